This design comes from an exercise in tuning for a short achievable clock period and few clock cycles on the open sky130 flow, not from production work. At most, simulation tests tie the RTL to the original design; equivalence was not proved. Order is by start time. A run may have started before the one above it ended, and the first run may already hold edits. The series may have gaps, and a smaller design here may also do less where the tests do not look. Only the layout flow was run in run 3; the RTL was not checked for function there. Power is estimated from default activity; no workload was simulated.

$ cat design/flow/config.mk
export PLATFORM = sky130hd
export DESIGN_NAME = ad57xx_ctrl
export DESIGN_NICKNAME = ad57xx_ctrl
export VERILOG_FILES = /design/flow/design.v
export SDC_FILE = /design/flow/constraint.sdc
export NUM_CORES = 4
export LEC_CHECK = 0
export CAP_MARGIN = 20
export CORE_MARGIN = 2
export CORE_UTILIZATION = 40
export PLACE_DENSITY = 0.6
export SLEW_MARGIN = 20
$ cat design/flow/design.v
module ad57xx_ctrl (
    input  wire        clk,
    input  wire        rst,            
    input  wire        cfg_dual,       
    input  wire        cfg_readback,   
    input  wire        req_valid,
    output wire        req_ready,
    input  wire [3:0]  req_op,
    input  wire [1:0]  req_kind,
    input  wire [2:0]  req_sel,
    input  wire [2:0]  req_tag,
    input  wire [15:0] req_val,
    input  wire [2:0]  req_ch,
    input  wire        req_on,
    input  wire [15:0] req_value,
    input  wire [3:0]  req_cfg,
    input  wire [2:0]  req_range,
    input  wire [15:0] req_raw,
    output reg         rsp_valid,
    output reg  [1:0]  rsp_result,
    output reg  [2:0]  rsp_tag,
    output reg  [23:0] rsp_data,
    output reg  [7:0]  rsp_terr,
    output wire        tx_valid,
    output wire        tx_xfer,
    output wire [23:0] tx_frame,
    input  wire        tx_done,
    input  wire        tx_err,
    input  wire [7:0]  tx_ecode,
    input  wire [23:0] tx_rx
);
    localparam [3:0] OP_ENCODE    = 4'h0;
    localparam [3:0] OP_WRITE     = 4'h1;
    localparam [3:0] OP_READ      = 4'h2;
    localparam [3:0] OP_SET_POWER = 4'h3;
    localparam [3:0] OP_SET_DAC   = 4'h4;
    localparam [3:0] OP_SET_CFG   = 4'h5;
    localparam [3:0] OP_GET_CFG   = 4'h6;
    localparam [3:0] OP_SET_RANGE = 4'h7;
    localparam [3:0] OP_CLEAR     = 4'h8;
    localparam [3:0] OP_LOAD      = 4'h9;
    localparam [3:0] OP_DESTROY   = 4'hA;
    localparam [3:0] OP_DECODE    = 4'hB;
    localparam [2:0] TAG_NONE  = 3'd0;
    localparam [2:0] TAG_DAC   = 3'd1;
    localparam [2:0] TAG_RANGE = 3'd2;
    localparam [2:0] TAG_PWR   = 3'd3;
    localparam [2:0] TAG_CTL   = 3'd4;
    localparam [1:0] K_DAC   = 2'd0;
    localparam [1:0] K_RANGE = 2'd1;
    localparam [1:0] K_PWR   = 2'd2;
    localparam [1:0] K_CTL   = 2'd3;
    localparam [2:0] FN_NOP     = 3'b000;
    localparam [2:0] FN_CONFIG  = 3'b001;
    localparam [2:0] FN_CLEAR   = 3'b100;
    localparam [2:0] FN_LOAD    = 3'b101;
    localparam [2:0] POWER_ADDR = 3'b000;
    localparam [1:0] R_OK    = 2'd0;
    localparam [1:0] R_INVAL = 2'd1;
    localparam [1:0] R_RDERR = 2'd2;
    localparam [1:0] R_TXERR = 2'd3;
    localparam [1:0] S_IDLE = 2'd0;
    localparam [1:0] S_EXEC = 2'd1;
    localparam [1:0] S_TX   = 2'd2;
    localparam [1:0] S_FIN  = 2'd3;
    localparam [1:0] ST_RDREQ = 2'd0;
    localparam [1:0] ST_XCHG  = 2'd1;
    localparam [1:0] ST_WRITE = 2'd2;
    localparam [23:0] XCHG_FRAME = 24'h180000;
    reg [1:0]  state;
    reg [1:0]  step;
    reg        released;
    reg [3:0]  cfg_shadow;
    reg [15:0] pwr_shadow;
    reg [15:0] rx_word;
    reg [3:0]  op_q;
    reg [1:0]  kind_q;
    reg [2:0]  sel_q;
    reg [2:0]  tag_q;
    reg [15:0] val_q;
    reg [2:0]  ch_q;
    reg        on_q;
    reg [15:0] value_q;
    reg [3:0]  cfg_q;
    reg [2:0]  range_q;
    reg [15:0] raw_q;
    assign req_ready = (state == S_IDLE);
    wire accept = req_valid && req_ready;
    wire refuse = released || (req_op >= 4'hC);
    function legal_ch;
        input       dual;
        input [2:0] a;
        begin
            if (dual)
                legal_ch = (a == 3'd0) || (a == 3'd2) || (a == 3'd4);
            else
                legal_ch = (a <= 3'd4);
        end
    endfunction
    function [15:0] pumask;
        input       dual;
        input [2:0] a;
        begin
            if (a == 3'd4)
                pumask = dual ? 16'h0005 : 16'h000F;
            else
                pumask = 16'h0001 << a;
        end
    endfunction
    function fn_ok;
        input [2:0] f;
        begin
            fn_ok = (f == FN_NOP) || (f == FN_CONFIG) ||
                    (f == FN_CLEAR) || (f == FN_LOAD);
        end
    endfunction
    function cmd_ok;
        input       dual;
        input [1:0] kind;
        input [2:0] sel;
        begin
            case (kind)
                K_DAC, K_RANGE: cmd_ok = legal_ch(dual, sel);
                K_PWR:          cmd_ok = 1'b1;
                default:        cmd_ok = fn_ok(sel);
            endcase
        end
    endfunction
    function [2:0] cmd_addr;
        input [1:0] kind;
        input [2:0] sel;
        begin
            cmd_addr = (kind == K_PWR) ? POWER_ADDR : sel;
        end
    endfunction
    reg [1:0]  e_kind;
    reg [2:0]  e_sel;
    reg [2:0]  e_tag;
    reg [15:0] e_val;
    wire [15:0] pwr_base = cfg_readback ? rx_word : pwr_shadow;
    wire [15:0] pwr_new  = on_q ? (pwr_base | pumask(cfg_dual, ch_q))
                                : (pwr_base & ~pumask(cfg_dual, ch_q));
    always @* begin
        e_kind = kind_q;
        e_sel  = sel_q;
        e_tag  = tag_q;
        e_val  = val_q;
        case (op_q)
            OP_SET_POWER: begin
                e_kind = K_PWR;   e_sel = POWER_ADDR; e_tag = TAG_PWR;  e_val = pwr_new;
            end
            OP_SET_DAC: begin
                e_kind = K_DAC;   e_sel = ch_q;       e_tag = TAG_DAC;  e_val = value_q;
            end
            OP_SET_CFG: begin
                e_kind = K_CTL;   e_sel = FN_CONFIG;  e_tag = TAG_CTL;  e_val = {12'd0, cfg_q};
            end
            OP_GET_CFG: begin
                e_kind = K_CTL;   e_sel = FN_CONFIG;  e_tag = TAG_CTL;  e_val = 16'd0;
            end
            OP_SET_RANGE: begin
                e_kind = K_RANGE; e_sel = ch_q;       e_tag = TAG_RANGE; e_val = {13'd0, range_q};
            end
            OP_CLEAR: begin
                e_kind = K_CTL;   e_sel = FN_CLEAR;   e_tag = TAG_NONE; e_val = 16'd0;
            end
            OP_LOAD: begin
                e_kind = K_CTL;   e_sel = FN_LOAD;    e_tag = TAG_NONE; e_val = 16'd0;
            end
            default: ;
        endcase
    end
    reg        enc_ok;
    reg [15:0] enc_payload;
    always @* begin
        enc_ok      = 1'b0;
        enc_payload = 16'd0;
        case (e_kind)
            K_DAC: begin
                enc_ok      = legal_ch(cfg_dual, e_sel) && (e_tag == TAG_DAC);
                enc_payload = e_val;
            end
            K_RANGE: begin
                enc_ok      = legal_ch(cfg_dual, e_sel) && (e_tag == TAG_RANGE) &&
                              (e_val[15:3] == 13'd0) && (e_val[2:0] <= 3'd5);
                enc_payload = {13'd0, e_val[2:0]};
            end
            K_PWR: begin
                enc_ok      = (e_tag == TAG_PWR);
                enc_payload = e_val;
            end
            default: begin
                if (e_sel == FN_CONFIG) begin
                    enc_ok      = (e_tag == TAG_CTL) && (e_val[15:4] == 12'd0);
                    enc_payload = {12'd0, e_val[3:0]};
                end else begin
                    enc_ok      = fn_ok(e_sel) && (e_tag == TAG_NONE);
                    enc_payload = 16'd0;
                end
            end
        endcase
    end
    wire [23:0] wr_frame = {1'b0, 1'b0, 1'b0, e_kind, cmd_addr(e_kind, e_sel), enc_payload};
    wire [23:0] rd_frame = {1'b1, 1'b0, 1'b0, e_kind, cmd_addr(e_kind, e_sel), 16'd0};
    reg        dec_rderr;
    reg [2:0]  dec_tag;
    reg [15:0] dec_val;
    reg [15:0] dec_raw;
    always @* begin
        dec_raw   = (op_q == OP_DECODE) ? raw_q : rx_word;
        dec_rderr = 1'b0;
        dec_tag   = TAG_NONE;
        dec_val   = 16'd0;
        case (e_kind)
            K_DAC: begin
                dec_tag = TAG_DAC;
                dec_val = dec_raw;
            end
            K_RANGE: begin
                dec_tag = TAG_RANGE;
                dec_val = (dec_raw[2:0] <= 3'd5) ? {13'd0, dec_raw[2:0]} : 16'hFFFF;
            end
            K_PWR: begin
                dec_tag = TAG_PWR;
                dec_val = dec_raw;
            end
            default: begin
                if (e_sel == FN_CONFIG) begin
                    dec_tag = TAG_CTL;
                    dec_val = {12'd0, dec_raw[3:0]};
                end else begin
                    dec_rderr = 1'b1;
                end
            end
        endcase
    end
    wire is_read_seq = (op_q == OP_READ) ||
                       ((op_q == OP_GET_CFG)   && cfg_readback) ||
                       ((op_q == OP_SET_POWER) && cfg_readback);
    reg invalid;
    always @* begin
        case (op_q)
            OP_READ, OP_DECODE: invalid = !cmd_ok(cfg_dual, kind_q, sel_q);
            OP_SET_POWER:       invalid = !legal_ch(cfg_dual, ch_q);
            OP_GET_CFG,
            OP_DESTROY:         invalid = 1'b0;
            default:            invalid = !enc_ok;
        endcase
    end
    assign tx_valid = (state == S_TX);
    assign tx_xfer  = (step == ST_XCHG);
    assign tx_frame = (step == ST_RDREQ) ? rd_frame :
                      (step == ST_XCHG)  ? XCHG_FRAME : wr_frame;
    always @(posedge clk) begin
        if (rst) begin
            state      <= S_IDLE;
            step       <= ST_RDREQ;
            released   <= 1'b0;
            cfg_shadow <= 4'b0100;
            pwr_shadow <= 16'h0000;
            rsp_valid  <= 1'b0;
        end else begin
            rsp_valid <= 1'b0;
            case (state)
                S_IDLE: begin
                    if (accept) begin
                        op_q    <= req_op;
                        kind_q  <= req_kind;
                        sel_q   <= req_sel;
                        tag_q   <= req_tag;
                        val_q   <= req_val;
                        ch_q    <= req_ch;
                        on_q    <= req_on;
                        value_q <= req_value;
                        cfg_q   <= req_cfg;
                        range_q <= req_range;
                        raw_q   <= req_raw;
                        if (!refuse)
                            state <= S_EXEC;
                    end
                end
                S_EXEC: begin
                    rsp_result <= R_OK;
                    rsp_tag    <= TAG_NONE;
                    rsp_data   <= 24'd0;
                    rsp_terr   <= 8'd0;
                    if (invalid) begin
                        rsp_valid  <= 1'b1;
                        rsp_result <= R_INVAL;
                        state      <= S_IDLE;
                    end else begin
                        case (op_q)
                            OP_ENCODE: begin
                                rsp_valid <= 1'b1;
                                rsp_data  <= wr_frame;
                                state     <= S_IDLE;
                            end
                            OP_DECODE: begin
                                rsp_valid <= 1'b1;
                                if (dec_rderr) begin
                                    rsp_result <= R_RDERR;
                                end else begin
                                    rsp_tag  <= dec_tag;
                                    rsp_data <= {8'd0, dec_val};
                                end
                                state <= S_IDLE;
                            end
                            OP_DESTROY: begin
                                rsp_valid <= 1'b1;
                                released  <= 1'b1;
                                state     <= S_IDLE;
                            end
                            OP_GET_CFG: begin
                                if (cfg_readback) begin
                                    step  <= ST_RDREQ;
                                    state <= S_TX;
                                end else begin
                                    rsp_valid <= 1'b1;
                                    rsp_tag   <= TAG_CTL;
                                    rsp_data  <= {20'd0, cfg_shadow};
                                    state     <= S_IDLE;
                                end
                            end
                            default: begin
                                step  <= is_read_seq ? ST_RDREQ : ST_WRITE;
                                state <= S_TX;
                            end
                        endcase
                    end
                end
                S_TX: begin
                    if (tx_done) begin
                        if (tx_err) begin
                            rsp_valid  <= 1'b1;
                            rsp_result <= R_TXERR;
                            rsp_terr   <= tx_ecode;
                            state      <= S_IDLE;
                        end else begin
                            case (step)
                                ST_RDREQ: step <= ST_XCHG;
                                ST_XCHG: begin
                                    rx_word <= tx_rx[15:0];
                                    if (op_q == OP_SET_POWER)
                                        step <= ST_WRITE;
                                    else
                                        state <= S_FIN;
                                end
                                default: begin
                                    if (e_kind == K_CTL && e_sel == FN_CONFIG)
                                        cfg_shadow <= e_val[3:0];
                                    if (e_kind == K_PWR)
                                        pwr_shadow <= e_val;
                                    rsp_valid <= 1'b1;
                                    state     <= S_IDLE;
                                end
                            endcase
                        end
                    end
                end
                default: begin   
                    rsp_valid <= 1'b1;
                    if (dec_rderr) begin
                        rsp_result <= R_RDERR;
                    end else begin
                        rsp_tag  <= dec_tag;
                        rsp_data <= {8'd0, dec_val};
                        if (op_q == OP_GET_CFG)
                            cfg_shadow <= dec_val[3:0];
                    end
                    state <= S_IDLE;
                end
            endcase
        end
    end
endmodule
$ cat design/flow/run.sh
#!/bin/bash
# synth_recipe.tcl (not shown) runs the flow's synth.tcl, then flattens the netlist and writes it again
# the make line also repeats each setting of config.mk as NAME=value (left out here)
make -C /OpenROAD-flow-scripts/flow DESIGN_CONFIG=/design/flow/config.mk WORK_HOME=/design/flow/orfs CLKGATE_MAP_FILE= SYNTH_SCRIPT=/design/flow/synth_recipe.tcl finish
$ cat design/flow/constraint.sdc
create_clock -name core_clock -period 6.0 [get_ports {clk}]
set_input_delay 1.2000 -clock core_clock [delete_from_list [all_inputs] [get_ports {clk}]]
set_output_delay 1.2000 -clock core_clock [all_outputs]
set_load 0.01 [all_outputs]
==> notes.md, run 1 <==
CTS tree -> built
Clock Sinks -> 147
Total negative slack -> 0 ns
Final period util -> 0.890
First-pass GRT wire length -> 34100 µm
Placeable core area -> 18800 µm²
# fillers -> 1652
Post-CTS Hold Buffers -> 0
Crit-path max FO -> 16
GRT Residual Overflow -> 0
GRT Overall Usage -> 0.222
Layout Nets -> 962
Place WS -> 0.918 ns
Synth top area cells -> edfxtp_1 47%, dfxtp_1 6.8%, mux2i_1 5.6%
Initial Util -> 0.409
Worst hold path type -> reg2reg
Yosys reg bits -> 147
RSZ-0062 raised after global routing -> no
Critical path type -> reg2out
Post-synth top area cell -> edfxtp_1
Critical-path top delay cell -> edfxtp_1
Sequential area share after synthesis -> 0.541
Setup ws final -> 0.663 ns
# DRC -> 0
Syn-to-layout area delta -> 31.2%
Pwr/cell area -> 272 nW/µm²
Post-synth EDFFs -> 121
DRT Pass-1 Iters -> 6
CTS root buffer -> clkbuf_16
Seq pwr share -> 0.440
IO Pins -> 175
Combinational cell fraction of total power -> 0.167
Yosys cell types -> 85
Peak VDD IR -> 203 µV
Dominant synthesized flop cell -> edfxtp_1
Cells after synthesis -> 694
DIE HEIGHT -> 143 µm
Max-cap viol count -> 0
Largest stage delay, worst path -> 0.74 ns
Fin crit period -> 5.34 ns
Post-CTS Setup Inserts -> 0
Final hold vios -> 0
Synth warnings -> 1
Worst Max-Slew Pin Slew -> 0.958 ns
Syn Area/Cell -> 11.1 µm²
Buf+Inv Stages, Crit Path -> 2
CP top delay family -> buffers and inverters
Die area -> 20300 µm²
Async S/R FF share, synth -> 0
Worst setup EP type -> output port
Vias in the first global route -> 6005
Critical Path RT -> 4.80 ns
Commonest cells in the synthesized netlist -> 121 x edfxtp_1, 64 x nor2_1, 47 x nand2_1
Most frequent CP cell -> nor2_1
Most frequent cell after synthesis -> edfxtp_1
Tot Pwr -> 0.00274 W
Max Slew Vio Count -> 0
Routability congestion estimate -> 0.894
Top-area cell type share of the netlist area -> 0.473
F_max -> 0.187 GHz
Antenna diode count -> 0
Layout Skew -> 0.0121 ns
TritonCTS buffer count -> 17
WL/cell -> 20.7 µm
DR vias/cell -> 5.77
Relative slew slack -> 0.362
Outcome -> timing/DRC/antenna clean
Clock Path Buffers -> 2
FP Rows -> 50
DRT Wirelength -> 22500 µm
Share of post-route cells with drive strength above 1 -> 0.0946
Critical Path AT -> 4.14 ns
Resized Gates After CTS -> 0
Chip width -> 143 µm
LEAKAGE -> 3.50 nW
Setup violators final -> 0
Synth Cell Area -> 7680 µm²
H-tree Lvls -> 4
Startpoint Class -> register
Pint -> 0.00200 W
Vias -> 6294
Port bufs -> 161
Clk latency of the worst-skew pair -> 0.43 ns
Largest net degree at the start of global routing -> 72
Psw -> 0.000742 W
Post-DP HPWL -> 16500 µm
Worst-path cell chain -> clkinv_1 -> o22ai_1 -> o21a_1 -> ha_1 -> nor2_1 -> nor2_1 -> nand2_1 -> nor2b_1 -> clkdlybuf4s50_1
Remaining antenna violation count after routing -> 0
Clk pwr share -> 0.392
Initial antenna violation count -> 0
Iter 0 DRT Violations -> 496
Clk pin slew, worst setup/hold paths -> 0.07 ns
Sw frac -> 0.271
## layer usage
metal  global-route usage  vias to the layer above  wire length, µm
met4               0.0735                        0              400
met2                0.341                      248            10400
met3               0.0397                       34             1330
met5                    0                        -                0
met1                0.320                     3092            10400
li1                     -                     2920                -
## cell families (layout without fill, tap and decap cells)
group / Yosys count / count (layout) / synth area share
other: 1 / 5 / 0.000488
AND/OR/NAND/NOR: 224 / 224 / 0.156
flip-flops: 147 / 147 / 0.541
XOR/XNOR: 2 / 2 / 0.00228
adder cells (fa/ha/maj): 10 / 10 / 0.0161
AO/OA/AOI/OAI: 184 / 184 / 0.171
multiplexers: 53 / 53 / 0.0707
buffers and inverters: 73 / 231 / 0.0425
## metrics by stage
step | cells | area (µm²) | utilization | hold slack (ns)
after detailed placement | 1058 | 9500 | 0.506 | 0.469
after floorplan | 698 | 7700 | - | 0.426
final | 1090 | 10100 | 0.537 | 0.475
after global placement | 1058 | 9500 | 0.506 | 0.450
after CTS | 1090 | 10100 | 0.537 | 0.487
after global routing | 1090 | 10100 | 0.537 | 0.518
## final cells by class
class                   instances  area, µm²  share of cell area
flip-flops and latches        147       4150               0.412
repair buffers                178       1740               0.173
inverters                      21       78.8             0.00782
clock buffers                  20        437              0.0433
well taps                     234        293              0.0291
multi-input cells             478       3230               0.321
clock inverters                12        146              0.0145
## placed cells by master (no fill, tap or decap), types with 10 or more instances in the layout
| cell | n |
|---|---|
| o21ai_0 | 37 |
| nor2_1 | 63 |
| edfxtp_1 | 121 |
| a22oi_1 | 15 |
| o211ai_1 | 11 |
| mux2i_1 | 43 |
| nand2b_1 | 12 |
| buf_4 | 17 |
| clkbuf_16 | 17 |
| clkdlybuf4s50_1 | 161 |
| o2bb2ai_1 | 16 |
| and2_1 | 12 |
| inv_1 | 18 |
| a21oi_1 | 37 |
| nand2_1 | 47 |
| dfxtp_1 | 26 |
| nor3_1 | 20 |
| o22ai_1 | 10 |
## power by group through the flow
stage	combinational [W]	clock [W]	sequential, W
after global routing	0.000494	0.00114	0.00121
after CTS	0.000458	0.00109	0.00121
after floorplan	0.000256	0	0.00122
final	0.000459	0.00108	0.00121
after detailed placement	0.000455	0	0.00123
after global placement	0.000448	0	0.00123
## tightest hold or removal path, cell delays in order (launching register included)
cell      delay (ns)
dfxtp_1         0.33
nand2b_1        0.07
o41ai_2         0.05
## flip-flops by register name, indices dropped and copies added, names as in the netlist, 3 cells and up
| signal | count |
|---|---|
| op_q | 4 |
| cfg_shadow | 4 |
| rsp_terr | 8 |
| cfg_q | 4 |
| value_q | 16 |
| rsp_data | 21 |
| pwr_shadow | 16 |
| sel_q | 3 |
| rsp_tag | 3 |
| range_q | 3 |
| ch_q | 3 |
| val_q | 16 |
| rx_word | 16 |
| raw_q | 16 |
| tag_q | 3 |
## path summary, 6_finish.rpt
| check | from | slack, ns | to | depth (start not counted) |
|---|---|---|---|---|
| hold / removal | released | 0.48 | released | 2 |
| hold reg to reg | released | 0.48 | released | 2 |
| setup / recovery | op_q[1] | 0.66 | tx_frame[6] | 9 |
| setup reg to reg | op_q[2] | 1.57 | rsp_data[3] | 10 |
Testbench counts, summed over its fixed seeds: cycles 81,139.
==> inputs of run 2 (changes only) <==
==> design/flow/design.v (replaced) <==
module ad57xx_ctrl (
    input  wire        clk,
    input  wire        rst,            
    input  wire        cfg_dual,       
    input  wire        cfg_readback,   
    input  wire        req_valid,
    output wire        req_ready,
    input  wire [3:0]  req_op,
    input  wire [1:0]  req_kind,
    input  wire [2:0]  req_sel,
    input  wire [2:0]  req_tag,
    input  wire [15:0] req_val,
    input  wire [2:0]  req_ch,
    input  wire        req_on,
    input  wire [15:0] req_value,
    input  wire [3:0]  req_cfg,
    input  wire [2:0]  req_range,
    input  wire [15:0] req_raw,
    output reg         rsp_valid,
    output reg  [1:0]  rsp_result,
    output reg  [2:0]  rsp_tag,
    output reg  [23:0] rsp_data,
    output reg  [7:0]  rsp_terr,
    output wire        tx_valid,
    output wire        tx_xfer,
    output wire [23:0] tx_frame,
    input  wire        tx_done,
    input  wire        tx_err,
    input  wire [7:0]  tx_ecode,
    input  wire [23:0] tx_rx
);
    localparam [3:0] OP_ENCODE    = 4'h0;
    localparam [3:0] OP_WRITE     = 4'h1;
    localparam [3:0] OP_READ      = 4'h2;
    localparam [3:0] OP_SET_POWER = 4'h3;
    localparam [3:0] OP_SET_DAC   = 4'h4;
    localparam [3:0] OP_SET_CFG   = 4'h5;
    localparam [3:0] OP_GET_CFG   = 4'h6;
    localparam [3:0] OP_SET_RANGE = 4'h7;
    localparam [3:0] OP_CLEAR     = 4'h8;
    localparam [3:0] OP_LOAD      = 4'h9;
    localparam [3:0] OP_DESTROY   = 4'hA;
    localparam [3:0] OP_DECODE    = 4'hB;
    localparam [2:0] TAG_NONE  = 3'd0;
    localparam [2:0] TAG_DAC   = 3'd1;
    localparam [2:0] TAG_RANGE = 3'd2;
    localparam [2:0] TAG_PWR   = 3'd3;
    localparam [2:0] TAG_CTL   = 3'd4;
    localparam [1:0] K_DAC   = 2'd0;
    localparam [1:0] K_RANGE = 2'd1;
    localparam [1:0] K_PWR   = 2'd2;
    localparam [1:0] K_CTL   = 2'd3;
    localparam [2:0] FN_NOP     = 3'b000;
    localparam [2:0] FN_CONFIG  = 3'b001;
    localparam [2:0] FN_CLEAR   = 3'b100;
    localparam [2:0] FN_LOAD    = 3'b101;
    localparam [1:0] R_OK    = 2'd0;
    localparam [1:0] R_INVAL = 2'd1;
    localparam [1:0] R_RDERR = 2'd2;
    localparam [1:0] R_TXERR = 2'd3;
    localparam [23:0] XCHG_FRAME = 24'h180000;
    reg        busy;         
    reg        rdy;          
    reg        released;
    reg [3:0]  cfg_shadow;
    reg [15:0] pwr_shadow;
    reg        xfer_q;
    reg [23:0] frame_q;
    reg        last_q;       
    reg        spw_q;        
    reg        wcfg_q;       
    reg        wpwr_q;       
    reg        gcfg_q;       
    reg        on_q;
    reg [3:0]  mask_q;       
    reg        dm_rng_q;     
    reg        dm_cfg_q;     
    reg        dm_err_q;     
    reg [2:0]  dm_tag_q;
    assign req_ready = rdy;
    assign tx_valid  = busy;
    assign tx_xfer   = xfer_q;
    assign tx_frame  = frame_q;
    wire refuse = released || (req_op[3] && req_op[2]);
    function legal_ch;
        input       dual;
        input [2:0] a;
        begin
            if (dual)
                legal_ch = (a == 3'd0) || (a == 3'd2) || (a == 3'd4);
            else
                legal_ch = (a <= 3'd4);
        end
    endfunction
    function fn_ok;
        input [2:0] f;
        begin
            fn_ok = (f == FN_NOP) || (f == FN_CONFIG) ||
                    (f == FN_CLEAR) || (f == FN_LOAD);
        end
    endfunction
    wire sel_legal = legal_ch(cfg_dual, req_sel);
    wire ch_legal  = legal_ch(cfg_dual, req_ch);
    wire cmd_ok    = (req_kind == K_PWR) ? 1'b1 :
                     (req_kind == K_CTL) ? fn_ok(req_sel) : sel_legal;
    wire is_cfgfn  = (req_sel == FN_CONFIG);
    reg        enc_ok;
    reg [15:0] enc_payload;
    always @* begin
        enc_ok      = 1'b0;
        enc_payload = 16'd0;
        case (req_kind)
            K_DAC: begin
                enc_ok      = sel_legal && (req_tag == TAG_DAC);
                enc_payload = req_val;
            end
            K_RANGE: begin
                enc_ok      = sel_legal && (req_tag == TAG_RANGE) &&
                              (req_val[15:3] == 13'd0) && (req_val[2:0] <= 3'd5);
                enc_payload = {13'd0, req_val[2:0]};
            end
            K_PWR: begin
                enc_ok      = (req_tag == TAG_PWR);
                enc_payload = req_val;
            end
            default: begin
                if (is_cfgfn) begin
                    enc_ok      = (req_tag == TAG_CTL) && (req_val[15:4] == 12'd0);
                    enc_payload = {12'd0, req_val[3:0]};
                end else begin
                    enc_ok      = fn_ok(req_sel) && (req_tag == TAG_NONE);
                    enc_payload = 16'd0;
                end
            end
        endcase
    end
    wire [2:0]  cmd_addr = (req_kind == K_PWR) ? 3'd0 : req_sel;
    wire [23:0] enc_frame = {3'b000, req_kind, cmd_addr, enc_payload};
    wire [23:0] rdq_frame = {3'b100, req_kind, cmd_addr, 16'd0};
    wire        dmr_rng = (req_kind == K_RANGE);
    wire        dmr_cfg = (req_kind == K_CTL) && is_cfgfn;
    wire        dmr_err = (req_kind == K_CTL) && !is_cfgfn;
    wire [2:0]  dmr_tag = (req_kind == K_CTL) ? (is_cfgfn ? TAG_CTL : TAG_NONE)
                                              : {1'b0, req_kind} + 3'd1;
    wire [15:0] dec_val = dmr_rng ? ((req_raw[2:0] <= 3'd5) ? {13'd0, req_raw[2:0]} : 16'hFFFF) :
                          dmr_cfg ? {12'd0, req_raw[3:0]} : req_raw;
    wire [3:0]  ch_mask = (req_ch == 3'd4) ? (cfg_dual ? 4'h5 : 4'hF) :
                          (4'h1 << req_ch[1:0]);
    wire [15:0] pwr_new0 = req_on ? (pwr_shadow | {12'd0, ch_mask})
                                  : (pwr_shadow & ~{12'd0, ch_mask});
    reg        a_tx;         
    reg        a_inval;
    reg [1:0]  a_result;     
    reg [2:0]  a_tag;
    reg [23:0] a_data;
    reg [23:0] a_frame;      
    reg        a_last;
    reg        a_spw, a_wcfg, a_wpwr, a_gcfg;
    reg        a_rng, a_cfg, a_err;
    reg [2:0]  a_dtag;
    always @* begin
        a_tx     = 1'b0;
        a_inval  = 1'b0;
        a_result = R_OK;
        a_tag    = TAG_NONE;
        a_data   = 24'd0;
        a_frame  = enc_frame;
        a_last   = 1'b1;
        a_spw    = 1'b0;
        a_wcfg   = 1'b0;
        a_wpwr   = 1'b0;
        a_gcfg   = 1'b0;
        a_rng    = dmr_rng;
        a_cfg    = dmr_cfg;
        a_err    = dmr_err;
        a_dtag   = dmr_tag;
        case (req_op)
            OP_ENCODE: begin
                a_inval = !enc_ok;
                a_data  = enc_frame;
            end
            OP_WRITE: begin
                a_inval = !enc_ok;
                a_tx    = 1'b1;
                a_wcfg  = (req_kind == K_CTL) && is_cfgfn;
                a_wpwr  = (req_kind == K_PWR);
            end
            OP_READ: begin
                a_inval = !cmd_ok;
                a_tx    = 1'b1;
                a_frame = rdq_frame;
                a_last  = 1'b0;
            end
            OP_SET_POWER: begin
                a_inval = !ch_legal;
                a_tx    = 1'b1;
                a_wpwr  = 1'b1;
                if (cfg_readback) begin
                    a_frame = 24'h900000;
                    a_last  = 1'b0;
                    a_spw   = 1'b1;
                end else begin
                    a_frame = {8'h10, pwr_new0};
                end
            end
            OP_SET_DAC: begin
                a_inval = !ch_legal;
                a_tx    = 1'b1;
                a_frame = {5'b00000, req_ch, req_value};
            end
            OP_SET_CFG: begin
                a_tx    = 1'b1;
                a_frame = {8'h19, 12'd0, req_cfg};
                a_wcfg  = 1'b1;
            end
            OP_GET_CFG: begin
                a_rng  = 1'b0;
                a_cfg  = 1'b1;
                a_err  = 1'b0;
                a_dtag = TAG_CTL;
                a_tag  = TAG_CTL;
                a_data = {20'd0, cfg_shadow};
                if (cfg_readback) begin
                    a_tx    = 1'b1;
                    a_frame = 24'h990000;
                    a_last  = 1'b0;
                    a_gcfg  = 1'b1;
                end
            end
            OP_SET_RANGE: begin
                a_inval = !ch_legal || (req_range > 3'd5);
                a_tx    = 1'b1;
                a_frame = {5'b00001, req_ch, 13'd0, req_range};
            end
            OP_CLEAR: begin
                a_tx    = 1'b1;
                a_frame = 24'h1C0000;
            end
            OP_LOAD: begin
                a_tx    = 1'b1;
                a_frame = 24'h1D0000;
            end
            OP_DESTROY: ;
            default: begin   
                a_inval = !cmd_ok;
                if (dmr_err) begin
                    a_result = R_RDERR;
                end else begin
                    a_tag  = dmr_tag;
                    a_data = {8'd0, dec_val};
                end
            end
        endcase
        if (a_inval) begin
            a_tx     = 1'b0;
            a_result = R_INVAL;
            a_tag    = TAG_NONE;
            a_data   = 24'd0;
        end
    end
    wire        ok_done  = tx_done && !tx_err;
    wire        fin      = tx_done && (tx_err || last_q);
    wire [15:0] rx       = tx_rx[15:0];
    wire [15:0] rx_new   = on_q ? (rx | {12'd0, mask_q}) : (rx & ~{12'd0, mask_q});
    wire        rd_fin   = xfer_q && !spw_q;      
    wire [15:0] rx_dec   = dm_rng_q ? ((rx[2:0] <= 3'd5) ? {13'd0, rx[2:0]} : 16'hFFFF) :
                           dm_cfg_q ? {12'd0, rx[3:0]} : rx;
    always @(posedge clk) begin
        if (rst) begin
            busy       <= 1'b0;
            rdy        <= 1'b1;
            released   <= 1'b0;
            cfg_shadow <= 4'b0100;
            pwr_shadow <= 16'h0000;
            rsp_valid  <= 1'b0;
        end else if (!busy) begin
            rsp_valid <= req_valid && !refuse && !a_tx;
            busy      <= req_valid && !refuse && a_tx;
            rdy       <= !(req_valid && !refuse && a_tx);
            if (req_valid && !refuse && (req_op == OP_DESTROY))
                released <= 1'b1;
        end else begin
            rsp_valid <= fin;
            busy      <= !fin;
            rdy       <= fin;
            if (ok_done && !xfer_q && !frame_q[23] && last_q) begin
                if (wcfg_q) cfg_shadow <= frame_q[3:0];
                if (wpwr_q) pwr_shadow <= frame_q[15:0];
            end
            if (ok_done && rd_fin && gcfg_q)
                cfg_shadow <= rx[3:0];
        end
    end
    always @(posedge clk) begin
        if (!busy) begin
            rsp_result <= a_result;
            rsp_tag    <= a_tag;
            rsp_data   <= a_data;
            rsp_terr   <= 8'd0;
            xfer_q     <= 1'b0;
            frame_q    <= a_frame;
            last_q     <= a_last;
            spw_q      <= a_spw;
            wcfg_q     <= a_wcfg;
            wpwr_q     <= a_wpwr;
            gcfg_q     <= a_gcfg;
            on_q       <= req_on;
            mask_q     <= ch_mask;
            dm_rng_q   <= a_rng;
            dm_cfg_q   <= a_cfg;
            dm_err_q   <= a_err;
            dm_tag_q   <= a_dtag;
        end else begin
            if (tx_err) begin
                rsp_result <= R_TXERR;
                rsp_tag    <= TAG_NONE;
                rsp_data   <= 24'd0;
                rsp_terr   <= tx_ecode;
            end else if (rd_fin && dm_err_q) begin
                rsp_result <= R_RDERR;
                rsp_tag    <= TAG_NONE;
                rsp_data   <= 24'd0;
                rsp_terr   <= 8'd0;
            end else if (rd_fin) begin
                rsp_result <= R_OK;
                rsp_tag    <= dm_tag_q;
                rsp_data   <= {8'd0, rx_dec};
                rsp_terr   <= 8'd0;
            end else begin
                rsp_result <= R_OK;
                rsp_tag    <= TAG_NONE;
                rsp_data   <= 24'd0;
                rsp_terr   <= 8'd0;
            end
            if (ok_done) begin
                if (frame_q[23]) begin
                    xfer_q  <= 1'b1;
                    frame_q <= XCHG_FRAME;
                    last_q  <= !spw_q;
                end else if (xfer_q) begin
                    xfer_q  <= 1'b0;
                    frame_q <= {8'h10, rx_new};
                    last_q  <= 1'b1;
                end
            end
        end
    end
endmodule
--- a/design/flow/config.mk
+++ b/design/flow/config.mk
@@ -6,7 +6,9 @@
 export NUM_CORES = 4
 export LEC_CHECK = 0
+export ABC_CLOCK_PERIOD_IN_PS = 1500
 export CAP_MARGIN = 20
 export CORE_MARGIN = 2
 export CORE_UTILIZATION = 40
 export PLACE_DENSITY = 0.6
+export SETUP_SLACK_MARGIN = 4.0
 export SLEW_MARGIN = 20
==> notes.md, run 2 <==
CTS root buffer -> clkbuf_16
Antenna diode count -> 0
Layout Nets -> 878
Post-CTS Hold Buffers -> 0
H-tree Lvls -> 3
Worst setup EP type -> register
Final period util -> 0.428
Vias -> 5440
F_max -> 0.389 GHz
FP Rows -> 40
Post-DP HPWL -> 13200 µm
Fin crit period -> 2.57 ns
WHS Endpoint -> pwr_shadow[9]
Placeable core area -> 12200 µm²
Place WS -> 1.68 ns
Synth warnings -> 1
Clock Sinks -> 96
Startpoint Class -> input port
Sw frac -> 0.303
Sequential area share after synthesis -> 0.456
Worst hold stages -> 2
Die area -> 13500 µm²
Relative slew slack -> 0.422
CTS tree -> built
Clk pin slew, worst setup/hold paths -> 0.07 ns
Yosys cell types -> 65
Final hold vios -> 0
Worst Max-Slew Pin Slew -> 0.867 ns
Share of post-route cells with drive strength above 1 -> 0.434
# fillers -> 1003
Max Slew Vio Count -> 0
WL/cell -> 21.6 µm
DR vias/cell -> 5.81
Yosys reg bits -> 96
Setup violators final -> 0
First-pass GRT wire length -> 29400 µm
Port bufs -> 161
Tot Pwr -> 0.00183 W
Initial antenna violation count -> 0
LEAKAGE -> 3.27 nW
DIE HEIGHT -> 116 µm
Remaining antenna violation count after routing -> 0
Synth Cell Area -> 5030 µm²
Worst hold path type -> reg2reg
IO Pins -> 175
Critical Path AT -> 2.78 ns
Max-cap viol count -> 0
Post-synth EDFFs -> 37
Pint -> 0.00128 W
Post-synth top area cell -> dfxtp_1
Initial Util -> 0.413
Clock Path Buffers -> 2
R2R Path End -> rsp_data[14]
Commonest cells in the synthesized netlist -> 80 x nand2_1, 60 x a21oi_1, 59 x dfxtp_1
Chip width -> 116 µm
Psw -> 0.000554 W
Synth top area cells -> dfxtp_1 23%, edfxtp_1 22%, a21oi_1 6.0%
Worst R2R Path Depth -> 5
Reg-to-Reg Start -> busy
TritonCTS buffer count -> 9
Routability congestion estimate -> 0.929
HP Start -> pwr_shadow[9]
Most frequent cell after synthesis -> nand2_1
DRT Pass-1 Iters -> 6
GRT Residual Overflow -> 0
Critical Path RT -> 6.21 ns
Pwr/cell area -> 222 nW/µm²
Cells after synthesis -> 552
Crit-path max FO -> 7
R2R Setup Slk -> 3.99 ns
Biggest regs -> frame_q x22, rsp_data x21, pwr_shadow x16
Critical path type -> in2reg
Clk pwr share -> 0.293
Top-area cell type share of the netlist area -> 0.235
Vias in the first global route -> 5130
Biggest register -> frame_q
Iter 0 DRT Violations -> 631
Setup ws final -> 3.43 ns
DRT Wirelength -> 20200 µm
Commonest non-fill, non-tap cell in the layout -> clkdlybuf4s50_1
Layout Skew -> 0.00449 ns
Syn-to-layout area delta -> 64.1%
Peak VDD IR -> 147 µV
Seq pwr share -> 0.423
Combinational cell fraction of total power -> 0.284
GRT Overall Usage -> 0.295
Largest net degree at the start of global routing -> 26
Syn Area/Cell -> 9.11 µm²
# DRC -> 0
RSZ-0062 raised after global routing -> yes
Dominant synthesized flop cell -> dfxtp_1
Total negative slack -> 0 ns
Outcome -> timing/DRC/antenna clean
Async S/R FF share, synth -> 0
Number of flip-flops in the largest register -> 22
Clk latency of the worst-skew pair -> 0.35 ns
Most frequent cells in the layout -> 65 x clkdlybuf4s50_1, 61 x nand2_1, 53 x buf_2, 47 x buf_6
-- run 2: cell count changes after synthesis, sizes merged, moves of 9 or more --
cell	before	now
o211ai	11	2
dfxtp	26	59
mux2	10	1
nor2	66	47
a21oi	37	60
nor3	20	11
inv	18	9
nand2	47	81
edfxtp	121	37
mux2i	43	17
-- run 2: how the worst max path moves through the flow --
| stage | startpoint | cells after the start | slack, ns | endpoint |
|---|---|---|---|---|
| finish | req_kind[1] | 11 | 3.43 | rsp_data[14] |
| global route | req_kind[1] | 11 | 3.41 | rsp_data[9] |
| CTS | req_val[10] | 9 | 3.43 | rsp_data[5] |
| detailed placement | req_op[0] | 6 | 1.68 | rsp_tag[1] |
| global placement | req_op[0] | 6 | 1.72 | rsp_tag[1] |
| floorplan | req_kind[1] | 10 | 3.24 | rsp_data[10] |
-- run 2: critical path, cell delays in order --
cell	delay, ns
buf_12	0.12
inv_16	0.04
ha_4	0.16
nand2_4	0.06
a2111oi_4	0.04
a32o_2	0.29
a221oi_4	0.36
o31ai_4	0.11
buf_4	0.15
buf_12	0.13
o2bb2ai_2	0.11
-- run 2: area by class of cell --
| type | instances | area (µm²) | area share |
|---|---|---|---|
| timing repair buffer | 234 | 2180 | 0.264 |
| inverter | 9 | 62.6 | 0.00758 |
| sequential | 96 | 2320 | 0.281 |
| clock inverter | 5 | 33.8 | 0.00409 |
| multi-input combinational | 414 | 3210 | 0.389 |
| tap | 168 | 210 | 0.0255 |
| clock buffer | 11 | 233 | 0.0282 |
-- run 2: power by group through the flow --
stage          registers (W)  logic, W  clock network [W]
2_1_floorplan       0.000803  0.000186                  0
3_3_place_gp        0.000788  0.000414                  0
3_5_place_dp        0.000789  0.000416                  0
4_1_cts             0.000772  0.000491           0.000539
5_1_grt             0.000780  0.000547           0.000569
6_report            0.000775  0.000519           0.000537
-- run 2: kinds of logic (layout without fill, tap and decap cells) --
kind of cell             after synthesis  count (layout)  share of synthesized area
buffers and inverters                 50             259                     0.0465
AND/OR/NAND/NOR                      208             212                      0.201
adder cells (fa/ha/maj)                4               4                    0.00995
multiplexers                          18              18                     0.0361
flip-flops                            96              96                      0.456
AO/OA/AOI/OAI                        175             175                      0.250
other                                  1               5                   0.000746
-- run 2: per-layer routing --
| metal | up-vias | wire length [µm] | global-route usage | share of wire |
|---|---|---|---|---|
| met5 | - | 0 | 0 | 0 |
| met3 | 39 | 1480 | 0.0576 | 0.073 |
| met4 | 0 | 550 | 0.102 | 0.027 |
| li1 | 2480 | - | - | - |
| met2 | 269 | 9820 | 0.494 | 0.49 |
| met1 | 2652 | 8380 | 0.385 | 0.41 |
-- run 2: timing repair --
| action | in CTS | in global routing |
|---|---|---|
| setup endpoints to repair | 167 | 127 |
| pin swaps | 61 | 45 |
| gates cloned | 6 | 1 |
| setup buffers | 58 | 8 |
| resized for setup | 510 | 86 |
-- run 2: through the flow --
stage | instance area, µm² | util | hold WS [ns] | instances
5_1_grt | 8250 | 0.678 | 0.485 | 937
3_3_place_gp | 6920 | 0.569 | 0.442 | 848
2_1_floorplan | 5390 | - | 0.432 | 556
6_report | 8250 | 0.678 | 0.460 | 937
3_5_place_dp | 6920 | 0.569 | 0.451 | 848
4_1_cts | 7910 | 0.651 | 0.461 | 928
Testbench counts for the RTL of run 2, summed over its fixed seeds: cycles 62,976.
==> inputs of run 3 (changes only) <==
--- a/design/flow/design.v
+++ b/design/flow/design.v
@@ -17,9 +17,9 @@
     input  wire [2:0]  req_range,
     input  wire [15:0] req_raw,
-    output reg         rsp_valid,
-    output reg  [1:0]  rsp_result,
-    output reg  [2:0]  rsp_tag,
-    output reg  [23:0] rsp_data,
-    output reg  [7:0]  rsp_terr,
+    output wire        rsp_valid,
+    output wire [1:0]  rsp_result,
+    output wire [2:0]  rsp_tag,
+    output wire [23:0] rsp_data,
+    output wire [7:0]  rsp_terr,
     output wire        tx_valid,
     output wire        tx_xfer,
@@ -78,5 +78,18 @@
     reg        dm_err_q;     
     reg [2:0]  dm_tag_q;
-    assign req_ready = rdy;
+    reg        rv_q;
+    reg [1:0]  rr_q;
+    reg [2:0]  rt_q;
+    reg [23:0] rd_q;
+    wire       fin;
+    reg  [1:0] d_result;
+    reg  [2:0] d_tag;
+    reg [23:0] d_data;
+    assign req_ready = !busy || fin;
+    assign rsp_valid = busy ? fin : rv_q;
+    assign rsp_result = busy ? d_result : rr_q;
+    assign rsp_tag = busy ? d_tag : rt_q;
+    assign rsp_data = busy ? d_data : rd_q;
+    assign rsp_terr = (busy && tx_err) ? tx_ecode : 8'd0;
     assign tx_valid  = busy;
     assign tx_xfer   = xfer_q;
@@ -147,6 +160,10 @@
     wire [3:0]  ch_mask = (req_ch == 3'd4) ? (cfg_dual ? 4'h5 : 4'hF) :
                           (4'h1 << req_ch[1:0]);
-    wire [15:0] pwr_new0 = req_on ? (pwr_shadow | {12'd0, ch_mask})
-                                  : (pwr_shadow & ~{12'd0, ch_mask});
+    wire        wr_fin = busy && tx_done && !tx_err && !xfer_q && !frame_q[23] && last_q;
+    wire        gc_fin = busy && tx_done && !tx_err && xfer_q && !spw_q && gcfg_q;
+    wire [15:0] pwr_fwd = (wr_fin && wpwr_q) ? frame_q[15:0] : pwr_shadow;
+    wire [3:0]  cfg_fwd = (wr_fin && wcfg_q) ? frame_q[3:0] : gc_fin ? tx_rx[3:0] : cfg_shadow;
+    wire [15:0] pwr_new0 = req_on ? (pwr_fwd | {12'd0, ch_mask})
+                                  : (pwr_fwd & ~{12'd0, ch_mask});
     reg        a_tx;         
     reg        a_inval;
@@ -220,5 +237,5 @@
                 a_dtag = TAG_CTL;
                 a_tag  = TAG_CTL;
-                a_data = {20'd0, cfg_shadow};
+                a_data = {20'd0, cfg_fwd};
                 if (cfg_readback) begin
                     a_tx    = 1'b1;
@@ -260,5 +277,5 @@
     end
     wire        ok_done  = tx_done && !tx_err;
-    wire        fin      = tx_done && (tx_err || last_q);
+    assign      fin      = tx_done && (tx_err || last_q);
     wire [15:0] rx       = tx_rx[15:0];
     wire [15:0] rx_new   = on_q ? (rx | {12'd0, mask_q}) : (rx & ~{12'd0, mask_q});
@@ -266,4 +283,15 @@
     wire [15:0] rx_dec   = dm_rng_q ? ((rx[2:0] <= 3'd5) ? {13'd0, rx[2:0]} : 16'hFFFF) :
                            dm_cfg_q ? {12'd0, rx[3:0]} : rx;
+    always @* begin
+        if (tx_err) begin
+            d_result = R_TXERR; d_tag = TAG_NONE; d_data = 24'd0;
+        end else if (rd_fin && dm_err_q) begin
+            d_result = R_RDERR; d_tag = TAG_NONE; d_data = 24'd0;
+        end else if (rd_fin) begin
+            d_result = R_OK; d_tag = dm_tag_q; d_data = {8'd0, rx_dec};
+        end else begin
+            d_result = R_OK; d_tag = TAG_NONE; d_data = 24'd0;
+        end
+    end
     always @(posedge clk) begin
         if (rst) begin
@@ -273,7 +301,7 @@
             cfg_shadow <= 4'b0100;
             pwr_shadow <= 16'h0000;
-            rsp_valid  <= 1'b0;
-        end else if (!busy) begin
-            rsp_valid <= req_valid && !refuse && !a_tx;
+            rv_q  <= 1'b0;
+        end else if (!busy || fin) begin
+            rv_q <= req_valid && !refuse && !a_tx;
             busy      <= req_valid && !refuse && a_tx;
             rdy       <= !(req_valid && !refuse && a_tx);
@@ -281,21 +309,18 @@
                 released <= 1'b1;
         end else begin
-            rsp_valid <= fin;
-            busy      <= !fin;
-            rdy       <= fin;
-            if (ok_done && !xfer_q && !frame_q[23] && last_q) begin
-                if (wcfg_q) cfg_shadow <= frame_q[3:0];
-                if (wpwr_q) pwr_shadow <= frame_q[15:0];
-            end
-            if (ok_done && rd_fin && gcfg_q)
-                cfg_shadow <= rx[3:0];
+            rv_q <= 1'b0;
+        end
+        if (!rst && busy && ok_done && !xfer_q && !frame_q[23] && last_q) begin
+            if (wcfg_q) cfg_shadow <= frame_q[3:0];
+            if (wpwr_q) pwr_shadow <= frame_q[15:0];
         end
+        if (!rst && busy && ok_done && rd_fin && gcfg_q)
+            cfg_shadow <= rx[3:0];
     end
     always @(posedge clk) begin
-        if (!busy) begin
-            rsp_result <= a_result;
-            rsp_tag    <= a_tag;
-            rsp_data   <= a_data;
-            rsp_terr   <= 8'd0;
+        if (!busy || fin) begin
+            rr_q <= a_result;
+            rt_q    <= a_tag;
+            rd_q   <= a_data;
             xfer_q     <= 1'b0;
             frame_q    <= a_frame;
@@ -312,25 +337,4 @@
             dm_tag_q   <= a_dtag;
         end else begin
-            if (tx_err) begin
-                rsp_result <= R_TXERR;
-                rsp_tag    <= TAG_NONE;
-                rsp_data   <= 24'd0;
-                rsp_terr   <= tx_ecode;
-            end else if (rd_fin && dm_err_q) begin
-                rsp_result <= R_RDERR;
-                rsp_tag    <= TAG_NONE;
-                rsp_data   <= 24'd0;
-                rsp_terr   <= 8'd0;
-            end else if (rd_fin) begin
-                rsp_result <= R_OK;
-                rsp_tag    <= dm_tag_q;
-                rsp_data   <= {8'd0, rx_dec};
-                rsp_terr   <= 8'd0;
-            end else begin
-                rsp_result <= R_OK;
-                rsp_tag    <= TAG_NONE;
-                rsp_data   <= 24'd0;
-                rsp_terr   <= 8'd0;
-            end
             if (ok_done) begin
                 if (frame_q[23]) begin
==> notes.md, run 3 <==
Fin crit period -> 3.35 ns
DIE HEIGHT -> 119 µm
Vias in the first global route -> 5684
Sequential area share after synthesis -> 0.448
Critical-path top delay cell -> nor3b_4
Async S/R FF share, synth -> 0
Pwr/cell area -> 188 nW/µm²
DR vias/cell -> 5.86
Max Slew Vio Count -> 0
IO Pins -> 175
FP Rows -> 42
Dominant synthesized flop cell -> edfxtp_1
Initial antenna violation count -> 2
Critical Path AT -> 2.15 ns
Placed cell count -> 875
Synth warnings -> 1
Startpoint Class -> input port
Largest net degree at the start of global routing -> 24
Syn Area/Cell -> 9.23 µm²
Commonest cells in the synthesized netlist -> 63 x edfxtp_1, 60 x nand2_1, 50 x a21oi_1
Worst setup EP type -> output port
Outcome -> timing/DRC/antenna clean
LEAKAGE -> 3.72 nW
Final hold vios -> 0
Biggest regs -> frame_q x22, rd_q x21, pwr_shadow x16
CTS tree -> built
Post-synth top area cell -> edfxtp_1
Worst hold path type -> reg2reg
Layout Skew -> 0.0105 ns
CTS root buffer -> clkbuf_16
Top-area cell type share of the netlist area -> 0.357
Placeable core area -> 13100 µm²
Met3 wire len -> 1720 µm
F_max -> 0.299 GHz
Routability congestion estimate -> 0.917
H-tree Lvls -> 3
Synth top area cells -> edfxtp_1 36%, dfxtp_1 9.1%, a21oi_1 4.7%
Relative slew slack -> 0.531
Worst Max-Slew Pin Slew -> 0.703 ns
# DRC -> 0
Clock Path Buffers -> 2
Syn-to-layout area delta -> 80.7%
First-pass GRT wire length -> 33400 µm
Critical path type -> in2out
Detailed-routed wire length on met2 -> 10800 µm
WL/cell -> 22.4 µm
Remaining antenna violation count after routing -> 0
Initial Util -> 0.405
GRT Residual Overflow -> 0
Share of post-route cells with drive strength above 1 -> 0.507
DRT Pass-1 Iters -> 5
Commonest non-fill, non-tap cell in the layout -> buf_4
Critical Path RT -> 4.80 ns
Synth Cell Area -> 5300 µm²
Post-DP HPWL -> 13900 µm
Total negative slack -> 0 ns
Cells after synthesis -> 574
RSZ-0062 raised after global routing -> yes
Non-Filler Instances -> 997
GRT Overall Usage -> 0.312
Buf+Inv Stages, Crit Path -> 4
Iter 0 DRT Violations -> 501
Clk latency of the worst-skew pair -> 0.36 ns
Port bufs -> 161
Setup violators final -> 0
Yosys cell types -> 64
Layout Nets -> 929
Post-synth EDFFs -> 63
Number of flip-flops in the largest register -> 22
Most frequent cells in the layout -> 67 x buf_4, 63 x edfxtp_1, 54 x nand2_1, 47 x buf_2, 44 x clkdlybuf4s50_1
CP top delay family -> buffers and inverters
Chip width -> 119 µm
Final period util -> 0.558
Clock Sinks -> 87
Crit-path max FO -> 6
Most frequent CP cell -> buf_8
M1 wire length -> 9300 µm
Largest stage delay, worst path -> 0.19 ns
Die area -> 14200 µm²
# fillers -> 917
DRT Wirelength -> 22400 µm
Max-cap viol count -> 0
Clk pin slew, worst setup/hold paths -> 0.08 ns
Most frequent cell after synthesis -> edfxtp_1
Peak VDD IR -> 145 µV
Worst-path cell chain -> buf_8 -> nor3b_4 -> buf_6 -> buf_8 -> o21ai_2 -> o21ai_1 -> buf_2
Biggest register -> frame_q
Top sig layer -> met5
Yosys reg bits -> 87
TritonCTS buffer count -> 9
Vias -> 5844
run 3: changes by cell type after synthesis, moves of 10 or more:
cell	before	now
nand2_1	80	60
nor2_1	46	34
edfxtp_1	37	63
dfxtp_1	59	24
a2bb2oi_1	0	12
o2bb2ai_2	10	0
inv_1	8	31
o21ai_0	21	33
o22ai_1	4	17
a22oi_1	8	28
a21oi_1	60	50
o21ai_1	13	3
run 3: cell families (layout without fill, tap and decap cells):
kind of cell / after synthesis / count (layout) / synth area share
AOI/OAI and AO/OA: 186 / 187 / 0.235
other: 1 / 6 / 0.000708
DFF: 87 / 87 / 0.448
muxes: 17 / 17 / 0.0345
adders and majority gates: 4 / 4 / 0.00945
buffers and inverters: 79 / 317 / 0.0669
and+or+nand+nor: 200 / 203 / 0.205
run 3: area by class of cell:
cell class,instances,area [µm²],share of cell area
tap,176,220,0.0230
clock inverter,7,68.8,0.00719
multi-input combinational,416,3770,0.394
clock buffer,9,225,0.0235
timing repair buffer,270,2760,0.288
sequential,87,2380,0.249
antenna,1,2.50,0.000262
inverter,31,141,0.0148
run 3: per-layer routing:
layer | track usage | up-vias
li1 | - | 2640
met1 | 0.418 | 2868
met2 | 0.501 | 290
met3 | 0.0661 | 44
met4 | 0.107 | 2
met5 | 0 | -
run 3: worst min-delay path, stage by stage (launching register included):
cell	delay, ns
dfxtp_1	0.32
nand2_1	0.05
a21oi_1	0.05
run 3: per-stage QoR:
step	hold slack (ns)	cell area [µm²]	total power [W]	setup WS, ns	util
detailed placement	0.451	7490	0.00112	1.32	0.573
global placement	0.443	7490	0.00112	1.30	0.573
CTS	0.462	9200	0.00177	2.69	0.703
global route	0.485	9570	0.00186	2.63	0.731
finish	0.473	9570	0.00180	2.65	0.731
floorplan	0.436	6070	0.000933	2.90	-
run 3: power by group:
part	internal, W	switching, W	total [W]
combinational	0.000259	0.000259	0.000519
clock	0.000294	0.000280	0.000574
sequential	0.000689	0.0000222	0.000711
total	0.00124	0.000562	0.00180
run 3: worst paths after layout:
path	startpoint	end	slack (ns)	depth (start not counted)
max	tx_err	rsp_data[0]	2.65	7
min reg2reg	pwr_shadow[10]	pwr_shadow[10]	0.47	2
min	pwr_shadow[10]	pwr_shadow[10]	0.47	2
max reg2reg	busy	frame_q[1]	3.50	7
run 3: repair_timing:
item | 4_1_cts | 5_1_grt
pin swaps | 53 | 25
setup buffers | 71 | 21
resized for setup | 607 | 59
cloned | 13 | 0
setup endpoints to repair | 206 | 194
hold buffers | 0 | 0
==> inputs of run 4 (changes only) <==
==> design/flow/design.v (replaced) <==
module ad57xx_ctrl (
    input  wire        clk,
    input  wire        rst,            
    input  wire        cfg_dual,       
    input  wire        cfg_readback,   
    input  wire        req_valid,
    output wire        req_ready,
    input  wire [3:0]  req_op,
    input  wire [1:0]  req_kind,
    input  wire [2:0]  req_sel,
    input  wire [2:0]  req_tag,
    input  wire [15:0] req_val,
    input  wire [2:0]  req_ch,
    input  wire        req_on,
    input  wire [15:0] req_value,
    input  wire [3:0]  req_cfg,
    input  wire [2:0]  req_range,
    input  wire [15:0] req_raw,
    output reg         rsp_valid,
    output reg  [1:0]  rsp_result,
    output reg  [2:0]  rsp_tag,
    output reg  [23:0] rsp_data,
    output reg  [7:0]  rsp_terr,
    output wire        tx_valid,
    output wire        tx_xfer,
    output wire [23:0] tx_frame,
    input  wire        tx_done,
    input  wire        tx_err,
    input  wire [7:0]  tx_ecode,
    input  wire [23:0] tx_rx
);
    localparam [3:0] OP_ENCODE    = 4'h0;
    localparam [3:0] OP_WRITE     = 4'h1;
    localparam [3:0] OP_READ      = 4'h2;
    localparam [3:0] OP_SET_POWER = 4'h3;
    localparam [3:0] OP_SET_DAC   = 4'h4;
    localparam [3:0] OP_SET_CFG   = 4'h5;
    localparam [3:0] OP_GET_CFG   = 4'h6;
    localparam [3:0] OP_SET_RANGE = 4'h7;
    localparam [3:0] OP_CLEAR     = 4'h8;
    localparam [3:0] OP_LOAD      = 4'h9;
    localparam [3:0] OP_DESTROY   = 4'hA;
    localparam [3:0] OP_DECODE    = 4'hB;
    localparam [2:0] TAG_NONE  = 3'd0;
    localparam [2:0] TAG_DAC   = 3'd1;
    localparam [2:0] TAG_RANGE = 3'd2;
    localparam [2:0] TAG_PWR   = 3'd3;
    localparam [2:0] TAG_CTL   = 3'd4;
    localparam [1:0] K_DAC   = 2'd0;
    localparam [1:0] K_RANGE = 2'd1;
    localparam [1:0] K_PWR   = 2'd2;
    localparam [1:0] K_CTL   = 2'd3;
    localparam [2:0] FN_NOP     = 3'b000;
    localparam [2:0] FN_CONFIG  = 3'b001;
    localparam [2:0] FN_CLEAR   = 3'b100;
    localparam [2:0] FN_LOAD    = 3'b101;
    localparam [1:0] R_OK    = 2'd0;
    localparam [1:0] R_INVAL = 2'd1;
    localparam [1:0] R_RDERR = 2'd2;
    localparam [1:0] R_TXERR = 2'd3;
    localparam [23:0] XCHG_FRAME = 24'h180000;
    reg        busy;         
    reg        rdy;          
    reg        released;
    reg [3:0]  cfg_shadow;
    reg [15:0] pwr_shadow;
    reg        xfer_q;
    reg [23:0] frame_q;
    reg        last_q;       
    reg        spw_q;        
    reg        wcfg_q;       
    reg        wpwr_q;       
    reg        gcfg_q;       
    reg        on_q;
    reg [3:0]  mask_q;       
    reg        dm_rng_q;     
    reg        dm_cfg_q;     
    reg        dm_err_q;     
    reg [1:0]  dm_kind_q;    
    assign req_ready = rdy;
    assign tx_valid  = busy;
    assign tx_xfer   = xfer_q;
    assign tx_frame  = frame_q;
    reg [3:0]  p_op;
    reg [1:0]  p_kind;
    reg [2:0]  p_sel;
    reg [2:0]  p_tag;
    reg [15:0] p_val;
    reg [2:0]  p_ch;
    reg        p_on;
    reg [15:0] p_value;
    reg [3:0]  p_cfg;
    reg [2:0]  p_range;
    reg [15:0] p_raw;
    reg        p_dual;       
    reg        p_rb;         
    reg        pf;           
    reg        pend;         
    always @(posedge clk) begin
        p_op    <= req_op;
        p_kind  <= req_kind;
        p_sel   <= req_sel;
        p_tag   <= req_tag;
        p_val   <= req_val;
        p_ch    <= req_ch;
        p_on    <= req_on;
        p_value <= req_value;
        p_cfg   <= req_cfg;
        p_range <= req_range;
        p_raw   <= req_raw;
        p_dual  <= cfg_dual;
        p_rb    <= cfg_readback;
    end
    wire accept = req_valid && rdy;
    wire proc   = (accept && pf) || pend;    
    wire op_enc = (p_op == OP_ENCODE);
    wire op_wr  = (p_op == OP_WRITE);
    wire op_rd  = (p_op == OP_READ);
    wire op_sp  = (p_op == OP_SET_POWER);
    wire op_sd  = (p_op == OP_SET_DAC);
    wire op_sc  = (p_op == OP_SET_CFG);
    wire op_gc  = (p_op == OP_GET_CFG);
    wire op_sr  = (p_op == OP_SET_RANGE);
    wire op_cl  = (p_op == OP_CLEAR);
    wire op_ld  = (p_op == OP_LOAD);
    wire op_dy  = (p_op == OP_DESTROY);
    wire op_dc  = (p_op == OP_DECODE);
    wire refuse = released || (p_op[3] && p_op[2]);
    wire k_dac = (p_kind == K_DAC);
    wire k_rng = (p_kind == K_RANGE);
    wire k_pwr = (p_kind == K_PWR);
    wire k_ctl = (p_kind == K_CTL);
    wire t_none = (p_tag == TAG_NONE);
    wire t_dac  = (p_tag == TAG_DAC);
    wire t_rng  = (p_tag == TAG_RANGE);
    wire t_pwr  = (p_tag == TAG_PWR);
    wire t_ctl  = (p_tag == TAG_CTL);
    wire sel_legal = p_dual ? (!p_sel[0] && !(p_sel[2] && p_sel[1]))
                              : (!p_sel[2] || (!p_sel[1] && !p_sel[0]));
    wire ch_legal  = p_dual ? (!p_ch[0] && !(p_ch[2] && p_ch[1]))
                              : (!p_ch[2] || (!p_ch[1] && !p_ch[0]));
    wire fn_cfg  = (p_sel == FN_CONFIG);
    wire fn_ok   = !p_sel[1];    
    wire v_hi3z  = (p_val[15:3] == 13'd0);
    wire v_hi4z  = (p_val[15:4] == 12'd0);
    wire v_rngok = !(p_val[2] && p_val[1]);         
    wire enc_full = (k_dac && sel_legal && t_dac) || (k_pwr && t_pwr);
    wire enc_rng  = k_rng && sel_legal && t_rng && v_hi3z && v_rngok;
    wire enc_cfg  = k_ctl && fn_cfg && t_ctl && v_hi4z;
    wire enc_fn   = k_ctl && !fn_cfg && fn_ok && t_none;
    wire enc_ok   = enc_full || enc_rng || enc_cfg || enc_fn;
    wire cmd_ok   = ((k_dac || k_rng) && sel_legal) || k_pwr || (k_ctl && fn_ok);
    wire inval = ((op_enc || op_wr) && !enc_ok) ||
                 ((op_rd || op_dc) && !cmd_ok) ||
                 ((op_sp || op_sd) && !ch_legal) ||
                 (op_sr && (!ch_legal || (p_range[2] && p_range[1])));
    wire tx_op = op_wr || op_rd || op_sp || op_sd || op_sc || (op_gc && p_rb) ||
                 op_sr || op_cl || op_ld;
    wire start = tx_op && !inval;
    wire answer = !(tx_op && !inval);
    wire e_full = op_enc && enc_full;               
    wire e_low  = op_enc && (enc_rng || enc_cfg);   
    wire e_any  = op_enc && enc_ok;                 
    wire d_full = op_dc && ((k_dac && sel_legal) || k_pwr);
    wire d_rng  = op_dc && k_rng && sel_legal;
    wire d_cfg  = op_dc && k_ctl && fn_cfg;
    wire d_err  = op_dc && k_ctl && !fn_cfg && fn_ok;
    wire g_cfg  = op_gc && !p_rb;
    wire r_rngbad = p_raw[2] && p_raw[1];       
    wire [23:0] a_data;
    assign a_data[23:21] = 3'b000;
    assign a_data[20:19] = {2{e_any}} & p_kind;
    assign a_data[18:16] = {3{e_any && !k_pwr}} & p_sel;
    assign a_data[15:4]  = ({12{e_full}} & p_val[15:4]) |
                           ({12{d_full}} & p_raw[15:4]) |
                           {12{d_rng && r_rngbad}};
    assign a_data[3]     = ((e_full || (op_enc && enc_cfg)) && p_val[3]) |
                           ((d_full || d_cfg) && p_raw[3]) |
                           (d_rng && r_rngbad) |
                           (g_cfg && cfg_shadow[3]);
    assign a_data[2:0]   = ({3{e_full || e_low}} & p_val[2:0]) |
                           ({3{d_full || d_cfg || d_rng}} & p_raw[2:0]) |
                           {3{d_rng && r_rngbad}} |
                           ({3{g_cfg}} & cfg_shadow[2:0]);
    wire [2:0] a_tag = ({3{d_full}} & {1'b0, p_kind[1], 1'b1}) |   
                       ({3{d_rng}} & TAG_RANGE) |
                       ({3{d_cfg || g_cfg}} & TAG_CTL);
    wire [1:0] a_result = {d_err, inval};
    wire [2:0]  cmd_addr = k_pwr ? 3'd0 : p_sel;
    wire [3:0]  ch_mask  = (p_ch == 3'd4) ? (p_dual ? 4'h5 : 4'hF) :
                           (4'h1 << p_ch[1:0]);
    wire [15:0] pwr_new0 = p_on ? (pwr_shadow | {12'd0, ch_mask})
                                  : (pwr_shadow & ~{12'd0, ch_mask});
    reg [23:0] a_frame;
    always @* begin
        case (p_op)
            OP_WRITE:     a_frame = {3'b000, p_kind, cmd_addr,
                                     p_val & {16{!(k_ctl && !fn_cfg)}}};
            OP_READ:      a_frame = {3'b100, p_kind, cmd_addr, 16'd0};
            OP_SET_POWER: a_frame = p_rb ? 24'h900000 : {8'h10, pwr_new0};
            OP_SET_DAC:   a_frame = {5'b00000, p_ch, p_value};
            OP_SET_CFG:   a_frame = {8'h19, 12'd0, p_cfg};
            OP_GET_CFG:   a_frame = 24'h990000;
            OP_SET_RANGE: a_frame = {5'b00001, p_ch, 13'd0, p_range};
            OP_CLEAR:     a_frame = 24'h1C0000;
            default:      a_frame = 24'h1D0000;   
        endcase
    end
    wire a_last = !(op_rd || ((op_sp || op_gc) && p_rb));
    wire a_spw  = op_sp;
    wire a_wcfg = op_sc || (op_wr && k_ctl && fn_cfg);
    wire a_wpwr = (op_sp && !p_rb) || (op_wr && k_pwr);
    wire a_gcfg = op_gc;
    wire a_rng  = op_rd && k_rng;
    wire a_cfg  = op_gc || (k_ctl && fn_cfg);
    wire a_err  = op_rd && k_ctl && !fn_cfg;
    wire [1:0] a_dkind = p_kind;
    wire        ok_done  = tx_done && !tx_err;
    wire        fin      = tx_done && (tx_err || last_q);
    wire [15:0] rx       = tx_rx[15:0];
    wire [15:0] rx_new   = on_q ? (rx | {12'd0, mask_q}) : (rx & ~{12'd0, mask_q});
    wire        rd_fin   = xfer_q && !spw_q;      
    wire        rx_bad   = dm_rng_q && rx[2] && rx[1];
    wire [15:0] rx_dec   = {({12{!dm_rng_q && !dm_cfg_q}} & rx[15:4]) | {12{rx_bad}},
                            (!dm_rng_q && rx[3]) || rx_bad,
                            rx[2:0] | {3{rx_bad}}};
    always @(posedge clk) begin
        if (rst) begin
            busy       <= 1'b0;
            rdy        <= 1'b1;
            pend       <= 1'b0;
            pf         <= 1'b0;
            released   <= 1'b0;
            cfg_shadow <= 4'b0100;
            pwr_shadow <= 16'h0000;
            rsp_valid  <= 1'b0;
        end else if (!busy) begin
            rsp_valid <= proc && !refuse && answer;
            busy      <= proc && !refuse && start;
            pend      <= accept && !pf;
            pf        <= req_valid && !accept;
            rdy       <= !(proc && !refuse && start) && !(accept && !pf) &&
                         !(req_valid && accept);
            if (proc && !refuse && op_dy)
                released <= 1'b1;
        end else begin
            rsp_valid <= fin;
            busy      <= !fin;
            pend      <= 1'b0;
            pf        <= req_valid;
            rdy       <= fin;
            if (ok_done && (wcfg_q || (gcfg_q && xfer_q)))
                cfg_shadow <= wcfg_q ? frame_q[3:0] : rx[3:0];
            if (ok_done && wpwr_q)
                pwr_shadow <= frame_q[15:0];
        end
    end
    always @(posedge clk) begin
        if (!busy) begin
            rsp_result <= a_result;
            rsp_tag    <= a_tag;
            rsp_data   <= a_data;
            rsp_terr   <= 8'd0;
            xfer_q     <= 1'b0;
            frame_q    <= a_frame;
            last_q     <= a_last;
            spw_q      <= a_spw;
            wcfg_q     <= a_wcfg;
            wpwr_q     <= a_wpwr;
            gcfg_q     <= a_gcfg;
            on_q       <= p_on;
            mask_q     <= ch_mask;
            dm_rng_q   <= a_rng;
            dm_cfg_q   <= a_cfg;
            dm_err_q   <= a_err;
            dm_kind_q  <= a_dkind;
        end else begin
            rsp_result <= tx_err ? R_TXERR : (rd_fin && dm_err_q) ? R_RDERR : R_OK;
            rsp_tag    <= (tx_err || !rd_fin || dm_err_q) ? TAG_NONE :
                          dm_cfg_q ? TAG_CTL : ({1'b0, dm_kind_q} + 3'd1);
            rsp_data   <= (!tx_err && rd_fin && !dm_err_q) ? {8'd0, rx_dec} : 24'd0;
            rsp_terr   <= tx_err ? tx_ecode : 8'd0;
            if (tx_done) begin
                if (frame_q[23]) begin
                    xfer_q  <= 1'b1;
                    frame_q <= XCHG_FRAME;
                    last_q  <= !spw_q;
                end else begin
                    xfer_q  <= 1'b0;
                    frame_q <= {8'h10, rx_new};
                    last_q  <= 1'b1;
                    wpwr_q  <= 1'b1;
                end
            end
        end
    end
endmodule
==> notes.md, run 4 <==
Routability congestion estimate -> 0.935
Peak VDD IR -> 219 µV
DIE HEIGHT -> 128 µm
Clock Path Buffers -> 2
Vias -> 5376
WL/cell -> 19.9 µm
Async S/R FF share, synth -> 0
M1 wire length -> 8430 µm
Top-area cell type share of the netlist area -> 0.436
Most frequent cells in the layout -> 101 x dfxtp_1, 95 x clkdlybuf4s50_1, 67 x nand2_1, 44 x a21oi_1
Top sig layer -> met4
TritonCTS buffer count -> 17
R2R Setup Slk -> 4.01 ns
Biggest register -> frame_q
Number of flip-flops in the largest register -> 22
Port bufs -> 161
LEAKAGE -> 3.60 nW
Worst setup EP type -> output port
HP Start -> pf
Post-synthesis xor/xnor area fraction -> 0.00284
Largest stage delay, worst path -> 0.44 ns
Clk pwr share -> 0.437
Psw -> 0.000643 W
Post-DP HPWL -> 13300 µm
CP top delay family -> flip-flops
Simple-Gate Fraction of Synth Area -> 0.148
DRT Wirelength -> 19300 µm
IO Pins -> 175
Crit-path max FO -> 2
Non-Filler Instances -> 966
Final hold vios -> 0
Mux cell area share after synthesis -> 0.0301
Max-cap viol count -> 0
Dominant synthesized flop cell -> dfxtp_1
Cells after synthesis -> 583
Critical-path top delay cell -> edfxtp_1
FP Rows -> 45
Relative slew slack -> 0.529
Antenna diode count -> 0
Placeable core area -> 15100 µm²
Commonest non-fill, non-tap cell in the layout -> dfxtp_1
R2R Path End -> rdy
Syn-to-layout area delta -> 46.3%
Iter 0 DRT Violations -> 608
Sw frac -> 0.237
Worst-path cell chain -> buf_2
Commonest cells in the synthesized netlist -> 134 x dfxtp_1, 71 x nand2_1, 48 x nor2_1
Worst R2R Path Depth -> 6
Combinational cell fraction of total power -> 0.093
Clk latency of the worst-skew pair -> 0.44 ns
DR vias/cell -> 5.57
Layout Skew -> 0.0123 ns
Reg-to-Reg Start -> p_val[3]
Critical Path RT -> 4.80 ns
Synth top area cells -> dfxtp_1 44%, edfxtp_1 18%, nand2_1 4.3%
Clk pin slew, worst setup/hold paths -> 0.07 ns
Area of the multi-input gates -> 2410 µm²
GRT Overall Usage -> 0.236
Synth Cell Area -> 6160 µm²
Most frequent cell after synthesis -> dfxtp_1
Max Slew Vio Count -> 0
Die area -> 16400 µm²
WHS Endpoint -> pend
# DRC -> 0
Startpoint Class -> register
DRT Pass-1 Iters -> 6
Post-route design area -> 9010 µm²
Worst hold path type -> reg2reg
Detailed-routed wire length on met2 -> 8840 µm
DP Area -> 7870 µm²
Yosys cell types -> 58
Worst Max-Slew Pin Slew -> 0.704 ns
Synthesized-area fraction occupied by adder cells -> 0.00366
Post-synth top area cell -> dfxtp_1
Chip width -> 128 µm
RSZ-0062 raised after global routing -> yes
GRT Residual Overflow -> 0
Sequential area share after synthesis -> 0.616
Fin util -> 0.595
Initial Util -> 0.407
Main combinational cell family by area after synthesis -> compound AO/OA/AOI/OAI gates
Total negative slack -> 0 ns
Clock Sinks -> 171
Share of post-route cells with drive strength above 1 -> 0.274
Storage element area -> 3850 µm²
Largest net degree at the start of global routing -> 26
F_max -> 0.446 GHz
CTS tree -> built
H-tree Lvls -> 4
First-pass GRT wire length -> 28700 µm
Pint -> 0.00207 W
Post-synthesis compound-gate area fraction -> 0.164
Post-synth EDFFs -> 37
Met3 wire len -> 1610 µm
CTS root buffer -> clkbuf_16
Pwr/cell area -> 301 nW/µm²
Worst hold stages -> 1
Final period util -> 0.374
Vias in the first global route -> 5155
Synth warnings -> 1
# fillers -> 1248
Yosys reg bits -> 171
Biggest regs -> frame_q x22, rsp_data x21
Initial antenna violation count -> 0
Fin crit period -> 2.24 ns
Critical Path AT -> 1.04 ns
Seq pwr share -> 0.471
Remaining antenna violation count after routing -> 0
Placed cell count -> 899
Critical path type -> reg2out
Syn Area/Cell -> 10.6 µm²
Cell depth of the worst setup path -> 1
Outcome -> timing/DRC/antenna clean
Buf+Inv Stages, Crit Path -> 1
Layout Nets -> 876
Setup violators final -> 0
==> run 4: through the flow <==
stage / power (W) / setup slack, ns / hold slack (ns)
finish: 0.00272 / 3.76 / 0.453
global route: 0.00280 / 3.73 / 0.477
CTS: 0.00271 / 3.75 / 0.454
detailed placement: 0.00152 / 2.68 / 0.423
global placement: 0.00152 / 2.72 / 0.406
floorplan: 0.00138 / 3.98 / 0.398
==> run 4: repair_timing <==
action,in CTS,in global routing
hold buffers,0,0
setup buffers,22,10
setup endpoints to repair,153,118
gates cloned,3,0
resized for setup,322,57
pin swaps,9,12
==> run 4: logic make-up (layout without fill, tap and decap cells) <==
family,Yosys count,after routing
AO/OA/AOI/OAI,151,151
XOR/XNOR,2,2
adder cells (fa/ha/maj),2,2
buffers and inverters,49,239
flip-flops,171,171
multiplexers,18,18
other,1,5
AND/OR/NAND/NOR,189,190
==> run 4: layout make-up <==
class	count	area share
multi-input combinational	368	0.268
clock inverter	15	0.0236
timing repair buffer	197	0.203
inverter	10	0.00431
tap	188	0.0261
sequential	171	0.428
clock buffer	17	0.0472
==> run 4: how the worst max path moves through the flow <==
| stage | startpoint | slack [ns] | to |
|---|---|---|---|
| floorplan | tx_done | 3.98 | pwr_shadow[10] |
| global placement | tx_err | 2.72 | rsp_data[1] |
| detailed placement | tx_err | 2.68 | rsp_data[2] |
| CTS | frame_q[23] | 3.75 | tx_frame[23] |
| global route | frame_q[23] | 3.73 | tx_frame[23] |
| finish | frame_q[23] | 3.76 | tx_frame[23] |
==> run 4: layer usage <==
layer / track usage / up-vias
met5: 0 / -
met4: 0.0743 / 0
met3: 0.0614 / 27
met2: 0.361 / 269
met1: 0.327 / 2588
li1: - / 2492
==> run 4: power groups by stage <==
stage	sequential (W)	clock (W)	combinational, W
2_1_floorplan	0.00129	0	0.0000947
3_3_place_gp	0.00130	0	0.000222
3_5_place_dp	0.00130	0	0.000224
4_1_cts	0.00128	0.00120	0.000238
5_1_grt	0.00128	0.00125	0.000270
6_report	0.00128	0.00119	0.000251
Testbench counts for the RTL of run 4, summed over its fixed seeds: cycles 68,758.
==> inputs of run 5 (changes only) <==
--- a/design/flow/design.v
+++ b/design/flow/design.v
@@ -113,5 +113,4 @@
     end
     wire accept = req_valid && rdy;
-    wire proc   = (accept && pf) || pend;    
     wire op_enc = (p_op == OP_ENCODE);
     wire op_wr  = (p_op == OP_WRITE);
@@ -216,4 +215,64 @@
     wire a_err  = op_rd && k_ctl && !fn_cfg;
     wire [1:0] a_dkind = p_kind;
+    wire [3:0] o = req_op;
+    wire x_simple = (!o[3] && ((o[1] && o[0] && !o[2]) || (o[2] && !(o[1] && o[0])))) ||
+                    (o[3] && !o[2] && !o[1]);
+    wire xo_sp = o[1] && o[0];
+    wire xo_sd = o[2] && !o[1] && !o[0];
+    wire xo_sc = o[2] && o[0];
+    wire xo_gc = o[2] && o[1];
+    wire xo_cl = o[3] && !o[0];
+    wire xo_ld = o[3] && o[0];
+    wire x_ch_legal  = p_dual ? (!req_ch[0] && !(req_ch[2] && req_ch[1]))
+                              : (!req_ch[2] || (!req_ch[1] && !req_ch[0]));
+    wire x_inval = (xo_sp || xo_sd) && !x_ch_legal;
+    wire x_gcfg0 = xo_gc && !p_rb;               
+    wire x_start = !x_inval && !x_gcfg0;
+    wire [1:0]  x_result = {1'b0, x_inval};
+    wire [2:0]  x_tag    = {x_gcfg0, 2'b00};
+    wire [23:0] x_data   = {20'd0, cfg_shadow & {4{x_gcfg0}}};
+    wire [3:0]  x_mask   = (req_ch == 3'd4) ? (p_dual ? 4'h5 : 4'hF) :
+                           (4'h1 << req_ch[1:0]);
+    wire [3:0]  x_pwr    = req_on ? (pwr_shadow[3:0] | x_mask)
+                                  : (pwr_shadow[3:0] & ~x_mask);
+    wire        x_spw0   = xo_sp && !p_rb;       
+    wire [23:0] x_frame;
+    assign x_frame[23]    = o[1] && ((o[0] && p_rb) || o[2]);
+    assign x_frame[22:21] = 2'b00;
+    assign x_frame[20]    = !xo_sd;
+    assign x_frame[19]    = o[3] || (o[2] && (o[0] || o[1]));
+    assign x_frame[18]    = (xo_sd && req_ch[2]) || o[3];
+    assign x_frame[17]    = xo_sd && req_ch[1];
+    assign x_frame[16]    = (xo_sd && req_ch[0]) || (o[2] && (o[0] || o[1])) || (o[3] && o[0]);
+    assign x_frame[15:4]  = ({12{xo_sd}} & req_value[15:4]) | ({12{x_spw0}} & pwr_shadow[15:4]);
+    assign x_frame[3:0]   = ({4{xo_sd}} & req_value[3:0]) | ({4{x_spw0}} & x_pwr) |
+                            ({4{xo_sc}} & req_cfg);
+    wire x_last = !(xo_sp && p_rb) && !(xo_gc && p_rb);
+    wire x_spw  = xo_sp;
+    wire x_wcfg = xo_sc;
+    wire x_wpwr = x_spw0;
+    wire x_gcfg = xo_gc;
+    wire x_rng  = 1'b0;
+    wire x_cfg  = xo_gc;
+    wire x_err  = 1'b0;
+    wire        usep    = pf || pend;
+    wire        go      = usep ? (accept || pend) : (accept && x_simple);
+    wire        f_ref   = usep ? refuse : released;
+    wire        f_start = usep ? start : x_start;
+    wire [1:0]  f_result = usep ? a_result : x_result;
+    wire [2:0]  f_tag    = usep ? a_tag : x_tag;
+    wire [23:0] f_data   = usep ? a_data : x_data;
+    wire [23:0] f_frame  = usep ? a_frame : x_frame;
+    wire        f_last   = usep ? a_last : x_last;
+    wire        f_spw    = usep ? a_spw : x_spw;
+    wire        f_wcfg   = usep ? a_wcfg : x_wcfg;
+    wire        f_wpwr   = usep ? a_wpwr : x_wpwr;
+    wire        f_gcfg   = usep ? a_gcfg : x_gcfg;
+    wire        f_on     = usep ? p_on : req_on;
+    wire [3:0]  f_mask   = usep ? ch_mask : x_mask;
+    wire        f_rng    = usep ? a_rng : x_rng;
+    wire        f_cfg    = usep ? a_cfg : x_cfg;
+    wire        f_err    = usep ? a_err : x_err;
+    wire [1:0]  f_dkind  = a_dkind;
     wire        ok_done  = tx_done && !tx_err;
     wire        fin      = tx_done && (tx_err || last_q);
@@ -236,11 +295,10 @@
             rsp_valid  <= 1'b0;
         end else if (!busy) begin
-            rsp_valid <= proc && !refuse && answer;
-            busy      <= proc && !refuse && start;
-            pend      <= accept && !pf;
+            rsp_valid <= go && !f_ref && !f_start;
+            busy      <= go && !f_ref && f_start;
+            pend      <= accept && !pf && !x_simple;
             pf        <= req_valid && !accept;
-            rdy       <= !(proc && !refuse && start) && !(accept && !pf) &&
-                         !(req_valid && accept);
-            if (proc && !refuse && op_dy)
+            rdy       <= !(go && !f_ref && f_start) && !(accept && !pf && !x_simple);
+            if (usep && (accept || pend) && !refuse && op_dy)
                 released <= 1'b1;
         end else begin
@@ -258,21 +316,21 @@
     always @(posedge clk) begin
         if (!busy) begin
-            rsp_result <= a_result;
-            rsp_tag    <= a_tag;
-            rsp_data   <= a_data;
+            rsp_result <= f_result;
+            rsp_tag    <= f_tag;
+            rsp_data   <= f_data;
             rsp_terr   <= 8'd0;
             xfer_q     <= 1'b0;
-            frame_q    <= a_frame;
-            last_q     <= a_last;
-            spw_q      <= a_spw;
-            wcfg_q     <= a_wcfg;
-            wpwr_q     <= a_wpwr;
-            gcfg_q     <= a_gcfg;
-            on_q       <= p_on;
-            mask_q     <= ch_mask;
-            dm_rng_q   <= a_rng;
-            dm_cfg_q   <= a_cfg;
-            dm_err_q   <= a_err;
-            dm_kind_q  <= a_dkind;
+            frame_q    <= f_frame;
+            last_q     <= f_last;
+            spw_q      <= f_spw;
+            wcfg_q     <= f_wcfg;
+            wpwr_q     <= f_wpwr;
+            gcfg_q     <= f_gcfg;
+            on_q       <= f_on;
+            mask_q     <= f_mask;
+            dm_rng_q   <= f_rng;
+            dm_cfg_q   <= f_cfg;
+            dm_err_q   <= f_err;
+            dm_kind_q  <= f_dkind;
         end else begin
             rsp_result <= tx_err ? R_TXERR : (rd_fin && dm_err_q) ? R_RDERR : R_OK;
==> design/flow/flow/run.sh (new file) <==
#!/bin/bash
# Layout flow: the standard layout (standard.sh: ORFS synthesis through
# finish, unchanged scripts and settings), with one difference: the slow
# stacked-PMOS cells (4-input OR/NOR and the 2111 AOI/OAI cells) are added
# to the platform's don't-use list, so that neither ABC nor the resizer
# places them on the request-decode paths.  Registers are untouched: the
# don't-use list only names combinational cells.
set -euo pipefail
here=$(cd "$(dirname "${BASH_SOURCE[0]}")" && pwd)
du="$(tr '\n' ' ' < "$here/dont_use_platform.txt") $(tr '\n' ' ' < "$here/dont_use_slow.txt")"
bash standard.sh "DONT_USE_CELLS=$du" finish > standard_flow.log 2>&1
test -f out/final.def
==> design/flow/flow/dont_use_platform.txt (new file) <==
sky130_fd_sc_hd__lpflow_bleeder_1 sky130_fd_sc_hd__lpflow_clkbufkapwr_1 sky130_fd_sc_hd__lpflow_clkbufkapwr_16 sky130_fd_sc_hd__lpflow_clkbufkapwr_2 sky130_fd_sc_hd__lpflow_clkbufkapwr_4 sky130_fd_sc_hd__lpflow_clkbufkapwr_8 sky130_fd_sc_hd__lpflow_clkinvkapwr_1 sky130_fd_sc_hd__lpflow_clkinvkapwr_16 sky130_fd_sc_hd__lpflow_clkinvkapwr_2 sky130_fd_sc_hd__lpflow_clkinvkapwr_4 sky130_fd_sc_hd__lpflow_clkinvkapwr_8 sky130_fd_sc_hd__lpflow_decapkapwr_12 sky130_fd_sc_hd__lpflow_decapkapwr_3 sky130_fd_sc_hd__lpflow_decapkapwr_4 sky130_fd_sc_hd__lpflow_decapkapwr_6 sky130_fd_sc_hd__lpflow_decapkapwr_8 sky130_fd_sc_hd__lpflow_inputiso0n_1 sky130_fd_sc_hd__lpflow_inputiso0p_1 sky130_fd_sc_hd__lpflow_inputiso1n_1 sky130_fd_sc_hd__lpflow_inputiso1p_1 sky130_fd_sc_hd__lpflow_inputisolatch_1 sky130_fd_sc_hd__lpflow_isobufsrc_1 sky130_fd_sc_hd__lpflow_isobufsrc_16 sky130_fd_sc_hd__lpflow_isobufsrc_2 sky130_fd_sc_hd__lpflow_isobufsrc_4 sky130_fd_sc_hd__lpflow_isobufsrc_8 sky130_fd_sc_hd__lpflow_isobufsrckapwr_16 sky130_fd_sc_hd__lpflow_lsbuf_lh_hl_isowell_tap_1 sky130_fd_sc_hd__lpflow_lsbuf_lh_hl_isowell_tap_2 sky130_fd_sc_hd__lpflow_lsbuf_lh_hl_isowell_tap_4 sky130_fd_sc_hd__lpflow_lsbuf_lh_isowell_4 sky130_fd_sc_hd__lpflow_lsbuf_lh_isowell_tap_1 sky130_fd_sc_hd__lpflow_lsbuf_lh_isowell_tap_2 sky130_fd_sc_hd__lpflow_lsbuf_lh_isowell_tap_4 sky130_fd_sc_hd__probe_p_8 sky130_fd_sc_hd__probec_p_8 
==> design/flow/flow/dont_use_slow.txt (new file) <==
sky130_fd_sc_hd__or4_1
sky130_fd_sc_hd__or4_2
sky130_fd_sc_hd__or4_4
sky130_fd_sc_hd__or4b_1
sky130_fd_sc_hd__or4b_2
sky130_fd_sc_hd__or4b_4
sky130_fd_sc_hd__or4bb_1
sky130_fd_sc_hd__or4bb_2
sky130_fd_sc_hd__or4bb_4
sky130_fd_sc_hd__nor4_1
sky130_fd_sc_hd__nor4_2
sky130_fd_sc_hd__nor4_4
sky130_fd_sc_hd__nor4b_1
sky130_fd_sc_hd__nor4b_2
sky130_fd_sc_hd__nor4b_4
sky130_fd_sc_hd__nor4bb_1
sky130_fd_sc_hd__nor4bb_2
sky130_fd_sc_hd__nor4bb_4
sky130_fd_sc_hd__a2111o_1
sky130_fd_sc_hd__a2111o_2
sky130_fd_sc_hd__a2111o_4
sky130_fd_sc_hd__a2111oi_0
sky130_fd_sc_hd__a2111oi_1
sky130_fd_sc_hd__a2111oi_2
sky130_fd_sc_hd__a2111oi_4
sky130_fd_sc_hd__o2111a_1
sky130_fd_sc_hd__o2111a_2
sky130_fd_sc_hd__o2111a_4
sky130_fd_sc_hd__o2111ai_1
sky130_fd_sc_hd__o2111ai_2
sky130_fd_sc_hd__o2111ai_4
==> design/flow/standard.sh (new file) <==
#!/bin/bash
# synth_recipe.tcl (not shown) runs the flow's synth.tcl, then flattens the netlist and writes it again
# the make line also repeats each setting of config.mk as NAME=value (left out here)
make -C /OpenROAD-flow-scripts/flow DESIGN_CONFIG=/design/flow/config.mk WORK_HOME=/design/flow/orfs CLKGATE_MAP_FILE= SYNTH_SCRIPT=/design/flow/synth_recipe.tcl "${@:-finish}"
removed: design/flow/run.sh
==> notes.md, run 5 <==
Synth Cell Area -> 6840 µm²
Worst Max-Slew Pin Slew -> 0.672 ns
Post-route design area -> 10100 µm²
Layout Nets -> 1003
Commonest non-fill, non-tap cell in the layout -> dfxtp_1
Vias -> 6334
Critical Path AT -> 2.43 ns
Final hold vios -> 0
CTS tree -> built
Post-DP HPWL -> 16400 µm
Critical Path RT -> 6.17 ns
Main combinational cell family by area after synthesis -> compound AO/OA/AOI/OAI gates
Syn Area/Cell -> 9.87 µm²
F_max -> 0.443 GHz
Cell depth of the worst setup path -> 7
Post-CTS Hold Buffers -> 0
Most frequent cell after synthesis -> dfxtp_1
Iter 0 DRT Violations -> 655
Tot Pwr -> 0.00302 W
Non-Filler Instances -> 1124
Critical path type -> in2reg
Synth top area cells -> dfxtp_1 39%, edfxtp_1 16%, a21oi_1 4.7%
Crit-path max FO -> 5
Simple-Gate Fraction of Synth Area -> 0.153
Initial Util -> 0.411
Startpoint Class -> input port
Mux cell area share after synthesis -> 0.0375
DRT Pass-1 Iters -> 6
Worst Setup EP -> frame_q[3]
Worst hold path type -> reg2reg
Commonest cells in the synthesized netlist -> 134 x dfxtp_1, 64 x a21oi_1, 64 x nor2_1
Buf+Inv Stages, Crit Path -> 1
Synthesized-area fraction occupied by adder cells -> 0.00329
Relative slew slack -> 0.550
Biggest regs -> frame_q x22, rsp_data x21
First-pass GRT wire length -> 35100 µm
Placed cell count -> 1033
Syn-to-layout area delta -> 48.3%
Top-area cell type share of the netlist area -> 0.392
IO Pins -> 175
Antenna diode count -> 0
GRT Residual Overflow -> 0
Sequential area share after synthesis -> 0.555
Setup violators final -> 0
TritonCTS buffer count -> 17
Post-synthesis xor/xnor area fraction -> 0.00384
Remaining antenna violation count after routing -> 0
Die area -> 18200 µm²
Number of flip-flops in the largest register -> 22
Cells after synthesis -> 693
# fillers -> 1365
Async S/R FF share, synth -> 0
Post-synth top area cell -> dfxtp_1
Largest stage delay, worst path -> 0.32 ns
Fin crit period -> 2.26 ns
RSZ-0062 raised after global routing -> yes
DRT Wirelength -> 23600 µm
Yosys reg bits -> 171
Max-cap viol count -> 0
Worst R2R Path Depth -> 6
Routability congestion estimate -> 0.919
Post-synthesis compound-gate area fraction -> 0.205
R2R Path End -> frame_q[3]
Reg-to-Reg Start -> p_ch[0]
Vias in the first global route -> 5916
Peak VDD IR -> 222 µV
Clock Path Buffers -> 2
Storage element area -> 3860 µm²
FP Rows -> 47
CP top delay family -> compound AO/OA/AOI/OAI gates
Worst-path cell chain -> buf_12 -> and2_4 -> a21oi_4 -> mux2_4 -> a22oi_2 -> nor3_2 -> a211o_1
CTS root buffer -> clkbuf_16
Most frequent cells in the layout -> 101 x dfxtp_1, 81 x clkdlybuf4s50_1, 58 x nand2_1, 56 x nor2_1, 51 x buf_4
Critical-path top delay cell -> mux2_4
Total negative slack -> 0 ns
Synth warnings -> 1
H-tree Lvls -> 4
Yosys cell types -> 63
Port bufs -> 161
Initial antenna violation count -> 0
DIE HEIGHT -> 135 µm
Layout Skew -> 0.0114 ns
Dominant synthesized flop cell -> dfxtp_1
LEAKAGE -> 4.03 nW
Placeable core area -> 16600 µm²
Outcome -> timing/DRC/antenna clean
Final period util -> 0.376
GRT Overall Usage -> 0.257
DP Area -> 8700 µm²
Clk latency of the worst-skew pair -> 0.43 ns
Worst setup EP type -> register
Pwr/cell area -> 297 nW/µm²
Chip width -> 135 µm
Biggest register -> frame_q
R2R Setup Slk -> 3.87 ns
Post-synth EDFFs -> 37
DR vias/cell -> 5.64
WL/cell -> 21.0 µm
Area of the multi-input gates -> 3240 µm²
Hold slack -> 0.462 ns
Share of post-route cells with drive strength above 1 -> 0.327
Largest net degree at the start of global routing -> 26
Setup crit start -> req_ch[0]
Clock Sinks -> 171
Clk pin slew, worst setup/hold paths -> 0.06 ns
Max Slew Vio Count -> 0
# DRC -> 0
[run 5: cell count changes after synthesis, moves of 5 or more]
cell	previous run	this run
a22oi_1	0	32
a21oi_1	45	64
nor2_1	48	64
a222oi_1	13	0
nor3_1	10	21
o21ai_1	1	11
mux2_2	4	13
nand2_1	71	62
a22o_1	0	7
o21ai_0	28	21
inv_1	9	14
nor4_1	5	0
[run 5: area by class of cell]
type                    count  share of cell area
well taps                 220              0.0271
inverters                  14             0.00592
flip-flops and latches    171               0.381
clock buffers              25              0.0532
multi-input cells         463               0.320
repair buffers            225               0.209
clock inverters             6             0.00432
[run 5: cells by family after synthesis]
| family | after synthesis |
|---|---|
| AND/OR/NAND/NOR | 217 |
| AO/OA/AOI/OAI | 212 |
| flip-flops | 171 |
| buffers and inverters | 63 |
| multiplexers | 24 |
| XOR/XNOR | 3 |
| adder cells (fa/ha/maj) | 2 |
| other | 1 |
[run 5: report_power, final]
part	internal, W	total (W)	leakage, nW	switching [W]
sequential	0.00129	0.00136	1.54	0.0000726
clock	0.000628	0.00108	0.291	0.000449
combinational	0.000279	0.000578	2.21	0.000299
total	0.00220	0.00302	4.03	0.000820
[run 5: worst register-to-register path, delay by kind of cell (launching register included)]
kind / cells / cell delay, ns
multiplexers: 1 / 0.37
flip-flops: 1 / 0.36
AO/OA/AOI/OAI: 3 / 0.72
AND/OR/NAND/NOR: 2 / 0.42
[run 5: what timing repair did]
item                       in CTS  in global routing
gates resized for setup       413                 52
gates cloned                    3                  0
pin swaps                      26                 14
setup endpoints to repair     165                105
setup buffers                  41                 16
[run 5: routing by layer]
layer / routed length [µm] / GRT usage / vias up
li1: - / - / 2933
met1: 10600 / 0.372 / 3042
met2: 10500 / 0.382 / 313
met3: 1950 / 0.0608 / 46
met4: 566 / 0.0778 / 0
met5: 0 / 0 / -
[run 5: stage by stage]
stage | setup WS [ns] | util
6_report | 3.74 | 0.609
5_1_grt | 3.74 | 0.609
4_1_cts | 3.77 | 0.589
3_5_place_dp | 2.19 | 0.523
3_3_place_gp | 2.25 | 0.523
2_1_floorplan | 3.50 | -
[run 5: worst min path at each step]
stage / from / end / slack (ns) / cells past startpoint
CTS: pwr_shadow[4] / pwr_shadow[4] / 0.46 / 2
detailed placement: pwr_shadow[4] / pwr_shadow[4] / 0.45 / 2
global placement: pwr_shadow[4] / pwr_shadow[4] / 0.45 / 2
floorplan: p_kind[0] / dm_kind_q[0] / 0.41 / 0
finish: pwr_shadow[4] / pwr_shadow[4] / 0.46 / 2
global route: pwr_shadow[12] / pwr_shadow[12] / 0.49 / 2
Testbench counts for the RTL of run 5, summed over its fixed seeds: cycles 65,204.
==> inputs of run 6 (changes only) <==
==> design/flow/run.sh (new file) <==
#!/bin/bash
# synth_recipe.tcl (not shown) runs the flow's synth.tcl, then flattens the netlist and writes it again
# the make line also repeats each setting of config.mk as NAME=value (left out here)
make -C /OpenROAD-flow-scripts/flow DESIGN_CONFIG=/design/flow/config.mk WORK_HOME=/design/flow/orfs CLKGATE_MAP_FILE= SYNTH_SCRIPT=/design/flow/synth_recipe.tcl finish
removed: design/flow/flow/run.sh
removed: design/flow/flow/dont_use_platform.txt
removed: design/flow/flow/dont_use_slow.txt
removed: design/flow/standard.sh
==> notes.md, run 6 <==
Outcome -> timing/DRC/antenna clean
Worst hold path type -> reg2reg
H-tree Lvls -> 4
Layout Skew -> 0.0125 ns
Die area -> 18200 µm²
Clock Path Buffers -> 2
Port bufs -> 161
Initial Util -> 0.411
Total negative slack -> 0 ns
Fin crit period -> 2.38 ns
Placeable core area -> 16700 µm²
Remaining antenna violation count after routing -> 0
Vias in the first global route -> 6194
Worst R2R Path Depth -> 6
Post-synth top area cell -> dfxtp_1
Antenna diode count -> 0
DR vias/cell -> 5.77
Clk latency of the worst-skew pair -> 0.44 ns
Yosys reg bits -> 171
CTS tree -> built
Layout Nets -> 982
Final period util -> 0.396
First-pass GRT wire length -> 35200 µm
Clk pin slew, worst setup/hold paths -> 0.07 ns
F_max -> 0.421 GHz
Fin util -> 0.604
Worst setup EP type -> register
WL/cell -> 21.3 µm
Reg-to-Reg Start -> p_ch[0]
# DRC -> 0
Vias -> 6368
Critical path type -> in2reg
Iter 0 DRT Violations -> 716
DIE HEIGHT -> 135 µm
Startpoint Class -> input port
Synth warnings -> 1
Number of flip-flops in the largest register -> 22
Max-cap viol count -> 0
Critical Path AT -> 2.73 ns
GRT Overall Usage -> 0.256
TritonCTS buffer count -> 17
Yosys cell types -> 72
R2R Path End -> frame_q[3]
Crit-path max FO -> 5
Share of post-route cells with drive strength above 1 -> 0.330
Relative slew slack -> 0.434
Pwr/cell area -> 299 nW/µm²
Setup crit start -> req_op[3]
Most frequent cells in the layout -> 103 x dfxtp_1, 80 x clkdlybuf4s50_1, 54 x nand2_1, 45 x nor2_1, 45 x buf_4
Setup violators final -> 0
Biggest regs -> frame_q x22, rsp_data x21
Biggest register -> frame_q
Sequential area share after synthesis -> 0.552
Commonest non-fill, non-tap cell in the layout -> dfxtp_1
LEAKAGE -> 3.98 nW
R2R Setup Slk -> 3.85 ns
Hold slack -> 0.456 ns
Syn-to-layout area delta -> 46.8%
Critical Path RT -> 6.35 ns
GRT Residual Overflow -> 0
Post-route design area -> 10100 µm²
Initial antenna violation count -> 0
Post-DP HPWL -> 16100 µm
Peak VDD IR -> 244 µV
Tot Pwr -> 0.00302 W
FP Rows -> 47
Cells after synthesis -> 680
DP Area -> 8680 µm²
Post-synth EDFFs -> 37
Largest net degree at the start of global routing -> 38
Synth Cell Area -> 6870 µm²
CTS root buffer -> clkbuf_16
IO Pins -> 175
Worst Max-Slew Pin Slew -> 0.842 ns
RSZ-0062 raised after global routing -> yes
Clock Sinks -> 171
Synth top area cells -> dfxtp_1 39%, edfxtp_1 16%, a21oi_1 3.5%
Syn Area/Cell -> 10.1 µm²
Dominant synthesized flop cell -> dfxtp_1
# fillers -> 1433
DRT Pass-1 Iters -> 5
Most frequent cell after synthesis -> dfxtp_1
Routability congestion estimate -> 0.966
Post-CTS Hold Buffers -> 0
Max Slew Vio Count -> 0
Commonest cells in the synthesized netlist -> 134 x dfxtp_1, 59 x nand2_1, 51 x nor2_1
Chip width -> 135 µm
Worst Setup EP -> rsp_valid
Top-area cell type share of the netlist area -> 0.391
Async S/R FF share, synth -> 0
Final hold vios -> 0
DRT Wirelength -> 23500 µm
[run 6: worst min path at each step]
stage | start | to | slack, ns | cells past startpoint
after floorplan | p_kind[1] | dm_kind_q[1] | 0.41 | 0
after global placement | pwr_shadow[8] | pwr_shadow[8] | 0.44 | 2
after detailed placement | pwr_shadow[6] | pwr_shadow[6] | 0.45 | 2
after CTS | pwr_shadow[6] | pwr_shadow[6] | 0.46 | 2
after global routing | pwr_shadow[11] | pwr_shadow[11] | 0.48 | 2
final | pwr_shadow[11] | pwr_shadow[11] | 0.46 | 2
[run 6: kinds of logic (layout without fill, tap and decap cells)]
family,after synthesis,in the layout,synth area share
and+or+nand+nor,206,207,0.153
buffers and inverters,65,264,0.0430
xor gates and xnor gates,4,4,0.00510
DFF,171,171,0.552
other,1,5,0.000546
muxes,23,23,0.0359
adders and majority gates,2,2,0.00328
AOI/OAI and AO/OA,208,208,0.207
[run 6: worst max-delay path, stage by stage]
cell and delay [ns]:
buf_4 0.14, xnor2_1 0.12, nor2_1 0.18, nor3_2 0.07
or4_4 0.52, or4_4 0.43, o221ai_2 0.07
[run 6: metrics by stage]
stage | setup slack, ns | cells
2_1_floorplan | 3.34 | 684
3_3_place_gp | 2.44 | 1016
3_5_place_dp | 2.37 | 1016
4_1_cts | 3.65 | 1084
5_1_grt | 3.56 | 1104
6_report | 3.62 | 1104
[run 6: routing by layer]
| metal | wire (µm) | global-route usage | part of all wire | vias to the layer above |
|---|---|---|---|---|
| met5 | 0 | 0 | 0 | - |
| met3 | 1810 | 0.0646 | 0.077 | 41 |
| met1 | 10200 | 0.353 | 0.43 | 3105 |
| li1 | - | - | - | 2910 |
| met2 | 11000 | 0.398 | 0.47 | 312 |
| met4 | 442 | 0.0781 | 0.019 | 0 |
[run 6: cell type report]
cell class | instances | area (µm²) | share of cell area
Clock buffer | 20 | 478 | 0.0474
Clock inverter | 12 | 103 | 0.0102
Inverter | 13 | 58.8 | 0.00583
Multi-Input combinational cell | 449 | 3300 | 0.328
Sequential cell | 171 | 3850 | 0.382
Tap cell | 220 | 275 | 0.0273
Timing Repair Buffer | 219 | 2020 | 0.200
[run 6: timing repair]
item | 4_1_cts | 5_1_grt
gates resized for setup | 405 | 74
gates cloned | 1 | 1
setup endpoints to repair | 167 | 127
setup buffers | 35 | 19
pin swaps | 33 | 33
hold endpoints to repair | 0 | 0
[run 6: where the power goes]
group / switching (W) / total, W / internal (W) / leakage (nW)
logic: 0.000301 / 0.000574 / 0.000273 / 2.16
clock network: 0.000486 / 0.00107 / 0.000588 / 0.288
registers: 0.0000795 / 0.00137 / 0.00129 / 1.53
total: 0.000867 / 0.00302 / 0.00215 / 3.98
==> inputs of run 7 (changes only) <==
--- a/design/flow/design.v
+++ b/design/flow/design.v
@@ -60,5 +60,6 @@
     localparam [1:0] R_TXERR = 2'd3;
     localparam [23:0] XCHG_FRAME = 24'h180000;
-    reg        busy;         
+    reg        idle;         
+    wire       busy = !idle;
     reg        rdy;          
     reg        released;
@@ -79,7 +80,10 @@
     reg [1:0]  dm_kind_q;    
     assign req_ready = rdy;
-    assign tx_valid  = busy;
-    assign tx_xfer   = xfer_q;
-    assign tx_frame  = frame_q;
+    reg        txv;
+    reg        txx;
+    reg [23:0] txf;
+    assign tx_valid  = txv;
+    assign tx_xfer   = txx;
+    assign tx_frame  = txf;
     reg [3:0]  p_op;
     reg [1:0]  p_kind;
@@ -216,15 +220,24 @@
     wire [1:0] a_dkind = p_kind;
     wire [3:0] o = req_op;
-    wire x_simple = (!o[3] && ((o[1] && o[0] && !o[2]) || (o[2] && !(o[1] && o[0])))) ||
-                    (o[3] && !o[2] && !o[1]);
-    wire xo_sp = o[1] && o[0];
+    wire x_simple = (!o[3] && (o[2] || o[1])) || (o[3] && !o[2] && !o[1]);
+    wire xo_rd = !o[2] && o[1] && !o[0];
+    wire xo_sp = !o[2] && o[1] && o[0];
     wire xo_sd = o[2] && !o[1] && !o[0];
-    wire xo_sc = o[2] && o[0];
-    wire xo_gc = o[2] && o[1];
+    wire xo_sc = o[2] && !o[1] && o[0];
+    wire xo_gc = o[2] && o[1] && !o[0];
+    wire xo_sr = o[2] && o[1] && o[0];
     wire xo_cl = o[3] && !o[0];
     wire xo_ld = o[3] && o[0];
     wire x_ch_legal  = p_dual ? (!req_ch[0] && !(req_ch[2] && req_ch[1]))
                               : (!req_ch[2] || (!req_ch[1] && !req_ch[0]));
-    wire x_inval = (xo_sp || xo_sd) && !x_ch_legal;
+    wire x_sel_legal = p_dual ? (!req_sel[0] && !(req_sel[2] && req_sel[1]))
+                              : (!req_sel[2] || (!req_sel[1] && !req_sel[0]));
+    wire xk_pwr   = req_kind[1] && !req_kind[0];
+    wire xk_ctl   = req_kind[1] && req_kind[0];
+    wire x_fn_cfg = (req_sel == FN_CONFIG);
+    wire x_cmd_ok = (!req_kind[1] && x_sel_legal) || xk_pwr || (xk_ctl && !req_sel[1]);
+    wire x_inval = ((xo_sp || xo_sd) && !x_ch_legal) ||
+                   (xo_sr && (!x_ch_legal || (req_range[2] && req_range[1]))) ||
+                   (xo_rd && !x_cmd_ok);
     wire x_gcfg0 = xo_gc && !p_rb;               
     wire x_start = !x_inval && !x_gcfg0;
@@ -232,28 +245,36 @@
     wire [2:0]  x_tag    = {x_gcfg0, 2'b00};
     wire [23:0] x_data   = {20'd0, cfg_shadow & {4{x_gcfg0}}};
-    wire [3:0]  x_mask   = (req_ch == 3'd4) ? (p_dual ? 4'h5 : 4'hF) :
-                           (4'h1 << req_ch[1:0]);
-    wire [3:0]  x_pwr    = req_on ? (pwr_shadow[3:0] | x_mask)
-                                  : (pwr_shadow[3:0] & ~x_mask);
+    wire [3:0]  x_mask;
+    assign x_mask[0] = !req_ch[2] ? (req_ch[1:0] == 2'd0) : !req_ch[1] && !req_ch[0];
+    assign x_mask[1] = !req_ch[2] ? (req_ch[1:0] == 2'd1) : !req_ch[1] && !req_ch[0] && !p_dual;
+    assign x_mask[2] = !req_ch[2] ? (req_ch[1:0] == 2'd2) : !req_ch[1] && !req_ch[0];
+    assign x_mask[3] = !req_ch[2] ? (req_ch[1:0] == 2'd3) : !req_ch[1] && !req_ch[0] && !p_dual;
+    wire [3:0]  x_pwr;
+    assign x_pwr[0] = x_mask[0] ? req_on : pwr_shadow[0];
+    assign x_pwr[1] = x_mask[1] ? req_on : pwr_shadow[1];
+    assign x_pwr[2] = x_mask[2] ? req_on : pwr_shadow[2];
+    assign x_pwr[3] = x_mask[3] ? req_on : pwr_shadow[3];
     wire        x_spw0   = xo_sp && !p_rb;       
     wire [23:0] x_frame;
-    assign x_frame[23]    = o[1] && ((o[0] && p_rb) || o[2]);
+    assign x_frame[23]    = xo_rd || (xo_sp && p_rb) || xo_gc;
     assign x_frame[22:21] = 2'b00;
-    assign x_frame[20]    = !xo_sd;
-    assign x_frame[19]    = o[3] || (o[2] && (o[0] || o[1]));
-    assign x_frame[18]    = (xo_sd && req_ch[2]) || o[3];
-    assign x_frame[17]    = xo_sd && req_ch[1];
-    assign x_frame[16]    = (xo_sd && req_ch[0]) || (o[2] && (o[0] || o[1])) || (o[3] && o[0]);
+    assign x_frame[20]    = xo_rd ? req_kind[1] : !(xo_sd || xo_sr);
+    assign x_frame[19]    = xo_rd ? req_kind[0] : !(xo_sd || xo_sp);
+    assign x_frame[18]    = (xo_rd && !xk_pwr && req_sel[2]) || ((xo_sd || xo_sr) && req_ch[2]) || o[3];
+    assign x_frame[17]    = (xo_rd && !xk_pwr && req_sel[1]) || ((xo_sd || xo_sr) && req_ch[1]);
+    assign x_frame[16]    = (xo_rd && !xk_pwr && req_sel[0]) || ((xo_sd || xo_sr) && req_ch[0]) ||
+                            xo_sc || xo_gc || xo_ld;
     assign x_frame[15:4]  = ({12{xo_sd}} & req_value[15:4]) | ({12{x_spw0}} & pwr_shadow[15:4]);
-    assign x_frame[3:0]   = ({4{xo_sd}} & req_value[3:0]) | ({4{x_spw0}} & x_pwr) |
-                            ({4{xo_sc}} & req_cfg);
-    wire x_last = !(xo_sp && p_rb) && !(xo_gc && p_rb);
+    assign x_frame[3]     = (xo_sd && req_value[3]) || (x_spw0 && x_pwr[3]) || (xo_sc && req_cfg[3]);
+    assign x_frame[2:0]   = ({3{xo_sd}} & req_value[2:0]) | ({3{x_spw0}} & x_pwr[2:0]) |
+                            ({3{xo_sc}} & req_cfg[2:0]) | ({3{xo_sr}} & req_range);
+    wire x_last = !xo_rd && !(xo_sp && p_rb) && !(xo_gc && p_rb);
     wire x_spw  = xo_sp;
     wire x_wcfg = xo_sc;
     wire x_wpwr = x_spw0;
     wire x_gcfg = xo_gc;
-    wire x_rng  = 1'b0;
-    wire x_cfg  = xo_gc;
-    wire x_err  = 1'b0;
+    wire x_rng  = xo_rd && !req_kind[1] && req_kind[0];
+    wire x_cfg  = xo_gc || (xk_ctl && x_fn_cfg);
+    wire x_err  = xo_rd && xk_ctl && !x_fn_cfg;
     wire        usep    = pf || pend;
     wire        go      = usep ? (accept || pend) : (accept && x_simple);
@@ -274,5 +295,5 @@
     wire        f_cfg    = usep ? a_cfg : x_cfg;
     wire        f_err    = usep ? a_err : x_err;
-    wire [1:0]  f_dkind  = a_dkind;
+    wire [1:0]  f_dkind  = usep ? a_dkind : req_kind;
     wire        ok_done  = tx_done && !tx_err;
     wire        fin      = tx_done && (tx_err || last_q);
@@ -284,7 +305,21 @@
                             (!dm_rng_q && rx[3]) || rx_bad,
                             rx[2:0] | {3{rx_bad}}};
+    wire [23:0] next_frame = frame_q[23] ? XCHG_FRAME : {8'h10, rx_new};
+    always @(posedge clk) begin
+        if (!busy) begin
+            txx <= 1'b0;
+            txf <= go ? f_frame : 24'd0;
+        end else if (tx_done) begin
+            txx <= frame_q[23];
+            txf <= next_frame;
+        end else begin
+            txx <= xfer_q;
+            txf <= frame_q;
+        end
+    end
     always @(posedge clk) begin
         if (rst) begin
-            busy       <= 1'b0;
+            idle       <= 1'b1;
+            txv        <= 1'b0;
             rdy        <= 1'b1;
             pend       <= 1'b0;
@@ -296,5 +331,6 @@
         end else if (!busy) begin
             rsp_valid <= go && !f_ref && !f_start;
-            busy      <= go && !f_ref && f_start;
+            idle      <= !(go && !f_ref && f_start);
+            txv       <= go && !f_ref && f_start;
             pend      <= accept && !pf && !x_simple;
             pf        <= req_valid && !accept;
@@ -304,5 +340,6 @@
         end else begin
             rsp_valid <= fin;
-            busy      <= !fin;
+            idle      <= fin;
+            txv       <= !fin;
             pend      <= 1'b0;
             pf        <= req_valid;
@@ -340,11 +377,10 @@
             rsp_terr   <= tx_err ? tx_ecode : 8'd0;
             if (tx_done) begin
+                frame_q <= next_frame;
                 if (frame_q[23]) begin
                     xfer_q  <= 1'b1;
-                    frame_q <= XCHG_FRAME;
                     last_q  <= !spw_q;
                 end else begin
                     xfer_q  <= 1'b0;
-                    frame_q <= {8'h10, rx_new};
                     last_q  <= 1'b1;
                     wpwr_q  <= 1'b1;
==> design/flow/flow/run.sh (new file) <==
#!/bin/bash
# Layout flow: the standard layout (standard.sh: ORFS synthesis through
# finish, unchanged scripts and settings), with one difference: the slow
# stacked-PMOS cells (4-input OR/NOR and the 2111 AOI/OAI cells) are added
# to the platform's don't-use list, so that neither ABC nor the resizer
# places them on the request-decode paths.  Registers are untouched: the
# don't-use list only names combinational cells.
set -euo pipefail
here=$(cd "$(dirname "${BASH_SOURCE[0]}")" && pwd)
du="$(tr '\n' ' ' < "$here/dont_use_platform.txt") $(tr '\n' ' ' < "$here/dont_use_slow.txt")"
bash standard.sh "DONT_USE_CELLS=$du" finish > standard_flow.log 2>&1
test -f out/final.def
==> design/flow/flow/dont_use_platform.txt (new file) <==
sky130_fd_sc_hd__lpflow_bleeder_1 sky130_fd_sc_hd__lpflow_clkbufkapwr_1 sky130_fd_sc_hd__lpflow_clkbufkapwr_16 sky130_fd_sc_hd__lpflow_clkbufkapwr_2 sky130_fd_sc_hd__lpflow_clkbufkapwr_4 sky130_fd_sc_hd__lpflow_clkbufkapwr_8 sky130_fd_sc_hd__lpflow_clkinvkapwr_1 sky130_fd_sc_hd__lpflow_clkinvkapwr_16 sky130_fd_sc_hd__lpflow_clkinvkapwr_2 sky130_fd_sc_hd__lpflow_clkinvkapwr_4 sky130_fd_sc_hd__lpflow_clkinvkapwr_8 sky130_fd_sc_hd__lpflow_decapkapwr_12 sky130_fd_sc_hd__lpflow_decapkapwr_3 sky130_fd_sc_hd__lpflow_decapkapwr_4 sky130_fd_sc_hd__lpflow_decapkapwr_6 sky130_fd_sc_hd__lpflow_decapkapwr_8 sky130_fd_sc_hd__lpflow_inputiso0n_1 sky130_fd_sc_hd__lpflow_inputiso0p_1 sky130_fd_sc_hd__lpflow_inputiso1n_1 sky130_fd_sc_hd__lpflow_inputiso1p_1 sky130_fd_sc_hd__lpflow_inputisolatch_1 sky130_fd_sc_hd__lpflow_isobufsrc_1 sky130_fd_sc_hd__lpflow_isobufsrc_16 sky130_fd_sc_hd__lpflow_isobufsrc_2 sky130_fd_sc_hd__lpflow_isobufsrc_4 sky130_fd_sc_hd__lpflow_isobufsrc_8 sky130_fd_sc_hd__lpflow_isobufsrckapwr_16 sky130_fd_sc_hd__lpflow_lsbuf_lh_hl_isowell_tap_1 sky130_fd_sc_hd__lpflow_lsbuf_lh_hl_isowell_tap_2 sky130_fd_sc_hd__lpflow_lsbuf_lh_hl_isowell_tap_4 sky130_fd_sc_hd__lpflow_lsbuf_lh_isowell_4 sky130_fd_sc_hd__lpflow_lsbuf_lh_isowell_tap_1 sky130_fd_sc_hd__lpflow_lsbuf_lh_isowell_tap_2 sky130_fd_sc_hd__lpflow_lsbuf_lh_isowell_tap_4 sky130_fd_sc_hd__probe_p_8 sky130_fd_sc_hd__probec_p_8 
==> design/flow/flow/dont_use_slow.txt (new file) <==
sky130_fd_sc_hd__or4_1
sky130_fd_sc_hd__or4_2
sky130_fd_sc_hd__or4_4
sky130_fd_sc_hd__or4b_1
sky130_fd_sc_hd__or4b_2
sky130_fd_sc_hd__or4b_4
sky130_fd_sc_hd__or4bb_1
sky130_fd_sc_hd__or4bb_2
sky130_fd_sc_hd__or4bb_4
sky130_fd_sc_hd__nor4_1
sky130_fd_sc_hd__nor4_2
sky130_fd_sc_hd__nor4_4
sky130_fd_sc_hd__nor4b_1
sky130_fd_sc_hd__nor4b_2
sky130_fd_sc_hd__nor4b_4
sky130_fd_sc_hd__nor4bb_1
sky130_fd_sc_hd__nor4bb_2
sky130_fd_sc_hd__nor4bb_4
sky130_fd_sc_hd__a2111o_1
sky130_fd_sc_hd__a2111o_2
sky130_fd_sc_hd__a2111o_4
sky130_fd_sc_hd__a2111oi_0
sky130_fd_sc_hd__a2111oi_1
sky130_fd_sc_hd__a2111oi_2
sky130_fd_sc_hd__a2111oi_4
sky130_fd_sc_hd__o2111a_1
sky130_fd_sc_hd__o2111a_2
sky130_fd_sc_hd__o2111a_4
sky130_fd_sc_hd__o2111ai_1
sky130_fd_sc_hd__o2111ai_2
sky130_fd_sc_hd__o2111ai_4
==> design/flow/standard.sh (new file) <==
#!/bin/bash
# synth_recipe.tcl (not shown) runs the flow's synth.tcl, then flattens the netlist and writes it again
# the make line also repeats each setting of config.mk as NAME=value (left out here)
make -C /OpenROAD-flow-scripts/flow DESIGN_CONFIG=/design/flow/config.mk WORK_HOME=/design/flow/orfs CLKGATE_MAP_FILE= SYNTH_SCRIPT=/design/flow/synth_recipe.tcl "${@:-finish}"
removed: design/flow/run.sh
==> notes.md, run 7 <==
Initial Util -> 0.407
Post-synth top area cell -> dfxtp_1
Post-synthesis xor/xnor area fraction -> 0.00555
Mux cell area share after synthesis -> 0.0325
Vias -> 7423
HP Start -> frame_q[15]
Reg-to-Reg Start -> p_rb
Worst Max-Slew Pin Slew -> 0.912 ns
Clock Sinks -> 197
DRT Pass-1 Iters -> 7
DR vias/cell -> 5.66
F_max -> 0.430 GHz
Commonest non-fill, non-tap cell in the layout -> dfxtp_1
Post-synthesis compound-gate area fraction -> 0.237
CTS tree -> built
Yosys reg bits -> 197
Top-area cell type share of the netlist area -> 0.462
First-pass GRT wire length -> 40800 µm
H-tree Lvls -> 4
Peak VDD IR -> 183 µV
# fillers -> 1737
Biggest regs -> frame_q x24, txf x22, rsp_data x21
Clk pin slew, worst setup/hold paths -> 0.07 ns
Post-synth EDFFs -> 15
Worst hold stages -> 2
Vias in the first global route -> 7108
Routability congestion estimate -> 0.919
Layout Skew -> 0.0121 ns
Setup ws final -> 3.67 ns
Critical Path RT -> 6.29 ns
Clock Path Buffers -> 2
Post-CTS Hold Buffers -> 0
Main combinational cell family by area after synthesis -> compound AO/OA/AOI/OAI gates
# DRC -> 0
Detailed-routed wire length on met2 -> 13100 µm
WHS Endpoint -> pwr_shadow[15]
GRT Overall Usage -> 0.260
Yosys cell types -> 64
Initial antenna violation count -> 0
Total negative slack -> 0 ns
Largest stage delay, worst path -> 0.33 ns
Area of the multi-input gates -> 4050 µm²
TritonCTS buffer count -> 17
Syn Area/Cell -> 9.39 µm²
Critical-path top delay cell -> a211oi_2
Layout Nets -> 1145
Port bufs -> 163
Top sig layer -> met4
Outcome -> timing/DRC/antenna clean
Pwr/cell area -> 291 nW/µm²
Relative slew slack -> 0.390
CTS root buffer -> clkbuf_16
Synth Cell Area -> 7890 µm²
Synth warnings -> 1
Max-cap viol count -> 0
Final period util -> 0.388
Clk latency of the worst-skew pair -> 0.44 ns
DRT Wirelength -> 28100 µm
GRT Residual Overflow -> 0
Worst-path cell chain -> clkdlybuf4s15_2 -> a211oi_4 -> o41ai_4 -> a211oi_2 -> o21ai_2 -> nand4bb_1 -> o22ai_2
Cells after synthesis -> 841
Chip width -> 144 µm
R2R Path End -> last_q
Max Slew Vio Count -> 0
Place WS -> 2.25 ns
LEAKAGE -> 4.48 nW
Most frequent cell after synthesis -> dfxtp_1
Worst setup EP type -> register
Startpoint Class -> input port
DIE HEIGHT -> 144 µm
Number of flip-flops in the largest register -> 24
Iter 0 DRT Violations -> 754
Largest net degree at the start of global routing -> 28
Syn-to-layout area delta -> 45.2%
RSZ-0062 raised after global routing -> yes
FP Rows -> 51
Die area -> 20900 µm²
Most frequent cells in the layout -> 142 x dfxtp_1, 96 x nand2_1, 77 x clkdlybuf4s50_1, 71 x a21oi_1, 42 x buf_6
Hold slack -> 0.467 ns
R2R Setup Slk -> 3.97 ns
Worst R2R Path Depth -> 6
WL/cell -> 21.4 µm
Post-DP HPWL -> 18400 µm
Biggest register -> frame_q
Simple-Gate Fraction of Synth Area -> 0.164
IO Pins -> 175
Synth top area cells -> dfxtp_1 46%, edfxtp_1 5.7%, a21oi_1 5.3%
CP top delay family -> compound AO/OA/AOI/OAI gates
Critical path type -> in2reg
Buf+Inv Stages, Crit Path -> 1
M1 wire length -> 11900 µm
Placeable core area -> 19400 µm²
Worst hold path type -> reg2reg
Storage element area -> 4160 µm²
Final hold vios -> 0
Share of post-route cells with drive strength above 1 -> 0.331
Met3 wire len -> 2460 µm
Remaining antenna violation count after routing -> 0
Async S/R FF share, synth -> 0
Crit-path max FO -> 5
Commonest cells in the synthesized netlist -> 182 x dfxtp_1, 108 x nand2_1, 83 x a21oi_1
Dominant synthesized flop cell -> dfxtp_1
Synthesized-area fraction occupied by adder cells -> 0.00159
Critical Path AT -> 2.62 ns
Setup violators final -> 0
Fin crit period -> 2.33 ns
Sequential area share after synthesis -> 0.519
Antenna diode count -> 0
run 7: cell types whose count changed after synthesis, sizes merged, moves of 14 or more:
cell | before | now
and2 | 4 | 19
nand2 | 59 | 108
a21oi | 49 | 83
a22oi | 32 | 18
o21ai | 33 | 48
dfxtp | 134 | 182
edfxtp | 37 | 15
a221o | 5 | 28
o221ai | 2 | 16
run 7: worst max path at each step:
stage	from	to	slack [ns]	depth (start not counted)
after floorplan	req_ch[0]	txf[3]	3.45	7
after global placement	req_op[2]	txv	2.24	7
after detailed placement	req_op[2]	txv	2.25	7
after CTS	req_ch[0]	txf[1]	3.74	7
after global routing	req_sel[0]	rsp_valid	3.70	7
final	req_sel[0]	rsp_valid	3.67	7
run 7: power breakdown:
part | switching, W | total (W) | internal [W]
Sequential | 0.0000907 | 0.00154 | 0.00145
Combinational | 0.000341 | 0.000662 | 0.000322
Clock | 0.000546 | 0.00113 | 0.000585
Total | 0.000978 | 0.00333 | 0.00236
run 7: worst register-to-register path, stage by stage (launching register included):
cell and delay (ns):
dfxtp_1 0.61, inv_1 0.33, o21ai_0 0.28, nand3_1 0.10, a21o_1 0.21, a21oi_2 0.16, a31oi_1 0.07
run 7: cell families (layout without fill, tap and decap cells):
logic type	count (synthesis)	count (layout)
buf+inv	75	276
compound gates	273	273
fa+ha+maj	1	1
flops	197	197
mux	24	24
other cells	1	3
xor+xnor	5	5
simple gates	265	268
run 7: timing repair:
item / in CTS / in global routing
hold endpoints to repair: 0 / 0
setup buffers: 35 / 19
cloned: 4 / 4
resized for setup: 449 / 108
setup endpoints to repair: 185 / 148
pin swaps: 51 / 48
run 7: area by class of cell:
type | instances | area share
sequential | 197 | 0.363
multi-input combinational | 574 | 0.354
timing repair buffer | 230 | 0.200
clock buffer | 18 | 0.0375
tap | 265 | 0.0289
clock inverter | 14 | 0.0126
inverter | 14 | 0.00491
run 7: per-layer routing:
layer  global-route usage  vias to the layer above
li1                     -                     3457
met1                0.350                     3558
met2                0.412                      346
met3               0.0579                       62
met4               0.0899                        0
met5                    0                        -
run 7: per-stage QoR:
stage / instance area [µm²] / total power (W) / instances / util
2_1_floorplan: 8100 / 0.00184 / 843 / -
3_3_place_gp: 9750 / 0.00208 / 1218 / 0.502
3_5_place_dp: 9750 / 0.00208 / 1218 / 0.502
4_1_cts: 10900 / 0.00326 / 1289 / 0.561
5_1_grt: 11500 / 0.00345 / 1312 / 0.591
6_report: 11500 / 0.00333 / 1312 / 0.591
Testbench counts for the RTL of run 7, summed over its fixed seeds: cycles 64,223.
==> inputs of run 8 (changes only) <==
--- a/design/flow/design.v
+++ b/design/flow/design.v
@@ -116,5 +116,4 @@
         p_rb    <= cfg_readback;
     end
-    wire accept = req_valid && rdy;
     wire op_enc = (p_op == OP_ENCODE);
     wire op_wr  = (p_op == OP_WRITE);
@@ -242,4 +241,12 @@
     wire x_gcfg0 = xo_gc && !p_rb;               
     wire x_start = !x_inval && !x_gcfg0;
+    wire x_rngbad = req_range[2] && req_range[1];
+    wire x_notx = !o[3] && (o[2] ? (o[1] ? (o[0] ? (!x_ch_legal || x_rngbad) : !p_rb)
+                                         : (!o[0] && !x_ch_legal))
+                                 : (o[1] && (o[0] ? !x_ch_legal : !x_cmd_ok)));
+    wire x_go   = o[3] ? (!o[2] && !o[1])
+                       : (o[2] ? (o[1] ? (o[0] ? (x_ch_legal && !x_rngbad) : p_rb)
+                                       : (o[0] || x_ch_legal))
+                               : (o[1] && (o[0] ? x_ch_legal : x_cmd_ok)));
     wire [1:0]  x_result = {1'b0, x_inval};
     wire [2:0]  x_tag    = {x_gcfg0, 2'b00};
@@ -265,8 +272,13 @@
     assign x_frame[16]    = (xo_rd && !xk_pwr && req_sel[0]) || ((xo_sd || xo_sr) && req_ch[0]) ||
                             xo_sc || xo_gc || xo_ld;
-    assign x_frame[15:4]  = ({12{xo_sd}} & req_value[15:4]) | ({12{x_spw0}} & pwr_shadow[15:4]);
-    assign x_frame[3]     = (xo_sd && req_value[3]) || (x_spw0 && x_pwr[3]) || (xo_sc && req_cfg[3]);
-    assign x_frame[2:0]   = ({3{xo_sd}} & req_value[2:0]) | ({3{x_spw0}} & x_pwr[2:0]) |
-                            ({3{xo_sc}} & req_cfg[2:0]) | ({3{xo_sr}} & req_range);
+    wire x_hi = o[2] && !o[1];                   
+    wire x_sp = o[1] && o[0] && !o[2] && !p_rb;  
+    assign x_frame[15:4]  = x_hi ? (req_value[15:4] & {12{!o[0]}})
+                                 : (pwr_shadow[15:4] & {12{x_sp}});
+    assign x_frame[3]     = x_hi ? (o[0] ? req_cfg[3] : req_value[3])
+                                 : (x_sp && x_pwr[3]);
+    assign x_frame[2:0]   = o[2] ? (o[1] ? (req_range & {3{o[0]}})
+                                         : (o[0] ? req_cfg[2:0] : req_value[2:0]))
+                                 : (x_pwr[2:0] & {3{x_sp}});
     wire x_last = !xo_rd && !(xo_sp && p_rb) && !(xo_gc && p_rb);
     wire x_spw  = xo_sp;
@@ -277,8 +289,5 @@
     wire x_cfg  = xo_gc || (xk_ctl && x_fn_cfg);
     wire x_err  = xo_rd && xk_ctl && !x_fn_cfg;
-    wire        usep    = pf || pend;
-    wire        go      = usep ? (accept || pend) : (accept && x_simple);
-    wire        f_ref   = usep ? refuse : released;
-    wire        f_start = usep ? start : x_start;
+    wire        usep    = pf || pend;    
     wire [1:0]  f_result = usep ? a_result : x_result;
     wire [2:0]  f_tag    = usep ? a_tag : x_tag;
@@ -309,5 +318,5 @@
         if (!busy) begin
             txx <= 1'b0;
-            txf <= go ? f_frame : 24'd0;
+            txf <= (req_valid || pend) ? f_frame : 24'd0;
         end else if (tx_done) begin
             txx <= frame_q[23];
@@ -329,13 +338,20 @@
             pwr_shadow <= 16'h0000;
             rsp_valid  <= 1'b0;
-        end else if (!busy) begin
-            rsp_valid <= go && !f_ref && !f_start;
-            idle      <= !(go && !f_ref && f_start);
-            txv       <= go && !f_ref && f_start;
-            pend      <= accept && !pf && !x_simple;
-            pf        <= req_valid && !accept;
-            rdy       <= !(go && !f_ref && f_start) && !(accept && !pf && !x_simple);
-            if (usep && (accept || pend) && !refuse && op_dy)
+        end else if (!busy && usep) begin
+            rsp_valid <= (pend || req_valid) && !refuse && answer;
+            idle      <= !((pend || req_valid) && !refuse && start);
+            txv       <= (pend || req_valid) && !refuse && start;
+            pend      <= 1'b0;
+            pf        <= pend && req_valid;
+            rdy       <= !((pend || req_valid) && !refuse && start);
+            if ((pend || req_valid) && !refuse && op_dy)
                 released <= 1'b1;
+        end else if (!busy) begin
+            rsp_valid <= req_valid && !released && x_notx;
+            idle      <= !(req_valid && !released && x_go);
+            txv       <= req_valid && !released && x_go;
+            pend      <= req_valid && !x_simple;
+            pf        <= 1'b0;
+            rdy       <= !(req_valid && (!x_simple || (!released && x_go)));
         end else begin
             rsp_valid <= fin;
--- a/design/flow/flow/run.sh
+++ b/design/flow/flow/run.sh
@@ -2,5 +2,6 @@
 # Layout flow: the standard layout (standard.sh: ORFS synthesis through
 # finish, unchanged scripts and settings), with one difference: the slow
-# stacked-PMOS cells (4-input OR/NOR and the 2111 AOI/OAI cells) are added
+# stacked-PMOS cells (3- and 4-input OR/NOR, and the AOI/OAI cells with three
+# or four inputs in series) are added
 # to the platform's don't-use list, so that neither ABC nor the resizer
 # places them on the request-decode paths.  Registers are untouched: the
--- a/design/flow/flow/dont_use_slow.txt
+++ b/design/flow/flow/dont_use_slow.txt
@@ -30,2 +30,39 @@
 sky130_fd_sc_hd__o2111ai_2
 sky130_fd_sc_hd__o2111ai_4
+sky130_fd_sc_hd__or3_1
+sky130_fd_sc_hd__or3_2
+sky130_fd_sc_hd__or3_4
+sky130_fd_sc_hd__or3b_1
+sky130_fd_sc_hd__or3b_2
+sky130_fd_sc_hd__or3b_4
+sky130_fd_sc_hd__nor3_1
+sky130_fd_sc_hd__nor3_2
+sky130_fd_sc_hd__nor3_4
+sky130_fd_sc_hd__nor3b_1
+sky130_fd_sc_hd__nor3b_2
+sky130_fd_sc_hd__nor3b_4
+sky130_fd_sc_hd__o41a_1
+sky130_fd_sc_hd__o41a_2
+sky130_fd_sc_hd__o41a_4
+sky130_fd_sc_hd__o41ai_1
+sky130_fd_sc_hd__o41ai_2
+sky130_fd_sc_hd__o41ai_4
+sky130_fd_sc_hd__o311a_1
+sky130_fd_sc_hd__o311a_2
+sky130_fd_sc_hd__o311a_4
+sky130_fd_sc_hd__o311ai_0
+sky130_fd_sc_hd__o311ai_1
+sky130_fd_sc_hd__o311ai_2
+sky130_fd_sc_hd__o311ai_4
+sky130_fd_sc_hd__o31a_1
+sky130_fd_sc_hd__o31a_2
+sky130_fd_sc_hd__o31a_4
+sky130_fd_sc_hd__o31ai_1
+sky130_fd_sc_hd__o31ai_2
+sky130_fd_sc_hd__o31ai_4
+sky130_fd_sc_hd__o32a_1
+sky130_fd_sc_hd__o32a_2
+sky130_fd_sc_hd__o32a_4
+sky130_fd_sc_hd__o32ai_1
+sky130_fd_sc_hd__o32ai_2
+sky130_fd_sc_hd__o32ai_4
==> notes.md, run 8 <==
CTS tree -> built
# fillers -> 1767
Top-area cell type share of the netlist area -> 0.457
Initial Util -> 0.409
DR vias/cell -> 5.67
Async S/R FF share, synth -> 0
Critical path type -> in2reg
Pwr/cell area -> 274 nW/µm²
Dominant synthesized flop cell -> dfxtp_1
Crit-path max FO -> 5
WL/cell -> 20.7 µm
Synth warnings -> 1
Post-synth EDFFs -> 15
Iter 0 DRT Violations -> 852
Synth Cell Area -> 7980 µm²
Biggest regs -> frame_q x24, txf x22, rsp_data x21
Clk pin slew, worst setup/hold paths -> 0.07 ns
Outcome -> timing/DRC/antenna clean
Die area -> 21100 µm²
DIE HEIGHT -> 145 µm
DP Area -> 9880 µm²
Synth top area cells -> dfxtp_1 46%, edfxtp_1 5.6%, nand2_1 5.5%
Initial antenna violation count -> 0
Post-CTS Hold Buffers -> 0
IO Pins -> 175
Critical Path RT -> 6.37 ns
Routability congestion estimate -> 0.879
Sequential area share after synthesis -> 0.513
H-tree Lvls -> 4
Clk latency of the worst-skew pair -> 0.45 ns
Cells after synthesis -> 867
Max Slew Vio Count -> 0
Peak VDD IR -> 192 µV
Commonest cells in the synthesized netlist -> 182 x dfxtp_1, 117 x nand2_1, 69 x nor2_1
F_max -> 0.453 GHz
Max-cap viol count -> 0
Clock Sinks -> 197
Clock Path Buffers -> 2
Biggest register -> frame_q
Post-synth top area cell -> dfxtp_1
Vias -> 7467
Post-DP HPWL -> 18500 µm
DRT Pass-1 Iters -> 6
Critical Path AT -> 2.58 ns
Relative slew slack -> 0.376
Worst setup EP type -> register
Commonest non-fill, non-tap cell in the layout -> dfxtp_1
Final hold vios -> 0
Startpoint Class -> input port
Post-route design area -> 11300 µm²
Layout Skew -> 0.0129 ns
Remaining antenna violation count after routing -> 0
Syn-to-layout area delta -> 41.9%
CTS root buffer -> clkbuf_16
FP Rows -> 51
Fin util -> 0.580
Syn Area/Cell -> 9.20 µm²
Hold slack -> 0.439 ns
Share of post-route cells with drive strength above 1 -> 0.317
Setup violators final -> 0
Most frequent cells in the layout -> 142 x dfxtp_1, 110 x nand2_1, 78 x clkdlybuf4s50_1, 55 x nor2_1, 46 x a21oi_1
LEAKAGE -> 4.33 nW
Placeable core area -> 19500 µm²
Layout Nets -> 1150
Number of flip-flops in the largest register -> 24
Chip width -> 145 µm
TritonCTS buffer count -> 17
Antenna diode count -> 0
Final period util -> 0.368
GRT Overall Usage -> 0.257
RSZ-0062 raised after global routing -> yes
DRT Wirelength -> 27200 µm
Most frequent cell after synthesis -> dfxtp_1
Yosys reg bits -> 197
Yosys cell types -> 59
Port bufs -> 163
Total negative slack -> 0 ns
Worst Max-Slew Pin Slew -> 0.933 ns
Tot Pwr -> 0.00310 W
Vias in the first global route -> 7230
# DRC -> 0
Fin crit period -> 2.21 ns
Worst hold path type -> reg2reg
GRT Residual Overflow -> 0
First-pass GRT wire length -> 41900 µm
Largest net degree at the start of global routing -> 33
[run 8: per-layer routing]
metal,vias to the layer above,share of wire,track usage
met5,-,0,0
met4,0,0.026,0.100
met3,49,0.094,0.0579
met2,413,0.44,0.380
met1,3529,0.44,0.365
li1,3476,-,-
[run 8: kinds of logic (layout without fill, tap and decap cells)]
kind of cell,count (synthesis),count (layout),synth area share
AO/OA/AOI/OAI,268,268,0.228
AND/OR/NAND/NOR,280,280,0.162
buffers and inverters,86,269,0.0502
XOR/XNOR,5,5,0.00549
adder cells (fa/ha/maj),4,4,0.00533
flip-flops,197,197,0.513
other,1,3,0.000470
multiplexers,26,26,0.0354
[run 8: area by class of cell]
cell class	instances	area, µm²	area share
sequential	197	4160	0.367
multi-input combinational	586	4110	0.363
timing repair buffer	209	2050	0.181
clock buffer	18	429	0.0379
tap	265	332	0.0293
clock inverter	14	138	0.0122
inverter	27	105	0.00928
timing repair inverter	1	5.00	0.000442
[run 8: critical path, cell delays in order]
cell and delay, ns:
buf_8 0.10, buf_12 0.12, nand3b_1 0.20, nor2_4 0.26
buf_12 0.17, buf_12 0.11, a22oi_2 0.05, o221ai_2 0.18
a21boi_2 0.19
[run 8: worst paths after layout]
path | from | endpoint | depth (start not counted) | slack (ns)
min | frame_q[18] | frame_q[18] | 2 | 0.44
max | req_op[2] | txf[8] | 9 | 3.79
min reg2reg | frame_q[18] | frame_q[18] | 2 | 0.44
max reg2reg | p_dual | rsp_valid | 7 | 3.97
[run 8: metrics by stage]
stage / cells / setup WS [ns]
finish: 1317 / 3.79
global route: 1317 / 3.74
CTS: 1306 / 3.85
detailed placement: 1245 / 2.18
global placement: 1245 / 2.17
floorplan: 869 / 3.54
[run 8: report_power, final]
part	internal, W	total (W)	switching [W]
Clock	0.000552	0.00111	0.000561
Sequential	0.00142	0.00148	0.0000646
Combinational	0.000236	0.000505	0.000269
Total	0.00220	0.00310	0.000894
[run 8: repair_timing]
action                                  in CTS  in global routing
setup buffers                               26                 11
endpoints found under the setup margin     182                140
cloned                                       3                  0
pin swaps                                   33                 15
resized for setup                          445                 83
Testbench counts for the RTL of run 8, summed over its fixed seeds: cycles 64,223.
==> inputs of run 9 (changes only) <==
--- a/design/flow/design.v
+++ b/design/flow/design.v
@@ -315,15 +315,37 @@
                             rx[2:0] | {3{rx_bad}}};
     wire [23:0] next_frame = frame_q[23] ? XCHG_FRAME : {8'h10, rx_new};
+    wire        t_hold = busy && !tx_done;
+    wire        t_next = busy && tx_done;
+    wire        t_p    = !busy && usep;
+    wire        t_x    = !busy && !usep;
+    wire        t_xr   = t_x && !released;
+    wire        t_vd   = o[2] && !o[1] && !o[0];                   
+    wire        t_sp   = !o[2] && o[1] && o[0] && !p_rb;           
+    wire [23:0] txf_d, frm_d;
+    assign txf_d[23:16] = ({8{t_hold}} & frame_q[23:16]) | ({8{t_next}} & next_frame[23:16]) |
+                          ({8{t_p}} & a_frame[23:16]) | ({8{t_xr}} & x_frame[23:16]);
+    assign txf_d[15:4]  = ({12{t_hold}} & frame_q[15:4]) | ({12{t_next}} & next_frame[15:4]) |
+                          ({12{t_p}} & a_frame[15:4]) |
+                          ({12{t_xr && t_vd}} & req_value[15:4]) |
+                          ({12{t_xr && t_sp}} & pwr_shadow[15:4]);
+    assign txf_d[3:0]   = ({4{t_hold}} & frame_q[3:0]) | ({4{t_next}} & next_frame[3:0]) |
+                          ({4{t_p}} & a_frame[3:0]) | ({4{t_xr}} & x_frame[3:0]);
+    assign frm_d[23:16] = ({8{t_hold}} & txf[23:16]) | ({8{t_next}} & next_frame[23:16]) |
+                          ({8{t_p}} & a_frame[23:16]) | ({8{t_x}} & x_frame[23:16]);
+    assign frm_d[15:4]  = ({12{t_hold}} & txf[15:4]) | ({12{t_next}} & next_frame[15:4]) |
+                          ({12{t_p}} & a_frame[15:4]) |
+                          ({12{t_x && t_vd}} & req_value[15:4]) |
+                          ({12{t_x && t_sp}} & pwr_shadow[15:4]);
+    assign frm_d[3:0]   = ({4{t_hold}} & txf[3:0]) | ({4{t_next}} & next_frame[3:0]) |
+                          ({4{t_p}} & a_frame[3:0]) | ({4{t_x}} & x_frame[3:0]);
     always @(posedge clk) begin
-        if (!busy) begin
+        txf     <= txf_d;
+        frame_q <= frm_d;
+        if (!busy)
             txx <= 1'b0;
-            txf <= (req_valid || pend) ? f_frame : 24'd0;
-        end else if (tx_done) begin
+        else if (tx_done)
             txx <= frame_q[23];
-            txf <= next_frame;
-        end else begin
+        else
             txx <= xfer_q;
-            txf <= frame_q;
-        end
     end
     always @(posedge clk) begin
@@ -374,5 +396,4 @@
             rsp_terr   <= 8'd0;
             xfer_q     <= 1'b0;
-            frame_q    <= f_frame;
             last_q     <= f_last;
             spw_q      <= f_spw;
@@ -393,5 +414,4 @@
             rsp_terr   <= tx_err ? tx_ecode : 8'd0;
             if (tx_done) begin
-                frame_q <= next_frame;
                 if (frame_q[23]) begin
                     xfer_q  <= 1'b1;
==> notes.md, run 9 <==
IO Pins -> 175
Syn-to-layout area delta -> 43.0%
Fin crit period -> 2.11 ns
Worst Max-Slew Pin Slew -> 0.717 ns
Relative slew slack -> 0.520
Routability congestion estimate -> 0.914
Initial antenna violation count -> 0
LEAKAGE -> 4.78 nW
CP top delay family -> flip-flops
Post-synth EDFFs -> 15
Share of post-route cells with drive strength above 1 -> 0.310
Critical-path top delay cell -> dfxtp_4
Post-DP HPWL -> 18700 µm
Reg-to-Reg Start -> p_ch[1]
Worst setup EP type -> output port
FP Rows -> 52
Vias -> 7659
Largest stage delay, worst path -> 0.36 ns
Vias in the first global route -> 7150
Critical Path AT -> 0.91 ns
Clk latency of the worst-skew pair -> 0.44 ns
Worst-path cell chain -> buf_6
DR vias/cell -> 5.62
H-tree Lvls -> 4
Critical Path RT -> 4.80 ns
Layout Skew -> 0.0124 ns
Clock Sinks -> 199
Synth Cell Area -> 8140 µm²
Worst hold stages -> 1
Setup ws final -> 3.89 ns
Commonest cells in the synthesized netlist -> 184 x dfxtp_1, 131 x nand2_1, 78 x nor2_1
Crit-path max FO -> 2
Dominant synthesized flop cell -> dfxtp_1
Post-synth top area cell -> dfxtp_1
Yosys reg bits -> 199
Cells after synthesis -> 887
Async S/R FF share, synth -> 0
Final period util -> 0.352
Setup violators final -> 0
Initial Util -> 0.405
Tot Pwr -> 0.00314 W
Grt met1 use -> 0.368
Place WS -> 2.18 ns
Placeable core area -> 20100 µm²
F_max -> 0.474 GHz
Outcome -> timing/DRC/antenna clean
Most frequent cells in the layout -> 140 x dfxtp_1, 122 x nand2_1, 74 x clkdlybuf4s50_1, 64 x nor2_1, 62 x a21oi_1
DRT Wirelength -> 28800 µm
R2R Setup Slk -> 3.98 ns
GRT Max-Usage Layer -> met2
Die area -> 21500 µm²
Biggest regs -> frame_q x24, txf x24, rsp_data x21
Peak VDD IR -> 202 µV
Commonest non-fill, non-tap cell in the layout -> dfxtp_1
CTS root buffer -> clkbuf_16
Syn Area/Cell -> 9.18 µm²
Clock Path Buffers -> 2
Port bufs -> 163
GRT Overall Usage -> 0.258
DRT Pass-1 Iters -> 8
First-pass GRT wire length -> 42300 µm
GRT met3 Usage -> 0.0531
GRT Residual Overflow -> 0
Remaining antenna violation count after routing -> 0
Chip width -> 147 µm
Total negative slack -> 0 ns
Largest net degree at the start of global routing -> 27
CTS tree -> built
# DRC -> 0
Synth top area cells -> dfxtp_1 45%, nand2_1 6.0%, edfxtp_1 5.5%
Synth warnings -> 1
Worst hold path type -> reg2reg
Startpoint Class -> register
TritonCTS buffer count -> 17
Top-area cell type share of the netlist area -> 0.453
WL/cell -> 21.1 µm
Antenna diode count -> 0
Iter 0 DRT Violations -> 802
Buf+Inv Stages, Crit Path -> 1
Max Slew Vio Count -> 0
Most frequent cell after synthesis -> dfxtp_1
Critical path type -> reg2out
Sequential area share after synthesis -> 0.508
Pwr/cell area -> 270 nW/µm²
Met2 usage -> 0.390
Yosys cell types -> 65
Final hold vios -> 0
Clk pin slew, worst setup/hold paths -> 0.08 ns
HP Start -> frame_q[21]
Layout Nets -> 1192
R2R Path End -> frame_q[3]
WHS Endpoint -> txf[21]
DIE HEIGHT -> 147 µm
RSZ-0062 raised after global routing -> yes
Max-cap viol count -> 0
Worst R2R Path Depth -> 6
run 9: changes by cell type after synthesis, moves of 9 or more:
cell,previous run,this run
o21ai_0,61,34
a211o_1,0,18
nand2_1,117,131
a21oi_1,54,67
a221oi_1,18,6
o211ai_1,6,17
o22ai_1,16,5
nand3b_1,6,16
nor2_1,69,78
run 9: layout make-up:
class                           count  area [µm²]
Tap cell                          270         338
Inverter                           20        78.8
Multi-Input combinational cell    617        4220
Sequential cell                   199        4200
Timing Repair Buffer              226        2240
Clock buffer                       19         453
Clock inverter                     13         111
Fill cell                        1772        8460
run 9: layer usage:
layer | routed length [µm] | vias up
li1 | - | 3597
met1 | 12900 | 3631
met2 | 12800 | 371
met3 | 2360 | 60
met4 | 776 | 0
met5 | 0 | -
run 9: worst max-delay path by stage:
stage | to | slack, ns | startpoint | cells after the start
floorplan | txf[0] | 3.67 | req_ch[1] | 6
global placement | txf[14] | 2.20 | req_op[1] | 7
detailed placement | txf[9] | 2.18 | req_op[1] | 7
CTS | tx_frame[20] | 3.88 | txf[20] | 1
global route | tx_frame[20] | 3.87 | txf[20] | 1
finish | tx_frame[20] | 3.89 | txf[20] | 1
run 9: cells by family after synthesis:
logic type / Yosys count / synth area share
buffers and inverters: 77 / 0.0417
other: 1 / 0.000461
AND/OR/NAND/NOR: 322 / 0.188
flip-flops: 199 / 0.508
AO/OA/AOI/OAI: 252 / 0.215
adder cells (fa/ha/maj): 2 / 0.00277
multiplexers: 30 / 0.0394
XOR/XNOR: 4 / 0.00430
run 9: metrics by stage:
| step | instance area, µm² | hold WS (ns) | std cells | util |
|---|---|---|---|---|
| final | 11600 | 0.432 | 1364 | 0.579 |
| after global routing | 11600 | 0.455 | 1364 | 0.579 |
| after CTS | 11200 | 0.436 | 1340 | 0.558 |
| after detailed placement | 10100 | 0.413 | 1268 | 0.500 |
| after global placement | 10100 | 0.410 | 1268 | 0.500 |
| after floorplan | 8520 | 0.406 | 889 | - |
run 9: where the power goes:
group / switching [W] / internal (W)
Combinational: 0.000267 / 0.000253
Clock: 0.000540 / 0.000566
Sequential: 0.0000802 / 0.00144
Total: 0.000887 / 0.00225
run 9: repair_timing:
action | CTS | global route
hold buffers | 0 | 0
endpoints found under the setup margin | 186 | 128
gates cloned | 5 | 3
endpoints found under the hold margin | 0 | 0
setup buffers | 35 | 21
pin swaps | 32 | 29
resized for setup | 497 | 57
Testbench counts for the RTL of run 9, summed over its fixed seeds: cycles 64,223.
==> inputs of run 10 (changes only) <==
--- a/design/flow/flow/run.sh
+++ b/design/flow/flow/run.sh
@@ -3,7 +3,7 @@
 # finish, unchanged scripts and settings), with one difference: the slow
 # stacked-PMOS cells (3- and 4-input OR/NOR, and the AOI/OAI cells with three
-# or four inputs in series) are added
-# to the platform's don't-use list, so that neither ABC nor the resizer
-# places them on the request-decode paths.  Registers are untouched: the
+# or four inputs in series) and the delay cells are added to the platform's
+# don't-use list, so that neither ABC nor the resizer places them on the
+# request-decode paths.  Registers are untouched: the
 # don't-use list only names combinational cells.
 set -euo pipefail
--- a/design/flow/flow/dont_use_slow.txt
+++ b/design/flow/flow/dont_use_slow.txt
@@ -67,2 +67,22 @@
 sky130_fd_sc_hd__o32ai_2
 sky130_fd_sc_hd__o32ai_4
+sky130_fd_sc_hd__a311o_1
+sky130_fd_sc_hd__a311o_2
+sky130_fd_sc_hd__a311o_4
+sky130_fd_sc_hd__a311oi_1
+sky130_fd_sc_hd__a311oi_2
+sky130_fd_sc_hd__a311oi_4
+sky130_fd_sc_hd__clkdlybuf4s15_1
+sky130_fd_sc_hd__clkdlybuf4s15_2
+sky130_fd_sc_hd__clkdlybuf4s18_1
+sky130_fd_sc_hd__clkdlybuf4s18_2
+sky130_fd_sc_hd__clkdlybuf4s25_1
+sky130_fd_sc_hd__clkdlybuf4s25_2
+sky130_fd_sc_hd__clkdlybuf4s50_1
+sky130_fd_sc_hd__clkdlybuf4s50_2
+sky130_fd_sc_hd__dlygate4sd1_1
+sky130_fd_sc_hd__dlygate4sd2_1
+sky130_fd_sc_hd__dlygate4sd3_1
+sky130_fd_sc_hd__dlymetal6s2s_1
+sky130_fd_sc_hd__dlymetal6s4s_1
+sky130_fd_sc_hd__dlymetal6s6s_1
==> notes.md, run 10 <==
Outcome -> timing/DRC/antenna clean
Worst-path cell chain -> buf_6
Largest stage delay, worst path -> 0.38 ns
Critical-path top delay cell -> dfxtp_2
Final period util -> 0.353
GRT Overall Usage -> 0.249
Max Slew Vio Count -> 0
Clock Path Buffers -> 2
Setup crit start -> txf[20]
Synth Cell Area -> 8180 µm²
Critical Path AT -> 0.92 ns
Non-Filler Instances -> 1342
Port bufs -> 163
WL/cell -> 20.5 µm
Commonest cells in the synthesized netlist -> 184 x dfxtp_1, 134 x nand2_1, 62 x a21oi_1
Worst Setup EP -> tx_frame[20]
Startpoint Class -> register
Most frequent cell after synthesis -> dfxtp_1
Cells after synthesis -> 876
Cell depth of the worst setup path -> 1
Async S/R FF share, synth -> 0
HP Start -> frame_q[21]
First-pass GRT wire length -> 41100 µm
Clk pin slew, worst setup/hold paths -> 0.07 ns
R2R Path End -> txf[6]
Clk latency of the worst-skew pair -> 0.43 ns
Syn-to-layout area delta -> 33.7%
DP Area -> 9200 µm²
Synth warnings -> 1
Sw frac -> 0.263
Iter 0 DRT Violations -> 631
Vias in the first global route -> 7102
Combinational cell fraction of total power -> 0.145
Max-cap viol count -> 0
RSZ-0062 raised after global routing -> yes
Placeable core area -> 20200 µm²
Relative slew slack -> 0.278
Final hold vios -> 0
Peak VDD IR -> 184 µV
Total negative slack -> 0 ns
Placed cell count -> 1261
Routability congestion estimate -> 0.874
Critical Path RT -> 4.80 ns
CTS root buffer -> clkbuf_16
Share of post-route cells with drive strength above 1 -> 0.306
Largest net degree at the start of global routing -> 24
Setup violators final -> 0
Worst R2R Path Depth -> 5
Post-route design area -> 10900 µm²
Initial antenna violation count -> 1
Remaining antenna violation count after routing -> 0
Psw -> 0.000851 W
Layout Skew -> 0.0106 ns
Top-area cell type share of the netlist area -> 0.451
Worst setup EP type -> output port
Pint -> 0.00238 W
DRT Wirelength -> 27500 µm
Commonest non-fill, non-tap cell in the layout -> dfxtp_1
Worst hold path type -> reg2reg
F_max -> 0.472 GHz
TritonCTS buffer count -> 17
# fillers -> 1872
Fin crit period -> 2.12 ns
Worst hold stages -> 1
Worst Max-Slew Pin Slew -> 1.08 ns
Synth top area cells -> dfxtp_1 45%, nand2_1 6.2%, edfxtp_1 5.5%
Clock Sinks -> 199
Seq pwr share -> 0.470
Post-DP HPWL -> 19000 µm
Syn Area/Cell -> 9.33 µm²
Fin util -> 0.542
Dominant synthesized flop cell -> dfxtp_1
CTS tree -> built
Post-synth top area cell -> dfxtp_1
LEAKAGE -> 4.22 nW
DIE HEIGHT -> 147 µm
Initial Util -> 0.405
Post-synth EDFFs -> 15
Most frequent cells in the layout -> 135 x dfxtp_1, 127 x nand2_1, 113 x buf_1, 51 x buf_6, 48 x a21oi_1
# DRC -> 0
Vias -> 7513
Pwr/cell area -> 296 nW/µm²
Yosys reg bits -> 199
IO Pins -> 175
Chip width -> 147 µm
H-tree Lvls -> 4
CP top delay family -> flip-flops
Sequential area share after synthesis -> 0.506
Buf+Inv Stages, Crit Path -> 1
Crit-path max FO -> 2
Yosys cell types -> 66
FP Rows -> 52
Clk pwr share -> 0.385
DR vias/cell -> 5.60
Critical path type -> reg2out
Die area -> 21600 µm²
DRT Pass-1 Iters -> 5
R2R Setup Slk -> 4.05 ns
Biggest regs -> frame_q x24, txf x24, rsp_data x21
Layout Nets -> 1169
Reg-to-Reg Start -> p_op[3]
GRT Residual Overflow -> 0
-- run 10: power groups by stage --
stage / Clock [W] / Sequential [W] / Combinational (W)
finish: 0.00124 / 0.00152 / 0.000467
global route: 0.00131 / 0.00153 / 0.000500
CTS: 0.00125 / 0.00151 / 0.000441
detailed placement: 0 / 0.00153 / 0.000375
global placement: 0 / 0.00153 / 0.000372
floorplan: 0 / 0.00151 / 0.000259
-- run 10: per-stage QoR --
stage | power, W | hold WS (ns) | setup WS [ns]
global placement | 0.00191 | 0.408 | 2.18
floorplan | 0.00177 | 0.406 | 3.75
detailed placement | 0.00191 | 0.420 | 2.15
global route | 0.00334 | 0.450 | 3.87
CTS | 0.00321 | 0.436 | 3.89
finish | 0.00323 | 0.432 | 3.88
-- run 10: cell type report --
class | instances | area (µm²) | share of cell area
inverters | 16 | 62.6 | 0.00573
flip-flops and latches | 199 | 4210 | 0.385
well taps | 270 | 338 | 0.0309
diodes | 1 | 2.50 | 0.000229
repair buffers | 217 | 1380 | 0.126
clock buffers | 23 | 479 | 0.0439
clock inverters | 9 | 163 | 0.0149
multi-input cells | 607 | 4300 | 0.393
-- run 10: worst min path at each step --
stage	end	slack, ns
after floorplan	txf[21]	0.41
after global placement	txf[21]	0.41
after detailed placement	txf[21]	0.42
after CTS	txf[22]	0.44
after global routing	txf[21]	0.45
final	txf[21]	0.43
-- run 10: layer usage --
metal / up-vias / routed length (µm) / share of wire / track usage
met4: 0 / 682 / 0.025 / 0.0827
met3: 51 / 2310 / 0.084 / 0.0559
met1: 3536 / 12300 / 0.45 / 0.354
met2: 377 / 12200 / 0.44 / 0.377
met5: - / 0 / 0 / 0
li1: 3549 / - / - / -
-- run 10: cell families (layout without fill, tap and decap cells) --
| kind of cell | Yosys count | count (layout) | synth area share |
|---|---|---|---|
| fa+ha+maj | 2 | 2 | 0.00291 |
| flops | 199 | 199 | 0.506 |
| buf+inv | 75 | 265 | 0.0433 |
| mux | 27 | 27 | 0.0357 |
| xor+xnor | 4 | 4 | 0.00428 |
| compound gates | 250 | 250 | 0.222 |
| other cells | 1 | 4 | 0.000459 |
| simple gates | 318 | 321 | 0.186 |
-- run 10: repair_timing --
action,in CTS,in global routing
hold buffers,0,0
setup endpoints to repair,177,126
pin swaps,23,27
setup buffers,23,21
resized for setup,225,53
cloned,3,1
==> inputs of run 11 (changes only) <==
--- a/design/flow/flow/run.sh
+++ b/design/flow/flow/run.sh
@@ -3,7 +3,7 @@
 # finish, unchanged scripts and settings), with one difference: the slow
 # stacked-PMOS cells (3- and 4-input OR/NOR, and the AOI/OAI cells with three
-# or four inputs in series) and the delay cells are added to the platform's
-# don't-use list, so that neither ABC nor the resizer places them on the
-# request-decode paths.  Registers are untouched: the
+# or four inputs in series) are added
+# to the platform's don't-use list, so that neither ABC nor the resizer
+# places them on the request-decode paths.  Registers are untouched: the
 # don't-use list only names combinational cells.
 set -euo pipefail
--- a/design/flow/flow/dont_use_slow.txt
+++ b/design/flow/flow/dont_use_slow.txt
@@ -67,22 +67,2 @@
 sky130_fd_sc_hd__o32ai_2
 sky130_fd_sc_hd__o32ai_4
-sky130_fd_sc_hd__a311o_1
-sky130_fd_sc_hd__a311o_2
-sky130_fd_sc_hd__a311o_4
-sky130_fd_sc_hd__a311oi_1
-sky130_fd_sc_hd__a311oi_2
-sky130_fd_sc_hd__a311oi_4
-sky130_fd_sc_hd__clkdlybuf4s15_1
-sky130_fd_sc_hd__clkdlybuf4s15_2
-sky130_fd_sc_hd__clkdlybuf4s18_1
-sky130_fd_sc_hd__clkdlybuf4s18_2
-sky130_fd_sc_hd__clkdlybuf4s25_1
-sky130_fd_sc_hd__clkdlybuf4s25_2
-sky130_fd_sc_hd__clkdlybuf4s50_1
-sky130_fd_sc_hd__clkdlybuf4s50_2
-sky130_fd_sc_hd__dlygate4sd1_1
-sky130_fd_sc_hd__dlygate4sd2_1
-sky130_fd_sc_hd__dlygate4sd3_1
-sky130_fd_sc_hd__dlymetal6s2s_1
-sky130_fd_sc_hd__dlymetal6s4s_1
-sky130_fd_sc_hd__dlymetal6s6s_1
--- a/design/flow/config.mk
+++ b/design/flow/config.mk
@@ -9,6 +9,6 @@
 export CAP_MARGIN = 20
 export CORE_MARGIN = 2
-export CORE_UTILIZATION = 40
-export PLACE_DENSITY = 0.6
+export CORE_UTILIZATION = 55
+export PLACE_DENSITY = 0.72
 export SETUP_SLACK_MARGIN = 4.0
 export SLEW_MARGIN = 20
==> notes.md, run 11 <==
Setup ws final -> 3.87 ns
Worst Setup EP -> tx_frame[20]
Commonest non-fill, non-tap cell in the layout -> dfxtp_1
Layout Nets -> 1187
# DRC -> 0
Worst-path cell chain -> buf_6
Initial antenna violation count -> 0
Largest stage delay, worst path -> 0.37 ns
Grt met1 use -> 0.457
First-pass GRT wire length -> 42600 µm
DRT Wirelength -> 29300 µm
Worst Max-Slew Pin Slew -> 0.760 ns
F_max -> 0.470 GHz
Max-cap viol count -> 0
Worst setup EP type -> output port
Commonest cells in the synthesized netlist -> 184 x dfxtp_1, 131 x nand2_1, 78 x nor2_1
Hold slack -> 0.438 ns
Layout Skew -> 0.0123 ns
Syn-to-layout area delta -> 42.3%
R2R Path End -> txf[0]
IO Pins -> 175
GRT Residual Overflow -> 0
GRT Overall Usage -> 0.348
Clock Sinks -> 199
Yosys reg bits -> 199
Worst hold path type -> reg2reg
Place WS -> 2.39 ns
Peak VDD IR -> 220 µV
GRT met3 Usage -> 0.0981
Initial Util -> 0.562
Synth warnings -> 1
Setup violators final -> 0
Share of post-route cells with drive strength above 1 -> 0.314
Met2 usage -> 0.547
Worst R2R Path Depth -> 6
Total negative slack -> 0 ns
Outcome -> timing/DRC/antenna clean
R2R Setup Slk -> 3.93 ns
Syn Area/Cell -> 9.18 µm²
Placeable core area -> 14500 µm²
Pwr/cell area -> 276 nW/µm²
Final hold vios -> 0
Remaining antenna violation count after routing -> 0
Startpoint Class -> register
Chip width -> 126 µm
Critical Path AT -> 0.93 ns
Antenna diode count -> 0
Cell depth of the worst setup path -> 1
DIE HEIGHT -> 126 µm
Synth Cell Area -> 8140 µm²
Cells after synthesis -> 887
Fin crit period -> 2.13 ns
Vias -> 8190
Relative slew slack -> 0.491
Clk latency of the worst-skew pair -> 0.44 ns
Iter 0 DRT Violations -> 1402
Buf+Inv Stages, Crit Path -> 1
Routability congestion estimate -> 0.985
Most frequent cells in the layout -> 128 x dfxtp_1, 123 x nand2_1, 75 x clkdlybuf4s50_1, 65 x nor2_1, 61 x a21oi_1
Vias in the first global route -> 7640
Clk pin slew, worst setup/hold paths -> 0.08 ns
Die area -> 15800 µm²
TritonCTS buffer count -> 17
Critical Path RT -> 4.80 ns
Largest net degree at the start of global routing -> 33
Dominant synthesized flop cell -> dfxtp_1
DRT Pass-1 Iters -> 10
Setup crit start -> txf[20]
WL/cell -> 23.0 µm
Post-DP HPWL -> 18600 µm
DR vias/cell -> 6.43
Most frequent cell after synthesis -> dfxtp_1
GRT Max-Usage Layer -> met2
Async S/R FF share, synth -> 0
Synth top area cells -> dfxtp_1 45%, nand2_1 6.0%, edfxtp_1 5.5%
CP top delay family -> flip-flops
CTS tree -> built
Post-synth top area cell -> dfxtp_1
Biggest regs -> frame_q x24, txf x24, rsp_data x21
Max Slew Vio Count -> 0
LEAKAGE -> 4.76 nW
Critical-path top delay cell -> dfxtp_2
FP Rows -> 44
Post-synth EDFFs -> 15
Fin util -> 0.800
Port bufs -> 163
CTS root buffer -> clkbuf_16
RSZ-0062 raised after global routing -> yes
Yosys cell types -> 65
H-tree Lvls -> 4
Sequential area share after synthesis -> 0.508
Top-area cell type share of the netlist area -> 0.453
Reg-to-Reg Start -> p_op[0]
Final period util -> 0.354
Clock Path Buffers -> 2
Critical path type -> reg2out
Crit-path max FO -> 2
run 11: cell types whose count changed after synthesis, moves of 6 or more:
cell	delta
buf_2	-10
inv_1	+7
nand3b_1	+14
nand3_1	-16
nor2_1	+20
a2bb2oi_1	-6
a211o_1	+12
a2bb2oi_2	-8
o211ai_1	-7
clkbuf_1	+8
run 11: cell type report:
cell class | instances | area (µm²)
fill | 902 | 2900
inverter | 20 | 77.6
timing repair buffer | 222 | 2260
clock inverter | 14 | 159
clock buffer | 18 | 439
sequential | 199 | 4220
tap | 184 | 230
multi-input combinational | 616 | 4200
run 11: worst min path at each step:
stage                 from  endpoint  slack (ns)  cells after the start
6_report       frame_q[19]   txf[19]        0.44                      1
3_3_place_gp   frame_q[21]   txf[21]        0.42                      1
4_1_cts        frame_q[19]   txf[19]        0.44                      1
5_1_grt        frame_q[17]   txf[17]        0.45                      1
2_1_floorplan  frame_q[21]   txf[21]        0.41                      1
3_5_place_dp   frame_q[19]   txf[19]        0.42                      1
run 11: report_power, final:
part	internal, W	switching, W
registers	0.00144	0.0000864
clock network	0.000602	0.000550
logic	0.000254	0.000267
run 11: kinds of logic after synthesis:
| group | Yosys count | synth area share |
|---|---|---|
| flops | 199 | 0.508 |
| compound gates | 252 | 0.215 |
| xor+xnor | 4 | 0.00430 |
| fa+ha+maj | 2 | 0.00277 |
| other cells | 1 | 0.000461 |
| mux | 30 | 0.0394 |
| buf+inv | 77 | 0.0417 |
| simple gates | 322 | 0.188 |
run 11: routing by layer:
metal / up-vias / wire length (µm)
li1: 3595 / -
met1: 3820 / 11300
met2: 634 / 13100
met3: 141 / 3530
met4: 0 / 1370
met5: - / 0
run 11: worst register-to-register path, stage by stage (launching register included):
cell and delay [ns]:
dfxtp_4 0.43, or2_2 0.36, o21ai_1 0.28, a21o_4 0.25, buf_4 0.22, o22ai_1 0.13, a221o_1 0.28
run 11: timing repair:
action,in CTS,in global routing
setup endpoints to repair,183,149
setup buffers,28,23
gates cloned,5,2
resized for setup,495,75
pin swaps,28,27
hold buffers,0,0
run 11: metrics by stage:
| stage | total power, W | cells | area (µm²) |
|---|---|---|---|
| after floorplan | 0.00175 | 889 | 8520 |
| after global placement | 0.00195 | 1183 | 9960 |
| after detailed placement | 0.00196 | 1183 | 9960 |
| after CTS | 0.00313 | 1248 | 11200 |
| after global routing | 0.00328 | 1273 | 11600 |
| final | 0.00320 | 1273 | 11600 |

## re-timing with driven ports
How much do the figures lean on ideal ports? The routed layouts below were timed once more, with nothing changed but the port constraints.
Step 1, drivers: a clkbuf_16 drives clk and a buf_2 each remaining input, both assumed.
Step 2 moves the port delays by t, midway between the first and last clock arrival at a register: inputs arrive t later, outputs are due t later. That takes back most of the time a late clock gives input paths.
Three values: ideal, step 1, step 2; two values: the first two.
| run | t (ns) | setup slack, ns | slew at the worst register clock pin (ns) | pins driven straight from the clock port |
|---|---|---|---|---|
| run 1 | 0.472 | 0.663 / 0.617 / 0.878 | 0.07 / 0.07 | 1 |
| run 2 | 0.392 | 3.429 / 3.412 / 3.020 | 0.07 / 0.07 | 1 |
| run 3 | 0.404 | 2.655 / 2.609 / 2.609 | 0.08 / 0.08 | 1 |
| run 4 | 0.471 | 3.756 / 3.714 / 3.605 | 0.07 / 0.07 | 1 |
| run 5 | 0.469 | 3.742 / 3.738 / 3.269 | 0.07 / 0.07 | 1 |
| run 6 | 0.481 | 3.623 / 3.621 / 3.140 | 0.07 / 0.07 | 1 |
| run 7 | 0.481 | 3.674 / 3.691 / 3.210 | 0.08 / 0.08 | 1 |
| run 8 | 0.486 | 3.791 / 3.798 / 3.312 | 0.08 / 0.08 | 1 |
| run 9 | 0.473 | 3.891 / 3.826 / 3.353 | 0.08 / 0.08 | 1 |
| run 10 | 0.466 | 3.882 / 3.838 / 3.412 | 0.07 / 0.07 | 1 |
| run 11 | 0.485 | 3.874 / 3.827 / 3.342 | 0.08 / 0.08 | 1 |
After both steps setup and hold are still met in every run listed. For run 9, which loses most, drivers alone change the setup slack by -0.065 ns; drivers and shift together by -0.538 ns.
